Source: an optimization exercise on an open RTL-to-GDS flow (aim: small area and few clock cycles). Production flows keep margins and buffers that such runs may drop. RTL that was checked went through simulation tests only; none was proved equivalent to the original. Order is by start time. A run may have started before the one above it ended, and the first run may already hold edits. Some runs may be left out. An edit can pass the tests and still lose a function that they never use. For runs 5 and 7, only the layout was checked, not whether the RTL still works. The clock port is modelled as an ideal driver; clocking choices that lean on that would not hold on a real chip. No activity file was given, so power comes from the tool's default toggle rates.

<file path="flow/run.sh">
#!/bin/bash
# synth_recipe.tcl (not shown) runs the flow's synth.tcl, then flattens the netlist and writes it again
# the make line also repeats each setting of config.mk as NAME=value (left out here)
make -C /OpenROAD-flow-scripts/flow DESIGN_CONFIG=/design/flow/config.mk WORK_HOME=/design/flow/orfs CLKGATE_MAP_FILE= SYNTH_SCRIPT=/design/flow/synth_recipe.tcl finish
</file>
<file path="flow/design.v">
module xsvf_decoder (
    input  wire        clk,
    input  wire        rst,
    input  wire        start,
    input  wire        policy,       
    input  wire        in_valid,
    input  wire        in_end,
    input  wire [7:0]  in_byte,
    output wire        in_ready,
    output wire        out_valid,
    input  wire        out_ready,
    output reg  [2:0]  out_type,
    output reg  [7:0]  out_byte,
    output reg         out_last,
    output reg  [31:0] out_pos
);
    localparam [2:0] T_OPCODE   = 3'd0,
                     T_OPERAND  = 3'd1,
                     T_DIAG     = 3'd2,
                     T_DONE     = 3'd3,
                     T_FAIL_UNK = 3'd4,
                     T_FAIL_TRC = 3'd5;
    localparam [1:0] ST_NONE = 2'd0,    
                     ST_RUN  = 2'd1,    
                     ST_END  = 2'd2;    
    localparam [1:0] PH_IDLE = 2'd0,
                     PH_OPER = 2'd1,
                     PH_SIR  = 2'd2;
    localparam [2:0] LC_UNKNOWN = 3'd0,
                     LC_ZERO    = 3'd1,
                     LC_ONE     = 3'd2,
                     LC_FOUR    = 3'd3,
                     LC_REG     = 3'd4,
                     LC_REG2    = 3'd5,
                     LC_SIR     = 3'd6;
    reg [1:0]  status;
    reg        policy_q;
    reg [1:0]  phase;
    reg [15:0] sdr_bytes;
    reg [31:0] pos;
    reg [7:0]  cur_byte;
    reg [31:0] cur_start;
    reg [14:0] remaining;
    reg [15:0] size_bits;    
    function [2:0] len_class(input [7:0] b);
        case (b)
            8'h00:                               len_class = LC_ZERO;
            8'h01, 8'h03, 8'h0C, 8'h0D, 8'h0E:   len_class = LC_REG;
            8'h02:                               len_class = LC_SIR;
            8'h04, 8'h08:                        len_class = LC_FOUR;
            8'h07, 8'h12:                        len_class = LC_ONE;
            8'h09, 8'h0A, 8'h0F, 8'h10, 8'h11:   len_class = LC_REG2;
            default:                             len_class = LC_UNKNOWN;
        endcase
    endfunction
    wire [2:0]  lc = len_class(in_byte);
    reg  [14:0] op_len;
    always @* begin
        case (lc)
            LC_ONE:  op_len = 15'd1;
            LC_FOUR: op_len = 15'd4;
            LC_REG:  op_len = sdr_bytes[14:0];
            LC_REG2: op_len = {sdr_bytes[13:0], 1'b0};
            default: op_len = 15'd0;
        endcase
    end
    wire [4:0]  sir_n   = in_byte[7:3];
    wire [16:0] size_up = {1'b0, size_bits} + 17'd7;
    assign out_valid = (status == ST_RUN) && in_valid;
    assign in_ready  = !start && ((status == ST_END) || ((status == ST_RUN) && out_ready));
    wire step = (status == ST_RUN) && in_valid && in_ready;
    always @* begin
        out_type = T_OPERAND;
        out_byte = in_byte;
        out_last = 1'b0;
        out_pos  = pos;
        if (in_end) begin
            out_last = 1'b1;
            if (phase == PH_IDLE) begin
                out_type = T_DONE;
                out_byte = 8'h00;
            end else begin
                out_type = T_FAIL_TRC;
                out_byte = cur_byte;
                out_pos  = cur_start;
            end
        end else begin
            case (phase)
                PH_IDLE: begin
                    if (lc == LC_UNKNOWN) begin
                        out_type = policy_q ? T_DIAG : T_FAIL_UNK;
                        out_last = !policy_q;
                    end else begin
                        out_type = T_OPCODE;
                        out_last = (lc != LC_SIR) && (op_len == 15'd0);
                    end
                end
                PH_SIR: begin
                    out_type = T_OPERAND;
                    out_last = (sir_n == 5'd0);
                end
                default: begin
                    out_type = T_OPERAND;
                    out_last = (remaining == 15'd1);
                end
            endcase
        end
    end
    always @(posedge clk) begin
        if (rst) begin
            status    <= ST_NONE;
            policy_q  <= 1'b0;
            phase     <= PH_IDLE;
            sdr_bytes <= 16'd0;
            pos       <= 32'd0;
            cur_byte  <= 8'd0;
            cur_start <= 32'd0;
            remaining <= 15'd0;
            size_bits <= 16'd0;
        end else if (start) begin
            status    <= ST_RUN;
            policy_q  <= policy;
            phase     <= PH_IDLE;
            sdr_bytes <= 16'd0;
            pos       <= 32'd0;
            cur_byte  <= 8'd0;
            cur_start <= 32'd0;
            remaining <= 15'd0;
            size_bits <= 16'd0;
        end else if (step) begin
            if (in_end) begin
                status <= ST_END;
            end else begin
                pos <= pos + 32'd1;
                case (phase)
                    PH_IDLE: begin
                        if (lc == LC_UNKNOWN) begin
                            if (!policy_q)
                                status <= ST_END;
                        end else if (lc == LC_SIR) begin
                            phase     <= PH_SIR;
                            cur_byte  <= in_byte;
                            cur_start <= pos;
                        end else if (op_len != 15'd0) begin
                            phase     <= PH_OPER;
                            cur_byte  <= in_byte;
                            cur_start <= pos;
                            remaining <= op_len;
                        end
                    end
                    PH_SIR: begin
                        if (sir_n == 5'd0) begin
                            phase <= PH_IDLE;
                        end else begin
                            phase     <= PH_OPER;
                            remaining <= {10'd0, sir_n};
                        end
                    end
                    default: begin
                        remaining <= remaining - 15'd1;
                        if (cur_byte == 8'h08) begin
                            if (remaining == 15'd4)
                                size_bits[15:8] <= in_byte;
                            if (remaining == 15'd3)
                                size_bits[7:0] <= in_byte;
                            if (remaining == 15'd1)
                                sdr_bytes <= {2'b00, size_up[16:3]};
                        end
                        if (remaining == 15'd1)
                            phase <= PH_IDLE;
                    end
                endcase
            end
        end
    end
endmodule
module frame_builder (
    input  wire        clk,
    input  wire        rst,
    input  wire        req_valid,
    input  wire        req_kind,     
    input  wire [7:0]  req_tag,
    input  wire [15:0] req_len,
    output wire        req_ready,
    input  wire        pl_valid,
    input  wire [7:0]  pl_byte,
    output wire        pl_ready,
    output reg         out_valid,
    input  wire        out_ready,
    output reg  [7:0]  out_byte,
    output reg         out_last,
    output reg         out_err
);
    localparam [7:0]  MARKER          = 8'h58;
    localparam [15:0] CMD_MAX_PAYLOAD = 16'd251;
    localparam [2:0] S_IDLE = 3'd0,
                     S_HDR  = 3'd1,
                     S_PAY  = 3'd2,
                     S_CSUM = 3'd3,
                     S_ERR  = 3'd4;
    reg [2:0]  state;
    reg        kind_q;
    reg [7:0]  tag_q;
    reg [15:0] len_q;
    reg [15:0] idx;      
    reg [7:0]  acc;      
    assign req_ready = (state == S_IDLE);
    assign pl_ready  = (state == S_PAY) && out_ready;
    reg [7:0] hdr_byte;
    always @* begin
        hdr_byte = MARKER;
        if (!kind_q) begin
            case (idx[1:0])
                2'd0:    hdr_byte = MARKER;
                2'd1:    hdr_byte = len_q[7:0] + 8'd4;
                2'd2:    hdr_byte = tag_q;
                default: hdr_byte = len_q[7:0];
            endcase
        end else begin
            case (idx[1:0])
                2'd0:    hdr_byte = MARKER;
                2'd1:    hdr_byte = len_q[15:8];
                default: hdr_byte = len_q[7:0];
            endcase
        end
    end
    wire [15:0] hdr_last = kind_q ? 16'd2 : 16'd3;
    always @* begin
        out_valid = 1'b0;
        out_byte  = 8'h00;
        out_last  = 1'b0;
        out_err   = 1'b0;
        case (state)
            S_HDR: begin
                out_valid = 1'b1;
                out_byte  = hdr_byte;
            end
            S_PAY: begin
                out_valid = pl_valid;
                out_byte  = pl_byte;
            end
            S_CSUM: begin
                out_valid = 1'b1;
                out_byte  = acc;
                out_last  = 1'b1;
            end
            S_ERR: begin
                out_valid = 1'b1;
                out_last  = 1'b1;
                out_err   = 1'b1;
            end
            default: ;
        endcase
    end
    wire xfer = out_valid && out_ready;
    always @(posedge clk) begin
        if (rst) begin
            state  <= S_IDLE;
            kind_q <= 1'b0;
            tag_q  <= 8'h00;
            len_q  <= 16'd0;
            idx    <= 16'd0;
            acc    <= 8'h00;
        end else begin
            case (state)
                S_IDLE: begin
                    if (req_valid) begin
                        kind_q <= req_kind;
                        tag_q  <= req_tag;
                        len_q  <= req_len;
                        idx    <= 16'd0;
                        acc    <= 8'h00;
                        if (!req_kind && (req_len > CMD_MAX_PAYLOAD))
                            state <= S_ERR;
                        else
                            state <= S_HDR;
                    end
                end
                S_HDR: begin
                    if (xfer) begin
                        acc <= acc + out_byte;
                        if (idx == hdr_last) begin
                            idx   <= 16'd0;
                            state <= (len_q == 16'd0) ? S_CSUM : S_PAY;
                        end else begin
                            idx <= idx + 16'd1;
                        end
                    end
                end
                S_PAY: begin
                    if (xfer) begin
                        acc <= acc + out_byte;
                        idx <= idx + 16'd1;
                        if (idx == len_q - 16'd1)
                            state <= S_CSUM;
                    end
                end
                S_CSUM: begin
                    if (xfer)
                        state <= S_IDLE;
                end
                default: begin    
                    if (xfer)
                        state <= S_IDLE;
                end
            endcase
        end
    end
endmodule
module xsvf_core (
    input  wire        clk,
    input  wire        rst,
    input  wire        dec_start,
    input  wire        dec_policy,
    input  wire        dec_in_valid,
    input  wire        dec_in_end,
    input  wire [7:0]  dec_in_byte,
    output wire        dec_in_ready,
    output wire        dec_out_valid,
    input  wire        dec_out_ready,
    output wire [2:0]  dec_out_type,
    output wire [7:0]  dec_out_byte,
    output wire        dec_out_last,
    output wire [31:0] dec_out_pos,
    input  wire        fb_req_valid,
    input  wire        fb_req_kind,
    input  wire [7:0]  fb_req_tag,
    input  wire [15:0] fb_req_len,
    output wire        fb_req_ready,
    input  wire        fb_pl_valid,
    input  wire [7:0]  fb_pl_byte,
    output wire        fb_pl_ready,
    output wire        fb_out_valid,
    input  wire        fb_out_ready,
    output wire [7:0]  fb_out_byte,
    output wire        fb_out_last,
    output wire        fb_out_err
);
    xsvf_decoder u_dec (
        .clk       (clk),
        .rst       (rst),
        .start     (dec_start),
        .policy    (dec_policy),
        .in_valid  (dec_in_valid),
        .in_end    (dec_in_end),
        .in_byte   (dec_in_byte),
        .in_ready  (dec_in_ready),
        .out_valid (dec_out_valid),
        .out_ready (dec_out_ready),
        .out_type  (dec_out_type),
        .out_byte  (dec_out_byte),
        .out_last  (dec_out_last),
        .out_pos   (dec_out_pos)
    );
    frame_builder u_fb (
        .clk       (clk),
        .rst       (rst),
        .req_valid (fb_req_valid),
        .req_kind  (fb_req_kind),
        .req_tag   (fb_req_tag),
        .req_len   (fb_req_len),
        .req_ready (fb_req_ready),
        .pl_valid  (fb_pl_valid),
        .pl_byte   (fb_pl_byte),
        .pl_ready  (fb_pl_ready),
        .out_valid (fb_out_valid),
        .out_ready (fb_out_ready),
        .out_byte  (fb_out_byte),
        .out_last  (fb_out_last),
        .out_err   (fb_out_err)
    );
endmodule
</file>
<file path="flow/config.mk">
export PLATFORM = sky130hd
export DESIGN_NAME = xsvf_core
export DESIGN_NICKNAME = xsvf_core
export VERILOG_FILES = /design/flow/design.v
export SDC_FILE = /design/flow/constraint.sdc
export NUM_CORES = 4
export LEC_CHECK = 0
export CAP_MARGIN = 20
export CORE_MARGIN = 2
export CORE_UTILIZATION = 40
export SLEW_MARGIN = 20
</file>
<file path="flow/constraint.sdc">
create_clock -name core_clock -period 10.0 [get_ports {clk}]
set_input_delay 2.0000 -clock core_clock [delete_from_list [all_inputs] [get_ports {clk}]]
set_output_delay 2.0000 -clock core_clock [all_outputs]
set_load 0.01 [all_outputs]
</file>
==> results of run 1 <==
-- per-layer routing --
layer / part of all wire / track usage / up-vias / wire (um)
li1: - / - / 4594 / -
met1: 0.49 / 0.2771 / 4189 / 12930
met2: 0.45 / 0.3226 / 203 / 11820
met3: 0.045 / 0.03667 / 37 / 1185
met4: 0.023 / 0.06315 / 0 / 604
met5: 0 / 0 / - / 0
-- logic make-up (layout without fill, tap and decap cells) --
logic type	Yosys count	in the layout
adder cells (fa/ha/maj)	25	25
AO/OA/AOI/OAI	244	244
flip-flops	174	174
multiplexers	111	111
buffers and inverters	117	184
AND/OR/NAND/NOR	516	516
XOR/XNOR	74	74
-- stage by stage --
stage / util / power, uW / hold WS (ns) / setup slack, ns / area (sq um)
floorplan: - / 901.7 / 0.4317 / 3.941 / 10100
global placement: 0.4546 / 983.7 / 0.4469 / 2.230 / 11350
detailed placement: 0.4546 / 985.8 / 0.4530 / 2.150 / 11350
CTS: 0.4799 / 1679 / 0.4643 / 2.132 / 11980
global route: 0.4802 / 1737 / 0.4960 / 2.136 / 11990
finish: 0.4802 / 1664 / 0.4618 / 2.319 / 11990
-- tightest hold or removal path, cell delays in order (launching register included) --
cell and delay, ns:
dfxtp_1 0.32, nand2_1 0.05, a21oi_1 0.05
-- flip-flops by register name, summed over array words and instances, names as in the netlist, 3 cells and up --
| register | count |
|---|---|
| u_dec.cur_byte | 8 |
| u_fb.idx | 16 |
| u_dec.size_bits | 16 |
| u_fb.acc | 8 |
| u_fb.tag_q | 8 |
| u_dec.cur_start | 32 |
| u_dec.remaining | 15 |
| u_dec.pos | 32 |
| u_fb.state | 3 |
| u_dec.sdr_bytes | 14 |
| u_fb.len_q | 16 |
-- power by group through the flow --
stage	Clock, uW	Sequential, uW	Combinational [uW]
after global placement	0	747	237
after detailed placement	0	747	239
final	692	731	241
after global routing	735	734	268
after CTS	708	731	241
after floorplan	0	730	172
-- final timing paths --
path,start,endpoint,slack [ns]
worst max-delay path,dec_in_byte[1],dec_out_last,2.32
worst min register to register,u_fb.tag_q[5],u_fb.tag_q[5],0.46
worst max register to register,u_fb.idx[1],u_fb.acc[7],5.68
worst min-delay path,u_fb.tag_q[5],u_fb.tag_q[5],0.46
-- synthesized netlist by cell type, types with 3 or more instances --
cell type,n
a31oi_1,7
and3_1,19
a41oi_1,3
nor2b_1,13
o311a_1,3
o31ai_1,9
ha_1,24
nand3b_1,3
xnor2_1,40
nor2_1,168
nand4_1,22
o21ai_0,35
a32oi_1,3
buf_2,9
a211o_1,6
dfxtp_1,174
clkbuf_1,67
nand3_1,40
and4_1,6
o311ai_0,4
nor4_1,17
a211oi_1,15
o22ai_1,13
mux2_2,47
buf_1,5
or3_1,20
a21o_1,8
a21oi_1,90
a22oi_1,11
a221oi_1,8
nor3_1,28
mux2i_1,64
nand2_1,142
or2_2,8
xor2_1,34
and2_1,7
inv_1,34
or4_1,7
o21bai_1,5
-- area by class of cell --
cell class                 instances  area (sq um)
inverter                          34         127.6
fill                            2495         12980
tap                              330         412.9
sequential                       174          3483
clock inverter                    15         203.9
clock buffer                      17         425.4
multi-input combinational        970          6176
timing repair buffer             118          1159
-- cells in the final DEF (no fill, tap or decap), types with 8 or more instances in the layout --
| master | instances |
|---|---|
| and3_1 | 19 |
| buf_4 | 9 |
| xor2_1 | 34 |
| o31ai_1 | 8 |
| o22ai_1 | 13 |
| nor2_1 | 168 |
| o21ai_0 | 35 |
| clkbuf_16 | 17 |
| nand2_1 | 142 |
| a21o_1 | 8 |
| or3_1 | 20 |
| nand3_1 | 40 |
| a21oi_1 | 90 |
| nor3_1 | 28 |
| mux2i_1 | 64 |
| nor2b_1 | 13 |
| a22oi_1 | 11 |
| dfxtp_1 | 174 |
| clkdlybuf4s50_1 | 109 |
| a221oi_1 | 8 |
| inv_1 | 34 |
| mux2_2 | 47 |
| a211oi_1 | 15 |
| nor4_1 | 17 |
| xnor2_1 | 40 |
| nand4_1 | 22 |
| ha_1 | 24 |
==> results.json, run 1 <==
{
  "status": "complete, no violations",
  "cts_sinks": 174,
  "clk_latency_ns": 0.44,
  "firstDrtPassIters": 5,
  "critPathKind": "in2out",
  "first_global_vias": 8514,
  "drc": 0,
  "syn-num-nets": 1337,
  "pwr-share-seq": 0.439,
  "netlist_area_sq_um": 10100,
  "drive_above_1_share": 0.07756,
  "initial_utilization": 0.4046,
  "drt_iter0_drc": 619,
  "cts_resized": 0,
  "syn2layout_area_growth_pct": 18.69,
  "grt_pass1_wl_mm": 43.82,
  "cp.arrival_ns": 5.68,
  "cp_max_fo": 10,
  "grt_start_max_net_pins": 78,
  "r2r_cells": 15,
  "synth_fa_ha_area_frac": 0.03171,
  "cts_made_buffers": 17,
  "power.switching_uw": 508.9,
  "post-route-period-util": 0.7681,
  "muxShareOfSynthArea": 0.1158,
  "num_io_pins": 110,
  "maxSlewHeadroom": 0.3419,
  "hold_path_depth": 2,
  "synth_cells": 1261,
  "synthXorXnorAreaFrac": 0.06417,
  "irDropWorstVdd_uv": 88.72,
  "crit_chain": "clkdlybuf4s50_1, inv_1, ha_1, or4b_1, a31oi_1, a31oi_1, a22o_1, o31ai_1, a21oi_1, o21bai_1, clkdlybuf4s50_1",
  "wl_mm": 26.53,
  "htreeDepth": 4,
  "yosys_warnings": 2,
  "finalSetupTns_ns": 0,
  "power_density_nw_per_um2": 138.8,
  "antenna_found_initial": 0,
  "hold_viol_final": 0,
  "switching_share": 0.3059,
  "die_w_um": 162.9,
  "die_area_sq_um": 26540,
  "synthSimpleGateAreaFrac": 0.2413,
  "synth_compound_area_frac": 0.1560,
  "ctsHoldBuffers": 0,
  "max_stage_delay_ns": 0.69,
  "synthDistinctLibCells": 71,
  "critical_path.top_delay_family": "compound AO/OA/AOI/OAI gates",
  "p_comb_frac": 0.145,
  "dp_cells": 1626,
  "rsz0062_at_grt": "false",
  "internal_power_uw": 1155,
  "path_clk_slew_ns": 0.08,
  "grt_usage": 0.2021,
  "core_sq_um": 24960,
  "yosysTopAreaCellShare": 0.3449,
  "min_period_ns": 7.681,
  "synth_comb_area_leader": "simple AND/OR/NAND/NOR gates",
  "endpoint_kind": "primary output",
  "crit_path_start_kind": "input port",
  "synth_edf_count": 0,
  "root_buffer": "clkbuf_16",
  "syn_avg_cell_area_sq_um": 8.009,
  "finalSetupViolCount": 0,
  "timing.fmax_mhz": 130.2,
  "synth_seq_cells": 174,
  "path_buf_inv": 3,
  "io_buffer_count": 109,
  "yosysTopAreaCell": "dfxtp_1",
  "wl_per_cell_um": 16.00,
  "stdcell_count": 1658,
  "p_leak_uw": 0.004632,
  "ys_async_sr_fraction": 0,
  "diodes": 0,
  "rows": 58,
  "worst_slew_pin_slew_ns": 0.9857,
  "antenna_left": 0,
  "ys_top_cells_by_area": "dfxtp_1, mux2i_1, nor2_1",
  "grt_overflow_total": 0,
  "cp_slowest_cell": "clkdlybuf4s50_1",
  "synth_ff_type": "dfxtp_1",
  "cap_violations": 0,
  "avgViaCountPerCell": 5.442,
  "synth_seq_area_share": 0.3449,
  "vias": 9023,
  "die_h_um": 162.9,
  "maxSlewViolCount": 0,
  "fin_skew_ns": 0.02129,
  "cts_tree": "done",
  "dp_hpwl_mm": 18.82,
  "gp_congestion": 0.8636,
  "min_path_type": "reg2reg",
  "crit_cells": 11,
  "crit_required_ns": 8.00,
  "post_cts_buffers": 0,
  "cts_buffer_depth": 2,
  "final_nets": 1391,
  "clockPowerShare": 0.416
}
Testbench counts, summed over its fixed seeds: cycles 72,131.
==> inputs of run 2 (changes only) <==
--- a/flow/design.v
+++ b/flow/design.v
@@ -37,10 +37,10 @@
     reg        policy_q;
     reg [1:0]  phase;
-    reg [15:0] sdr_bytes;
+    reg [13:0] sdr_bytes;    
     reg [31:0] pos;
-    reg [7:0]  cur_byte;
-    reg [31:0] cur_start;
+    reg [4:0]  cur_op;       
+    reg [14:0] start_lo;     
+    reg        wrap;         
     reg [14:0] remaining;
-    reg [15:0] size_bits;    
     function [2:0] len_class(input [7:0] b);
         case (b)
@@ -60,11 +60,13 @@
             LC_ONE:  op_len = 15'd1;
             LC_FOUR: op_len = 15'd4;
-            LC_REG:  op_len = sdr_bytes[14:0];
-            LC_REG2: op_len = {sdr_bytes[13:0], 1'b0};
+            LC_REG:  op_len = {1'b0, sdr_bytes};
+            LC_REG2: op_len = {sdr_bytes, 1'b0};
             default: op_len = 15'd0;
         endcase
     end
     wire [4:0]  sir_n   = in_byte[7:3];
-    wire [16:0] size_up = {1'b0, size_bits} + 17'd7;
+    wire        carry15 = &pos[14:0];    
+    wire [5:0]  lo_up   = {1'b0, in_byte[7:3]} + {5'd0, |in_byte[2:0]};
+    wire [8:0]  hi_up   = {1'b0, sdr_bytes[12:5]} + {8'd0, lo_up[5]};
     assign out_valid = (status == ST_RUN) && in_valid;
     assign in_ready  = !start && ((status == ST_END) || ((status == ST_RUN) && out_ready));
@@ -82,6 +84,6 @@
             end else begin
                 out_type = T_FAIL_TRC;
-                out_byte = cur_byte;
-                out_pos  = cur_start;
+                out_byte = {3'b000, cur_op};
+                out_pos  = {pos[31:15] - {16'd0, wrap}, start_lo};
             end
         end else begin
@@ -112,38 +114,33 @@
             policy_q  <= 1'b0;
             phase     <= PH_IDLE;
-            sdr_bytes <= 16'd0;
+            sdr_bytes <= 14'd0;
             pos       <= 32'd0;
-            cur_byte  <= 8'd0;
-            cur_start <= 32'd0;
+            cur_op    <= 5'd0;
+            start_lo  <= 15'd0;
+            wrap      <= 1'b0;
             remaining <= 15'd0;
-            size_bits <= 16'd0;
         end else if (start) begin
             status    <= ST_RUN;
             policy_q  <= policy;
             phase     <= PH_IDLE;
-            sdr_bytes <= 16'd0;
+            sdr_bytes <= 14'd0;
             pos       <= 32'd0;
-            cur_byte  <= 8'd0;
-            cur_start <= 32'd0;
-            remaining <= 15'd0;
-            size_bits <= 16'd0;
         end else if (step) begin
             if (in_end) begin
                 status <= ST_END;
             end else begin
-                pos <= pos + 32'd1;
+                pos  <= pos + 32'd1;
+                wrap <= ((phase != PH_IDLE) && wrap) || carry15;
                 case (phase)
                     PH_IDLE: begin
+                        cur_op   <= in_byte[4:0];
+                        start_lo <= pos[14:0];
                         if (lc == LC_UNKNOWN) begin
                             if (!policy_q)
                                 status <= ST_END;
                         end else if (lc == LC_SIR) begin
-                            phase     <= PH_SIR;
-                            cur_byte  <= in_byte;
-                            cur_start <= pos;
+                            phase <= PH_SIR;
                         end else if (op_len != 15'd0) begin
                             phase     <= PH_OPER;
-                            cur_byte  <= in_byte;
-                            cur_start <= pos;
                             remaining <= op_len;
                         end
@@ -159,11 +156,9 @@
                     default: begin
                         remaining <= remaining - 15'd1;
-                        if (cur_byte == 8'h08) begin
+                        if (cur_op == 5'h08) begin
                             if (remaining == 15'd4)
-                                size_bits[15:8] <= in_byte;
+                                sdr_bytes <= {1'b0, in_byte, 5'd0};
                             if (remaining == 15'd3)
-                                size_bits[7:0] <= in_byte;
-                            if (remaining == 15'd1)
-                                sdr_bytes <= {2'b00, size_up[16:3]};
+                                sdr_bytes <= {hi_up, lo_up[4:0]};
                         end
                         if (remaining == 15'd1)
@@ -189,120 +184,77 @@
     input  wire        out_ready,
     output reg  [7:0]  out_byte,
-    output reg         out_last,
-    output reg         out_err
+    output wire        out_last,
+    output wire        out_err
 );
-    localparam [7:0]  MARKER          = 8'h58;
-    localparam [15:0] CMD_MAX_PAYLOAD = 16'd251;
-    localparam [2:0] S_IDLE = 3'd0,
-                     S_HDR  = 3'd1,
-                     S_PAY  = 3'd2,
-                     S_CSUM = 3'd3,
-                     S_ERR  = 3'd4;
-    reg [2:0]  state;
-    reg        kind_q;
-    reg [7:0]  tag_q;
-    reg [15:0] len_q;
-    reg [15:0] idx;      
+    localparam [7:0] MARKER = 8'h58;
+    localparam [3:0] S_IDLE = 4'd0,
+                     S_MCMD = 4'd1,    
+                     S_MRAW = 4'd2,    
+                     S_LEN4 = 4'd3,    
+                     S_TAG  = 4'd4,    
+                     S_HI   = 4'd9,    
+                     S_LO   = 4'd5,    
+                     S_PAY  = 4'd6,
+                     S_CSUM = 4'd7,
+                     S_ERR  = 4'd8;
+    reg [3:0]  state;
+    reg [15:0] cnt;      
     reg [7:0]  acc;      
-    assign req_ready = (state == S_IDLE);
+    wire fin = (state == S_CSUM) || (state == S_ERR);
+    assign req_ready = (state == S_IDLE) || (fin && out_ready);
     assign pl_ready  = (state == S_PAY) && out_ready;
-    reg [7:0] hdr_byte;
+    assign out_last  = fin;
+    assign out_err   = (state == S_ERR);
     always @* begin
-        hdr_byte = MARKER;
-        if (!kind_q) begin
-            case (idx[1:0])
-                2'd0:    hdr_byte = MARKER;
-                2'd1:    hdr_byte = len_q[7:0] + 8'd4;
-                2'd2:    hdr_byte = tag_q;
-                default: hdr_byte = len_q[7:0];
-            endcase
-        end else begin
-            case (idx[1:0])
-                2'd0:    hdr_byte = MARKER;
-                2'd1:    hdr_byte = len_q[15:8];
-                default: hdr_byte = len_q[7:0];
-            endcase
-        end
-    end
-    wire [15:0] hdr_last = kind_q ? 16'd2 : 16'd3;
-    always @* begin
-        out_valid = 1'b0;
-        out_byte  = 8'h00;
-        out_last  = 1'b0;
-        out_err   = 1'b0;
+        out_valid = 1'b1;
+        out_byte  = acc;
         case (state)
-            S_HDR: begin
-                out_valid = 1'b1;
-                out_byte  = hdr_byte;
-            end
+            S_IDLE: out_valid = 1'b0;
+            S_MCMD, S_MRAW: out_byte = MARKER;
+            S_LEN4: out_byte = cnt[7:0] + 8'd4;
+            S_TAG, S_HI: out_byte = cnt[15:8];
+            S_LO:   out_byte = cnt[7:0];
             S_PAY: begin
                 out_valid = pl_valid;
                 out_byte  = pl_byte;
             end
-            S_CSUM: begin
-                out_valid = 1'b1;
-                out_byte  = acc;
-                out_last  = 1'b1;
-            end
-            S_ERR: begin
-                out_valid = 1'b1;
-                out_last  = 1'b1;
-                out_err   = 1'b1;
-            end
             default: ;
         endcase
     end
-    wire xfer = out_valid && out_ready;
+    wire xfer   = out_valid && out_ready;
+    wire accept = req_valid && req_ready;
     always @(posedge clk) begin
         if (rst) begin
-            state  <= S_IDLE;
-            kind_q <= 1'b0;
-            tag_q  <= 8'h00;
-            len_q  <= 16'd0;
-            idx    <= 16'd0;
-            acc    <= 8'h00;
+            state <= S_IDLE;
+            cnt   <= 16'd0;
+            acc   <= 8'h00;
         end else begin
-            case (state)
-                S_IDLE: begin
-                    if (req_valid) begin
-                        kind_q <= req_kind;
-                        tag_q  <= req_tag;
-                        len_q  <= req_len;
-                        idx    <= 16'd0;
-                        acc    <= 8'h00;
-                        if (!req_kind && (req_len > CMD_MAX_PAYLOAD))
-                            state <= S_ERR;
-                        else
-                            state <= S_HDR;
-                    end
-                end
-                S_HDR: begin
-                    if (xfer) begin
-                        acc <= acc + out_byte;
-                        if (idx == hdr_last) begin
-                            idx   <= 16'd0;
-                            state <= (len_q == 16'd0) ? S_CSUM : S_PAY;
-                        end else begin
-                            idx <= idx + 16'd1;
-                        end
-                    end
-                end
-                S_PAY: begin
-                    if (xfer) begin
-                        acc <= acc + out_byte;
-                        idx <= idx + 16'd1;
-                        if (idx == len_q - 16'd1)
+            if (xfer)
+                acc <= fin ? 8'h00 : acc + out_byte;
+            if (accept) begin
+                cnt <= {req_kind ? req_len[15:8] : req_tag, req_len[7:0]};
+                if (!req_kind && (req_len[15:8] != 8'd0 || req_len[7:2] == 6'h3F))
+                    state <= S_ERR;
+                else
+                    state <= req_kind ? S_MRAW : S_MCMD;
+            end else if (xfer) begin
+                case (state)
+                    S_MCMD: state <= S_LEN4;
+                    S_MRAW: state <= S_HI;
+                    S_LEN4: state <= S_TAG;
+                    S_TAG: begin
+                        cnt[15:8] <= 8'd0;
+                        state     <= S_LO;
+                    end
+                    S_HI:   state <= S_LO;
+                    S_LO:   state <= (cnt == 16'd0) ? S_CSUM : S_PAY;
+                    S_PAY: begin
+                        cnt <= cnt - 16'd1;
+                        if (cnt == 16'd1)
                             state <= S_CSUM;
                     end
-                end
-                S_CSUM: begin
-                    if (xfer)
-                        state <= S_IDLE;
-                end
-                default: begin    
-                    if (xfer)
-                        state <= S_IDLE;
-                end
-            endcase
+                    default: state <= S_IDLE;    
+                endcase
+            end
         end
     end
==> run 2 against run 1 <==
  * Largest cell class unchanged
  * Critical endpoint is now dec_out_pos[30]
  * Fmax rose by 2.0%
  * Via count fell by 12%
  * Sequential cell count fell by 59
  * Clock-buffer cell count rose by 1
  * Non-clock buffer count fell by 4
  * Sequential share of layout area fell by 5.0 points
==> results.json, run 2 <==
{
  "rsz0062_at_grt": "false",
  "vias": 7983,
  "min_period_ns": 7.534,
  "die_h_um": 143.8,
  "wl_per_cell_um": 15.79,
  "r2r_cells": 15,
  "dp_hpwl_mm": 16.32,
  "r2r_setup_slack_ns": 5.44,
  "worstReg2RegEnd": "u_fb.acc[6]",
  "antenna_left": 0,
  "yosys_warnings": 2,
  "ys_top_cells_by_area": "dfxtp_1, nand2_1, nor2_1",
  "io_buffer_count": 109,
  "post_cts_buffers": 0,
  "internal_power_uw": 1048,
  "cts_buffer_depth": 2,
  "syn_avg_cell_area_sq_um": 7.157,
  "reg_top3": "u_dec.pos: 32 flops, u_fb.cnt: 16 flops",
  "crit_path_end": "dec_out_pos[30]",
  "die_area_sq_um": 20670,
  "path_clk_slew_ns": 0.06,
  "synth_seq_cells": 115,
  "synthDistinctLibCells": 74,
  "num_io_pins": 110,
  "yosysTopAreaCell": "dfxtp_1",
  "clk_latency_ns": 0.43,
  "cp.arrival_ns": 5.53,
  "synth_seq_area_share": 0.2946,
  "synth_cells": 1092,
  "status": "complete, no violations",
  "rows": 51,
  "mostFrequentLayoutCell": "nand2_1",
  "power_density_nw_per_um2": 170.4,
  "syn2layout_area_growth_pct": 22.24,
  "power_uw": 1628,
  "reg2reg_from": "u_fb.state[0]",
  "timing.fmax_mhz": 132.7,
  "irDropWorstVdd_uv": 120.1,
  "hold_viol_final": 0,
  "drive_above_1_share": 0.04880,
  "avgViaCountPerCell": 5.571,
  "cp_max_fo": 22,
  "endpoint_kind": "primary output",
  "crit_required_ns": 8.00,
  "core_sq_um": 19330,
  "antenna_found_initial": 0,
  "final_nets": 1234,
  "finalSetupTns_ns": 0,
  "crit_path_start_kind": "input port",
  "largest_register": "u_dec.pos",
  "p_leak_uw": 0.003479,
  "maxSlewViolCount": 0,
  "synth_edf_count": 0,
  "cts_sinks": 115,
  "synth_ff_type": "dfxtp_1",
  "crit_start": "dec_in_end",
  "drt_iter0_drc": 662,
  "firstDrtPassIters": 5,
  "clockPowerShare": 0.369,
  "die_w_um": 143.8,
  "first_global_vias": 7157,
  "cts_made_buffers": 17,
  "final_cell_mix": "nand2_1, nor2_1, dfxtp_1, clkdlybuf4s50_1, a21oi_1",
  "pwr-share-seq": 0.336,
  "grt_usage": 0.2193,
  "yosysTopAreaCellShare": 0.2946,
  "root_buffer": "clkbuf_16",
  "fin_skew_ns": 0.01144,
  "finalSetupViolCount": 0,
  "fillCellCount": 1938,
  "switching_share": 0.3566,
  "cts_resized": 0,
  "syn-num-nets": 1171,
  "p_comb_frac": 0.295,
  "cap_violations": 0,
  "ctsHoldBuffers": 0,
  "largest_register_ffs": 32,
  "wl_mm": 22.63,
  "post-route-period-util": 0.7534,
  "yosys-top-cells-count": "nand2_1, nor2_1, dfxtp_1",
  "maxSlewHeadroom": 0.3037,
  "worst_slew_pin_slew_ns": 1.044,
  "critPathKind": "in2out",
  "yosysMostFrequentCell": "nand2_1",
  "grt_start_max_net_pins": 58,
  "netlist_area_sq_um": 7815,
  "power.switching_uw": 580.6,
  "diodes": 0,
  "initial_utilization": 0.4042,
  "ys_async_sr_fraction": 0,
  "cts_tree": "done",
  "grt_pass1_wl_mm": 36.34,
  "grt_overflow_total": 0,
  "min_path_type": "reg2reg",
  "drc": 0,
  "gp_congestion": 0.8995,
  "htreeDepth": 4
}
==> run 2: through the flow <==
stage            util  cell area [sq um]  cells  setup WS (ns)  hold slack, ns
2_1_floorplan       -               7815   1092          4.327          0.4366
3_3_place_gp   0.4641               8974   1401          2.560          0.4436
3_5_place_dp   0.4641               8974   1401          2.512          0.4485
4_1_cts        0.4941               9553   1433          2.461          0.4572
5_1_grt        0.4941               9553   1433          2.158          0.4764
6_report       0.4941               9553   1433          2.466          0.4533
==> run 2: how the worst min path moves through the flow <==
stage / startpoint / end / slack, ns / depth (start not counted)
after floorplan: u_dec.start_lo[0] / u_dec.start_lo[0] / 0.44 / 2
after global placement: u_dec.start_lo[13] / u_dec.start_lo[13] / 0.44 / 2
after detailed placement: u_dec.start_lo[8] / u_dec.start_lo[8] / 0.45 / 2
after CTS: u_dec.start_lo[8] / u_dec.start_lo[8] / 0.46 / 2
after global routing: u_dec.start_lo[14] / u_dec.start_lo[14] / 0.48 / 2
final: u_dec.start_lo[8] / u_dec.start_lo[8] / 0.45 / 2
==> run 2: layout make-up <==
cell class / instances / area [sq um] / share of cell area
Clock buffer: 18 / 439.2 / 0.04597
Clock inverter: 14 / 140.1 / 0.01467
Inverter: 28 / 105.1 / 0.01100
Multi-Input combinational cell: 879 / 5111 / 0.5350
Sequential cell: 115 / 2302 / 0.2410
Tap cell: 265 / 331.6 / 0.03471
Timing Repair Buffer: 114 / 1124 / 0.1176
==> run 2: power by group through the flow <==
stage	combinational [uW]	clock (uW)	sequential, uW
final	480	601	547
after global routing	534	629	553
after CTS	476	610	546
after detailed placement	474	0	556
after global placement	472	0	557
after floorplan	353	0	513
==> run 2: cell families (layout without fill, tap and decap cells) <==
| group | Yosys count | in the layout | synth area share |
|---|---|---|---|
| compound gates | 252 | 252 | 0.1985 |
| xor+xnor | 53 | 53 | 0.05940 |
| mux | 24 | 24 | 0.03090 |
| simple gates | 522 | 522 | 0.3188 |
| buf+inv | 98 | 174 | 0.05203 |
| fa+ha+maj | 28 | 28 | 0.04579 |
| flops | 115 | 115 | 0.2946 |
==> run 2: routing by layer <==
metal,up-vias,global-route usage,part of all wire
li1,4000,-,-
met1,3713,0.3146,0.48
met2,244,0.3373,0.44
met3,26,0.03832,0.061
met4,0,0.06089,0.015
met5,-,0,0
==> run 2: worst max-delay path, stage by stage <==
cell	delay (ns)
clkdlybuf4s50_1	0.99
nand2_1	0.62
nor4b_2	0.61
nand2_1	0.24
nor4b_1	0.35
xor2_1	0.17
clkdlybuf4s50_1	0.55
Testbench counts for the RTL of run 2, summed over its fixed seeds: cycles 71,755.
==> inputs of run 3 (changes only) <==
--- a/flow/design.v
+++ b/flow/design.v
@@ -112,14 +112,12 @@
         if (rst) begin
             status    <= ST_NONE;
-            policy_q  <= 1'b0;
-            phase     <= PH_IDLE;
-            sdr_bytes <= 14'd0;
-            pos       <= 32'd0;
-            cur_op    <= 5'd0;
-            start_lo  <= 15'd0;
-            wrap      <= 1'b0;
-            remaining <= 15'd0;
         end else if (start) begin
             status    <= ST_RUN;
+        end else if (step && (in_end || ((phase == PH_IDLE) && (lc == LC_UNKNOWN) && !policy_q))) begin
+            status    <= ST_END;
+        end
+    end
+    always @(posedge clk) begin
+        if (start) begin
             policy_q  <= policy;
             phase     <= PH_IDLE;
@@ -127,7 +125,5 @@
             pos       <= 32'd0;
         end else if (step) begin
-            if (in_end) begin
-                status <= ST_END;
-            end else begin
+            if (!in_end) begin
                 pos  <= pos + 32'd1;
                 wrap <= ((phase != PH_IDLE) && wrap) || carry15;
@@ -136,8 +132,5 @@
                         cur_op   <= in_byte[4:0];
                         start_lo <= pos[14:0];
-                        if (lc == LC_UNKNOWN) begin
-                            if (!policy_q)
-                                status <= ST_END;
-                        end else if (lc == LC_SIR) begin
+                        if (lc == LC_SIR) begin
                             phase <= PH_SIR;
                         end else if (op_len != 15'd0) begin
@@ -224,37 +217,36 @@
     wire xfer   = out_valid && out_ready;
     wire accept = req_valid && req_ready;
+    wire [16:0] cnt_dec = {1'b0, cnt} - 17'd1;
+    wire        cnt_zero = cnt_dec[16];
     always @(posedge clk) begin
         if (rst) begin
             state <= S_IDLE;
-            cnt   <= 16'd0;
-            acc   <= 8'h00;
-        end else begin
-            if (xfer)
-                acc <= fin ? 8'h00 : acc + out_byte;
-            if (accept) begin
-                cnt <= {req_kind ? req_len[15:8] : req_tag, req_len[7:0]};
-                if (!req_kind && (req_len[15:8] != 8'd0 || req_len[7:2] == 6'h3F))
-                    state <= S_ERR;
-                else
-                    state <= req_kind ? S_MRAW : S_MCMD;
-            end else if (xfer) begin
-                case (state)
-                    S_MCMD: state <= S_LEN4;
-                    S_MRAW: state <= S_HI;
-                    S_LEN4: state <= S_TAG;
-                    S_TAG: begin
-                        cnt[15:8] <= 8'd0;
-                        state     <= S_LO;
-                    end
-                    S_HI:   state <= S_LO;
-                    S_LO:   state <= (cnt == 16'd0) ? S_CSUM : S_PAY;
-                    S_PAY: begin
-                        cnt <= cnt - 16'd1;
-                        if (cnt == 16'd1)
-                            state <= S_CSUM;
-                    end
-                    default: state <= S_IDLE;    
-                endcase
-            end
+        end else if (accept) begin
+            if (!req_kind && (req_len[15:8] != 8'd0 || req_len[7:2] == 6'h3F))
+                state <= S_ERR;
+            else
+                state <= req_kind ? S_MRAW : S_MCMD;
+        end else if (xfer) begin
+            case (state)
+                S_MCMD: state <= S_LEN4;
+                S_MRAW: state <= S_HI;
+                S_LEN4: state <= S_TAG;
+                S_TAG:  state <= S_LO;
+                S_HI:   state <= S_LO;
+                S_LO, S_PAY: state <= cnt_zero ? S_CSUM : S_PAY;
+                default: state <= S_IDLE;    
+            endcase
+        end
+    end
+    always @(posedge clk) begin
+        if (accept) begin
+            acc <= 8'h00;
+            cnt <= {req_kind ? req_len[15:8] : req_tag, req_len[7:0]};
+        end else if (xfer) begin
+            acc <= acc + out_byte;
+            if (state == S_TAG)
+                cnt[15:8] <= 8'd0;
+            if (state == S_LO || state == S_PAY)
+                cnt <= cnt_dec[15:0];
         end
     end
==> run 3 against run 2 <==
  * Clock skew about the same
  * Non-clock buffer count increased by 1
  * Core utilization increased by 0.73 points
  * Global-route usage decreased by 1.8 points
  * Synthesized cell count decreased by 20%
  * Worst hold slack improved by 0.031 ns
  * Sequential power decreased by 2%
  * Via count decreased by 16%
  * Synthesized area decreased by 3.5%
  * Critical path type unchanged
  * Largest cell class unchanged
==> results.json, run 3 <==
{
  "r2r_setup_slack_ns": 6.26,
  "cp_max_fo": 23,
  "synth_ff_type": "dfxtp_1",
  "wl_per_cell_um": 16.61,
  "r2r_cells": 12,
  "min_period_ns": 7.238,
  "dp_hpwl_mm": 14.66,
  "syn-num-nets": 948,
  "mostFrequentLayoutCell": "clkdlybuf4s50_1",
  "largest_register_ffs": 32,
  "grt_start_max_net_pins": 51,
  "num_io_pins": 110,
  "dp_cells": 1171,
  "irDropWorstVdd_uv": 114.0,
  "htreeDepth": 4,
  "finalSetupViolCount": 0,
  "post_cts_buffers": 0,
  "drc": 0,
  "worst_slack_ns": 2.762,
  "synth_cells": 870,
  "root_buffer": "clkbuf_16",
  "worstReg2RegEnd": "u_fb.acc[7]",
  "grt_pass1_wl_mm": 32.33,
  "cp.arrival_ns": 5.24,
  "crit_required_ns": 8.00,
  "die_h_um": 141.3,
  "maxSlewHeadroom": 0.2921,
  "antenna_found_initial": 0,
  "largest_register": "u_dec.pos",
  "finalSetupTns_ns": 0,
  "syn_avg_cell_area_sq_um": 8.669,
  "post-route-period-util": 0.7238,
  "pre_cts_slack_ns": 2.654,
  "yosysTopAreaCellShare": 0.2110,
  "diodes": 0,
  "wl_mm": 19.98,
  "endpoint_kind": "primary output",
  "rsz0062_at_grt": "false",
  "crit_path_end": "dec_out_pos[31]",
  "synth_seq_cells": 115,
  "maxSlewViolCount": 0,
  "cts_tree": "done",
  "io_buffer_count": 109,
  "drt_iter0_drc": 431,
  "fin_skew_ns": 0.01152,
  "grt_overflow_total": 0,
  "ctsHoldBuffers": 0,
  "final_nets": 1034,
  "grt_usage": 0.2017,
  "cts_buffer_depth": 2,
  "reg2reg_from": "u_fb.state[1]",
  "p_leak_uw": 0.003272,
  "power_density_nw_per_um2": 138.0,
  "min_path_type": "reg2reg",
  "worst_slew_pin_slew_ns": 1.061,
  "yosysMostFrequentCell": "nor2_1",
  "crit_path_start_kind": "input port",
  "stdcell_count": 1203,
  "gp_congestion": 0.8870,
  "cts_made_buffers": 17,
  "cts_resized": 0,
  "first_global_vias": 6336,
  "timing.fmax_mhz": 138.2,
  "path_clk_slew_ns": 0.05,
  "status": "complete, no violations",
  "yosysTopAreaCell": "edfxtp_1",
  "synth_seq_area_share": 0.3756,
  "yosys-top-cells-count": "nor2_1, nand2_1, dfxtp_1",
  "final_cell_mix": "clkdlybuf4s50_1, nor2_1, nand2_1, dfxtp_1",
  "die_area_sq_um": 19970,
  "critPathKind": "in2out",
  "avgViaCountPerCell": 5.585,
  "hold_viol_final": 0,
  "cap_violations": 0,
  "vias": 6719,
  "ys_async_sr_fraction": 0,
  "synth_edf_count": 53,
  "rows": 50,
  "drive_above_1_share": 0.08256,
  "fillCellCount": 1811,
  "antenna_left": 0,
  "clk_latency_ns": 0.42,
  "netlist_area_sq_um": 7542,
  "cts_sinks": 115,
  "synthDistinctLibCells": 74,
  "initial_utilization": 0.4059,
  "yosys_warnings": 2,
  "core_sq_um": 18580,
  "reg_top3": "u_dec.pos: 32 flops, u_fb.cnt: 16 flops",
  "syn2layout_area_growth_pct": 23.51,
  "die_w_um": 141.3,
  "ys_top_cells_by_area": "edfxtp_1, dfxtp_1, nor2_1",
  "firstDrtPassIters": 5,
  "crit_start": "dec_in_end"
}
[run 3: kinds of logic (layout without fill, tap and decap cells)]
family | count (synthesis) | count (layout) | synth area share
AND/OR/NAND/NOR | 360 | 360 | 0.2459
XOR/XNOR | 68 | 68 | 0.07896
AO/OA/AOI/OAI | 181 | 181 | 0.1558
flip-flops | 115 | 115 | 0.3756
adder cells (fa/ha/maj) | 27 | 27 | 0.04579
buffers and inverters | 78 | 177 | 0.04114
multiplexers | 41 | 41 | 0.05690
[run 3: how the worst min path moves through the flow]
stage                     start           to  slack, ns  cells after the start
finish              u_fb.acc[7]  u_fb.acc[7]       0.48                      2
global route        u_fb.acc[0]  u_fb.acc[0]       0.51                      2
CTS                 u_fb.acc[7]  u_fb.acc[7]       0.48                      2
detailed placement  u_fb.acc[7]  u_fb.acc[7]       0.48                      2
global placement    u_fb.acc[7]  u_fb.acc[7]       0.47                      2
floorplan           u_fb.acc[7]  u_fb.acc[7]       0.45                      2
[run 3: cell type report]
| class | count | area [sq um] | area share |
|---|---|---|---|
| clock buffer | 19 | 442.9 | 0.04755 |
| clock inverter | 13 | 86.33 | 0.009268 |
| inverter | 30 | 112.6 | 0.01209 |
| multi-input combinational | 677 | 4417 | 0.4741 |
| sequential | 115 | 2833 | 0.3041 |
| tap | 234 | 292.8 | 0.03143 |
| timing repair buffer | 115 | 1131 | 0.1214 |
[run 3: metal layers]
| metal | part of all wire | up-vias | global-route usage |
|---|---|---|---|
| li1 | - | 3347 | - |
| met1 | 0.48 | 3137 | 0.2750 |
| met2 | 0.45 | 209 | 0.3250 |
| met3 | 0.049 | 26 | 0.03949 |
| met4 | 0.018 | 0 | 0.06158 |
| met5 | 0 | - | 0 |
[run 3: worst max-delay path: stages]
cell	delay, ns
clkdlybuf4s50_1	0.89
o21ai_4	0.36
or4_1	0.58
nor3b_2	0.36
nand2_1	0.17
nor2_1	0.15
xor2_1	0.15
clkdlybuf4s50_1	0.55
[run 3: report_power, final]
part / total [uW] / leakage, uW / internal, uW / switching, uW
clock: 548 / 0.000260 / 321 / 227
combinational: 200 / 0.00206 / 92.7 / 107
sequential: 538 / 0.000957 / 511 / 26.2
[run 3: per-stage QoR]
step	area (sq um)	power [uW]	utilization	hold slack, ns
finish	9315	1286	0.5013	0.4840
global route	9315	1339	0.5013	0.5113
floorplan	7542	662.4	-	0.4461
CTS	9308	1295	0.5009	0.4843
global placement	8778	745.3	0.4725	0.4675
detailed placement	8778	745.3	0.4725	0.4759
Testbench counts for the RTL of run 3, summed over its fixed seeds: cycles 71,755.
==> inputs of run 4 (changes only) <==
--- a/flow/config.mk
+++ b/flow/config.mk
@@ -8,4 +8,7 @@
 export CAP_MARGIN = 20
 export CORE_MARGIN = 2
-export CORE_UTILIZATION = 40
+export CORE_UTILIZATION = 60
+export CTS_BUF_LIST = sky130_fd_sc_hd__clkbuf_4
+export CTS_CLUSTER_DIAMETER = 100
+export CTS_CLUSTER_SIZE = 30
 export SLEW_MARGIN = 20
==> run 4 against run 3 <==
  * Still clean
  * Clock-buffer cell count fell by 2
  * Clock skew is 0.0094 ns higher
  * Combinational power barely moved
  * Clock power fell by about 30%
  * Die area shrank 32%
  * Critical path type unchanged
  * Largest power group is now registers
  * Highest routed layer unchanged
==> results.json, run 4 <==
{
  "netlist_area_sq_um": 7542,
  "antenna_left": 0,
  "hold_slack_ns": 0.4947,
  "gp_congestion": 0.8937,
  "power_density_nw_per_um2": 124.1,
  "fin_util": 0.7424,
  "timing.fmax_mhz": 137.1,
  "yosysTopAreaCellShare": 0.2110,
  "ff_latch_area_sq_um": 2833,
  "maxSlewHeadroom": 0.2734,
  "synth_seq_area_share": 0.3756,
  "wl_mm": 19.49,
  "crit_start": "dec_in_end",
  "fillCellCount": 959,
  "die_w_um": 116.1,
  "grt_start_max_net_pins": 51,
  "final_cell_mix": "clkdlybuf4s50_1, nor2_1, nand2_1, dfxtp_1",
  "synth_edf_count": 53,
  "irDropWorstVdd_uv": 111.1,
  "maxSlewViolCount": 0,
  "fin_skew_ns": 0.02092,
  "ys_top_cells_by_area": "edfxtp_1, dfxtp_1, nor2_1",
  "grt_pass1_wl_mm": 31.65,
  "synthDistinctLibCells": 74,
  "yosys_warnings": 2,
  "die_h_um": 116.1,
  "yosys-top-cells-count": "nor2_1, nand2_1, dfxtp_1",
  "cp_slowest_cell": "clkdlybuf4s50_1",
  "num_io_pins": 110,
  "synth_ff_type": "dfxtp_1",
  "status": "complete, no violations",
  "hold_viol_final": 0,
  "crit_chain": "clkdlybuf4s50_1, o21ai_4, or4_1, nor3b_2, nand2_1, nor3_2, xor2_1, clkdlybuf4s50_1",
  "synth_seq_cells": 115,
  "vias": 6954,
  "ctsHoldBuffers": 0,
  "finalSetupViolCount": 0,
  "endpoint_kind": "primary output",
  "final_nets": 1035,
  "grt_usage": 0.2964,
  "cap_violations": 0,
  "cp.arrival_ns": 5.30,
  "core_sq_um": 12160,
  "critPathKind": "in2out",
  "die_area_sq_um": 13480,
  "cts_tree": "done",
  "place_area_sq_um": 8706,
  "dp_hpwl_mm": 14.33,
  "reg_top3": "u_dec.pos: 32 flops, u_fb.cnt: 16 flops",
  "finalSetupTns_ns": 0,
  "largest_register": "u_dec.pos",
  "cts_sinks": 115,
  "initial_utilization": 0.6202,
  "mostFrequentLayoutCell": "clkdlybuf4s50_1",
  "worst_slew_pin_slew_ns": 1.075,
  "path_clk_slew_ns": 0.09,
  "post-route-period-util": 0.7296,
  "avgViaCountPerCell": 6.116,
  "root_buffer": "clkbuf_4",
  "ys_async_sr_fraction": 0,
  "first_global_vias": 6775,
  "yosysMostFrequentCell": "nor2_1",
  "drt_iter0_drc": 584,
  "drive_above_1_share": 0.07946,
  "cts_resized": 0,
  "synth_cells": 870,
  "wl_per_cell_um": 17.15,
  "clk_latency_ns": 0.55,
  "diodes": 0,
  "r2r_cells": 12,
  "grt_overflow_total": 0,
  "min_period_ns": 7.296,
  "syn2layout_area_growth_pct": 19.71,
  "stdcell_area_sq_um": 9029,
  "firstDrtPassIters": 6,
  "r2r_setup_slack_ns": 6.29,
  "rows": 40,
  "min_path_type": "reg2reg",
  "cp_max_fo": 23,
  "largest_register_ffs": 32,
  "io_buffer_count": 109,
  "cts_made_buffers": 17,
  "crit_required_ns": 8.00,
  "post_cts_buffers": 0,
  "yosysTopAreaCell": "edfxtp_1",
  "worstReg2RegEnd": "u_fb.acc[7]",
  "htreeDepth": 4,
  "reg2reg_from": "u_fb.state[1]",
  "syn-num-nets": 948,
  "drc": 0,
  "syn_avg_cell_area_sq_um": 8.669,
  "crit_top_cell": "clkdlybuf4s50_1",
  "max_stage_delay_ns": 0.94,
  "hold_start": "u_dec.pos[31]",
  "cts_buffer_depth": 2,
  "crit_path_start_kind": "input port",
  "multi_input_area_sq_um": 4414,
  "rsz0062_at_grt": "false",
  "antenna_found_initial": 0,
  "crit_path_end": "dec_out_pos[29]",
  "p_leak_uw": 0.003181
}
## run 4: cell counts after synthesis
No cell type changed its count.
## run 4: layout make-up
type,instances,share of cell area
clock inverters,14,0.02079
flip-flops and latches,115,0.3137
repair buffers,116,0.1267
multi-input cells,677,0.4889
inverters,30,0.01247
clock buffers,17,0.01414
well taps,168,0.02328
## run 4: worst min path at each step
| stage | slack [ns] | depth (start not counted) | to |
|---|---|---|---|
| floorplan | 0.45 | 2 | u_fb.acc[7] |
| global placement | 0.46 | 2 | u_fb.acc[7] |
| detailed placement | 0.47 | 1 | u_dec.pos[31] |
| CTS | 0.50 | 1 | u_dec.pos[31] |
| global route | 0.54 | 0 | u_dec.start_lo[5] |
| finish | 0.49 | 1 | u_dec.pos[31] |
## run 4: report_power, final
group          switching [uW]  internal, uW  total [uW]
Clock                     188           196         383
Sequential               26.6           510         537
Combinational             107          93.2         200
## run 4: critical path: cells and delay by family
| kind | cells | cell delay, ns |
|---|---|---|
| AO/OA/AOI/OAI | 1 | 0.37 |
| XOR/XNOR | 1 | 0.17 |
| AND/OR/NAND/NOR | 4 | 1.25 |
| buffers and inverters | 2 | 1.50 |
## run 4: kinds of logic after synthesis
logic type               after synthesis  share of synthesized area
AND/OR/NAND/NOR                      360                     0.2459
AO/OA/AOI/OAI                        181                     0.1558
flip-flops                           115                     0.3756
buffers and inverters                 78                    0.04114
XOR/XNOR                              68                    0.07896
multiplexers                          41                    0.05690
adder cells (fa/ha/maj)               27                    0.04579
## run 4: per-stage QoR
step	setup slack, ns	power [uW]	cells
after floorplan	4.242	662.4	870
after global placement	2.705	736.4	1106
after detailed placement	2.614	743.3	1106
after CTS	2.591	1125	1137
after global routing	2.524	1169	1137
final	2.704	1121	1137
## run 4: per-layer routing
layer / vias to the layer above / GRT usage / part of all wire
met1: 3304 / 0.3648 / 0.42
met5: - / 0 / 0
met3: 33 / 0.07317 / 0.059
li1: 3343 / - / -
met4: 0 / 0.08413 / 0.015
met2: 274 / 0.5193 / 0.50
==> inputs of run 5 (changes only) <==
--- a/flow/design.v
+++ b/flow/design.v
@@ -37,10 +37,10 @@
     reg        policy_q;
     reg [1:0]  phase;
-    reg [13:0] sdr_bytes;    
+    reg [13:0] nsdr;         
     reg [31:0] pos;
     reg [4:0]  cur_op;       
     reg [14:0] start_lo;     
     reg        wrap;         
-    reg [14:0] remaining;
+    reg [14:0] nrem;         
     function [2:0] len_class(input [7:0] b);
         case (b)
@@ -55,29 +55,68 @@
     endfunction
     wire [2:0]  lc = len_class(in_byte);
-    reg  [14:0] op_len;
+    wire        sdr_zero = !nsdr[13];
+    reg  [14:0] op_nlen;
     always @* begin
         case (lc)
-            LC_ONE:  op_len = 15'd1;
-            LC_FOUR: op_len = 15'd4;
-            LC_REG:  op_len = {1'b0, sdr_bytes};
-            LC_REG2: op_len = {sdr_bytes, 1'b0};
-            default: op_len = 15'd0;
+            LC_FOUR: op_nlen = 15'h7FFC;
+            LC_REG:  op_nlen = {1'b1, nsdr};
+            LC_REG2: op_nlen = {nsdr, 1'b0};
+            default: op_nlen = 15'h7FFF;    
         endcase
     end
-    wire [4:0]  sir_n   = in_byte[7:3];
-    wire        carry15 = &pos[14:0];    
-    wire [5:0]  lo_up   = {1'b0, in_byte[7:3]} + {5'd0, |in_byte[2:0]};
-    wire [8:0]  hi_up   = {1'b0, sdr_bytes[12:5]} + {8'd0, lo_up[5]};
+    wire        no_operands = (lc == LC_ZERO) || (((lc == LC_REG) || (lc == LC_REG2)) && sdr_zero);
+    wire [4:0]  sir_n = in_byte[7:3];
     assign out_valid = (status == ST_RUN) && in_valid;
     assign in_ready  = !start && ((status == ST_END) || ((status == ST_RUN) && out_ready));
     wire step = (status == ST_RUN) && in_valid && in_ready;
+    wire adv  = step && !in_end;         
+    wire trc  = (phase != PH_IDLE);      
+    genvar i;
+    wire [32:0] pc;
+    assign pc[0] = adv;
+    generate for (i = 0; i < 32; i = i + 1) begin : g_pos
+        assign pc[i+1] = pc[i] & pos[i];
+    end endgenerate
+    wire [31:0] pos_nx = pos ^ pc[31:0];
+    wire [15:0] rc;
+    assign rc[0] = 1'b1;
+    generate for (i = 0; i < 15; i = i + 1) begin : g_rem
+        assign rc[i+1] = rc[i] & nrem[i];
+    end endgenerate
+    wire [14:0] nrem_inc = nrem ^ rc[14:0];
+    wire        rem_last = rc[15];
+    wire [5:0] sc;
+    assign sc[0] = 1'b1;
+    generate for (i = 0; i < 5; i = i + 1) begin : g_sir
+        assign sc[i+1] = sc[i] & !sir_n[i];
+    end endgenerate
+    wire [4:0] sir_nlen = ~sir_n ^ sc[4:0];
+    wire [8:0] lcy;
+    assign lcy[0] = 1'b1;
+    generate for (i = 0; i < 8; i = i + 1) begin : g_lo
+        assign lcy[i+1] = lcy[i] & !in_byte[i];
+    end endgenerate
+    wire [4:0] lo_n = ~in_byte[7:3] ^ lcy[7:3];
+    wire [8:0] hcy;
+    assign hcy[0] = lcy[8];
+    generate for (i = 0; i < 8; i = i + 1) begin : g_hi
+        assign hcy[i+1] = hcy[i] & nsdr[5+i];
+    end endgenerate
+    wire [13:0] nsdr_new = {!hcy[8], nsdr[12:5] ^ hcy[7:0], lo_n};
+    wire        trc_out = in_end && trc;
+    wire [17:0] tb;
+    assign tb[0] = wrap && trc_out;
+    generate for (i = 0; i < 17; i = i + 1) begin : g_trc
+        assign tb[i+1] = tb[i] & !pos[15+i];
+    end endgenerate
+    wire [16:0] out_hi = pos[31:15] ^ tb[16:0];
     always @* begin
         out_type = T_OPERAND;
         out_byte = in_byte;
         out_last = 1'b0;
-        out_pos  = pos;
+        out_pos  = {out_hi, pos[14:0]};
         if (in_end) begin
             out_last = 1'b1;
-            if (phase == PH_IDLE) begin
+            if (!trc) begin
                 out_type = T_DONE;
                 out_byte = 8'h00;
@@ -85,5 +124,5 @@
                 out_type = T_FAIL_TRC;
                 out_byte = {3'b000, cur_op};
-                out_pos  = {pos[31:15] - {16'd0, wrap}, start_lo};
+                out_pos  = {out_hi, start_lo};
             end
         end else begin
@@ -95,5 +134,5 @@
                     end else begin
                         out_type = T_OPCODE;
-                        out_last = (lc != LC_SIR) && (op_len == 15'd0);
+                        out_last = no_operands;
                     end
                 end
@@ -104,5 +143,5 @@
                 default: begin
                     out_type = T_OPERAND;
-                    out_last = (remaining == 15'd1);
+                    out_last = rem_last;
                 end
             endcase
@@ -111,53 +150,52 @@
     always @(posedge clk) begin
         if (rst) begin
-            status    <= ST_NONE;
+            status <= ST_NONE;
         end else if (start) begin
-            status    <= ST_RUN;
+            status <= ST_RUN;
         end else if (step && (in_end || ((phase == PH_IDLE) && (lc == LC_UNKNOWN) && !policy_q))) begin
-            status    <= ST_END;
+            status <= ST_END;
         end
     end
     always @(posedge clk) begin
+        pos <= start ? 32'd0 : pos_nx;
+    end
+    always @(posedge clk) begin
         if (start) begin
-            policy_q  <= policy;
-            phase     <= PH_IDLE;
-            sdr_bytes <= 14'd0;
-            pos       <= 32'd0;
-        end else if (step) begin
-            if (!in_end) begin
-                pos  <= pos + 32'd1;
-                wrap <= ((phase != PH_IDLE) && wrap) || carry15;
-                case (phase)
-                    PH_IDLE: begin
-                        cur_op   <= in_byte[4:0];
-                        start_lo <= pos[14:0];
-                        if (lc == LC_SIR) begin
-                            phase <= PH_SIR;
-                        end else if (op_len != 15'd0) begin
-                            phase     <= PH_OPER;
-                            remaining <= op_len;
-                        end
+            policy_q <= policy;
+            phase    <= PH_IDLE;
+            nsdr     <= 14'd0;
+        end else if (adv) begin
+            wrap <= (trc && wrap) || pc[15];
+            case (phase)
+                PH_IDLE: begin
+                    cur_op   <= in_byte[4:0];
+                    start_lo <= pos[14:0];
+                    if (lc == LC_SIR) begin
+                        phase <= PH_SIR;
+                    end else if ((lc != LC_UNKNOWN) && !no_operands) begin
+                        phase  <= PH_OPER;
+                        nrem   <= op_nlen;
                     end
-                    PH_SIR: begin
-                        if (sir_n == 5'd0) begin
-                            phase <= PH_IDLE;
-                        end else begin
-                            phase     <= PH_OPER;
-                            remaining <= {10'd0, sir_n};
-                        end
+                end
+                PH_SIR: begin
+                    if (sir_n == 5'd0) begin
+                        phase <= PH_IDLE;
+                    end else begin
+                        phase  <= PH_OPER;
+                        nrem   <= {10'h3FF, sir_nlen};
                     end
-                    default: begin
-                        remaining <= remaining - 15'd1;
-                        if (cur_op == 5'h08) begin
-                            if (remaining == 15'd4)
-                                sdr_bytes <= {1'b0, in_byte, 5'd0};
-                            if (remaining == 15'd3)
-                                sdr_bytes <= {hi_up, lo_up[4:0]};
-                        end
-                        if (remaining == 15'd1)
-                            phase <= PH_IDLE;
+                end
+                default: begin
+                    nrem <= nrem_inc;
+                    if (cur_op == 5'h08) begin
+                        if (nrem == 15'h7FFC)
+                            nsdr[12:5] <= ~in_byte;
+                        if (nrem == 15'h7FFD)
+                            nsdr <= nsdr_new;
                     end
-                endcase
-            end
+                    if (rem_last)
+                        phase <= PH_IDLE;
+                end
+            endcase
         end
     end
@@ -192,5 +230,5 @@
                      S_ERR  = 4'd8;
     reg [3:0]  state;
-    reg [15:0] cnt;      
+    reg [15:0] ncnt;     
     reg [7:0]  acc;      
     wire fin = (state == S_CSUM) || (state == S_ERR);
@@ -199,4 +237,12 @@
     assign out_last  = fin;
     assign out_err   = (state == S_ERR);
+    genvar i;
+    wire [15:0] cnt = ~ncnt;
+    wire [6:0] lc4;
+    assign lc4[0] = 1'b1;
+    generate for (i = 0; i < 6; i = i + 1) begin : g_len4
+        assign lc4[i+1] = lc4[i] & cnt[2+i];
+    end endgenerate
+    wire [7:0] len4 = {cnt[7:2] ^ lc4[5:0], cnt[1:0]};
     always @* begin
         out_valid = 1'b1;
@@ -205,5 +251,5 @@
             S_IDLE: out_valid = 1'b0;
             S_MCMD, S_MRAW: out_byte = MARKER;
-            S_LEN4: out_byte = cnt[7:0] + 8'd4;
+            S_LEN4: out_byte = len4;
             S_TAG, S_HI: out_byte = cnt[15:8];
             S_LO:   out_byte = cnt[7:0];
@@ -217,6 +263,18 @@
     wire xfer   = out_valid && out_ready;
     wire accept = req_valid && req_ready;
-    wire [16:0] cnt_dec = {1'b0, cnt} - 17'd1;
-    wire        cnt_zero = cnt_dec[16];
+    wire count  = xfer && ((state == S_LO) || (state == S_PAY));
+    wire [16:0] cc;
+    assign cc[0] = count;
+    generate for (i = 0; i < 16; i = i + 1) begin : g_cnt
+        assign cc[i+1] = cc[i] & ncnt[i];
+    end endgenerate
+    wire [15:0] ncnt_inc = ncnt ^ cc[15:0];
+    wire        cnt_zero = cc[16];
+    wire [8:0] ac;
+    assign ac[0] = 1'b0;
+    generate for (i = 0; i < 8; i = i + 1) begin : g_acc
+        assign ac[i+1] = (acc[i] & out_byte[i]) | (ac[i] & (acc[i] ^ out_byte[i]));
+    end endgenerate
+    wire [7:0] acc_sum = acc ^ out_byte ^ ac[7:0];
     always @(posedge clk) begin
         if (rst) begin
@@ -242,11 +300,12 @@
         if (accept) begin
             acc <= 8'h00;
-            cnt <= {req_kind ? req_len[15:8] : req_tag, req_len[7:0]};
-        end else if (xfer) begin
-            acc <= acc + out_byte;
-            if (state == S_TAG)
-                cnt[15:8] <= 8'd0;
-            if (state == S_LO || state == S_PAY)
-                cnt <= cnt_dec[15:0];
+            ncnt <= ~{req_kind ? req_len[15:8] : req_tag, req_len[7:0]};
+        end else begin
+            if (xfer)
+                acc <= acc_sum;
+            if (xfer && (state == S_TAG))
+                ncnt[15:8] <= 8'hFF;
+            else
+                ncnt <= ncnt_inc;
         end
     end
==> flow/flow/run.sh (new file) <==
#!/bin/bash
set -euo pipefail
export BUFFER_PORTS_ARGS="-buffer_cell sky130_fd_sc_hd__buf_1"
export CTS_ARGS="-sink_clustering_enable -repair_clock_nets -buf_list {sky130_fd_sc_hd__clkbuf_4 sky130_fd_sc_hd__clkbuf_8} -dont_use_dummy_load"
bash standard.sh finish > standard_flow.log 2>&1
==> flow/standard.sh (new file) <==
#!/bin/bash
# synth_recipe.tcl (not shown) runs the flow's synth.tcl, then flattens the netlist and writes it again
# the make line also repeats each setting of config.mk as NAME=value (left out here)
make -C /OpenROAD-flow-scripts/flow DESIGN_CONFIG=/design/flow/config.mk WORK_HOME=/design/flow/orfs CLKGATE_MAP_FILE= SYNTH_SCRIPT=/design/flow/synth_recipe.tcl "${@:-finish}"
--- a/flow/config.mk
+++ b/flow/config.mk
@@ -9,6 +9,3 @@
 export CORE_MARGIN = 2
 export CORE_UTILIZATION = 60
-export CTS_BUF_LIST = sky130_fd_sc_hd__clkbuf_4
-export CTS_CLUSTER_DIAMETER = 100
-export CTS_CLUSTER_SIZE = 30
 export SLEW_MARGIN = 20
removed: flow/run.sh
==> run 5 against run 4 <==
  * Synthesized area shrank 2.2%
  * Worst hold slack got worse by 0.027 ns
  * Combinational power grew 35%
  * Critical path depth increased by 29
  * Register-to-register slack worse by 3.7 ns
  * Critical endpoint is now u_dec.pos[31]
  * Synthesized cell count decreased by 14%
  * Sequential share of layout area up 2.8 points
  * Via count is 17% lower
  * Clock-buffer cell count did not move
  * Still clean on timing, DRC and antenna
  * Global-route usage decreased by 4.9 points
  * Core utilization shrank 7.1 points
  * Die area fell by 2.1%
==> results.json, run 5 <==
{
  "min_period_ns": 8.790,
  "fin_util": 0.6709,
  "maxSlewViolCount": 0,
  "yosys-top-cells-count": "ha_1, dfxtp_1, inv_1",
  "power_density_nw_per_um2": 141.9,
  "grt_pass1_wl_mm": 25.74,
  "hold_slack_ns": 0.4676,
  "maxSlewHeadroom": 0.4769,
  "first_global_vias": 5418,
  "min_path_type": "reg2reg",
  "ys_top_cells_by_area": "dfxtp_1, edfxtp_1, ha_1",
  "crit_top_cell": "ha_1",
  "syn_avg_cell_area_sq_um": 9.853,
  "fin_skew_ns": 0.02665,
  "cts_made_buffers": 17,
  "crit_cells": 37,
  "grt_overflow_total": 0,
  "path_buf_inv": 2,
  "yosysMostFrequentCell": "ha_1",
  "grt_usage": 0.2470,
  "syn-num-nets": 911,
  "die_area_sq_um": 13200,
  "die_w_um": 114.9,
  "yosys_warnings": 2,
  "gp_congestion": 0.9636,
  "synth_cells": 749,
  "timing.fmax_mhz": 113.8,
  "mostFrequentLayoutCell": "buf_1",
  "firstDrtPassIters": 5,
  "synth_comb_area_leader": "adder cells",
  "rsz0062_at_grt": "false",
  "drt_iter0_drc": 376,
  "synth_seq_area_share": 0.3730,
  "netlist_area_sq_um": 7380,
  "drive_above_1_share": 0.08907,
  "crit_required_ns": 10.29,
  "diodes": 0,
  "cp_max_fo": 21,
  "avgViaCountPerCell": 5.811,
  "largest_register_ffs": 32,
  "synthSimpleGateAreaFrac": 0.1692,
  "synth_compound_area_frac": 0.1404,
  "die_h_um": 114.9,
  "cts_sinks": 115,
  "ctsHoldBuffers": 0,
  "endpoint_kind": "register",
  "cts_resized": 0,
  "worst_slack_ns": 1.210,
  "finalSetupTns_ns": 0,
  "largest_register": "u_dec.pos",
  "r2r_cells": 35,
  "synth_seq_cells": 115,
  "wl_per_cell_um": 16.12,
  "muxShareOfSynthArea": 0.05832,
  "clk_latency_ns": 0.45,
  "synth_fa_ha_area_frac": 0.1943,
  "cp_slowest_cell": "and3_1",
  "wl_mm": 15.95,
  "yosysTopAreaCellShare": 0.1899,
  "post-route-period-util": 0.8790,
  "synthDistinctLibCells": 75,
  "cts_buffer_depth": 2,
  "synth_edf_count": 45,
  "hold_viol_final": 0,
  "rows": 40,
  "ys_async_sr_fraction": 0,
  "cap_violations": 0,
  "yosysTopAreaCell": "dfxtp_1",
  "status": "complete, no violations",
  "core_sq_um": 12010,
  "path_clk_slew_ns": 0.06,
  "max_stage_delay_ns": 0.31,
  "final_cell_mix": "buf_1, ha_1, dfxtp_1, inv_1, nor2_1",
  "pre_cts_slack_ns": 0.7205,
  "antenna_found_initial": 0,
  "initial_utilization": 0.6144,
  "root_buffer": "clkbuf_8",
  "finalSetupViolCount": 0,
  "dp_hpwl_mm": 12.03,
  "drc": 0,
  "hold_path_depth": 0,
  "num_io_pins": 110,
  "crit_path_start_kind": "input port",
  "htreeDepth": 4,
  "cts_tree": "done",
  "grt_start_max_net_pins": 55,
  "syn2layout_area_growth_pct": 9.207,
  "worst_slew_pin_slew_ns": 0.7765,
  "final_nets": 1006,
  "irDropWorstVdd_uv": 127.4,
  "post_cts_buffers": 0,
  "cp.arrival_ns": 9.08,
  "synthXorXnorAreaFrac": 0.005934,
  "antenna_left": 0,
  "critPathKind": "in2reg",
  "reg_top3": "u_dec.pos: 32 flops, u_fb.ncnt: 16 flops",
  "io_buffer_count": 109,
  "critical_path.top_delay_family": "adder cells",
  "p_leak_uw": 0.003592,
  "vias": 5747,
  "synth_ff_type": "dfxtp_1"
}
-- run 5: worst paths after layout --
path | from | to | slack (ns)
min reg2reg | u_dec.pos[1] | u_dec.start_lo[1] | 0.47
min | u_dec.pos[1] | u_dec.start_lo[1] | 0.47
max reg2reg | u_dec.status[1] | u_dec.pos[31] | 2.56
max | dec_in_end | u_dec.pos[31] | 1.21
-- run 5: per-layer routing --
metal | track usage | up-vias | part of all wire
met5 | 0 | - | 0
met4 | 0.1036 | 0 | 0.026
li1 | - | 2863 | -
met3 | 0.04744 | 35 | 0.043
met2 | 0.4239 | 160 | 0.50
met1 | 0.3046 | 2689 | 0.44
-- run 5: power breakdown --
group / total [uW] / switching [uW] / internal (uW)
combinational: 270 / 161 / 109
clock: 309 / 161 / 148
sequential: 564 / 37.9 / 526
total: 1140 / 360 / 783
-- run 5: final cells by class --
class | count | area, sq um
clock buffer | 17 | 234.0
fill | 1036 | 3953
inverter | 61 | 229.0
multi-input combinational | 533 | 4199
sequential | 115 | 2753
tap | 147 | 183.9
timing repair buffer | 116 | 460.4
-- run 5: kinds of logic after synthesis --
| kind of cell | Yosys count |
|---|---|
| flops | 115 |
| simple gates | 232 |
| xor+xnor | 5 |
| compound gates | 145 |
| mux | 40 |
| buf+inv | 101 |
| fa+ha+maj | 111 |
-- run 5: stage by stage --
step	area, sq um	cells	total power [uW]
floorplan	7380	749	762.7
global placement	7819	971	825.9
detailed placement	7824	972	840.3
CTS	8058	989	1149
global route	8059	989	1208
finish	8059	989	1143
==> inputs of run 6 (changes only) <==
--- a/flow/design.v
+++ b/flow/design.v
@@ -37,10 +37,10 @@
     reg        policy_q;
     reg [1:0]  phase;
-    reg [13:0] nsdr;         
+    reg [13:0] sdr_m1;       
     reg [31:0] pos;
     reg [4:0]  cur_op;       
     reg [14:0] start_lo;     
     reg        wrap;         
-    reg [14:0] nrem;         
+    reg [14:0] rem_m1;       
     function [2:0] len_class(input [7:0] b);
         case (b)
@@ -55,12 +55,12 @@
     endfunction
     wire [2:0]  lc = len_class(in_byte);
-    wire        sdr_zero = !nsdr[13];
-    reg  [14:0] op_nlen;
+    wire        sdr_zero = sdr_m1[13];
+    reg  [14:0] op_len_m1;
     always @* begin
         case (lc)
-            LC_FOUR: op_nlen = 15'h7FFC;
-            LC_REG:  op_nlen = {1'b1, nsdr};
-            LC_REG2: op_nlen = {nsdr, 1'b0};
-            default: op_nlen = 15'h7FFF;    
+            LC_FOUR: op_len_m1 = 15'd3;
+            LC_REG:  op_len_m1 = {1'b0, sdr_m1};
+            LC_REG2: op_len_m1 = {sdr_m1, 1'b1};
+            default: op_len_m1 = 15'd0;    
         endcase
     end
@@ -79,41 +79,40 @@
     end endgenerate
     wire [31:0] pos_nx = pos ^ pc[31:0];
-    wire [15:0] rc;
-    assign rc[0] = 1'b1;
+    wire [15:0] rb;
+    assign rb[0] = 1'b1;
     generate for (i = 0; i < 15; i = i + 1) begin : g_rem
-        assign rc[i+1] = rc[i] & nrem[i];
+        assign rb[i+1] = rb[i] & !rem_m1[i];
     end endgenerate
-    wire [14:0] nrem_inc = nrem ^ rc[14:0];
-    wire        rem_last = rc[15];
-    wire [5:0] sc;
-    assign sc[0] = 1'b1;
+    wire [14:0] rem_dec  = rem_m1 ^ rb[14:0];
+    wire        rem_last = rb[15];
+    wire [5:0] sb;
+    assign sb[0] = 1'b1;
     generate for (i = 0; i < 5; i = i + 1) begin : g_sir
-        assign sc[i+1] = sc[i] & !sir_n[i];
+        assign sb[i+1] = sb[i] & !sir_n[i];
     end endgenerate
-    wire [4:0] sir_nlen = ~sir_n ^ sc[4:0];
-    wire [8:0] lcy;
-    assign lcy[0] = 1'b1;
+    wire [4:0] sir_dec = sir_n ^ sb[4:0];
+    wire [8:0] lb;
+    assign lb[0] = 1'b1;
     generate for (i = 0; i < 8; i = i + 1) begin : g_lo
-        assign lcy[i+1] = lcy[i] & !in_byte[i];
+        assign lb[i+1] = lb[i] & !in_byte[i];
     end endgenerate
-    wire [4:0] lo_n = ~in_byte[7:3] ^ lcy[7:3];
-    wire [8:0] hcy;
-    assign hcy[0] = lcy[8];
+    wire [4:0] lo_dec = in_byte[7:3] ^ lb[7:3];
+    wire [8:0] hb;
+    assign hb[0] = lb[8];
     generate for (i = 0; i < 8; i = i + 1) begin : g_hi
-        assign hcy[i+1] = hcy[i] & nsdr[5+i];
+        assign hb[i+1] = hb[i] & !sdr_m1[5+i];
     end endgenerate
-    wire [13:0] nsdr_new = {!hcy[8], nsdr[12:5] ^ hcy[7:0], lo_n};
-    wire        trc_out = in_end && trc;
+    wire [8:0] hi_dec = {hb[8], sdr_m1[12:5] ^ hb[7:0]};
     wire [17:0] tb;
-    assign tb[0] = wrap && trc_out;
+    assign tb[0] = wrap;
     generate for (i = 0; i < 17; i = i + 1) begin : g_trc
         assign tb[i+1] = tb[i] & !pos[15+i];
     end endgenerate
-    wire [16:0] out_hi = pos[31:15] ^ tb[16:0];
+    wire [16:0] trc_hi = pos[31:15] ^ tb[16:0];
     always @* begin
         out_type = T_OPERAND;
         out_byte = in_byte;
         out_last = 1'b0;
-        out_pos  = {out_hi, pos[14:0]};
+        out_pos  = pos;
         if (in_end) begin
             out_last = 1'b1;
@@ -124,5 +123,5 @@
                 out_type = T_FAIL_TRC;
                 out_byte = {3'b000, cur_op};
-                out_pos  = {out_hi, start_lo};
+                out_pos  = {trc_hi, start_lo};
             end
         end else begin
@@ -164,5 +163,5 @@
             policy_q <= policy;
             phase    <= PH_IDLE;
-            nsdr     <= 14'd0;
+            sdr_m1   <= 14'h3FFF;
         end else if (adv) begin
             wrap <= (trc && wrap) || pc[15];
@@ -175,5 +174,5 @@
                     end else if ((lc != LC_UNKNOWN) && !no_operands) begin
                         phase  <= PH_OPER;
-                        nrem   <= op_nlen;
+                        rem_m1 <= op_len_m1;
                     end
                 end
@@ -183,14 +182,14 @@
                     end else begin
                         phase  <= PH_OPER;
-                        nrem   <= {10'h3FF, sir_nlen};
+                        rem_m1 <= {10'd0, sir_dec};
                     end
                 end
                 default: begin
-                    nrem <= nrem_inc;
+                    rem_m1 <= rem_dec;
                     if (cur_op == 5'h08) begin
-                        if (nrem == 15'h7FFC)
-                            nsdr[12:5] <= ~in_byte;
-                        if (nrem == 15'h7FFD)
-                            nsdr <= nsdr_new;
+                        if (rem_m1 == 15'd3)
+                            sdr_m1[12:5] <= in_byte;
+                        if (rem_m1 == 15'd2)
+                            sdr_m1 <= {hi_dec, lo_dec};
                     end
                     if (rem_last)
@@ -230,5 +229,5 @@
                      S_ERR  = 4'd8;
     reg [3:0]  state;
-    reg [15:0] ncnt;     
+    reg [15:0] cnt;      
     reg [7:0]  acc;      
     wire fin = (state == S_CSUM) || (state == S_ERR);
@@ -238,5 +237,4 @@
     assign out_err   = (state == S_ERR);
     genvar i;
-    wire [15:0] cnt = ~ncnt;
     wire [6:0] lc4;
     assign lc4[0] = 1'b1;
@@ -264,11 +262,11 @@
     wire accept = req_valid && req_ready;
     wire count  = xfer && ((state == S_LO) || (state == S_PAY));
-    wire [16:0] cc;
-    assign cc[0] = count;
+    wire [16:0] cb;
+    assign cb[0] = count;
     generate for (i = 0; i < 16; i = i + 1) begin : g_cnt
-        assign cc[i+1] = cc[i] & ncnt[i];
+        assign cb[i+1] = cb[i] & !cnt[i];
     end endgenerate
-    wire [15:0] ncnt_inc = ncnt ^ cc[15:0];
-    wire        cnt_zero = cc[16];
+    wire [15:0] cnt_dec  = cnt ^ cb[15:0];
+    wire        cnt_zero = cb[16];
     wire [8:0] ac;
     assign ac[0] = 1'b0;
@@ -300,12 +298,12 @@
         if (accept) begin
             acc <= 8'h00;
-            ncnt <= ~{req_kind ? req_len[15:8] : req_tag, req_len[7:0]};
+            cnt <= {req_kind ? req_len[15:8] : req_tag, req_len[7:0]};
         end else begin
             if (xfer)
                 acc <= acc_sum;
             if (xfer && (state == S_TAG))
-                ncnt[15:8] <= 8'hFF;
+                cnt[15:8] <= 8'd0;
             else
-                ncnt <= ncnt_inc;
+                cnt <= cnt_dec;
         end
     end
==> flow/run.sh (new file) <==
#!/bin/bash
# synth_recipe.tcl (not shown) runs the flow's synth.tcl, then flattens the netlist and writes it again
# the make line also repeats each setting of config.mk as NAME=value (left out here)
make -C /OpenROAD-flow-scripts/flow DESIGN_CONFIG=/design/flow/config.mk WORK_HOME=/design/flow/orfs CLKGATE_MAP_FILE= SYNTH_SCRIPT=/design/flow/synth_recipe.tcl finish
--- a/flow/config.mk
+++ b/flow/config.mk
@@ -9,3 +9,4 @@
 export CORE_MARGIN = 2
 export CORE_UTILIZATION = 60
+export CTS_BUF_LIST = sky130_fd_sc_hd__clkbuf_4 sky130_fd_sc_hd__clkbuf_8
 export SLEW_MARGIN = 20
removed: flow/flow/run.sh
removed: flow/standard.sh
==> run 6 against run 5 <==
  * Via count up 4.1%
  * Synthesized cell count grew 3.6%
  * Critical path depth decreased by 2
  * Clock-buffer cell count grew 3
==> results.json, run 6 <==
{
  "final_cell_mix": "clkdlybuf4s50_1, ha_1, inv_1, dfxtp_1, nor2_1",
  "path_clk_slew_ns": 0.07,
  "stdcell_area_sq_um": 8890,
  "min_period_ns": 8.994,
  "cap_violations": 0,
  "io_buffer_count": 109,
  "mostFrequentLayoutCell": "clkdlybuf4s50_1",
  "diodes": 0,
  "switching_share": 0.2865,
  "place_area_sq_um": 8478,
  "wl_met3_mm": 1.001,
  "yosysTopAreaCellShare": 0.1911,
  "finalSetupTns_ns": 0,
  "rsz0062_at_grt": "false",
  "avgViaCountPerCell": 5.809,
  "grt_pass1_wl_mm": 27.26,
  "first_global_vias": 5774,
  "synth_edf_count": 45,
  "drc": 0,
  "drt_iter0_drc": 543,
  "cts_tree": "done",
  "hold_start": "u_dec.pos[1]",
  "syn2layout_area_growth_pct": 21.23,
  "antenna_left": 0,
  "min_path_type": "reg2reg",
  "p_comb_frac": 0.193,
  "top_layer_used": "met4",
  "grt_start_max_net_pins": 53,
  "die_area_sq_um": 13120,
  "yosysMostFrequentCell": "ha_1",
  "synth_seq_cells": 115,
  "timing.fmax_mhz": 111.2,
  "met2_wirelength_mm": 8.053,
  "hold_slack_ns": 0.4622,
  "yosys_warnings": 2,
  "clockPowerShare": 0.366,
  "cts_buffer_depth": 2,
  "cp.arrival_ns": 9.30,
  "yosysTopAreaCell": "dfxtp_1",
  "cts_made_buffers": 17,
  "power_density_nw_per_um2": 139.5,
  "finalSetupViolCount": 0,
  "reg_top3": "u_dec.pos: 32 flops, u_fb.cnt: 16 flops",
  "ys_top_cells_by_area": "dfxtp_1, edfxtp_1, ha_1",
  "syn_avg_cell_area_sq_um": 9.450,
  "grt_overflow_total": 0,
  "rows": 40,
  "crit_path_start_kind": "input port",
  "synth_seq_area_share": 0.3754,
  "post-route-period-util": 0.8994,
  "num_io_pins": 110,
  "drt-met1-wl_mm": 7.148,
  "grt_usage": 0.2645,
  "vias": 5983,
  "antenna_found_initial": 0,
  "status": "complete, no violations",
  "core_sq_um": 11960,
  "cp_slowest_cell": "clkdlybuf4s50_1",
  "wl_mm": 16.70,
  "power_uw": 1240,
  "r2r_setup_slack_ns": 2.58,
  "ctsHoldBuffers": 0,
  "die_h_um": 114.6,
  "synth_ff_type": "dfxtp_1",
  "cp_max_fo": 6,
  "cts_sinks": 115,
  "fillCellCount": 879,
  "power.switching_uw": 355.3,
  "whs_endpoint": "u_dec.start_lo[1]",
  "drive_above_1_share": 0.07928,
  "crit_required_ns": 10.31,
  "p_leak_uw": 0.003895,
  "maxSlewHeadroom": 0.3410,
  "r2r_cells": 34,
  "synthDistinctLibCells": 61,
  "cts_resized": 0,
  "maxSlewViolCount": 0,
  "pwr-share-seq": 0.441,
  "hold_viol_final": 0,
  "die_w_um": 114.6,
  "irDropWorstVdd_uv": 92.15,
  "ys_async_sr_fraction": 0,
  "internal_power_uw": 884.9,
  "wl_per_cell_um": 16.21,
  "dp_hpwl_mm": 12.57,
  "critPathKind": "in2reg",
  "max_stage_delay_ns": 0.42,
  "firstDrtPassIters": 5,
  "endpoint_kind": "register",
  "largest_register_ffs": 32,
  "yosys-top-cells-count": "ha_1, inv_1, dfxtp_1",
  "worstReg2RegEnd": "u_dec.pos[30]",
  "gp_congestion": 0.9577,
  "fin_skew_ns": 0.006712,
  "initial_utilization": 0.6131,
  "root_buffer": "clkbuf_8",
  "final_nets": 1032,
  "htreeDepth": 4,
  "reg2reg_from": "u_dec.status[1]",
  "clk_latency_ns": 0.44,
  "netlist_area_sq_um": 7333,
  "crit_top_cell": "ha_1",
  "synth_cells": 776,
  "post_cts_buffers": 0,
  "hold_path_depth": 0,
  "largest_register": "u_dec.pos",
  "syn-num-nets": 938,
  "worst_slew_pin_slew_ns": 0.9831
}
## run 6: cell count changes in the layout (fill, tap and decap cells not counted), sizes merged, moves of 10 or more
| cell | previous run | this run |
|---|---|---|
| o21ai | 34 | 55 |
| buf | 115 | 7 |
| a22oi | 3 | 13 |
| inv | 60 | 81 |
| clkdlybuf4s50 | 0 | 108 |
## run 6: layout make-up
| class | instances | area (sq um) | area share |
|---|---|---|---|
| inverter | 78 | 292.8 | 0.03293 |
| tap | 147 | 183.9 | 0.02069 |
| clock buffer | 20 | 256.5 | 0.02885 |
| sequential | 115 | 2753 | 0.3096 |
| timing repair buffer | 115 | 1131 | 0.1272 |
| clock inverter | 12 | 155.1 | 0.01745 |
| multi-input combinational | 543 | 4118 | 0.4632 |
## run 6: per-layer routing
metal / global-route usage / vias up
li1: - / 2949
met1: 0.3320 / 2770
met2: 0.4473 / 225
met3: 0.04923 / 39
met4: 0.1106 / 0
met5: 0 / -
## run 6: cells by family after synthesis
group,Yosys count,share of synthesized area
AOI/OAI and AO/OA,172,0.1600
xor gates and xnor gates,6,0.007166
DFF,115,0.3754
buffers and inverters,118,0.06381
muxes,28,0.04095
and+or+nand+nor,226,0.1571
adders and majority gates,111,0.1955
## run 6: critical path, delay by kind of cell
| family | cells | cell delay (ns) |
|---|---|---|
| buffers and inverters | 1 | 0.42 |
| adders and majority gates | 31 | 6.34 |
| and+or+nand+nor | 3 | 0.52 |
## run 6: worst max path at each step
stage                      start       endpoint  slack, ns  cells after the start
CTS                 dec_in_valid  u_dec.pos[30]       1.01                     35
global route        dec_in_valid  u_dec.pos[30]       0.71                     35
finish              dec_in_valid  u_dec.pos[30]       1.01                     35
global placement    dec_in_valid  u_dec.pos[30]       0.78                     35
floorplan              dec_start  u_dec.pos[30]       1.33                     35
detailed placement  dec_in_valid  u_dec.pos[30]       0.58                     35
## run 6: through the flow
stage	setup slack [ns]	utilization	cells
detailed placement	0.5770	0.7088	998
CTS	1.008	0.7432	1030
floorplan	1.334	-	776
global route	0.7108	0.7432	1030
global placement	0.7830	0.7088	998
finish	1.006	0.7432	1030
## run 6: power by group through the flow
stage | Combinational (uW) | Clock [uW] | Sequential (uW)
finish | 239 | 454 | 547
detailed placement | 234 | 0 | 556
global route | 267 | 479 | 550
floorplan | 157 | 0 | 541
global placement | 227 | 0 | 555
CTS | 238 | 459 | 546
Testbench counts for the RTL of run 6, summed over its fixed seeds: cycles 71,755.
==> inputs of run 7 (changes only) <==
==> flow/design.v: back to that of run 5 <==
==> flow/flow/run.sh (new file) <==
#!/bin/bash
set -euo pipefail
work=$(pwd)
rm -rf "$work/scripts_area"
cp -r "$FLOW_HOME/scripts" "$work/scripts_area"
cp "$work/flow/abc_area.script" "$work/scripts_area/abc_area.script"
SCRIPTS_DIR="$work/scripts_area" ABC_AREA=1 bash standard.sh synth > synth_flow.log 2>&1
export BUFFER_PORTS_ARGS="-buffer_cell sky130_fd_sc_hd__buf_1"
export CTS_ARGS="-sink_clustering_enable -repair_clock_nets -buf_list {sky130_fd_sc_hd__clkbuf_4 sky130_fd_sc_hd__clkbuf_8} -dont_use_dummy_load"
bash standard.sh finish > standard_flow.log 2>&1
==> flow/flow/abc_area.script (new file) <==
strash
dc2
dch -f
amap
topo
dnsize -c
==> flow/standard.sh (new file) <==
#!/bin/bash
# synth_recipe.tcl (not shown) runs the flow's synth.tcl, then flattens the netlist and writes it again
# the make line also repeats each setting of config.mk as NAME=value (left out here)
make -C /OpenROAD-flow-scripts/flow DESIGN_CONFIG=/design/flow/config.mk WORK_HOME=/design/flow/orfs CLKGATE_MAP_FILE= SYNTH_SCRIPT=/design/flow/synth_recipe.tcl "${@:-finish}"
--- a/flow/config.mk
+++ b/flow/config.mk
@@ -9,4 +9,3 @@
 export CORE_MARGIN = 2
 export CORE_UTILIZATION = 60
-export CTS_BUF_LIST = sky130_fd_sc_hd__clkbuf_4 sky130_fd_sc_hd__clkbuf_8
 export SLEW_MARGIN = 20
removed: flow/run.sh
==> run 7 against run 6 <==
  * Fmax is 2.7% higher
  * Critical path depth is 3 higher
  * Synthesized area is 11% lower
  * Die area is 10% lower
  * Global-route usage is 0.27 points higher
  * Final cell count is 8.8% lower
  * Sequential cell count stayed put
  * Critical endpoint is now u_dec.pos[31]
==> results.json, run 7 <==
{
  "fin_skew_ns": 0.02489,
  "dp_hpwl_mm": 11.39,
  "vias": 5384,
  "mostFrequentLayoutCell": "buf_1",
  "cap_violations": 0,
  "grt_pass1_wl_mm": 24.41,
  "maxSlewHeadroom": 0.4149,
  "power_density_nw_per_um2": 177.4,
  "firstDrtPassIters": 5,
  "stdcell_area_sq_um": 7446,
  "post-route-period-util": 0.8761,
  "crit_path_start_kind": "input port",
  "place_area_sq_um": 7206,
  "drive_above_1_share": 0.03504,
  "ys_async_sr_fraction": 0,
  "drt_iter0_drc": 248,
  "final_cell_mix": "buf_1, ha_1, clkinv_1, nor2_1, dfxtp_1",
  "cp_max_fo": 4,
  "cp_slowest_cell": "ha_1",
  "cts_resized": 0,
  "irDropWorstVdd_uv": 255.6,
  "die_h_um": 108.6,
  "min_period_ns": 8.761,
  "rsz0062_at_grt": "false",
  "largest_register": "u_dec.pos",
  "first_global_vias": 5329,
  "hold_start": "u_dec.nsdr[1]",
  "synthDistinctLibCells": 40,
  "synth_edf_count": 45,
  "root_buffer": "clkbuf_8",
  "met2_wirelength_mm": 7.329,
  "r2r_setup_slack_ns": 2.43,
  "antenna_found_initial": 0,
  "num_io_pins": 110,
  "min_path_type": "reg2reg",
  "die_w_um": 108.6,
  "post_cts_buffers": 0,
  "ctsHoldBuffers": 0,
  "finalSetupTns_ns": 0,
  "initial_utilization": 0.6105,
  "synth_seq_area_share": 0.4196,
  "diodes": 0,
  "syn-num-nets": 829,
  "worst_slew_pin_slew_ns": 0.8736,
  "yosysMostFrequentCell": "ha_1",
  "path_clk_slew_ns": 0.06,
  "cp.arrival_ns": 9.06,
  "max_stage_delay_ns": 0.23,
  "rows": 38,
  "timing.fmax_mhz": 114.1,
  "drt-met1-wl_mm": 6.240,
  "grt_start_max_net_pins": 48,
  "synth_seq_cells": 115,
  "wl_per_cell_um": 15.56,
  "syn2layout_area_growth_pct": 13.50,
  "yosys-top-cells-count": "ha_1, clkinv_1, nor2_1",
  "hold_viol_final": 0,
  "crit_start": "dec_out_ready",
  "io_buffer_count": 109,
  "reg_top3": "u_dec.pos: 32 flops, u_fb.ncnt: 16 flops",
  "finalSetupViolCount": 0,
  "yosysTopAreaCell": "dfxtp_1",
  "synth_ff_type": "dfxtp_1",
  "crit_required_ns": 10.30,
  "critPathKind": "in2reg",
  "clk_latency_ns": 0.42,
  "synth_cells": 667,
  "p_leak_uw": 0.002966,
  "yosys_warnings": 2,
  "reg2reg_from": "u_dec.status[1]",
  "htreeDepth": 4,
  "core_sq_um": 10750,
  "cts_buffer_depth": 2,
  "grt_usage": 0.2673,
  "maxSlewViolCount": 0,
  "top_layer_used": "met4",
  "gp_congestion": 0.8531,
  "antenna_left": 0,
  "fin_util": 0.6929,
  "grt_overflow_total": 0,
  "cts_made_buffers": 17,
  "endpoint_kind": "register",
  "wl_met3_um": 670,
  "avgViaCountPerCell": 5.734,
  "die_area_sq_um": 11790,
  "cts_tree": "done",
  "drc": 0,
  "largest_register_ffs": 32,
  "final_nets": 963,
  "syn_avg_cell_area_sq_um": 9.835,
  "status": "complete, no violations",
  "wl_mm": 14.61,
  "yosysTopAreaCellShare": 0.2136,
  "ys_top_cells_by_area": "dfxtp_1, edfxtp_1, ha_1",
  "cts_sinks": 115,
  "netlist_area_sq_um": 6560,
  "crit_top_cell": "ha_1"
}
-- run 7: where the power goes --
group	switching [uW]	total, uW	leakage (uW)	internal, uW
clock	150	298	0.000122	149
sequential	36.9	583	0.000955	547
combinational	281	439	0.00189	158
total	468	1320	0.00297	854
-- run 7: critical path, delay by kind of cell --
kind | cells | cell delay (ns)
and+or+nand+nor | 3 | 0.33
AOI/OAI and AO/OA | 3 | 0.40
adders and majority gates | 31 | 6.24
buffers and inverters | 1 | 0.07
-- run 7: cell families after synthesis --
group	share of synthesized area
AND/OR/NAND/NOR	0.1234
adder cells (fa/ha/maj)	0.2186
AO/OA/AOI/OAI	0.1789
flip-flops	0.4196
buffers and inverters	0.05951
-- run 7: layout make-up --
type,instances,area [sq um]
Multi-Input combinational cell,448,3435
Fill cell,941,3299
Sequential cell,115,2753
Timing Repair Buffer,116,462.9
Inverter,103,386.6
Clock buffer,17,234.0
Tap cell,140,175.2
-- run 7: through the flow --
stage | hold WS (ns) | std cells | total power, uW | worst slack (ns)
finish | 0.4630 | 939 | 1321 | 1.239
global route | 0.4849 | 939 | 1425 | 0.9489
CTS | 0.4615 | 939 | 1331 | 1.256
detailed placement | 0.4537 | 922 | 1033 | 0.8316
global placement | 0.4433 | 922 | 1014 | 1.033
floorplan | 0.4329 | 667 | 894.7 | 1.387
-- run 7: final timing paths --
kind,endpoint,depth (start not counted)
worst min-delay path,u_dec.nsdr[1],2
worst min register to register,u_dec.nsdr[1],2
worst max-delay path,u_dec.pos[31],38
worst max register to register,u_dec.pos[31],38
-- run 7: metal layers --
metal	GRT usage	vias up
li1	-	2690
met1	0.3303	2535
met2	0.4527	130
met3	0.06329	29
met4	0.1016	0
met5	0	-
==> inputs of run 8 (changes only) <==
--- a/flow/design.v
+++ b/flow/design.v
@@ -38,8 +38,9 @@
     reg [1:0]  phase;
     reg [13:0] nsdr;         
-    reg [31:0] pos;
+    reg [14:0] pos_lo;       
+    reg [16:0] pos_hi;       
+    reg        wrap;         
     reg [4:0]  cur_op;       
     reg [14:0] start_lo;     
-    reg        wrap;         
     reg [14:0] nrem;         
     function [2:0] len_class(input [7:0] b);
@@ -73,10 +74,10 @@
     wire trc  = (phase != PH_IDLE);      
     genvar i;
-    wire [32:0] pc;
+    wire [15:0] pc;
     assign pc[0] = adv;
-    generate for (i = 0; i < 32; i = i + 1) begin : g_pos
-        assign pc[i+1] = pc[i] & pos[i];
+    generate for (i = 0; i < 15; i = i + 1) begin : g_pos
+        assign pc[i+1] = pc[i] & pos_lo[i];
     end endgenerate
-    wire [31:0] pos_nx = pos ^ pc[31:0];
+    wire [14:0] pos_lo_nx = pos_lo ^ pc[14:0];
     wire [15:0] rc;
     assign rc[0] = 1'b1;
@@ -105,15 +106,15 @@
     wire [13:0] nsdr_new = {!hcy[8], nsdr[12:5] ^ hcy[7:0], lo_n};
     wire        trc_out = in_end && trc;
-    wire [17:0] tb;
-    assign tb[0] = wrap && trc_out;
-    generate for (i = 0; i < 17; i = i + 1) begin : g_trc
-        assign tb[i+1] = tb[i] & !pos[15+i];
+    wire [17:0] hc;
+    assign hc[0] = wrap && !trc_out;
+    generate for (i = 0; i < 17; i = i + 1) begin : g_phi
+        assign hc[i+1] = hc[i] & pos_hi[i];
     end endgenerate
-    wire [16:0] out_hi = pos[31:15] ^ tb[16:0];
+    wire [16:0] out_hi = pos_hi ^ hc[16:0];
     always @* begin
         out_type = T_OPERAND;
         out_byte = in_byte;
         out_last = 1'b0;
-        out_pos  = {out_hi, pos[14:0]};
+        out_pos  = {out_hi, pos_lo};
         if (in_end) begin
             out_last = 1'b1;
@@ -158,5 +159,5 @@
     end
     always @(posedge clk) begin
-        pos <= start ? 32'd0 : pos_nx;
+        pos_lo <= start ? 15'd0 : pos_lo_nx;
     end
     always @(posedge clk) begin
@@ -165,10 +166,14 @@
             phase    <= PH_IDLE;
             nsdr     <= 14'd0;
+            pos_hi   <= 17'd0;
+            wrap     <= 1'b0;
         end else if (adv) begin
             wrap <= (trc && wrap) || pc[15];
+            if (!trc)
+                pos_hi <= out_hi;    
             case (phase)
                 PH_IDLE: begin
                     cur_op   <= in_byte[4:0];
-                    start_lo <= pos[14:0];
+                    start_lo <= pos_lo;
                     if (lc == LC_SIR) begin
                         phase <= PH_SIR;
==> run 8 against run 7 <==
  * Clock power about the same
  * Wire length up 0.43%
  * Synthesized cell count down 5.1%
  * Clock-buffer cell count unchanged
  * Worst hold slack worse by 0.016 ns
==> results.json, run 8 <==
{
  "status": "complete, no violations",
  "reg_top3": "u_dec.pos_hi: 17 flops, u_fb.ncnt: 16 flops",
  "hold_path_depth": 0,
  "crit_top_cell": "ha_1",
  "ys_top_cells_by_area": "dfxtp_1, edfxtp_1, ha_1",
  "wl_per_cell_um": 16.30,
  "cts_sinks": 115,
  "finalSetupTns_ns": 0,
  "grt_start_max_net_pins": 51,
  "crit_chain": "buf_1, buf_4, clkinv_1, nor2_1, buf_4, nor2b_1, ha_1, ha_1, ha_1, ha_1, ha_1, ha_1, ha_1, ha_1, ha_1, ha_1, ha_1, ha_1, ha_1, ha_1, ha_1, ha_1, a21oi_1, buf_1",
  "stdcell_area_sq_um": 7187,
  "post_cts_buffers": 0,
  "cts_resized": 0,
  "fillCellCount": 856,
  "largest_register_ffs": 17,
  "endpoint_kind": "primary output",
  "final_cell_mix": "buf_1, nor2_1, ha_1, clkinv_1, dfxtp_1",
  "grt_overflow_total": 0,
  "crit_path_start_kind": "input port",
  "max_stage_delay_ns": 0.27,
  "mostFrequentLayoutCell": "buf_1",
  "dp_cells": 883,
  "irDropWorstVdd_uv": 167.7,
  "drt-met1-wl_mm": 6.162,
  "antenna_found_initial": 0,
  "grt_usage": 0.2672,
  "htreeDepth": 4,
  "die_w_um": 106.5,
  "syn2layout_area_growth_pct": 14.01,
  "die_h_um": 106.5,
  "critPathKind": "in2out",
  "hold_start": "u_dec.pos_lo[6]",
  "crit_required_ns": 8.00,
  "drive_above_1_share": 0.03141,
  "synthDistinctLibCells": 38,
  "avgViaCountPerCell": 6.047,
  "rows": 37,
  "core_sq_um": 10280,
  "yosysMostFrequentCell": "nor2_1",
  "ctsHoldBuffers": 0,
  "reg2reg_from": "u_fb.state[2]",
  "syn_avg_cell_area_sq_um": 9.958,
  "timing.fmax_mhz": 118.9,
  "min_period_ns": 8.409,
  "r2r_cells": 29,
  "wl_met3_um": 887,
  "hold_viol_final": 0,
  "diodes": 0,
  "worstReg2RegEnd": "u_fb.state[0]",
  "worst_slew_pin_slew_ns": 0.9544,
  "cts_made_buffers": 17,
  "yosysTopAreaCellShare": 0.2255,
  "top_layer_used": "met4",
  "p_leak_uw": 0.002839,
  "r2r_setup_slack_ns": 4.15,
  "gp_congestion": 0.8588,
  "firstDrtPassIters": 5,
  "wl_mm": 14.67,
  "ys_async_sr_fraction": 0,
  "initial_utilization": 0.6133,
  "cp_slowest_cell": "buf_4",
  "whs_endpoint": "u_dec.start_lo[6]",
  "power_density_nw_per_um2": 183.9,
  "yosysTopAreaCell": "dfxtp_1",
  "antenna_left": 0,
  "clk_latency_ns": 0.43,
  "cap_violations": 0,
  "root_buffer": "clkbuf_8",
  "met2_wirelength_mm": 7.378,
  "first_global_vias": 5289,
  "maxSlewHeadroom": 0.3614,
  "min_path_type": "reg2reg",
  "worst_slack_ns": 1.591,
  "synth_edf_count": 44,
  "io_buffer_count": 109,
  "num_io_pins": 110,
  "rsz0062_at_grt": "false",
  "final_nets": 912,
  "cp.arrival_ns": 6.41,
  "maxSlewViolCount": 0,
  "fin_skew_ns": 0.02454,
  "pre_cts_slack_ns": 1.591,
  "yosys_warnings": 2,
  "synth_cells": 633,
  "cts_buffer_depth": 2,
  "largest_register": "u_dec.pos_hi",
  "yosys-top-cells-count": "nor2_1, ha_1, clkinv_1",
  "post-route-period-util": 0.8409,
  "finalSetupViolCount": 0,
  "netlist_area_sq_um": 6304,
  "cp_max_fo": 21,
  "cts_tree": "done",
  "syn-num-nets": 779,
  "path_clk_slew_ns": 0.07,
  "stdcell_count": 900,
  "synth_seq_area_share": 0.4351,
  "dp_hpwl_mm": 11.07,
  "vias": 5442,
  "synth_seq_cells": 115,
  "place_area_sq_um": 6947,
  "drc": 0,
  "drt_iter0_drc": 300,
  "grt_pass1_wl_mm": 24.14,
  "synth_ff_type": "dfxtp_1",
  "power_uw": 1322,
  "die_area_sq_um": 11340
}
[run 8: cell types whose count changed after synthesis, moves of 10 or more]
cell	previous run	this run
o22a_1	18	8
nor2b_1	33	17
nor2_1	74	96
ha_1	105	89
o21ai_0	39	25
a22oi_1	5	20
clkinv_1	103	72
[run 8: worst max-delay path, delay by kind of cell]
| family | cells | cell delay, ns |
|---|---|---|
| AOI/OAI and AO/OA | 1 | 0.21 |
| and+or+nand+nor | 2 | 0.21 |
| buffers and inverters | 5 | 0.81 |
| adders and majority gates | 16 | 3.17 |
[run 8: worst max-delay path by stage]
| stage | start | slack, ns | end | cells past startpoint |
|---|---|---|---|---|
| 6_report | dec_in_end | 1.59 | dec_out_pos[31] | 24 |
| 3_5_place_dp | dec_in_end | 1.59 | dec_out_pos[31] | 24 |
| 3_3_place_gp | dec_in_end | 1.72 | dec_out_pos[31] | 24 |
| 4_1_cts | dec_in_end | 1.57 | dec_out_pos[31] | 24 |
| 2_1_floorplan | dec_in_end | 1.78 | dec_out_pos[31] | 20 |
| 5_1_grt | dec_in_end | 1.36 | dec_out_pos[31] | 24 |
[run 8: cells by family (layout without fill, tap and decap cells)]
family,Yosys count,in the layout,synth area share
AND/OR/NAND/NOR,184,184,0.1290
AO/OA/AOI/OAI,167,167,0.1973
adder cells (fa/ha/maj),95,95,0.1957
flip-flops,115,115,0.4351
buffers and inverters,72,203,0.04287
[run 8: where the power goes]
| part | internal, uW | total [uW] | switching, uW | leakage [uW] |
|---|---|---|---|---|
| clock | 149 | 301 | 153 | 0.000122 |
| combinational | 157 | 431 | 273 | 0.00171 |
| sequential | 546 | 590 | 43.5 | 0.00101 |
[run 8: cell type report]
cell class,instances,area [sq um],area share
timing repair buffer,114,467.9,0.06511
clock buffer,17,234.0,0.03256
sequential,115,2743,0.3816
multi-input combinational,446,3302,0.4594
inverter,72,270.3,0.03760
tap,136,170.2,0.02368
[run 8: routing by layer]
layer  global-route usage  up-vias
li1                     -     2639
met1               0.3329     2586
met2               0.4597      191
met3              0.06131       26
met4              0.08720        0
met5                    0        -
[run 8: per-stage QoR]
step,hold WS (ns),utilization
3_3_place_gp,0.4444,0.6732
6_report,0.4471,0.6993
5_1_grt,0.4573,0.6993
2_1_floorplan,0.4271,-
3_5_place_dp,0.4529,0.6759
4_1_cts,0.4499,0.6987
Testbench counts for the RTL of run 8, summed over its fixed seeds: cycles 71,755.
==> inputs of run 9 (changes only) <==
--- a/flow/design.v
+++ b/flow/design.v
@@ -194,7 +194,7 @@
                     nrem <= nrem_inc;
                     if (cur_op == 5'h08) begin
-                        if (nrem == 15'h7FFC)
+                        if (nrem[1:0] == 2'd0)
                             nsdr[12:5] <= ~in_byte;
-                        if (nrem == 15'h7FFD)
+                        if (nrem[1:0] == 2'd1)
                             nsdr <= nsdr_new;
                     end
==> flow/flow/run.sh (replaced) <==
#!/bin/bash
set -euo pipefail
work=$(pwd)
rm -rf "$work/scripts_area"
cp -r "$FLOW_HOME/scripts" "$work/scripts_area"
cp "$work/flow/abc_area.script" "$work/scripts_area/abc_area.script"
SCRIPTS_DIR="$work/scripts_area" ABC_AREA=1 bash standard.sh synth > synth_flow.log 2>&1
export BUFFER_PORTS_ARGS="-buffer_cell sky130_fd_sc_hd__buf_1"
export PRE_CTS_TCL="$work/flow/manual_cts.tcl"
export MANUAL_CTS_LEAVES=4
export MANUAL_CTS_BUF=sky130_fd_sc_hd__clkbuf_16
export CTS_ARGS="-repair_clock_nets -dont_use_dummy_load"
bash standard.sh finish > standard_flow.log 2>&1
==> flow/flow/abc_area.script (replaced) <==
strash
&get -n
&deepsyn -T 120
&put
dch -f
amap
topo
dnsize -c
==> flow/flow/manual_cts.tcl (new file) <==
# Build the clock tree by hand: the clock port drives NLEAF clkbuf cells
# directly, each feeding the flip-flops of one cluster (k-means on location).
set nleaf [expr {[info exists ::env(MANUAL_CTS_LEAVES)] ? $::env(MANUAL_CTS_LEAVES) : 4}]
set bufname [expr {[info exists ::env(MANUAL_CTS_BUF)] ? $::env(MANUAL_CTS_BUF) : "sky130_fd_sc_hd__clkbuf_8"}]
set block [ord::get_db_block]
set clknet [$block findNet clk]
set sinks {}
foreach it [$clknet getITerms] {
  set inst [$it getInst]
  set loc [$inst getLocation]
  lappend sinks [list $it [lindex $loc 0] [lindex $loc 1]]
}
set n [llength $sinks]
puts "manual_cts: $n sinks, $nleaf leaves of $bufname"
# initial centres: sinks sorted by x then split evenly (deterministic)
set sorted [lsort -real -index 1 $sinks]
set cx {}; set cy {}
for {set k 0} {$k < $nleaf} {incr k} {
  set s [lindex $sorted [expr {int(($k + 0.5) * $n / $nleaf)}]]
  lappend cx [lindex $s 1]; lappend cy [lindex $s 2]
}
if {$nleaf == 4} {
  # quadrants of the sink bounding box
  set xs {}; set ys {}
  foreach s $sinks { lappend xs [lindex $s 1]; lappend ys [lindex $s 2] }
  set x0 [tcl::mathfunc::min {*}$xs]; set x1 [tcl::mathfunc::max {*}$xs]
  set y0 [tcl::mathfunc::min {*}$ys]; set y1 [tcl::mathfunc::max {*}$ys]
  set cx [list [expr {$x0+($x1-$x0)/4}] [expr {$x0+3*($x1-$x0)/4}] [expr {$x0+($x1-$x0)/4}] [expr {$x0+3*($x1-$x0)/4}]]
  set cy [list [expr {$y0+($y1-$y0)/4}] [expr {$y0+($y1-$y0)/4}] [expr {$y0+3*($y1-$y0)/4}] [expr {$y0+3*($y1-$y0)/4}]]
}
set cap [expr {int(ceil(double($n) / $nleaf))}]
for {set iter 0} {$iter < 30} {incr iter} {
  # capacity-limited assignment: all (sink, centre) pairs by distance, greedily
  set pairs {}
  set i 0
  foreach s $sinks {
    for {set k 0} {$k < $nleaf} {incr k} {
      lappend pairs [list [expr {abs([lindex $s 1]-[lindex $cx $k]) + abs([lindex $s 2]-[lindex $cy $k])}] $i $k]
    }
    incr i
  }
  set pairs [lsort -real -index 0 $pairs]
  set assign [lrepeat $n -1]
  set sc [lrepeat $nleaf 0]
  foreach p $pairs {
    lassign $p d i k
    if {[lindex $assign $i] < 0 && [lindex $sc $k] < $cap} {
      lset assign $i $k
      lset sc $k [expr {[lindex $sc $k] + 1}]
    }
  }
  set sx [lrepeat $nleaf 0.0]; set sy [lrepeat $nleaf 0.0]
  foreach s $sinks a $assign {
    lset sx $a [expr {[lindex $sx $a] + [lindex $s 1]}]
    lset sy $a [expr {[lindex $sy $a] + [lindex $s 2]}]
  }
  for {set k 0} {$k < $nleaf} {incr k} {
    if {[lindex $sc $k] > 0} {
      lset cx $k [expr {[lindex $sx $k] / [lindex $sc $k]}]
      lset cy $k [expr {[lindex $sy $k] / [lindex $sc $k]}]
    }
  }
}
puts "manual_cts: cluster sizes $sc"
set master [[ord::get_db] findMaster $bufname]
set leafsrc $clknet
if {$nleaf > 4} {
  set rootname [expr {[info exists ::env(MANUAL_CTS_ROOT)] ? $::env(MANUAL_CTS_ROOT) : "sky130_fd_sc_hd__clkbuf_8"}]
  set rinst [odb::dbInst_create $block [[ord::get_db] findMaster $rootname] "clkbuf_root_clk"]
  set leafsrc [odb::dbNet_create $block "clknet_root_clk"]
  $leafsrc setSigType CLOCK
  [$rinst findITerm A] connect $clknet
  [$rinst findITerm X] connect $leafsrc
  set mx 0.0; set my 0.0
  for {set k 0} {$k < $nleaf} {incr k} { set mx [expr {$mx + [lindex $cx $k]}]; set my [expr {$my + [lindex $cy $k]}] }
  $rinst setLocation [expr {int($mx / $nleaf)}] [expr {int($my / $nleaf)}]
  $rinst setPlacementStatus PLACED
}
for {set k 0} {$k < $nleaf} {incr k} {
  set inst [odb::dbInst_create $block $master "clkbuf_leaf_${k}_clk"]
  set net [odb::dbNet_create $block "clknet_leaf_${k}_clk"]
  $net setSigType CLOCK
  [$inst findITerm A] connect $leafsrc
  [$inst findITerm X] connect $net
  $inst setLocation [expr {int([lindex $cx $k])}] [expr {int([lindex $cy $k])}]
  $inst setPlacementStatus PLACED
  foreach s $sinks a $assign {
    if {$a == $k} {
      set it [lindex $s 0]
      $it disconnect
      $it connect $net
    }
  }
}
$clknet setSigType CLOCK
set_cts_config -skip_nets [list clk]
set_propagated_clock [all_clocks]
==> run 9 against run 8 <==
  * Still clean
  * Via count fell by 6.8%
  * Fmax fell by 2.4%
  * Total power fell by 21%
  * Sequential power fell by 3.4%
  * Critical path type unchanged
  * Critical endpoint unchanged
  * Largest cell class unchanged
==> results.json, run 9 <==
{
  "finalSetupTns_ns": 0,
  "syn2layout_area_growth_pct": 11.57,
  "fin_skew_ns": 0.02058,
  "drc": 0,
  "grt_pass1_wl_mm": 23.47,
  "pwr-share-seq": 0.544,
  "maxSlewViolCount": 0,
  "ys_async_sr_fraction": 0,
  "mostFrequentLayoutCell": "buf_1",
  "syn-num-nets": 760,
  "grt_overflow_total": 0,
  "antenna_left": 0,
  "internal_power_uw": 714.4,
  "crit_path_start_kind": "input port",
  "rsz0062_at_grt": "false",
  "largest_register_ffs": 17,
  "clk_latency_ns": 0.18,
  "p_comb_frac": 0.267,
  "synth_seq_cells": 115,
  "avgViaCountPerCell": 5.868,
  "min_period_ns": 8.617,
  "post-route-period-util": 0.8617,
  "yosys_warnings": 2,
  "gp_congestion": 0.9672,
  "die_w_um": 105.2,
  "wl_per_cell_um": 16.49,
  "finalSetupViolCount": 0,
  "synth_seq_area_share": 0.4465,
  "drt_iter0_drc": 359,
  "first_global_vias": 4950,
  "antenna_found_initial": 0,
  "path_clk_slew_ns": 0.12,
  "syn_avg_cell_area_sq_um": 10.00,
  "netlist_area_sq_um": 6142,
  "irDropWorstVdd_uv": 135.0,
  "firstDrtPassIters": 4,
  "yosys-top-cells-count": "ha_1, clkinv_1, dfxtp_1",
  "largest_register": "u_dec.pos_hi",
  "p_leak_uw": 0.002691,
  "rows": 36,
  "min_path_type": "reg2reg",
  "post_cts_buffers": 0,
  "synth_ff_type": "dfxtp_1",
  "io_buffer_count": 109,
  "grt_start_max_net_pins": 37,
  "diodes": 0,
  "crit_required_ns": 8.00,
  "cts_resized": 0,
  "critPathKind": "in2out",
  "cp.arrival_ns": 6.62,
  "endpoint_kind": "primary output",
  "die_h_um": 105.2,
  "ctsHoldBuffers": 0,
  "yosysTopAreaCellShare": 0.2314,
  "dp_hpwl_mm": 10.74,
  "core_sq_um": 9864,
  "num_io_pins": 110,
  "power.switching_uw": 334.5,
  "synthDistinctLibCells": 34,
  "synth_cells": 614,
  "dp_cells": 860,
  "cap_violations": 0,
  "cp_max_fo": 12,
  "final_nets": 879,
  "yosysMostFrequentCell": "ha_1",
  "drive_above_1_share": 0.01368,
  "wl_mm": 14.25,
  "timing.fmax_mhz": 116.0,
  "initial_utilization": 0.6227,
  "grt_usage": 0.2544,
  "synth_edf_count": 44,
  "reg_top3": "u_dec.pos_hi: 17 flops, u_fb.ncnt: 16 flops",
  "ys_top_cells_by_area": "dfxtp_1, edfxtp_1, ha_1",
  "worst_slew_pin_slew_ns": 0.9604,
  "maxSlewHeadroom": 0.3574,
  "stdcell_count": 864,
  "hold_viol_final": 0,
  "vias": 5070,
  "status": "complete, no violations",
  "yosysTopAreaCell": "dfxtp_1",
  "die_area_sq_um": 11060,
  "clockPowerShare": 0.189,
  "switching_share": 0.3189,
  "final_cell_mix": "buf_1, ha_1, clkinv_1, dfxtp_1, nor2_1",
  "power_density_nw_per_um2": 153.1
}
==> run 9: routing by layer <==
metal,routed length [um],track usage
met2,6575,0.4253
met1,6514,0.3627
met4,277,0.05048
met3,879,0.02246
met5,0,0
==> run 9: path summary, 6_finish.rpt <==
kind | startpoint | to | slack, ns | depth (start not counted)
setup / recovery | dec_in_end | dec_out_pos[31] | 1.38 | 23
hold / removal | u_dec.pos_lo[6] | u_dec.start_lo[6] | 0.46 | 0
setup reg to reg | u_fb.state[2] | u_fb.ncnt[15] | 4.35 | 26
hold reg to reg | u_dec.pos_lo[6] | u_dec.start_lo[6] | 0.46 | 0
==> run 9: power groups by stage <==
stage | clock [uW] | combinational (uW) | sequential [uW]
2_1_floorplan | 0 | 198 | 569
3_3_place_gp | 0 | 271 | 579
4_1_cts | 200 | 282 | 570
6_report | 199 | 280 | 570
5_1_grt | 212 | 322 | 576
3_5_place_dp | 0 | 280 | 581
==> run 9: kinds of logic after synthesis <==
family | count (synthesis) | synth area share
AND/OR/NAND/NOR | 171 | 0.1247
AO/OA/AOI/OAI | 155 | 0.1803
flip-flops | 115 | 0.4465
adder cells (fa/ha/maj) | 95 | 0.2009
buffers and inverters | 78 | 0.04767
==> run 9: cell type report <==
| cell class | count | area, sq um |
|---|---|---|
| tap | 133 | 166.4 |
| inverter | 78 | 292.8 |
| fill | 782 | 3012 |
| multi-input combinational | 421 | 3112 |
| buffer | 4 | 100.1 |
| timing repair buffer | 113 | 439.2 |
| sequential | 115 | 2743 |
==> run 9: per-stage QoR <==
stage | utilization | cell area [sq um] | total power (uW) | setup WS [ns] | hold WS, ns
CTS | 0.6947 | 6853 | 1052 | 1.411 | 0.4713
finish | 0.6947 | 6853 | 1049 | 1.383 | 0.4594
floorplan | - | 6142 | 766.7 | 1.731 | 0.4348
global route | 0.6947 | 6853 | 1111 | 1.005 | 0.4904
global placement | 0.6846 | 6753 | 850.0 | 1.561 | 0.4492
detailed placement | 0.6846 | 6753 | 861.0 | 1.442 | 0.4482
==> run 9: worst max-delay path: stages <==
cell	delay, ns
buf_1	0.36
clkinv_1	0.23
nor2_1	0.32
nor2_1	0.08
ha_1	0.21
ha_1	0.20
ha_1	0.20
ha_1	0.20
ha_1	0.20
ha_1	0.19
ha_1	0.20
ha_1	0.20
ha_1	0.20
ha_1	0.20
ha_1	0.20
ha_1	0.20
ha_1	0.20
ha_1	0.22
ha_1	0.20
ha_1	0.21
a21oi_1	0.20
clkinv_1	0.08
buf_1	0.12
Testbench counts for the RTL of run 9, summed over its fixed seeds: cycles 71,755.
==> inputs of run 10 (changes only) <==
--- a/flow/flow/run.sh
+++ b/flow/flow/run.sh
@@ -8,6 +8,7 @@
 export BUFFER_PORTS_ARGS="-buffer_cell sky130_fd_sc_hd__buf_1"
 export PRE_CTS_TCL="$work/flow/manual_cts.tcl"
-export MANUAL_CTS_LEAVES=4
-export MANUAL_CTS_BUF=sky130_fd_sc_hd__clkbuf_16
+export MANUAL_CTS_LEAVES=8
+export MANUAL_CTS_ROOT=sky130_fd_sc_hd__clkbuf_8
+export MANUAL_CTS_BUF=sky130_fd_sc_hd__clkbuf_8
 export CTS_ARGS="-repair_clock_nets -dont_use_dummy_load"
 bash standard.sh finish > standard_flow.log 2>&1
--- a/flow/config.mk
+++ b/flow/config.mk
@@ -8,4 +8,4 @@
 export CAP_MARGIN = 20
 export CORE_MARGIN = 2
-export CORE_UTILIZATION = 60
+export CORE_UTILIZATION = 70
 export SLEW_MARGIN = 20
==> run 10 against run 9 <==
  * Worst setup slack got worse by 0.11 ns
  * Clock power is 12% higher
  * Via count grew 1.9%
  * Sequential power is essentially flat
  * Clock skew fell by 0.0042 ns
  * Register-to-register slack lost 0.02 ns
  * Die area is 14% lower
  * Worst hold slack improved by 0.016 ns
  * Highest routed layer unchanged
==> results.json, run 10 <==
{
  "status": "complete, no violations",
  "rows": 34,
  "ff_latch_area_sq_um": 2743,
  "path_buf_inv": 5,
  "power_density_nw_per_um2": 157.5,
  "met2_wirelength_mm": 6.644,
  "avgViaCountPerCell": 6.104,
  "die_w_um": 97.67,
  "post-route-period-util": 0.8732,
  "max_stage_delay_ns": 0.38,
  "maxSlewViolCount": 0,
  "fillCellCount": 593,
  "drive_above_1_share": 0.02168,
  "cts_resized": 0,
  "die_area_sq_um": 9539,
  "crit_required_ns": 8.00,
  "fin_skew_ns": 0.01638,
  "diodes": 0,
  "yosys_warnings": 2,
  "antenna_left": 0,
  "largest_register": "u_dec.pos_hi",
  "worstReg2RegEnd": "u_fb.ncnt[15]",
  "worst_slew_pin_slew_ns": 0.9894,
  "wl_met3_um": 842,
  "whs_endpoint": "u_dec.start_lo[6]",
  "top_layer_used": "met4",
  "die_h_um": 97.67,
  "min_period_ns": 8.732,
  "antenna_found_initial": 0,
  "syn2layout_area_growth_pct": 11.65,
  "synth_seq_area_share": 0.4465,
  "endpoint_kind": "primary output",
  "hold_slack_ns": 0.4751,
  "drt-met1-wl_mm": 6.324,
  "drc": 0,
  "maxSlewHeadroom": 0.3390,
  "initial_utilization": 0.7148,
  "timing.fmax_mhz": 114.5,
  "final_cell_mix": "buf_1, ha_1, clkinv_1, dfxtp_1, nor2_1",
  "synthDistinctLibCells": 34,
  "io_buffer_count": 109,
  "grt_usage": 0.2940,
  "first_global_vias": 4976,
  "critPathKind": "in2out",
  "synth_cells": 614,
  "grt_start_max_net_pins": 37,
  "path_clk_slew_ns": 0.09,
  "p_leak_uw": 0.002717,
  "hold_start": "u_dec.pos_lo[6]",
  "mostFrequentLayoutCell": "buf_1",
  "wl_mm": 14.20,
  "vias": 5164,
  "post_cts_buffers": 0,
  "ys_top_cells_by_area": "dfxtp_1, edfxtp_1, ha_1",
  "synth_ff_type": "dfxtp_1",
  "dp_hpwl_mm": 10.74,
  "grt_pass1_wl_mm": 23.45,
  "gp_congestion": 0.9417,
  "clk_latency_ns": 0.39,
  "drt_iter0_drc": 250,
  "r2r_cells": 26,
  "multi_input_area_sq_um": 3109,
  "netlist_area_sq_um": 6142,
  "critical_path.top_delay_family": "adder cells",
  "min_path_type": "reg2reg",
  "crit_top_cell": "ha_1",
  "irDropWorstVdd_uv": 169.7,
  "crit_cells": 24,
  "syn-num-nets": 760,
  "syn_avg_cell_area_sq_um": 10.00,
  "wl_per_cell_um": 16.78,
  "synth_edf_count": 44,
  "cp_slowest_cell": "buf_1",
  "r2r_setup_slack_ns": 4.33,
  "yosysMostFrequentCell": "ha_1",
  "crit_chain": "buf_1, clkinv_1, nor2_1, buf_4, nor2_1, ha_1, ha_1, ha_1, ha_1, ha_1, ha_1, ha_1, ha_1, ha_1, ha_1, ha_1, ha_1, ha_1, ha_1, ha_1, ha_1, a21oi_1, clkinv_1, buf_1",
  "grt_overflow_total": 0,
  "ctsHoldBuffers": 0,
  "core_sq_um": 8593,
  "yosysTopAreaCellShare": 0.2314,
  "yosys-top-cells-count": "ha_1, clkinv_1, dfxtp_1",
  "final_nets": 886,
  "reg_top3": "u_dec.pos_hi: 17 flops, u_fb.ncnt: 16 flops",
  "finalSetupViolCount": 0,
  "cap_violations": 0,
  "reg2reg_from": "u_fb.state[1]",
  "hold_path_depth": 0,
  "firstDrtPassIters": 5,
  "crit_path_start_kind": "input port",
  "largest_register_ffs": 17,
  "yosysTopAreaCell": "dfxtp_1",
  "finalSetupTns_ns": 0,
  "hold_viol_final": 0,
  "cp_max_fo": 21,
  "cp.arrival_ns": 6.73,
  "num_io_pins": 110,
  "synth_seq_cells": 115,
  "rsz0062_at_grt": "false",
  "ys_async_sr_fraction": 0
}
==> run 10: stage by stage <==
stage	instance area, sq um	setup WS, ns	instances	utilization	power [uW]
5_1_grt	6858	0.9211	846	0.7980	1142
6_report	6858	1.268	846	0.7980	1080
3_5_place_dp	6734	1.344	837	0.7836	867.5
3_3_place_gp	6734	1.425	837	0.7836	847.7
2_1_floorplan	6142	1.731	614	-	766.7
4_1_cts	6858	1.297	846	0.7980	1081
==> run 10: per-layer routing <==
metal | vias to the layer above | GRT usage
li1 | 2525 | -
met1 | 2398 | 0.4091
met2 | 207 | 0.5013
met3 | 34 | 0.02734
met4 | 0 | 0.07051
met5 | - | 0
==> run 10: cells by family after synthesis <==
| kind of cell | count (synthesis) | share of synthesized area |
|---|---|---|
| simple gates | 171 | 0.1247 |
| compound gates | 155 | 0.1803 |
| flops | 115 | 0.4465 |
| fa+ha+maj | 95 | 0.2009 |
| buf+inv | 78 | 0.04767 |
==> run 10: report_power, final <==
group	switching [uW]	internal [uW]	total (uW)
clock	141	81.3	222
combinational	182	106	288
sequential	33.3	537	570
==> run 10: cell type report <==
| class | instances | area share |
|---|---|---|
| Timing Repair Buffer | 115 | 0.06623 |
| Tap cell | 108 | 0.01970 |
| Buffer | 9 | 0.01806 |
| Multi-Input combinational cell | 421 | 0.4534 |
| Sequential cell | 115 | 0.3999 |
| Inverter | 78 | 0.04269 |
==> run 10: how the worst max path moves through the flow <==
stage	startpoint	end	slack, ns
final	dec_in_end	dec_out_pos[31]	1.27
after global routing	dec_in_end	dec_out_pos[31]	0.92
after CTS	dec_in_end	dec_out_pos[31]	1.30
after detailed placement	dec_in_end	dec_out_pos[31]	1.34
after global placement	dec_in_end	dec_out_pos[31]	1.43
after floorplan	dec_in_end	dec_out_pos[31]	1.73
==> inputs of run 11 (changes only) <==
--- a/flow/design.v
+++ b/flow/design.v
@@ -81,5 +81,5 @@
     wire [14:0] pos_lo_nx = pos_lo ^ pc[14:0];
     wire [15:0] rc;
-    assign rc[0] = 1'b1;
+    assign rc[0] = adv;
     generate for (i = 0; i < 15; i = i + 1) begin : g_rem
         assign rc[i+1] = rc[i] & nrem[i];
@@ -174,23 +174,16 @@
             case (phase)
                 PH_IDLE: begin
-                    cur_op   <= in_byte[4:0];
-                    start_lo <= pos_lo;
-                    if (lc == LC_SIR) begin
+                    if (lc == LC_SIR)
                         phase <= PH_SIR;
-                    end else if ((lc != LC_UNKNOWN) && !no_operands) begin
-                        phase  <= PH_OPER;
-                        nrem   <= op_nlen;
-                    end
+                    else if ((lc != LC_UNKNOWN) && !no_operands)
+                        phase <= PH_OPER;
                 end
                 PH_SIR: begin
-                    if (sir_n == 5'd0) begin
+                    if (sir_n == 5'd0)
                         phase <= PH_IDLE;
-                    end else begin
-                        phase  <= PH_OPER;
-                        nrem   <= {10'h3FF, sir_nlen};
-                    end
+                    else
+                        phase <= PH_OPER;
                 end
                 default: begin
-                    nrem <= nrem_inc;
                     if (cur_op == 5'h08) begin
                         if (nrem[1:0] == 2'd0)
@@ -205,4 +198,17 @@
         end
     end
+    always @(posedge clk) begin
+        case (phase)
+            PH_IDLE: nrem <= op_nlen;
+            PH_SIR:  nrem <= {10'h3FF, sir_nlen};
+            default: nrem <= nrem_inc;    
+        endcase
+    end
+    always @(posedge clk) begin
+        if (phase == PH_IDLE) begin
+            cur_op   <= in_byte[4:0];
+            start_lo <= pos_lo;
+        end
+    end
 endmodule
 module frame_builder (
==> run 11 against run 10 <==
  * Still clean
  * Worst setup slack improved by 0.025 ns
  * Combinational power shrank 33%
  * Final cell count shrank 3.0%
  * Die area down 3.8%
  * Register-to-register slack better by 0.13 ns
  * First-iteration DRC count increased by 34%
  * Sequential power is 5.4% lower
  * Critical endpoint unchanged
==> results.json, run 11 <==
{
  "diodes": 0,
  "clk_latency_ns": 0.39,
  "critical_path.top_delay_family": "adder cells",
  "syn_avg_cell_area_sq_um": 9.900,
  "core_sq_um": 8175,
  "cts_resized": 0,
  "cp_max_fo": 11,
  "whs_endpoint": "u_dec.nrem[3]",
  "drive_above_1_share": 0.01816,
  "grt_start_max_net_pins": 25,
  "rows": 33,
  "synth_seq_cells": 115,
  "r2r_setup_slack_ns": 4.46,
  "cp_slowest_cell": "buf_1",
  "syn-num-nets": 741,
  "first_global_vias": 4883,
  "synth_ff_type": "dfxtp_1",
  "fin_util": 0.8061,
  "die_area_sq_um": 9180,
  "ys_top_cells_by_area": "dfxtp_1, ha_1, edfxtp_1",
  "r2r_cells": 17,
  "gp_congestion": 0.9479,
  "antenna_found_initial": 0,
  "crit_start": "dec_in_end",
  "wl_per_cell_um": 17.62,
  "final_nets": 863,
  "path_buf_inv": 4,
  "finalSetupViolCount": 0,
  "crit_top_cell": "ha_1",
  "netlist_area_sq_um": 5901,
  "wl_mm": 14.46,
  "firstDrtPassIters": 5,
  "crit_path_start_kind": "input port",
  "synth_edf_count": 29,
  "status": "complete, no violations",
  "worst_slew_pin_slew_ns": 0.7884,
  "rsz0062_at_grt": "false",
  "reg_top3": "u_dec.pos_hi: 17 flops, u_fb.ncnt: 16 flops",
  "min_period_ns": 8.706,
  "irDropWorstVdd_uv": 121.5,
  "synth_seq_area_share": 0.4394,
  "syn2layout_area_growth_pct": 11.68,
  "ctsHoldBuffers": 0,
  "initial_utilization": 0.7218,
  "crit_required_ns": 8.00,
  "largest_register": "u_dec.pos_hi",
  "grt_pass1_wl_mm": 23.00,
  "grt_overflow_total": 0,
  "avgViaCountPerCell": 6.323,
  "worstReg2RegEnd": "u_fb.acc[7]",
  "antenna_left": 0,
  "stdcell_area_sq_um": 6590,
  "power_uw": 952.6,
  "hold_slack_ns": 0.4599,
  "drc": 0,
  "die_h_um": 95.81,
  "cp.arrival_ns": 6.71,
  "timing.fmax_mhz": 114.9,
  "path_clk_slew_ns": 0.10,
  "fillCellCount": 577,
  "yosysMostFrequentCell": "ha_1",
  "reg2reg_from": "u_fb.state[0]",
  "maxSlewViolCount": 0,
  "grt_usage": 0.3139,
  "min_path_type": "reg2reg",
  "largest_register_ffs": 17,
  "final_cell_mix": "buf_1, ha_1, dfxtp_1, nor2_1, clkinv_1",
  "multi_input_area_sq_um": 3055,
  "synthDistinctLibCells": 38,
  "vias": 5191,
  "yosysTopAreaCellShare": 0.2918,
  "mostFrequentLayoutCell": "buf_1",
  "ff_latch_area_sq_um": 2592,
  "ys_async_sr_fraction": 0,
  "max_stage_delay_ns": 0.40,
  "yosysTopAreaCell": "dfxtp_1",
  "yosys_warnings": 2,
  "maxSlewHeadroom": 0.4725,
  "critPathKind": "in2out",
  "io_buffer_count": 109,
  "post_cts_buffers": 0,
  "hold_path_depth": 2,
  "num_io_pins": 110,
  "crit_chain": "buf_1, clkinv_1, nor2_1, nor2_1, ha_1, ha_1, ha_1, ha_1, ha_1, ha_1, ha_1, ha_1, ha_1, ha_1, ha_1, ha_1, ha_1, ha_1, ha_1, ha_1, a21oi_1, clkinv_1, buf_1",
  "p_leak_uw": 0.002695,
  "hold_viol_final": 0,
  "post-route-period-util": 0.8706,
  "synth_cells": 596,
  "endpoint_kind": "primary output",
  "hold_start": "u_dec.nsdr[3]",
  "drt_iter0_drc": 334,
  "cap_violations": 0,
  "finalSetupTns_ns": 0,
  "place_area_sq_um": 6459,
  "die_w_um": 95.81,
  "dp_hpwl_mm": 10.89,
  "power_density_nw_per_um2": 144.6,
  "yosys-top-cells-count": "ha_1, dfxtp_1, nor2_1",
  "fin_skew_ns": 0.02171
}
## run 11: changes by cell type in the layout (fill, tap and decap cells not counted), moves of 8 or more
cell	before	now
a221oi_1	3	11
a311oi_1	9	1
clkinv_1	78	70
dfxtp_1	71	86
edfxtp_1	44	29
## run 11: worst max path at each step
stage	to	slack (ns)	depth (start not counted)
detailed placement	dec_out_pos[31]	1.35	23
global route	dec_out_pos[31]	0.89	23
CTS	dec_out_pos[31]	1.31	23
global placement	dec_out_pos[31]	1.60	23
finish	dec_out_pos[31]	1.29	23
floorplan	dec_out_pos[31]	1.68	21
## run 11: kinds of logic (layout without fill, tap and decap cells)
group | Yosys count | in the layout | synth area share
fa+ha+maj | 94 | 94 | 0.2070
flops | 115 | 115 | 0.4394
buf+inv | 70 | 190 | 0.04453
simple gates | 157 | 157 | 0.1154
compound gates | 160 | 160 | 0.1938
## run 11: power by group
group | switching, uW | internal, uW
Combinational | 124 | 67.7
Sequential | 26.6 | 513
Clock | 141 | 81.3
Total | 291 | 662
## run 11: area by class of cell
type                       instances  share of cell area
timing repair buffer             111             0.06436
inverter                          70             0.03987
sequential                       115              0.3934
buffer                             9             0.01880
multi-input combinational        411              0.4636
tap                              105             0.01994
## run 11: per-stage QoR
stage / instances / setup WS, ns
4_1_cts: 821 / 1.306
5_1_grt: 821 / 0.8914
3_3_place_gp: 812 / 1.597
3_5_place_dp: 812 / 1.350
2_1_floorplan: 596 / 1.679
6_report: 821 / 1.294
## run 11: worst min-delay path, stage by stage, from the launching register on
cell      delay (ns)
dfxtp_1         0.31
clkinv_1        0.06
a211oi_1        0.07
## run 11: per-layer routing
layer | up-vias | global-route usage | wire length (um)
li1 | 2445 | - | -
met1 | 2418 | 0.4281 | 6035
met2 | 281 | 0.5326 | 6703
met3 | 47 | 0.04072 | 1294
met4 | 0 | 0.07619 | 430
met5 | - | 0 | 0
Testbench counts for the RTL of run 11, summed over its fixed seeds: cycles 71,755.
==> inputs of run 12 (changes only) <==
--- a/flow/flow/run.sh
+++ b/flow/flow/run.sh
@@ -5,5 +5,5 @@
 cp -r "$FLOW_HOME/scripts" "$work/scripts_area"
 cp "$work/flow/abc_area.script" "$work/scripts_area/abc_area.script"
-SCRIPTS_DIR="$work/scripts_area" ABC_AREA=1 bash standard.sh synth > synth_flow.log 2>&1
+SCRIPTS_DIR="$work/scripts_area" ABC_AREA=1 ADDER_MAP_FILE= bash standard.sh synth > synth_flow.log 2>&1
 export BUFFER_PORTS_ARGS="-buffer_cell sky130_fd_sc_hd__buf_1"
 export PRE_CTS_TCL="$work/flow/manual_cts.tcl"
==> run 12 against run 11 <==
  * Still clean
  * Via count increased by 16%
  * Die area decreased by 3.5%
  * Worst setup slack improved by 1.0 ns
  * Final cell count increased by 17%
  * Critical endpoint unchanged
==> results.json, run 12 <==
{
  "status": "complete, no violations",
  "yosysTopAreaCell": "dfxtp_1",
  "wl_mm": 15.08,
  "synth_seq_cells": 115,
  "ys_async_sr_fraction": 0,
  "antenna_left": 0,
  "ys_top_cells_by_area": "dfxtp_1, edfxtp_1, nor2_1",
  "largest_register_ffs": 17,
  "first_global_vias": 5553,
  "synth_seq_area_share": 0.4560,
  "synthDistinctLibCells": 38,
  "hold_viol_final": 0,
  "ctsHoldBuffers": 0,
  "io_buffer_count": 109,
  "antenna_found_initial": 0,
  "cap_violations": 0,
  "drt_iter0_drc": 461,
  "wl_per_cell_um": 15.67,
  "post_cts_buffers": 0,
  "firstDrtPassIters": 5,
  "clk_latency_ns": 0.39,
  "synth_cells": 737,
  "cts_resized": 0,
  "rsz0062_at_grt": "false",
  "vias": 6004,
  "final_nets": 913,
  "mostFrequentLayoutCell": "nor2_1",
  "yosysTopAreaCellShare": 0.3028,
  "p_leak_uw": 0.002230,
  "die_w_um": 94.12,
  "diodes": 0,
  "power_density_nw_per_um2": 157.5,
  "core_sq_um": 7807,
  "drc": 0,
  "min_period_ns": 7.694,
  "grt_pass1_wl_mm": 24.40,
  "die_area_sq_um": 8859,
  "syn_avg_cell_area_sq_um": 7.714,
  "crit_path_start_kind": "input port",
  "dp_cells": 953,
  "num_io_pins": 110,
  "path_clk_slew_ns": 0.09,
  "yosysMostFrequentCell": "nor2_1",
  "initial_utilization": 0.7282,
  "hold_slack_ns": 0.4467,
  "timing.fmax_mhz": 130.0,
  "critPathKind": "in2out",
  "die_h_um": 94.12,
  "worst_slew_pin_slew_ns": 0.8729,
  "gp_congestion": 0.9672,
  "dp_hpwl_mm": 11.55,
  "irDropWorstVdd_uv": 160.7,
  "cp_max_fo": 13,
  "finalSetupViolCount": 0,
  "avgViaCountPerCell": 6.241,
  "fin_util": 0.8181,
  "synth_edf_count": 29,
  "reg_top3": "u_dec.pos_hi: 17 flops, u_fb.ncnt: 16 flops",
  "drive_above_1_share": 0.01744,
  "worst_slack_ns": 2.306,
  "synth_ff_type": "dfxtp_1",
  "min_path_type": "reg2reg",
  "cp.arrival_ns": 5.69,
  "maxSlewHeadroom": 0.4030,
  "post-route-period-util": 0.7694,
  "fillCellCount": 547,
  "crit_required_ns": 8.00,
  "stdcell_count": 962,
  "maxSlewViolCount": 0,
  "netlist_area_sq_um": 5685,
  "finalSetupTns_ns": 0,
  "pre_cts_slack_ns": 2.344,
  "grt_start_max_net_pins": 28,
  "endpoint_kind": "primary output",
  "syn-num-nets": 788,
  "syn2layout_area_growth_pct": 12.35,
  "grt_overflow_total": 0,
  "yosys-top-cells-count": "nor2_1, clkinv_1, dfxtp_1",
  "grt_usage": 0.3360,
  "fin_skew_ns": 0.01613,
  "yosys_warnings": 2,
  "final_cell_mix": "nor2_1, buf_1, clkinv_1, dfxtp_1, nand2_1",
  "largest_register": "u_dec.pos_hi",
  "rows": 32
}
[run 12: cell count changes after synthesis, moves of 24 or more]
cell / delta
ha_1: -88
nor2_1: +88
nand2_1: +37
clkinv_1: +32
a21oi_1: +30
o21ai_0: +24
[run 12: kinds of logic (layout without fill, tap and decap cells)]
logic type	Yosys count	count (layout)	synth area share
flops	115	115	0.4560
compound gates	224	224	0.2619
buf+inv	102	225	0.06734
simple gates	296	296	0.2148
[run 12: layout make-up]
| cell class | count | area (sq um) | share of cell area |
|---|---|---|---|
| Multi-Input combinational cell | 520 | 2714 | 0.4249 |
| Sequential cell | 115 | 2592 | 0.4059 |
| Timing Repair Buffer | 114 | 446.7 | 0.06993 |
| Inverter | 102 | 382.9 | 0.05994 |
| Tap cell | 102 | 127.6 | 0.01998 |
| Buffer | 9 | 123.9 | 0.01939 |
[run 12: layer usage]
layer / part of all wire / wire length [um] / GRT usage
met1: 0.39 / 5870 / 0.4236
met5: 0 / 0 / 0
met2: 0.49 / 7345 / 0.6048
met3: 0.094 / 1411 / 0.03612
met4: 0.030 / 450 / 0.1014
[run 12: worst max-delay path: stages]
cell and delay [ns]:
buf_1 0.25, clkinv_1 0.16, nor2_1 0.09, nor2_1 0.13, nand2_1 0.10, nor2_1 0.17
nand2_1 0.11, nor2_1 0.17, nand2_1 0.13, nor2_1 0.23, nand2_1 0.16, nor2_1 0.23
nand2_1 0.16, nor2_1 0.18, nand2_1 0.11, nor2_1 0.17, nand2_1 0.11, nor2_1 0.14
clkinv_1 0.12, nor2_1 0.21, nand2_1 0.13, a21oi_1 0.23, buf_1 0.18
[run 12: stage by stage]
stage	total power (uW)	area, sq um
after detailed placement	786.4	6264
after floorplan	712.6	5685
after global placement	774.8	6264
after global routing	1054	6387
after CTS	1000	6387
final	1006	6387
[run 12: power by group]
part | switching, uW | internal, uW
clock network | 139 | 81.3
logic | 155 | 82.8
registers | 31.4 | 516
[run 12: path summary, 6_finish.rpt]
| kind | start | endpoint | slack (ns) | cells past startpoint |
|---|---|---|---|---|
| setup / recovery | dec_in_end | dec_out_pos[31] | 2.31 | 23 |
| hold / removal | u_dec.pos_lo[12] | u_dec.start_lo[12] | 0.45 | 0 |
| setup reg to reg | u_fb.state[2] | u_fb.acc[7] | 4.18 | 26 |
| hold reg to reg | u_dec.pos_lo[12] | u_dec.start_lo[12] | 0.45 | 0 |
==> inputs of run 13 (changes only) <==
--- a/flow/flow/run.sh
+++ b/flow/flow/run.sh
@@ -8,7 +8,6 @@
 export BUFFER_PORTS_ARGS="-buffer_cell sky130_fd_sc_hd__buf_1"
 export PRE_CTS_TCL="$work/flow/manual_cts.tcl"
-export MANUAL_CTS_LEAVES=8
-export MANUAL_CTS_ROOT=sky130_fd_sc_hd__clkbuf_8
-export MANUAL_CTS_BUF=sky130_fd_sc_hd__clkbuf_8
+export MANUAL_CTS_LEAVES=4
+export MANUAL_CTS_BUF=sky130_fd_sc_hd__clkbuf_16
 export CTS_ARGS="-repair_clock_nets -dont_use_dummy_load"
 bash standard.sh finish > standard_flow.log 2>&1
--- a/flow/config.mk
+++ b/flow/config.mk
@@ -8,4 +8,4 @@
 export CAP_MARGIN = 20
 export CORE_MARGIN = 2
-export CORE_UTILIZATION = 70
+export CORE_UTILIZATION = 80
 export SLEW_MARGIN = 20
==> run 13 against run 12 <==
  * The flow now stops in global placement
  * Synthesized area barely moved
  * Synthesized cell count fell by 0.54%
==> results.json, run 13 <==
{
  "die_h_um": 88.29,
  "netlist_area_sq_um": 5684,
  "ys_top_cells_by_area": "dfxtp_1, edfxtp_1, nor2_1",
  "num_io_pins": 110,
  "syn_avg_cell_area_sq_um": 7.755,
  "synth_ff_type": "dfxtp_1",
  "synth_seq_area_share": 0.4561,
  "status": "aborted with a tool error",
  "rows": 30,
  "yosys_warnings": 2,
  "yosysMostFrequentCell": "nor2_1",
  "initial_utilization": 0.8321,
  "synth_cells": 733,
  "synth_seq_cells": 115,
  "io_buffer_count": 109,
  "synthDistinctLibCells": 36,
  "failed_stage": "global placement",
  "yosys-top-cells-count": "nor2_1, clkinv_1, dfxtp_1",
  "yosysTopAreaCellShare": 0.3029,
  "tool.error": "[ERROR GPL-0301] Utilization 103.484 % exceeds 100%.",
  "synth_edf_count": 29,
  "yosysTopAreaCell": "dfxtp_1",
  "syn-num-nets": 784,
  "ys_async_sr_fraction": 0,
  "die_w_um": 88.29
}
==> run 13: cell count changes after synthesis, sizes merged, moves of 4 or more <==
cell   delta
nand2     -6
a22o      -6
nor3      +5
nor2      -4
o22a      +7
o21ai     -7
a21oi     +6
nor2b     +4
==> run 13: cell families after synthesis <==
| group | share of synthesized area |
|---|---|
| flops | 0.4561 |
| simple gates | 0.2164 |
| buf+inv | 0.06604 |
| compound gates | 0.2615 |

static timing again, ports no longer ideal:
In the flow no input, the clock included, has a driving cell. The finished layouts below were timed again as built, in two steps. Step 1 (the two cells are an assumption about what drives the block):
set clk [get_ports {clk}]
set_driving_cell -lib_cell sky130_fd_sc_hd__clkbuf_16 $clk
set_driving_cell -lib_cell sky130_fd_sc_hd__buf_2 [delete_from_list [all_inputs] $clk]
Step 2 also shifts input and output timing later by t, the mid clock arrival at the registers, as if the neighbouring blocks saw the same clock. Three values: ideal, step 1, step 2; two values: the first two.
run | t, ns | slack for setup (ns) | hold WS [ns] | worst register clock-pin slew, ns
run 1 | 0.479 | 2.319 / 2.297 / 2.297 | 0.462 / 0.462 / 0.462 | 0.09 / 0.09
run 2 | 0.466 | 2.466 / 2.419 / 2.419 | 0.453 / 0.453 / 0.453 | 0.06 / 0.06
run 3 | 0.457 | 2.762 / 2.735 / 2.735 | 0.484 / 0.484 / 0.484 | 0.06 / 0.06
run 4 | 0.573 | 2.704 / 2.681 / 2.681 | 0.495 / 0.495 / 0.495 | 0.12 / 0.12
run 5 | 0.469 | 1.210 / 1.222 / 0.753 | 0.468 / 0.468 / 0.468 | 0.08 / 0.08
run 6 | 0.474 | 1.006 / 1.015 / 0.541 | 0.462 / 0.462 / 0.462 | 0.07 / 0.07
run 7 | 0.446 | 1.239 / 1.246 / 0.800 | 0.463 / 0.463 / 0.463 | 0.08 / 0.08
run 8 | 0.445 | 1.591 / 1.566 / 1.566 | 0.447 / 0.447 / 0.447 | 0.08 / 0.08
run 9 | 0.254 | 1.383 / 1.360 / 1.360 | 0.459 / 0.459 / 0.459 | 0.12 / 0.12
run 10 | 0.417 | 1.268 / 1.241 / 1.241 | 0.475 / 0.475 / 0.475 | 0.10 / 0.10
run 11 | 0.414 | 1.294 / 1.270 / 1.270 | 0.460 / 0.460 / 0.460 | 0.10 / 0.10
run 12 | 0.409 | 2.306 / 2.280 / 2.280 | 0.447 / 0.447 / 0.447 | 0.11 / 0.11
After both steps every run listed still meets setup and hold. The setup slack of run 6, which loses most, moves by +0.009 ns with the drivers and by -0.465 ns with both steps.
